Source: an optimization exercise on an open RTL-to-GDS flow (aim: small area, a short achievable clock period and few clock cycles per item). Production flows keep margins and buffers that such runs may drop. RTL that was checked went through simulation tests only; none was proved equivalent to the original. Order is by start time. A run may have started before the one above it ended, and the first run may already hold edits. Some runs may be left out. An edit can pass the tests and still lose a function that they never use. No functional check of the RTL was part of runs 7 and 8.

File: run.sh
#!/bin/bash
# synth_recipe.tcl (not shown) runs the flow's synth.tcl, then flattens the netlist and writes it again
# the make line also repeats each setting of config.mk as NAME=value (left out here)
make -C /OpenROAD-flow-scripts/flow DESIGN_CONFIG=/design/flow/config.mk WORK_HOME=/design/flow/orfs CLKGATE_MAP_FILE= SYNTH_SCRIPT=/design/flow/synth_recipe.tcl finish
File: config.mk
export PLATFORM = sky130hd
export DESIGN_NAME = bpp_codec
export DESIGN_NICKNAME = bpp_codec
export VERILOG_FILES = /design/flow/design.v
export SDC_FILE = /design/flow/constraint.sdc
export NUM_CORES = 4
export LEC_CHECK = 0
export CAP_MARGIN = 20
export CORE_MARGIN = 2
export CORE_UTILIZATION = 40
export SLEW_MARGIN = 20
File: constraint.sdc
create_clock -name core_clock -period 11.0 [get_ports {clk}]
set_input_delay 2.2000 -clock core_clock [delete_from_list [all_inputs] [get_ports {clk}]]
set_output_delay 2.2000 -clock core_clock [all_outputs]
set_load 0.01 [all_outputs]
File: design.v
module bpp_codec (
    input  wire        clk,
    input  wire        rst,
    input  wire        cmd_valid,
    output wire        cmd_ready,
    input  wire        cmd_unpack,
    input  wire [1:0]  cmd_fam,
    input  wire [5:0]  cmd_bw,
    input  wire [31:0] cmd_init,
    input  wire        in_valid,
    output wire        in_ready,
    input  wire [31:0] in_data,
    output wire        out_valid,
    input  wire        out_ready,
    output wire [31:0] out_data,
    output reg         res_valid,
    output reg  [2:0]  res_err,
    output reg  [5:0]  res_bw,
    output reg  [31:0] res_seed,
    output reg  [7:0]  res_count,
    output reg  [5:0]  res_nrec
);
    localparam FAM_VAN = 2'd0;
    localparam FAM_M1  = 2'd1;
    localparam FAM_D1  = 2'd2;
    localparam FAM_D1Z = 2'd3;
    localparam ERR_NONE          = 3'd0;
    localparam ERR_WIDTH         = 3'd3;
    localparam ERR_ZERO_WIDTH    = 3'd4;
    localparam ERR_INVALID_VALUE = 3'd5;
    localparam S_IDLE  = 3'd0;
    localparam S_PLOAD = 3'd1;
    localparam S_PEMIT = 3'd2;
    localparam S_UNPK  = 3'd3;
    localparam S_RESP  = 3'd4;
    reg [2:0]  state;
    reg [1:0]  fam;
    reg [5:0]  bw;           
    reg [31:0] prev;         
    reg [31:0] seed;
    reg        zero_seen;
    reg [31:0] or_acc;       
    reg [31:0] scr [0:31];
    reg [5:0]  idx;          
    reg [63:0] acc;
    reg [6:0]  fill;         
    wire [31:0] cur      = in_data;
    wire [31:0] pre_fwd  = (idx == 6'd0) ? cur : prev;    
    wire        fwd_lt   = cur < pre_fwd;
    wire [31:0] fwd_d    = fwd_lt ? (pre_fwd - cur) : (cur - pre_fwd);
    reg  [31:0] fwd_t;
    always @(*) begin
        case (fam)
            FAM_VAN: fwd_t = cur;
            FAM_M1:  fwd_t = cur - 32'd1;
            FAM_D1:  fwd_t = cur - pre_fwd;
            default: fwd_t = fwd_lt ? ({fwd_d[30:0], 1'b0} - 32'd1) : {fwd_d[30:0], 1'b0};
        endcase
    end
    wire [31:0] or_all = or_acc | fwd_t;
    reg  [5:0]  est_bw;
    integer k;
    always @(*) begin
        est_bw = 6'd1;
        for (k = 1; k < 32; k = k + 1)
            if (or_all[k]) est_bw = k[5:0] + 6'd1;
    end
    wire [31:0] mask = (bw >= 6'd32) ? 32'hFFFF_FFFF : ((32'd1 << bw[4:0]) - 32'd1);
    wire [31:0] v      = acc[31:0] & mask;
    wire [31:0] zz_x   = {1'b0, v[31:1]};
    reg  [31:0] inv_v;
    always @(*) begin
        case (fam)
            FAM_VAN: inv_v = v;
            FAM_M1:  inv_v = v + 32'd1;
            FAM_D1:  inv_v = prev + v;
            default: inv_v = v[0] ? (prev - zz_x - 32'd1) : (prev + zz_x);
        endcase
    end
    wire pemit_out = (state == S_PEMIT) && (fill >= 7'd32);
    wire unpk_out  = (state == S_UNPK)  && (fill >= {1'b0, bw});
    assign cmd_ready = (state == S_IDLE);
    assign in_ready  = (state == S_PLOAD) || ((state == S_UNPK) && (fill < {1'b0, bw}));
    assign out_valid = pemit_out || unpk_out;
    assign out_data  = (state == S_UNPK) ? inv_v : acc[31:0];
    wire in_fire  = in_valid && in_ready;
    always @(posedge clk) begin
        if (state == S_PLOAD && in_fire)
            scr[idx[4:0]] <= fwd_t;
    end
    always @(posedge clk) begin
        if (rst) begin
            state     <= S_IDLE;
            res_valid <= 1'b0;
        end else begin
            res_valid <= 1'b0;
            case (state)
                S_IDLE: begin
                    if (cmd_valid) begin
                        fam       <= cmd_fam;
                        bw        <= cmd_bw;
                        prev      <= cmd_init;
                        idx       <= 6'd0;
                        acc       <= 64'd0;
                        fill      <= 7'd0;
                        or_acc    <= 32'd0;
                        zero_seen <= 1'b0;
                        seed      <= 32'd0;
                        res_err   <= ERR_NONE;
                        res_bw    <= 6'd0;
                        res_seed  <= 32'd0;
                        res_count <= 8'd0;
                        res_nrec  <= 6'd0;
                        if (cmd_bw > 6'd32) begin
                            res_err <= ERR_WIDTH;
                            state   <= S_RESP;
                        end else if (cmd_unpack && cmd_bw == 6'd0) begin
                            res_err <= ERR_ZERO_WIDTH;
                            state   <= S_RESP;
                        end else if (cmd_unpack) begin
                            state   <= S_UNPK;
                        end else begin
                            state   <= S_PLOAD;
                        end
                    end
                end
                S_PLOAD: begin
                    if (in_fire) begin
                        or_acc <= or_all;
                        prev   <= cur;
                        idx    <= idx + 6'd1;
                        if (idx == 6'd0)
                            seed <= cur;
                        if (fam == FAM_M1 && cur == 32'd0)
                            zero_seen <= 1'b1;
                        if (idx == 6'd31) begin
                            idx <= 6'd0;
                            if (zero_seen || (fam == FAM_M1 && cur == 32'd0)) begin
                                res_err <= ERR_INVALID_VALUE;
                                state   <= S_RESP;
                            end else begin
                                if (bw == 6'd0)
                                    bw <= est_bw;
                                state <= S_PEMIT;
                            end
                        end
                    end
                end
                S_PEMIT: begin
                    if (fill >= 7'd32) begin
                        if (out_ready) begin
                            acc  <= {32'd0, acc[63:32]};
                            fill <= fill - 7'd32;
                        end
                    end else if (idx != 6'd32) begin
                        acc  <= acc | ({32'd0, scr[idx[4:0]] & mask} << fill);
                        fill <= fill + {1'b0, bw};
                        idx  <= idx + 6'd1;
                    end else begin
                        res_bw    <= bw;
                        res_seed  <= (fam == FAM_D1 || fam == FAM_D1Z) ? seed : 32'd0;
                        res_count <= {bw, 2'b00};
                        state     <= S_RESP;
                    end
                end
                S_UNPK: begin
                    if (fill < {1'b0, bw}) begin
                        if (in_valid) begin
                            acc  <= acc | ({32'd0, in_data} << fill);
                            fill <= fill + 7'd32;
                        end
                    end else if (out_ready) begin
                        acc  <= acc >> bw;
                        fill <= fill - {1'b0, bw};
                        prev <= inv_v;
                        idx  <= idx + 6'd1;
                        if (idx == 6'd31) begin
                            res_bw    <= bw;
                            res_count <= (fam == FAM_D1) ? 8'd32 : {bw, 2'b00};
                            res_nrec  <= (fam == FAM_M1 || fam == FAM_D1Z) ? 6'd32 : 6'd0;
                            state     <= S_RESP;
                        end
                    end
                end
                default: begin  
                    res_valid <= 1'b1;
                    state     <= S_IDLE;
                end
            endcase
        end
    end
endmodule
==> summary.md, run 1 <==
| Metric | Value |
|---|---|
| Status | `timing/DRC/antenna clean` |
| Drt wl/cell | `about 33 um` |
| DRT iter0 DRCs | `roughly 8200` |
| Post-Syn Area | `0.07234 sq mm` |
| Die W | `429.3 um` |
| Fraction of layout cells with a size suffix above 1 | `approximately 16%` |
| Clk root buf | `clkbuf_16` |
| Initial antenna violation count | `14` |
| Vias/cell | `between 6 and 7` |
| Register-to-register path setup slack | `between 2 and 3 ns` |
| #FFs+latches synth | `about 1300` |
| DP HPWL | `between 150 and 200 mm` |
| Max reg flops | `around 1000` |
| Most used DFF post-synth | `edfxtp_1` |
| Synth area leader | `edfxtp_1` |
| CP endpoint kind | `output port` |
| Post-Syn Area per Cell | `approximately 12 sq um` |
| Clk slew on worst S/H paths | `0.06 ns` |
| Die area | `~0.18 sq mm` |
| HP Class | `register to register` |
| DR DRC count | `0` |
| FILL cells | `roughly 16000` |
| Die Height | `~430 um` |
| CTS resizes | `0` |
| Setup Fix Bufs, Post-CTS | `0` |
| Final ANT Viol Nets | `0` |
| Yosys cell types | `between 100 and 150` |
| Final setup violating endpoints | `0` |
| CTS sink count | `~1300` |
| Cell Count, Final, Fillers Out | `around 8500` |
| I/O pin cnt | `roughly 170` |
| Std-Cell Rows | `156` |
| Largest net degree at the start of global routing | `between 100 and 150` |
| CTS tree | `done` |
| Critical Path Start Type | `register` |
| Required time of the critical path | `between 8 and 9 ns` |
| Fin nets | `between 6000 and 7000` |
| First-pass GRT wire length | `just under 400 mm` |
| Port Buffers | `~160` |
| RePlAce Congestion | `~1` |
| Total number of H-tree levels | `4` |
| Largest fanout on the critical path | `18` |
| Reg area | `0.03782 sq mm` |
| Placed Cells incl. Taps | `just over 8000` |
| Setup TNS | `0 ns` |
| HP Start | `seed[29]` |
| Core Area | `roughly 0.18 sq mm` |
| Hold-fix buffers, CTS | `0` |
| Core Util, Final | `45.20%` |
| Synth area leaders | `edfxtp_1 (52%), mux4_2 (12%), a21oi_1 (3.2%)` |
| Cts bufs inserted | `around 140` |
| CTS Buffer Depth | `3` |
| Post-synth EDFFs | `between 1000 and 1500` |
| Sequential area share after synthesis | `a little over half` |
| Final period util | `roughly 96%` |
| Achievable Freq | `around 95 MHz` |
| Top cells by count, synth | `edfxtp_1 (1253), nand2_1 (536), nor2_1 (511), a21oi_1 (457), mux4_2 (380)` |
| Worst skew pair latency | `about 0.8 ns` |
| Post-layout min period | `roughly 11 ns` |
| Critical Setup Path Class | `register to output port` |
| Top-count cell post-synth | `edfxtp_1` |
| Yosys warning count | `1` |
| Final Hold Viols | `0` |
| Synth top area share | `52.02%` |
| Number of global-route vias before repair | `between 50000 and 60000` |
| Worst-Margin Slew | `between 1 and 1.5 ns` |
| Area of the multi-input gates | `around 0.033 sq mm` |
| Drt pass-1 iters | `7` |
| Total grt overflow | `0` |
| CP startpoint | `bw[1]` |
| Max_cap viols | `0` |
| Reg2reg start | `idx[2]` |
| Area grow syn2layout | `12.57%` |
| Routed vias | `about 54000` |
| Gr usage total | `~30%` |
| Final max-slew violation count | `0` |
| RSZ-0062 raised after global routing | `no` |
| WL final | `between 200 and 300 mm` |
| Critical Path AT | `~8.4 ns` |
| Ys async rst share | `0%` |
| Clk_skew | `0.07342 ns` |
| Worst slew margin | `12.66%` |
| Cell count after synthesis | `5932` |
| Initial Utilization | `between 40% and 50%` |
cell type report:
| cell class | count | area share (%) |
|---|---|---|
| Sequential cell | 1262 | 46.45 |
| Multi-Input combinational cell | 4097 | 40.06 |
| Clock buffer | 161 | 4.347 |
| Tap cell | 2370 | 3.642 |
| Timing Repair Buffer | 318 | 3.473 |
| Clock inverter | 82 | 1.194 |
| Inverter | 173 | 0.7975 |
| Antenna cell | 11 | 0.03380 |
layer usage:
layer / track usage (%) / wire length [um]
met5: 0 / 61
met4: 12.71 / 13420
met3: 5.507 / 25000
met2: 45.65 / 125900
met1: 40.85 / 114000
metrics by stage:
step / cell area [sq um] / setup slack [ns] / hold WS (ns)
after floorplan: 72360 / 2.313 / 0.4967
after global placement: 76850 / 1.250 / 0.5016
after detailed placement: 76880 / 1.201 / 0.5067
after CTS: 81390 / 0.3524 / 0.5063
after global routing: 81400 / 0.004678 / 0.5063
final: 81430 / 0.4402 / 0.4984
layout by cell type (no fill, tap or decap), drive strengths merged, types with 31 or more instances in the layout:
cell type / netlist / routed
o21ai: 337 / 337
inv: 170 / 174
xor2: 33 / 33
a211oi: 85 / 85
clkbuf: 257 / 161
nand2b: 31 / 31
or3: 45 / 45
o21bai: 39 / 39
nand3: 77 / 77
a21oi: 461 / 461
mux4: 380 / 380
nor2b: 37 / 37
ha: 179 / 179
o22ai: 43 / 43
nor2: 511 / 511
edfxtp: 1253 / 1253
o211ai: 44 / 44
xnor2: 95 / 95
clkdlybuf4s50: 0 / 161
mux2: 68 / 68
a221oi: 35 / 35
nand2: 537 / 537
clkinv: 3 / 67
buf: 149 / 157
mux2i: 221 / 221
a21o: 77 / 77
nor3: 116 / 116
a31oi: 57 / 57
and2: 111 / 111
cells by family after synthesis:
family	count (synthesis)	synth area share [%]
XOR/XNOR	128	1.550
flip-flops	1262	52.27
other	1	0.005184
multiplexers	669	15.95
buffers and inverters	579	3.255
adder cells (fa/ha/maj)	186	3.290
AO/OA/AOI/OAI	1504	13.53
AND/OR/NAND/NOR	1603	10.16
critical path: stages (launching register included):
cell and delay, ns:
edfxtp_1 0.35, buf_4 0.20, or2_2 0.36, nor2_2 0.28
nand2_1 0.10, ha_1 0.50, or2_2 0.42, nor3_1 0.14
a21oi_1 0.06, o21ai_0 0.36, and2_1 0.39, inv_1 0.08
ha_1 0.36, a21oi_1 0.24, nor3b_1 0.33, o311ai_0 0.37
a2111oi_0 0.54, a211oi_1 0.13, a21oi_1 0.41, o21ba_2 0.22
o21ai_0 0.15, a31oi_1 0.24, xnor2_1 0.14, nor3_1 0.06
nor3_1 0.41, a21o_1 0.17, clkdlybuf4s50_1 0.55
worst paths after layout:
| check | endpoint | cells past startpoint |
|---|---|---|
| setup / recovery | out_data[30] | 26 |
| hold / removal | res_seed[29] | 1 |
| setup reg to reg | bw[1] | 21 |
| hold reg to reg | res_seed[29] | 1 |
Testbench counts, summed over its fixed seeds: cycles 68,490, blocks 1,024.
Power of run 1 is not shown: the default activity estimate is doubtful for this run.
==> run 2: changes to the inputs <==
==> design.v (replaced) <==
module bpp_codec (
    input  wire        clk,
    input  wire        rst,
    input  wire        cmd_valid,
    output wire        cmd_ready,
    input  wire        cmd_unpack,
    input  wire [1:0]  cmd_fam,
    input  wire [5:0]  cmd_bw,
    input  wire [31:0] cmd_init,
    input  wire        in_valid,
    output wire        in_ready,
    input  wire [31:0] in_data,
    output wire        out_valid,
    input  wire        out_ready,
    output wire [31:0] out_data,
    output reg         res_valid,
    output reg  [2:0]  res_err,
    output reg  [5:0]  res_bw,
    output reg  [31:0] res_seed,
    output reg  [7:0]  res_count,
    output reg  [5:0]  res_nrec
);
    localparam T_P = 2'd0;    
    localparam T_U = 2'd1;    
    localparam T_X = 2'd2;    
    function [31:0] lomask5;   
        input [4:0] n;
        integer b;
        begin
            for (b = 0; b < 32; b = b + 1) lomask5[b] = (b < n);
        end
    endfunction
    function [31:0] lomask6;   
        input [5:0] n;
        integer b;
        begin
            for (b = 0; b < 32; b = b + 1) lomask6[b] = (b < n);
        end
    endfunction
    reg  [1023:0] ring;
    reg  [4:0]    ph;                  
    wire [31:0]   tap = ring[31:0];
    wire [4:0]    wa  = ph - 5'd1;     
    wire          l2_we;
    reg  [31:0]   l2_d;
    always @(posedge clk) begin
        ring[1023:992] <= ring[31:0];
        ring[991:960]  <= l2_we ? l2_d : ring[1023:992];
        ring[959:0]    <= ring[991:32];
    end
    always @(posedge clk) begin
        if (rst) ph <= 5'd0;
        else     ph <= ph + 5'd1;
    end
    reg [31:0] q0, q1, q2;
    reg [1:0]  qn;
    reg        i_valid;
    reg        i_unpack;
    reg [1:0]  i_fam;
    reg [5:0]  i_bw;
    reg [31:0] i_init;
    reg [2:0]  i_err;
    reg [5:0]  i_pu;         
    reg        u_init_pend;  
    reg        l_valid;
    reg [1:0]  l_fam;
    reg [5:0]  l_bw;         
    reg [5:0]  l_pu;
    reg [5:0]  l_j;          
    reg        l_zero;
    reg [31:0] l_prev;
    reg [31:0] or_acc;
    reg [4:0]  l_base;
    reg        l2_valid, l2_first, l2_tag;
    reg [4:0]  l2_addr;
    reg        e_valid;
    reg [1:0]  e_type;
    reg [1:0]  e_fam;
    reg [5:0]  e_bw;
    reg        e_bwv;
    reg        e_auto;
    reg [2:0]  e_err;
    reg [4:0]  e_addr;
    reg [4:0]  e_base;
    reg [5:0]  e_j;
    reg [4:0]  e_p;
    reg [4:0]  e_amt;
    reg [5:0]  e_pu, e_po;
    reg        b_valid;
    reg [1:0]  b_type;
    reg [1:0]  b_fam;
    reg [5:0]  b_bw;
    reg [2:0]  b_err;
    reg        b_first, b_last, b_cross;
    reg [4:0]  b_p;
    reg [31:0] rot_reg;
    reg [31:0] acc;
    reg [31:0] seed_e;
    reg        out_full, o_token, o_last;
    reg [1:0]  o_type;
    reg [1:0]  o_fam;
    reg [5:0]  o_bw;
    reg [2:0]  o_err;
    reg [31:0] out_reg;
    reg [1:0]  r_type;
    reg [1:0]  r_fam;
    reg [5:0]  r_bw;
    reg [2:0]  r_err;
    reg [31:0] r_seed;
    assign cmd_ready = ~i_valid & ~u_init_pend;
    wire cmd_fire = cmd_valid & cmd_ready;
    wire [2:0] cmd_err = (cmd_bw > 6'd32) ? 3'd3 :
                         (cmd_unpack && cmd_bw == 6'd0) ? 3'd4 : 3'd0;
    wire own_e = (e_pu != 6'd0);
    wire own_l = ~own_e & (l_pu != 6'd0);
    wire own_i = ~own_e & ~own_l & (i_pu != 6'd0);
    assign in_ready = (qn != 2'd3) & ((e_pu != 6'd0) | (l_pu != 6'd0) | (i_pu != 6'd0));
    wire push = in_valid & in_ready;
    wire q0v = (qn != 2'd0);
    wire q1v = qn[1];
    wire        l_first = (l_j == 6'd0);
    wire [31:0] cur     = q0;
    wire [31:0] sub     = (l_fam == 2'd0) ? 32'd0 :
                          (l_fam == 2'd1) ? 32'd1 :
                          (l_first ? cur : l_prev);
    wire [32:0] dd      = {1'b0, cur} - {1'b0, sub};
    wire        lt      = dd[32];
    wire [31:0] tf      = (l_fam == 2'd3) ? {dd[30:0] ^ {31{lt}}, lt} : dd[31:0];
    wire [31:0] wd      = (l_fam[1] & l_first) ? cur : tf;
    wire [4:0] widx = wa - e_base;
    wire live = e_valid & (e_type == T_P) & ~l2_tag & ({1'b0, widx} >= e_j);
    assign l2_we = l2_valid & (l2_first | (wa == l2_addr)) & ~live;
    wire l1_fire = l_valid & (l_j != 6'd32) & (e_po == 6'd0) & q0v & (~l2_valid | l2_we);
    reg [5:0] enc_bw;
    integer k;
    always @(*) begin
        enc_bw = 6'd1;
        for (k = 1; k < 32; k = k + 1)
            if (or_acc[k]) enc_bw = k[5:0] + 6'd1;
    end
    wire [5:0] bw_now = (e_auto & ~e_bwv) ? enc_bw : e_bw;
    wire [6:0] need   = {2'b00, e_p} + {1'b0, bw_now};
    wire       span   = (need > 7'd32);
    wire       adv    = (need >= 7'd32);
    wire b_fire;
    wire a_ok = ~b_valid | b_fire;
    wire a_fire_p = e_valid & (e_type == T_P) & (ph == e_addr) & a_ok;
    wire a_fire_u = e_valid & (e_type == T_U) & q0v & (~span | q1v) & a_ok;
    wire a_fire_x = e_valid & (e_type == T_X) & a_ok;
    wire a_fire   = a_fire_p | a_fire_u | a_fire_x;
    wire u_pop    = a_fire_u & adv;
    wire q_pop    = u_pop | l1_fire;
    wire e_last      = (e_type == T_X) | (e_j == 6'd31);
    wire e_free      = ~e_valid | (a_fire & e_last);
    wire [31:0] lo_p   = lomask5(e_p);
    wire [31:0] bmask  = lomask6(e_bw);
    wire [31:0] merge  = (q0 & ~lo_p) | (q1 & lo_p);
    wire        raw0   = (e_j == 6'd0) & e_fam[1];
    wire [31:0] pmask  = (e_auto | raw0) ? 32'hFFFF_FFFF : bmask;
    wire        e_isu  = (e_type == T_U);
    wire [31:0] xa     = e_isu ? merge : (tap & pmask);
    wire [63:0] xx     = {xa, xa} >> e_amt;
    wire [31:0] ra     = xx[31:0];
    wire [31:0] rot_nx = e_isu ? (ra & bmask) : ra;
    wire b_out = (b_type != T_P) | b_cross;
    wire o_consume = out_full & ~res_valid & (o_token | out_ready);
    wire o_free = ~out_full | o_consume;
    wire seed_block = b_first & (b_type == T_P) & out_full & o_last & ~o_consume;
    assign b_fire = b_valid & (~b_out | o_free) & ~seed_block;
    wire [31:0] v     = rot_reg;
    wire [31:0] y     = (b_fam == 2'd3) ? {v[0], v[31:1] ^ {31{v[0]}}} : v;
    wire [31:0] ubase = (b_fam == 2'd0) ? 32'd0 : (b_fam == 2'd1) ? 32'd1 : acc;
    wire [31:0] usum  = ubase + y;
    wire [31:0] pc    = (b_first & b_fam[1]) ? 32'd0 : rot_reg;
    wire [31:0] lo_b  = lomask5(b_p);
    wire [31:0] wf    = (b_first ? 32'd0 : acc) | (pc & ~lo_b);
    wire [31:0] sp    = pc & lo_b;
    assign out_valid = out_full & ~o_token & ~res_valid;
    assign out_data  = out_reg;
    wire l_done_now = l_valid & ((l_j == 6'd32) | (l1_fire & (l_j == 6'd31)));
    wire l_to_e     = l_done_now & e_free;
    wire zero_fin   = l_zero | (l1_fire & (l_fam == 2'd1) & lt);
    wire i_isp      = ~i_unpack & (i_err == 3'd0);
    wire i_to_l     = i_valid & i_isp & (~l_valid | l_to_e);
    wire i_to_e     = i_valid & ~i_isp & ~l_valid & e_free;
    wire [5:0] e_pu_n = e_pu - {5'd0, push & own_e};
    wire [5:0] l_pu_n = l_pu - {5'd0, push & own_l};
    wire [5:0] i_pu_n = i_pu - {5'd0, push & own_i};
    wire [1:0] qn_pop = qn - {1'b0, q_pop};
    wire [31:0] qa = q_pop ? q1 : q0;
    wire [31:0] qb = q_pop ? q2 : q1;
    always @(posedge clk) begin
        q0 <= (push && qn_pop == 2'd0) ? in_data : qa;
        q1 <= (push && qn_pop == 2'd1) ? in_data : qb;
        q2 <= (push && qn_pop == 2'd2) ? in_data : q2;
        if (cmd_fire) begin
            i_unpack <= cmd_unpack;
            i_fam    <= cmd_fam;
            i_bw     <= cmd_bw;
            i_init   <= cmd_init;
            i_err    <= cmd_err;
        end
        if (i_to_l) begin
            l_fam <= i_fam;
            l_bw  <= i_bw;
        end
        if (l1_fire) begin
            l_prev <= cur;
            or_acc <= l_first ? tf : (or_acc | tf);
            l2_d   <= wd;
            l2_first <= l_first;
        end
        if (l2_we) begin
            l2_addr <= ph;
            if (l2_first) l_base <= wa;
        end
        if (l_to_e) begin
            e_fam  <= l_fam;
            e_bw   <= l_bw;
            e_auto <= (l_bw == 6'd0);
            e_err  <= zero_fin ? 3'd5 : 3'd0;
            e_base <= l_base;
            e_addr <= l_base;
        end else if (i_to_e) begin
            e_fam  <= i_fam;
            e_bw   <= i_bw;
            e_auto <= 1'b0;
            e_err  <= i_err;
        end else if (e_valid & ~e_bwv) begin
            e_bw   <= enc_bw;
        end
        if (l_to_e | i_to_e) begin
            e_j   <= 6'd0;
            e_p   <= 5'd0;
            e_amt <= 5'd0;
        end else if (a_fire) begin
            e_j   <= e_j + 6'd1;
            e_p   <= need[4:0];
            e_amt <= e_isu ? need[4:0] : (5'd0 - need[4:0]);
            e_addr <= e_addr + 5'd1;
        end
        if (a_fire) begin
            b_type  <= e_type;
            b_fam   <= e_fam;
            b_bw    <= bw_now;
            b_err   <= e_err;
            b_first <= (e_j == 6'd0);
            b_last  <= e_last;
            b_cross <= adv;
            b_p     <= e_p;
            rot_reg <= rot_nx;
        end
        if (b_fire) begin
            if (b_type == T_U) begin
                out_reg <= usum;
                acc     <= usum;
            end else if (b_type == T_P) begin
                if (b_cross) begin
                    out_reg <= wf;
                    acc     <= sp;
                end else begin
                    acc     <= wf;
                end
                if (b_first) seed_e <= b_fam[1] ? rot_reg : 32'd0;
            end
            if (b_out) begin
                o_token <= (b_type == T_X);
                o_last  <= b_last;
                o_type  <= b_type;
                o_fam   <= b_fam;
                o_bw    <= (b_type == T_X) ? 6'd0 : b_bw;
                o_err   <= b_err;
            end
        end
        if (a_fire_u & (e_j == 6'd0))
            acc <= i_init;
        if (o_consume & o_last) begin
            r_type <= o_type;
            r_fam  <= o_fam;
            r_bw   <= o_bw;
            r_err  <= o_err;
            r_seed <= (o_type == T_P) ? seed_e : 32'd0;
        end
    end
    always @(posedge clk) begin
        if (rst) begin
            qn          <= 2'd0;
            i_valid     <= 1'b0;
            i_pu        <= 6'd0;
            u_init_pend <= 1'b0;
            l_valid     <= 1'b0;
            l_pu        <= 6'd0;
            l_j         <= 6'd0;
            l_zero      <= 1'b0;
            l2_valid    <= 1'b0;
            l2_tag      <= 1'b0;
            e_valid     <= 1'b0;
            e_type      <= T_X;
            e_bwv       <= 1'b0;
            e_pu        <= 6'd0;
            e_po        <= 6'd0;
            b_valid     <= 1'b0;
            out_full    <= 1'b0;
            res_valid   <= 1'b0;
        end else begin
            qn <= qn_pop + {1'b0, push};
            if (cmd_fire) begin
                i_valid <= 1'b1;
                i_pu    <= (cmd_err != 3'd0) ? 6'd0 : (cmd_unpack ? cmd_bw : 6'd32);
            end else if (i_to_l | i_to_e) begin
                i_valid <= 1'b0;
                i_pu    <= 6'd0;
            end else begin
                i_pu    <= i_pu_n;
            end
            if (i_to_e & i_unpack & (i_err == 3'd0))
                u_init_pend <= 1'b1;
            else if (a_fire_u & (e_j == 6'd0))
                u_init_pend <= 1'b0;
            if (i_to_l) begin
                l_valid <= 1'b1;
                l_pu    <= i_pu_n;
                l_j     <= 6'd0;
                l_zero  <= 1'b0;
            end else if (l_to_e) begin
                l_valid <= 1'b0;
                l_pu    <= 6'd0;
            end else begin
                l_pu    <= l_pu_n;
                if (l1_fire) begin
                    l_j    <= l_j + 6'd1;
                    l_zero <= zero_fin;
                end
            end
            if (l1_fire)
                l2_valid <= 1'b1;
            else if (l2_we)
                l2_valid <= 1'b0;
            if (l_to_e)
                l2_tag <= 1'b1;
            else if (l1_fire)
                l2_tag <= 1'b0;
            if (l_to_e) begin
                e_valid <= 1'b1;
                e_type  <= zero_fin ? T_X : T_P;
                e_bwv   <= (l_bw != 6'd0);
                e_pu    <= 6'd0;
                e_po    <= 6'd0;
            end else if (i_to_e) begin
                e_valid <= 1'b1;
                e_type  <= (i_err != 3'd0) ? T_X : T_U;
                e_bwv   <= 1'b1;
                e_pu    <= i_pu_n;
                e_po    <= (i_err != 3'd0) ? 6'd0 : i_bw;
            end else begin
                if (a_fire & e_last)
                    e_valid <= 1'b0;
                if (e_valid)
                    e_bwv <= 1'b1;
                e_pu <= e_pu_n;
                e_po <= e_po - {5'd0, u_pop};
            end
            if (a_fire)
                b_valid <= 1'b1;
            else if (b_fire)
                b_valid <= 1'b0;
            if (b_fire & b_out)
                out_full <= 1'b1;
            else if (o_consume)
                out_full <= 1'b0;
            res_valid <= o_consume & o_last;
        end
    end
    always @(*) begin
        res_err   = r_err;
        res_bw    = r_bw;
        res_seed  = r_seed;
        res_count = (r_type == T_X) ? 8'd0 :
                    ((r_type == T_U) && (r_fam == 2'd2)) ? 8'd32 : {r_bw, 2'b00};
        res_nrec  = ((r_type == T_U) && r_fam[0]) ? 6'd32 : 6'd0;
    end
endmodule
==> run 2 against run 1 <==
Net effect:
- design area is 24% lower
- synthesized cell count is 30% lower
- worst hold slack worse by 0.20 ns
- critical path depth is 6 lower
- clock skew is 0.020 ns lower
- cell count is 27% lower
- via count is 42% lower
- sequential cell count is 311 higher
- setup slack better by 4.3 ns
- wire length is 56% lower
- highest routed layer is now met4
==> summary.md, run 2 <==
| Metric | Value |
|---|---|
| Worst slew margin | `between 20% and 30%` |
| Status | `timing/DRC/antenna clean` |
| Top cells by count, synth | `dfxtp_1 (1094), edfxtp_1 (479), nand2_1 (389), nor2_1 (303), a21oi_1 (188)` |
| CTS Buffer Depth | `3` |
| Cell area after placement | `around 0.056 sq mm` |
| Most common cell after layout, fill and taps aside | `dfxtp_1` |
| I/O pin cnt | `about 170` |
| Die Height | `roughly 370 um` |
| Largest net degree at the start of global routing | `just under 80` |
| Clk slew on worst S/H paths | `~0.06 ns` |
| Fraction of layout cells with a size suffix above 1 | `between 10 and 15%` |
| Initial antenna violation count | `3` |
| Std-Cell Rows | `~130` |
| Synth top area share | `slightly above 40%` |
| HP Class | `register to register` |
| Cell Count, Final, Fillers Out | `between 6000 and 7000` |
| Post-layout min period | `around 6.3 ns` |
| Ys async rst share | `0%` |
| Required time of the critical path | `about 12 ns` |
| Core Area | `roughly 0.13 sq mm` |
| Max_cap viols | `0` |
| CP startpoint | `or_acc[4]` |
| Most frequent cells in the layout | `dfxtp_1 (1093), edfxtp_1 (479), nand2_1 (387), nor2_1 (301), a21oi_1 (188)` |
| Most used DFF post-synth | `dfxtp_1` |
| Cell count after synthesis | `~4100` |
| WL final | `~120 mm` |
| Yosys cell types | `just under 90` |
| Worst-Margin Slew | `roughly 1.1 ns` |
| DRT iter0 DRCs | `2619` |
| Die area | `between 0.1 and 0.15 sq mm` |
| RePlAce Congestion | `0.9270` |
| FILL cells | `between 10000 and 15000` |
| Total grt overflow | `0` |
| Worst R2R End | `e_amt[3]` |
| Clk root buf | `clkbuf_16` |
| Hold-fix buffers, CTS | `0` |
| Vias/cell | `approximately 5` |
| Critical Setup Path Class | `register to register` |
| Post-Syn Area | `0.05271 sq mm` |
| Top-count cell post-synth | `dfxtp_1` |
| Final ANT Viol Nets | `0` |
| R2R depth | `20` |
| #FFs+latches synth | `~1600` |
| Fin nets | `between 4000 and 5000` |
| Synth area leaders | `dfxtp_1 (42%), edfxtp_1 (27%), nand2_1 (2.8%)` |
| Sequential area share after synthesis | `between 60 and 70%` |
| Gr usage total | `17.92%` |
| CTS tree | `done` |
| Die W | `around 370 um` |
| CTS resizes | `0` |
| Setup Fix Bufs, Post-CTS | `0` |
| DR DRC count | `0` |
| Drt wl/cell | `between 15 and 20 um` |
| Max reg flops | `about 1000` |
| Final Instance Area | `0.06152 sq mm` |
| Setup TNS | `0 ns` |
| Cts bufs inserted | `roughly 150` |
| Placed Cells incl. Taps | `around 5900` |
| Critical Path Start Type | `register` |
| Final Hold Viols | `0` |
| Routed vias | `approximately 31000` |
| Post-synth EDFFs | `between 400 and 500` |
| Synth area leader | `dfxtp_1` |
| Reg2reg start | `or_acc[4]` |
| Final setup violating endpoints | `0` |
| CTS sink count | `between 1500 and 2000` |
| Worst skew pair latency | `around 0.79 ns` |
| Final setup margin | `4.729 ns` |
| DP HPWL | `~85 mm` |
| Achievable Freq | `between 150 and 200 MHz` |
| Clk_skew | `0.05388 ns` |
| Post-Syn Area per Cell | `about 13 sq um` |
| Register-to-register path setup slack | `about 4.7 ns` |
| Drt pass-1 iters | `7` |
| First-pass GRT wire length | `approximately 190 mm` |
| Area grow syn2layout | `16.70%` |
| RSZ-0062 raised after global routing | `no` |
| Largest fanout on the critical path | `21` |
| Yosys warning count | `1` |
| Post-Place Worst Slack | `about 4.7 ns` |
| Total number of H-tree levels | `4` |
| Critical Path AT | `just under 7 ns` |
| Final period util | `a little under three fifths` |
| Initial Utilization | `between 40% and 50%` |
| Final max-slew violation count | `0` |
| Port Buffers | `161` |
| CP endpoint kind | `register` |
| Number of global-route vias before repair | `30352` |
| Crit path capture | `e_amt[3]` |
run 2: changes by cell type in the layout (fill, tap and decap cells not counted), sizes merged, moves of 63 or more:
cell    change
a21oi     -273
buf       -116
dfxtp    +1085
edfxtp    -774
ha         -84
mux2       +63
mux2i     -117
mux4      -349
nand2     -148
nor2      -208
nor3       -81
o21ai     -211
run 2: worst min path at each step:
stage | start | to | cells past startpoint
2_1_floorplan | ring[32] | ring[0] | 0
3_5_place_dp | ring[34] | ring[2] | 0
5_1_grt | ring[404] | ring[372] | 0
4_1_cts | ring[221] | ring[189] | 0
3_3_place_gp | ring[131] | ring[99] | 0
6_report | ring[221] | ring[189] | 0
run 2: stage by stage:
| stage | hold slack (ns) | utilization [%] |
|---|---|---|
| 2_1_floorplan | 0.3096 | - |
| 3_3_place_gp | 0.3096 | 42.86 |
| 3_5_place_dp | 0.3121 | 42.86 |
| 4_1_cts | 0.2874 | 46.91 |
| 5_1_grt | 0.2937 | 46.91 |
| 6_report | 0.2939 | 46.91 |
run 2: routing by layer:
layer	track usage, %	vias to the layer above	wire [um]	share of wire [%]
met5	0	-	0	0
li1	-	14908	-	-
met1	25.45	15228	56740	47
met3	3.526	228	8152	6.7
met4	6.786	0	3823	3.1
met2	27.01	1099	53240	44
run 2: layout make-up:
cell class	count	area (sq um)	share of cell area, %
Clock buffer	223	4541	7.381
Inverter	97	365.4	0.5939
Timing Repair Buffer	202	1919	3.120
Tap cell	1755	2196	3.570
Antenna cell	1	2.502	0.004068
Clock inverter	59	767.0	1.247
Multi-Input combinational cell	2286	15440	25.10
Sequential cell	1573	36290	58.99
run 2: cell families (layout without fill, tap and decap cells):
logic type | Yosys count | after routing | share of synthesized area [%]
AO/OA/AOI/OAI | 696 | 696 | 8.694
other | 1 | 8 | 0.007114
multiplexers | 266 | 266 | 6.119
flip-flops | 1573 | 1573 | 68.83
XOR/XNOR | 161 | 161 | 2.675
AND/OR/NAND/NOR | 1057 | 1057 | 9.179
adder cells (fa/ha/maj) | 99 | 99 | 2.407
buffers and inverters | 274 | 581 | 2.086
run 2: worst max-delay path, cell delays in order, from the launching register on:
cell and delay, ns:
edfxtp_1 0.44, o31ai_1 0.26, a211oi_1 0.10, o31ai_1 0.28, a21boi_0 0.16, o31ai_1 0.29, a211oi_1 0.14, o31a_1 0.30
nor3_1 0.23, a21oi_1 0.10, fa_1 0.46, nor2b_1 0.14, o21a_1 0.12, nor2_1 0.07, and4_1 0.20, o21ba_1 0.23
o31ai_4 0.36, and2_1 0.67, a21o_1 0.51, nand2_1 0.62, a211oi_1 0.43
Testbench counts for the RTL of run 2, summed over its fixed seeds: cycles 41,964, blocks 1,024.
Power of run 2 is not shown: the default activity estimate is doubtful for this run.
==> run 3: changes to the inputs <==
==> design.v (replaced) <==
module bpp_codec (
    input  wire        clk,
    input  wire        rst,
    input  wire        cmd_valid,
    output wire        cmd_ready,
    input  wire        cmd_unpack,
    input  wire [1:0]  cmd_fam,
    input  wire [5:0]  cmd_bw,
    input  wire [31:0] cmd_init,
    input  wire        in_valid,
    output wire        in_ready,
    input  wire [31:0] in_data,
    output wire        out_valid,
    input  wire        out_ready,
    output wire [31:0] out_data,
    output reg         res_valid,
    output reg  [2:0]  res_err,
    output reg  [5:0]  res_bw,
    output reg  [31:0] res_seed,
    output reg  [7:0]  res_count,
    output reg  [5:0]  res_nrec
);
    localparam T_P = 2'd0;    
    localparam T_U = 2'd1;    
    localparam T_X = 2'd2;    
    function [31:0] lomask;   
        input [5:0] n;
        integer b;
        begin
            for (b = 0; b < 32; b = b + 1) lomask[b] = (b < n);
        end
    endfunction
    reg  [1023:0] ring;
    reg  [4:0]    ph;                  
    wire [31:0]   tap = ring[31:0];
    wire [4:0]    wa  = ph - 5'd1;     
    wire          l2_we;
    reg  [31:0]   l2_d;
    always @(posedge clk) begin
        ring[1023:992] <= ring[31:0];
        ring[991:960]  <= l2_we ? l2_d : ring[1023:992];
        ring[959:0]    <= ring[991:32];
    end
    always @(posedge clk) begin
        if (rst) ph <= 5'd0;
        else     ph <= ph + 5'd1;
    end
    reg [31:0] q0, q1, q2;
    reg [1:0]  qn;
    reg        in_rdy;
    reg        i_valid;
    reg        i_unpack;
    reg [1:0]  i_fam;
    reg [5:0]  i_bw;
    reg [31:0] i_init;
    reg [2:0]  i_err;
    reg [5:0]  i_pu;         
    reg        u_init_pend;  
    reg        cmd_rdy;
    reg        l_valid;
    reg        l_u;
    reg [1:0]  l_fam;
    reg [5:0]  l_bw;         
    reg [5:0]  l_pu;
    reg [5:0]  l_j;
    reg [4:0]  l_p;          
    reg [6:0]  l_need;       
    reg [31:0] v_r;
    reg        lb_valid, lb_first, lb_last, lb_u;
    reg [1:0]  lb_fam;
    reg [5:0]  lb_bw;
    reg [31:0] l_prev;       
    reg [31:0] or_acc;
    reg        l_zero;
    reg        l2_valid, l2_first, l2_tag, l2_gap, l2_hit;
    reg [4:0]  l2_addr;
    reg [4:0]  l_base;
    reg        rn_valid;
    reg [1:0]  rn_type;
    reg [1:0]  rn_fam;
    reg [5:0]  rn_bw;
    reg        rn_bwv, rn_auto;
    reg [4:0]  rn_base;
    reg        e_valid;
    reg [1:0]  e_type;
    reg [1:0]  e_fam;
    reg [5:0]  e_bw;
    reg        e_bwv;
    reg        e_auto;
    reg [2:0]  e_err;
    reg [4:0]  e_addr;
    reg        e_hit;
    reg [5:0]  e_j;
    reg [4:0]  e_p;
    reg [4:0]  e_amt;
    reg        rd_prev, rd_prev_first;
    reg        b_valid;
    reg [1:0]  b_type;
    reg [1:0]  b_fam;
    reg [5:0]  b_bw;
    reg [2:0]  b_err;
    reg        b_first, b_last, b_cross;
    reg [4:0]  b_p;
    reg [31:0] rot_reg;
    reg [31:0] acc;
    reg [31:0] seed_e;
    reg        o0_full, o0_tok, o0_last;
    reg [31:0] o0_d;
    reg        o1_full, o1_tok, o1_last;
    reg [31:0] o1_d;
    reg        out_vld;
    reg [1:0]  rp_type;
    reg [1:0]  rp_fam;
    reg [5:0]  rp_bw;
    reg [2:0]  rp_err;
    reg [31:0] rp_seed;
    assign cmd_ready = cmd_rdy;
    wire cmd_fire = cmd_valid & cmd_rdy;
    wire [2:0] cmd_err = (cmd_bw > 6'd32) ? 3'd3 :
                         (cmd_unpack && cmd_bw == 6'd0) ? 3'd4 : 3'd0;
    wire own_l = (l_pu != 6'd0);
    wire own_i = ~own_l & (i_pu != 6'd0);
    assign in_ready = in_rdy;
    wire push = in_valid & in_rdy;
    wire q0v = (qn != 2'd0);
    wire q1v = qn[1];
    wire live = e_valid & (e_type != T_X) & ~l2_tag & ~rd_prev;
    assign l2_we = l2_valid & ~live &
                   (l2_first ? ~(l2_gap & rd_prev_first) : l2_hit);
    wire lb_fire = lb_valid & (~l2_valid | l2_we) & (~lb_last | ~rn_valid);
    wire        l_span = (l_need > 7'd32);
    wire        l_adv  = l_need[5] | l_need[6];
    wire        l1_fire = l_valid & (l_j != 6'd32) & q0v & (~l_u | ~l_span | q1v) &
                          (~lb_valid | lb_fire);
    wire        q_pop  = l1_fire & (~l_u | l_adv);
    wire        l_first = (l_j == 6'd0);
    wire [31:0] lo_p   = lomask({1'b0, l_p});
    wire [31:0] merge  = (q0 & ~lo_p) | (q1 & lo_p);
    wire [63:0] mm     = {merge, merge} >> l_p;
    wire [31:0] umask  = l_u ? lomask(l_bw) : 32'hFFFF_FFFF;
    wire [31:0] vm     = mm[31:0] & umask;
    wire [31:0] v_nx   = (l_u & (l_fam == 2'd3)) ? {vm[0], vm[31:1] ^ {31{vm[0]}}} : vm;
    wire [31:0] psub   = (l_fam == 2'd0) ? 32'd0 :
                         (l_fam == 2'd1) ? 32'd1 :
                         (l_first ? q0 : v_r);
    wire [31:0] ubase  = (l_fam == 2'd0) ? 32'd0 :
                         (l_fam == 2'd1) ? 32'd1 : i_init;
    wire        famd_b = lb_fam[1];
    wire [32:0] add_s  = {1'b0, v_r} + {1'b0, l_prev} + {32'd0, ~lb_u};
    wire        lt     = ~add_s[32];
    wire [31:0] tf     = (lb_fam == 2'd3) ? {add_s[30:0] ^ {31{lt}}, lt} : add_s[31:0];
    wire [31:0] wd     = lb_u ? add_s[31:0] : ((famd_b & lb_first) ? v_r : tf);
    wire        zero_fin = (lb_first ? 1'b0 : l_zero) | (~lb_u & (lb_fam == 2'd1) & lt);
    wire [31:0] sm1 = or_acc | {1'b0, or_acc[31:1]};
    wire [31:0] sm2 = sm1 | {2'b0, sm1[31:2]};
    wire [31:0] sm4 = sm2 | {4'b0, sm2[31:4]};
    wire [31:0] sm8 = sm4 | {8'b0, sm4[31:8]};
    wire [31:0] sm  = sm8 | {16'b0, sm8[31:16]};      
    wire [32:0] top = {1'b0, sm} & ~{2'b0, sm[31:1]};  
    reg  [5:0]  enc_bw;
    integer k;
    always @(*) begin
        enc_bw = {5'd0, ~sm[0]};
        for (k = 0; k < 32; k = k + 1)
            if (top[k]) enc_bw = enc_bw | (k[5:0] + 6'd1);
    end
    wire       e_first = (e_j == 6'd0);
    wire [5:0] bw_now = (e_auto & ~e_bwv) ? enc_bw : e_bw;
    wire [6:0] need   = e_first ? {1'b0, bw_now} : ({2'b00, e_p} + {1'b0, e_bw});
    wire       adv    = need[5] | need[6];
    wire b_fire;
    wire a_ok     = ~b_valid | b_fire;
    wire a_fire_r = e_valid & (e_type != T_X) & e_hit & a_ok;
    wire a_fire_x = e_valid & (e_type == T_X) & a_ok;
    wire a_fire   = a_fire_r | a_fire_x;
    wire e_last   = (e_type == T_X) | (e_j == 6'd31);
    wire e_free   = ~e_valid | (a_fire & e_last);
    wire        raw0   = e_first & e_fam[1];
    wire [31:0] pmask  = (e_auto | raw0 | (e_type == T_U)) ? 32'hFFFF_FFFF : lomask(e_bw);
    wire [31:0] xa     = tap & pmask;
    wire [63:0] xx     = {xa, xa} >> e_amt;
    wire b_out     = (b_type != T_P) | b_cross;
    wire last_pend = (o0_full & o0_last) | (o1_full & o1_last);
    assign b_fire  = b_valid & (~b_out | ~o1_full) &
                     ~(b_out & b_last & (last_pend | res_valid));
    wire ins       = b_fire & b_out;
    wire [31:0] pc    = (b_first & b_fam[1]) ? 32'd0 : rot_reg;
    wire [31:0] lo_b  = lomask({1'b0, b_p});
    wire [31:0] wf    = (b_first ? 32'd0 : acc) | (pc & ~lo_b);
    wire [31:0] sp    = pc & lo_b;
    wire [31:0] bd    = (b_type == T_U) ? rot_reg : wf;
    wire        b_tok = (b_type == T_X);
    wire o_consume = o0_full & ~res_valid & (o0_tok | out_ready);
    wire o_shift   = o_consume & o1_full;          
    wire o0_take   = ins & (o0_full ? (o_consume & ~o1_full) : 1'b1);
    wire o1_take   = ins & ~o0_take;
    wire o0_full_n = o_shift | o0_take | (o0_full & ~o_consume);
    wire o1_full_n = o1_take | (o1_full & ~o_consume);
    wire o0_tok_n  = o_shift ? o1_tok : (o0_take ? b_tok : o0_tok);
    wire res_n     = o_consume & o0_last;
    assign out_valid = out_vld;
    assign out_data  = o0_d;
    wire l_last_fire = l1_fire & (l_j == 6'd31);
    wire i_ok    = (i_err == 3'd0);
    wire i_to_l  = i_valid & i_ok & (~l_valid | (l_j == 6'd32) | l_last_fire);
    wire i_to_r  = i_valid & ~i_ok & ~l_valid & ~lb_valid & ~rn_valid & e_free;
    wire hand    = lb_fire & lb_last;                  
    wire [1:0] h_type = lb_u ? T_U : (zero_fin ? T_X : T_P);
    wire hand_r  = hand & e_free;                      
    wire hand_n  = hand & ~e_free;                     
    wire rn_to_r = rn_valid & e_free;
    wire e_load  = hand_r | rn_to_r | i_to_r;
    wire [4:0] base_n = rn_to_r ? rn_base : l_base;
    wire [5:0] l_pu_n = l_pu - {5'd0, push & own_l};
    wire [5:0] i_pu_n = i_pu - {5'd0, push & own_i};
    wire       i_valid_n = cmd_fire | (i_valid & ~(i_to_l | i_to_r));
    wire [5:0] i_pu_nx   = cmd_fire ? ((cmd_err != 3'd0) ? 6'd0 : (cmd_unpack ? cmd_bw : 6'd32)) :
                           (i_to_l | i_to_r) ? 6'd0 : i_pu_n;
    wire [5:0] l_pu_nx   = i_to_l ? i_pu_n : l_pu_n;
    wire       uip_n     = (i_to_l & i_unpack) | (u_init_pend & ~(l1_fire & l_u & l_first));
    wire [1:0] qn_pop    = qn - {1'b0, q_pop};
    wire [1:0] qn_n      = qn_pop + {1'b0, push};
    wire [31:0] qa = q_pop ? q1 : q0;
    wire [31:0] qb = q_pop ? q2 : q1;
    always @(posedge clk) begin
        q0 <= (push && qn_pop == 2'd0) ? in_data : qa;
        q1 <= (push && qn_pop == 2'd1) ? in_data : qb;
        q2 <= (push && qn_pop == 2'd2) ? in_data : q2;
        if (cmd_fire) begin
            i_unpack <= cmd_unpack;
            i_fam    <= cmd_fam;
            i_bw     <= cmd_bw;
            i_init   <= cmd_init;
            i_err    <= cmd_err;
        end
        if (i_to_l) begin
            l_u    <= i_unpack;
            l_fam  <= i_fam;
            l_bw   <= i_bw;
            l_p    <= 5'd0;
            l_need <= i_unpack ? {1'b0, i_bw} : 7'd0;
        end else if (l1_fire & l_u) begin
            l_p    <= l_need[4:0];
            l_need <= {2'b00, l_need[4:0]} + {1'b0, l_bw};
        end
        if (l1_fire) begin
            v_r      <= v_nx;
            lb_first <= l_first;
            lb_last  <= (l_j == 6'd31);
            lb_u     <= l_u;
            lb_fam   <= l_fam;
            lb_bw    <= l_bw;
        end
        if (lb_fire) begin
            or_acc <= lb_first ? tf : (or_acc | tf);
            l_zero <= zero_fin;
            l2_d   <= wd;
            l2_first <= lb_first;
            l2_gap   <= lb_u | (lb_bw == 6'd32);
        end
        if (l1_fire & ~l_u)
            l_prev <= ~psub;
        else if (l1_fire & l_first)
            l_prev <= ubase;
        else if (lb_fire & lb_u & famd_b)
            l_prev <= add_s[31:0];
        if (l2_we) begin
            l2_addr <= ph;
            if (l2_first) l_base <= wa;
        end
        l2_hit <= l2_we | (ph == l2_addr);
        if (hand_n) begin
            rn_type <= h_type;
            rn_fam  <= lb_fam;
            rn_bw   <= lb_bw;
            rn_bwv  <= lb_u | (lb_bw != 6'd0);
            rn_auto <= ~lb_u & (lb_bw == 6'd0);
            rn_base <= l_base;
        end else if (rn_valid & ~rn_bwv) begin
            rn_bw   <= enc_bw;
            rn_bwv  <= 1'b1;
        end
        if (e_load) begin
            e_j   <= 6'd0;
            e_p   <= 5'd0;
            e_amt <= 5'd0;
            e_addr <= base_n;
            e_hit  <= (ph + 5'd1 == base_n);
        end else begin
            if (a_fire) begin
                e_j    <= e_j + 6'd1;
                e_addr <= e_addr + 5'd1;
                if (e_type == T_P) begin
                    e_p   <= need[4:0];
                    e_amt <= 5'd0 - need[4:0];
                end
            end
            e_hit <= a_fire_r | (ph + 5'd1 == e_addr);
        end
        if (rn_to_r) begin
            e_type <= rn_type;
            e_fam  <= rn_fam;
            e_bw   <= rn_bwv ? rn_bw : enc_bw;
            e_auto <= rn_auto;
            e_err  <= (rn_type == T_X) ? 3'd5 : 3'd0;
        end else if (hand_r) begin
            e_type <= h_type;
            e_fam  <= lb_fam;
            e_bw   <= lb_bw;
            e_auto <= ~lb_u & (lb_bw == 6'd0);
            e_err  <= (h_type == T_X) ? 3'd5 : 3'd0;
        end else if (i_to_r) begin
            e_type <= T_X;
            e_fam  <= i_fam;
            e_bw   <= 6'd0;
            e_auto <= 1'b0;
            e_err  <= i_err;
        end else if (e_valid & ~e_bwv) begin
            e_bw   <= enc_bw;
        end
        rd_prev       <= a_fire_r;
        rd_prev_first <= a_fire_r & e_first;
        if (a_fire) begin
            b_type  <= e_type;
            b_fam   <= e_fam;
            b_bw    <= bw_now;
            b_err   <= e_err;
            b_first <= e_first;
            b_last  <= e_last;
            b_cross <= adv;
            b_p     <= e_p;
            rot_reg <= xx[31:0];
        end
        if (b_fire & (b_type == T_P)) begin
            acc <= b_cross ? sp : wf;
            if (b_first) seed_e <= b_fam[1] ? rot_reg : 32'd0;
        end
        if (o_shift)
            o0_d <= o1_d;
        else if (o0_take)
            o0_d <= bd;
        if (o_shift)
            o0_last <= o1_last;
        else if (o0_take)
            o0_last <= b_last;
        o0_tok <= o0_tok_n;
        if (o1_take) begin
            o1_d    <= bd;
            o1_tok  <= b_tok;
            o1_last <= b_last;
        end
        if (ins & b_last) begin
            rp_type <= b_type;
            rp_fam  <= b_fam;
            rp_bw   <= (b_type == T_X) ? 6'd0 : b_bw;
            rp_err  <= b_err;
            rp_seed <= (b_type == T_P) ? seed_e : 32'd0;
        end
    end
    always @(posedge clk) begin
        if (rst) begin
            qn          <= 2'd0;
            in_rdy      <= 1'b0;
            i_valid     <= 1'b0;
            i_pu        <= 6'd0;
            u_init_pend <= 1'b0;
            cmd_rdy     <= 1'b0;
            l_valid     <= 1'b0;
            l_pu        <= 6'd0;
            l_j         <= 6'd0;
            lb_valid    <= 1'b0;
            l2_valid    <= 1'b0;
            l2_tag      <= 1'b0;
            rn_valid    <= 1'b0;
            e_valid     <= 1'b0;
            e_bwv       <= 1'b0;
            b_valid     <= 1'b0;
            o0_full     <= 1'b0;
            o1_full     <= 1'b0;
            out_vld     <= 1'b0;
            res_valid   <= 1'b0;
        end else begin
            qn      <= qn_n;
            in_rdy  <= (qn_n != 2'd3) & ((l_pu_nx != 6'd0) | (i_pu_nx != 6'd0));
            i_valid     <= i_valid_n;
            i_pu        <= i_pu_nx;
            u_init_pend <= uip_n;
            cmd_rdy     <= ~i_valid_n & ~uip_n;
            l_pu <= l_pu_nx;
            if (i_to_l) begin
                l_valid <= 1'b1;
                l_j     <= 6'd0;
            end else begin
                if (l1_fire)
                    l_j <= l_j + 6'd1;
                if (l_last_fire | (l_j == 6'd32))
                    l_valid <= 1'b0;
            end
            if (l1_fire)
                lb_valid <= 1'b1;
            else if (lb_fire)
                lb_valid <= 1'b0;
            if (lb_fire)
                l2_valid <= 1'b1;
            else if (l2_we)
                l2_valid <= 1'b0;
            if (lb_fire)
                l2_tag <= hand_r;
            else if (rn_to_r)
                l2_tag <= 1'b1;
            if (hand_n)
                rn_valid <= 1'b1;
            else if (rn_to_r)
                rn_valid <= 1'b0;
            if (e_load) begin
                e_valid <= 1'b1;
                e_bwv   <= hand_r ? (lb_u | (lb_bw != 6'd0)) : 1'b1;
            end else begin
                if (a_fire & e_last)
                    e_valid <= 1'b0;
                if (e_valid)
                    e_bwv <= 1'b1;
            end
            if (a_fire)
                b_valid <= 1'b1;
            else if (b_fire)
                b_valid <= 1'b0;
            o0_full   <= o0_full_n;
            o1_full   <= o1_full_n;
            res_valid <= res_n;
            out_vld   <= o0_full_n & ~o0_tok_n & ~res_n;
        end
    end
    always @(*) begin
        res_err   = rp_err;
        res_bw    = rp_bw;
        res_seed  = rp_seed;
        res_count = ((rp_type == T_U) && (rp_fam == 2'd2)) ? 8'd32 : {rp_bw, 2'b00};
        res_nrec  = ((rp_type == T_U) && rp_fam[0]) ? 6'd32 : 6'd0;
    end
endmodule
==> run 3 against run 2 <==
Net effect:
- first-iteration DRC count decreased by 9.2%
- critical path type is now register to output port
- setup slack improved by 1.3 ns
- critical endpoint is now res_count[5]
- count of clock-buffer cells in the layout increased by 1
==> summary.md, run 3 <==
| Metric | Value |
|---|---|
| Worst skew pair latency | `approximately 0.80 ns` |
| Number of global-route vias before repair | `around 31000` |
| Register-to-register path setup slack | `around 6.5 ns` |
| Synth top area share | `between 30% and 40%` |
| Synth area leaders | `dfxtp_1 (39%), edfxtp_1 (31%), mux2_2 (3.1%)` |
| Worst slew margin | `a little over 30%` |
| Compound-cell area share of the yosys netlist | `9.937%` |
| Core Area | `roughly 0.14 sq mm` |
| Gr usage total | `~17%` |
| Simple-Gate Fraction of Synth Area | `about 7.5%` |
| Most common cell after layout, fill and taps aside | `dfxtp_1` |
| FILL cells | `between 10000 and 15000` |
| CTS Buffer Depth | `3` |
| Reg2reg start | `e_type[1]` |
| Setup Fix Bufs, Post-CTS | `0` |
| Yosys warning count | `1` |
| CTS sink count | `about 1700` |
| #FFs+latches synth | `between 1500 and 2000` |
| Max_cap viols | `0` |
| Synth area leader | `dfxtp_1` |
| DRT iter0 DRCs | `about 2400` |
| Drt pass-1 iters | `6` |
| Final Instance Area | `~0.065 sq mm` |
| Largest fanout on the critical path | `4` |
| Port Buffers | `about 160` |
| Required time of the critical path | `8.80 ns` |
| Cell area after placement | `between 0.05 and 0.06 sq mm` |
| Buffers and inverters on the worst path | `2` |
| Setup TNS | `0 ns` |
| Top-count cell post-synth | `dfxtp_1` |
| DP HPWL | `83.19 mm` |
| Final setup violating endpoints | `0` |
| Slowest Stage Delay on Critical Path | `roughly 0.7 ns` |
| Post-synth EDFFs | `~570` |
| Critical Path AT | `~2.8 ns` |
| Total number of H-tree levels | `4` |
| DR DRC count | `0` |
| R2R depth | `12` |
| WL final | `roughly 120 mm` |
| Core Util, Final | `a little under half` |
| Achievable Freq | `200.6 MHz` |
| Adder-Cell Fraction of Synth Area | `under 10%` |
| Final Hold Viols | `0` |
| Worst hold stages | `0` |
| Drt wl/cell | `approximately 19 um` |
| Clk slew on worst S/H paths | `roughly 0.060 ns` |
| Top cells by count, synth | `dfxtp_1 (1090), edfxtp_1 (571), nand2_1 (324), nor2_1 (224), o21ai_0 (190)` |
| Hold-fix buffers, CTS | `0` |
| Worst path cell trace | `nor4bb_2, buf_4, or2_2, clkdlybuf4s50_1` |
| CTS tree | `done` |
| HP Start | `ring[880]` |
| CP endpoint kind | `output port` |
| Worst R2R End | `q1[4]` |
| Main combinational cell family by area after synthesis | `compound AO/OA/AOI/OAI gates` |
| Initial Utilization | `40.24%` |
| Hold Path End | `ring[848]` |
| XOR/XNOR Fraction of Synth Area | `2.189%` |
| First-pass GRT wire length | `roughly 180 mm` |
| Std-Cell Rows | `137` |
| Cell Count, Final, Fillers Out | `between 6000 and 7000` |
| Area grow syn2layout | `16.69%` |
| Post-layout min period | `4.985 ns` |
| Fraction of layout cells with a size suffix above 1 | `roughly 12%` |
| Post-Syn Area per Cell | `around 13 sq um` |
| CTS resizes | `0` |
| Initial antenna violation count | `5` |
| Clk root buf | `clkbuf_16` |
| Most frequent cells in the layout | `dfxtp_1 (1088), edfxtp_1 (571), nand2_1 (324), nor2_1 (221), o21ai_0 (189)` |
| Post-Syn Area | `between 0.05 and 0.06 sq mm` |
| HP Class | `register to register` |
| Final max-slew violation count | `0` |
| Mux contribution to synthesized area | `between 7 and 8%` |
| Critical Path Start Type | `register` |
| Area of the multi-input gates | `between 0.015 and 0.02 sq mm` |
| Clk_skew | `0.05771 ns` |
| RSZ-0062 raised after global routing | `no` |
| Die Height | `roughly 380 um` |
| Cell at the slowest stage of the critical path | `nor4bb_2` |
| Total grt overflow | `0` |
| Die W | `between 300 and 400 um` |
| Largest net degree at the start of global routing | `between 70 and 80` |
| Largest delay share family, worst path | `simple AND/OR/NAND/NOR gates` |
| Yosys cell types | `95` |
| RePlAce Congestion | `~0.90` |
| Most used DFF post-synth | `dfxtp_1` |
| Critical Setup Path Class | `register to output port` |
| Cell count after synthesis | `~4300` |
| Fin nets | `between 4000 and 5000` |
| Worst-Margin Slew | `~1.0 ns` |
| Final period util | `between 40% and 50%` |
| Final ANT Viol Nets | `0` |
| Reg area | `approximately 0.039 sq mm` |
| Placed Cells incl. Taps | `slightly above 6000` |
| Vias/cell | `5.022` |
| Die area | `approximately 0.14 sq mm` |
| Status | `timing/DRC/antenna clean` |
| Sequential area share after synthesis | `69.57%` |
| Cts bufs inserted | `approximately 160` |
| Ys async rst share | `0%` |
| Routed vias | `32334` |
| I/O pin cnt | `between 150 and 200` |
| Max reg flops | `1024` |
run 3: cell types whose count changed after synthesis, sizes merged, moves of 58 or more:
cell    delta
edfxtp    +92
nand2     -65
xnor2     -58
mux2i     +59
nor2      -78
o21ai     +86
run 3: cells by family after synthesis:
group,count (synthesis)
flops,1661
simple gates,897
compound gates,839
mux,348
buf+inv,310
xor+xnor,140
fa+ha+maj,59
other cells,1
run 3: how the worst max path moves through the flow:
stage	startpoint	endpoint	slack, ns	depth (start not counted)
after CTS	rp_type[1]	res_count[5]	5.88	4
after detailed placement	in_valid	in_rdy	6.10	11
final	rp_type[1]	res_count[5]	6.02	4
after global placement	in_valid	in_rdy	6.02	11
after floorplan	out_ready	o1_d[0]	5.59	3
after global routing	rp_type[1]	res_count[5]	5.87	4
run 3: cell type report:
type | count | area share, %
sequential | 1661 | 59.63
multi-input combinational | 2290 | 24.31
clock buffer | 224 | 7.062
tap | 1876 | 3.592
timing repair buffer | 219 | 3.144
clock inverter | 81 | 1.763
inverter | 85 | 0.4882
antenna | 3 | 0.01149
run 3: through the flow:
stage	hold WS (ns)	setup WS [ns]
final	0.2686	6.015
after global routing	0.2804	5.866
after CTS	0.2681	5.875
after detailed placement	0.3121	6.103
after global placement	0.3096	6.015
after floorplan	0.3096	5.588
run 3: per-layer routing:
metal | part of all wire (%) | global-route usage, %
met5 | 0 | 0
met4 | 2.8 | 5.984
met1 | 46 | 22.78
met2 | 46 | 26.38
met3 | 5.2 | 2.998
Testbench counts for the RTL of run 3, summed over its fixed seeds: cycles 34,240, blocks 1,024.
Power of run 3 is not shown: the default activity estimate is doubtful for this run.
==> run 4: changes to the inputs <==
--- a/design.v
+++ b/design.v
@@ -72,2 +72,3 @@
     reg [31:0] l_prev;       
+    reg        l_subz;       
     reg [31:0] or_acc;
@@ -95,3 +96,2 @@
     reg [4:0]  e_amt;
-    reg        rd_prev, rd_prev_first;
     reg        b_valid;
@@ -111,4 +111,2 @@
     reg        out_vld;
-    reg [1:0]  rp_type;
-    reg [1:0]  rp_fam;
     reg [5:0]  rp_bw;
@@ -116,2 +114,4 @@
     reg [31:0] rp_seed;
+    reg [7:0]  rp_count;
+    reg        rp_nrec;
     assign cmd_ready = cmd_rdy;
@@ -126,5 +126,4 @@
     wire q1v = qn[1];
-    wire live = e_valid & (e_type != T_X) & ~l2_tag & ~rd_prev;
-    assign l2_we = l2_valid & ~live &
-                   (l2_first ? ~(l2_gap & rd_prev_first) : l2_hit);
+    reg  live_r, okf_r;
+    assign l2_we = l2_valid & ~live_r & (l2_first ? okf_r : l2_hit);
     wire lb_fire = lb_valid & (~l2_valid | l2_we) & (~lb_last | ~rn_valid);
@@ -148,7 +147,7 @@
     wire        famd_b = lb_fam[1];
-    wire [32:0] add_s  = {1'b0, v_r} + {1'b0, l_prev} + {32'd0, ~lb_u};
-    wire        lt     = ~add_s[32];
+    wire [32:0] add_s  = {1'b0, v_r} + {1'b0, l_prev};
+    wire        lt     = ~add_s[32] & ~l_subz;       
     wire [31:0] tf     = (lb_fam == 2'd3) ? {add_s[30:0] ^ {31{lt}}, lt} : add_s[31:0];
     wire [31:0] wd     = lb_u ? add_s[31:0] : ((famd_b & lb_first) ? v_r : tf);
-    wire        zero_fin = (lb_first ? 1'b0 : l_zero) | (~lb_u & (lb_fam == 2'd1) & lt);
+    wire        zero_fin = (lb_first ? 1'b0 : l_zero) | (~lb_u & (lb_fam == 2'd1) & (v_r == 32'd0));
     wire [31:0] sm1 = or_acc | {1'b0, or_acc[31:1]};
@@ -213,2 +212,8 @@
     wire [4:0] base_n = rn_to_r ? rn_base : l_base;
+    wire       e_valid_nx = e_load | (e_valid & ~(a_fire & e_last));
+    wire [1:0] e_type_nx  = rn_to_r ? rn_type : hand_r ? h_type : i_to_r ? T_X : e_type;
+    wire       l2_tag_nx  = lb_fire ? hand_r : (rn_to_r | l2_tag);
+    wire       l2_gap_nx  = lb_fire ? (lb_u | (lb_bw == 6'd32)) : l2_gap;
+    wire       live_nx    = e_valid_nx & (e_type_nx != T_X) & ~l2_tag_nx & ~a_fire_r;
+    wire       okf_nx     = ~(l2_gap_nx & a_fire_r & e_first);
     wire [5:0] l_pu_n = l_pu - {5'd0, push & own_l};
@@ -222,8 +227,11 @@
     wire [1:0] qn_n      = qn_pop + {1'b0, push};
-    wire [31:0] qa = q_pop ? q1 : q0;
-    wire [31:0] qb = q_pop ? q2 : q1;
+    wire [31:0] q0_keep = q0v ? q0 : in_data;
+    wire [31:0] q0_pop  = qn[1] ? q1 : in_data;
+    wire [31:0] q1_keep = qn[1] ? q1 : in_data;
+    wire [31:0] q1_pop  = (qn == 2'd3) ? q2 : in_data;
+    wire        q2_hold = (qn == 2'd3);
     always @(posedge clk) begin
-        q0 <= (push && qn_pop == 2'd0) ? in_data : qa;
-        q1 <= (push && qn_pop == 2'd1) ? in_data : qb;
-        q2 <= (push && qn_pop == 2'd2) ? in_data : q2;
+        q0 <= q_pop ? q0_pop : q0_keep;
+        q1 <= q_pop ? q1_pop : q1_keep;
+        q2 <= (q2_hold & ~q_pop) ? q2 : in_data;
         if (cmd_fire) begin
@@ -260,4 +268,6 @@
         end
-        if (l1_fire & ~l_u)
-            l_prev <= ~psub;
+        if (l1_fire & ~l_u) begin
+            l_prev <= 32'd0 - psub;
+            l_subz <= (psub == 32'd0);
+        end
         else if (l1_fire & l_first)
@@ -320,4 +330,3 @@
         end
-        rd_prev       <= a_fire_r;
-        rd_prev_first <= a_fire_r & e_first;
+        okf_r <= okf_nx;
         if (a_fire) begin
@@ -352,7 +361,8 @@
         if (ins & b_last) begin
-            rp_type <= b_type;
-            rp_fam  <= b_fam;
-            rp_bw   <= (b_type == T_X) ? 6'd0 : b_bw;
-            rp_err  <= b_err;
-            rp_seed <= (b_type == T_P) ? seed_e : 32'd0;
+            rp_bw    <= (b_type == T_X) ? 6'd0 : b_bw;
+            rp_err   <= b_err;
+            rp_seed  <= (b_type == T_P) ? seed_e : 32'd0;
+            rp_count <= (b_type == T_X) ? 8'd0 :
+                        ((b_type == T_U) && (b_fam == 2'd2)) ? 8'd32 : {b_bw, 2'b00};
+            rp_nrec  <= (b_type == T_U) && b_fam[0];
         end
@@ -374,2 +384,3 @@
             rn_valid    <= 1'b0;
+            live_r      <= 1'b0;
             e_valid     <= 1'b0;
@@ -410,2 +421,3 @@
                 l2_tag <= 1'b1;
+            live_r <= live_nx;
             if (hand_n)
@@ -437,4 +449,4 @@
         res_seed  = rp_seed;
-        res_count = ((rp_type == T_U) && (rp_fam == 2'd2)) ? 8'd32 : {rp_bw, 2'b00};
-        res_nrec  = ((rp_type == T_U) && rp_fam[0]) ? 6'd32 : 6'd0;
+        res_count = rp_count;
+        res_nrec  = {rp_nrec, 5'd0};
     end
==> run 4 against run 3 <==
Net effect:
- maximum frequency increased by 10%
- wire length increased by 18%
- first-iteration DRC count grew 33%
- via count increased by 13%
- sequential cell count up 4
- sequential share of layout area is 1.8 points lower
- cell count up 6.6%
==> summary.md, run 4 <==
| Metric | Value |
|---|---|
| Status | `timing/DRC/antenna clean` |
| Critical Path Start Type | `register` |
| Initial Utilization | `40.33%` |
| Drt pass-1 iters | `5` |
| Final setup violating endpoints | `0` |
| Most frequent cells in the layout | `dfxtp_1 (1122), edfxtp_1 (540), nor2_1 (366), nand2_1 (306), a21oi_1 (206)` |
| Die Height | `just under 400 um` |
| Hold-fix buffers, CTS | `0` |
| Die area | `0.1481 sq mm` |
| Cell area after placement | `a little over 0.06 sq mm` |
| Initial antenna violation count | `7` |
| Total grt overflow | `0` |
| R2R depth | `10` |
| Vias/cell | `between 5 and 6` |
| Fin nets | `about 5000` |
| Yosys warning count | `1` |
| Core Util, Final | `46.55%` |
| Area grow syn2layout | `15.43%` |
| Required time of the critical path | `around 11 ns` |
| Critical Path AT | `roughly 5.0 ns` |
| Post-Syn Area | `~0.058 sq mm` |
| Clk slew on worst S/H paths | `0.07 ns` |
| DRT iter0 DRCs | `3153` |
| Ys async rst share | `0%` |
| HP Start | `ring[424]` |
| Final ANT Viol Nets | `0` |
| HP Class | `register to register` |
| Worst R2R End | `v_r[11]` |
| Achievable Freq | `roughly 220 MHz` |
| RSZ-0062 raised after global routing | `no` |
| CP endpoint kind | `register` |
| DR DRC count | `0` |
| Setup TNS | `0 ns` |
| I/O pin cnt | `around 170` |
| CTS sink count | `approximately 1700` |
| Std-Cell Rows | `roughly 140` |
| Post-synth EDFFs | `540` |
| Worst slew margin | `between 20% and 30%` |
| Most used DFF post-synth | `dfxtp_1` |
| Largest fanout on the critical path | `40` |
| Register-to-register path setup slack | `6.48 ns` |
| Die W | `just under 400 um` |
| Area of the multi-input gates | `around 0.018 sq mm` |
| Worst hold stages | `0` |
| Reg area | `0.03874 sq mm` |
| First-pass GRT wire length | `between 200 and 250 mm` |
| Max_cap viols | `0` |
| Final Instance Area | `0.06695 sq mm` |
| WL final | `140.6 mm` |
| Worst skew pair latency | `between 0.8 and 0.9 ns` |
| Max reg flops | `1024` |
| FILL cells | `roughly 13000` |
| Most common cell after layout, fill and taps aside | `dfxtp_1` |
| Reg2reg start | `l_p[4]` |
| CTS tree | `done` |
| Post-Syn Area per Cell | `approximately 12 sq um` |
| Cell count after synthesis | `approximately 4700` |
| Hold Path End | `ring[392]` |
| Synth area leaders | `dfxtp_1 (39%), edfxtp_1 (28%), nor2_1 (2.4%)` |
| Final period util | `41.05%` |
| Top cells by count, synth | `dfxtp_1 (1125), edfxtp_1 (540), nor2_1 (368), nand2_1 (306), a21oi_1 (208)` |
| Clk_skew | `between 0.04 and 0.05 ns` |
| Largest net degree at the start of global routing | `67` |
| Worst-Margin Slew | `between 1 and 1.5 ns` |
| Core Area | `approximately 0.14 sq mm` |
| Port Buffers | `roughly 160` |
| Total number of H-tree levels | `4` |
| Post-layout min period | `~4.5 ns` |
| Synth area leader | `dfxtp_1` |
| #FFs+latches synth | `1665` |
| Drt wl/cell | `20.49 um` |
| Number of global-route vias before repair | `~35000` |
| Synth top area share | `38.83%` |
| Fraction of layout cells with a size suffix above 1 | `between 10% and 20%` |
| DP HPWL | `between 90 and 100 mm` |
| Clk root buf | `clkbuf_16` |
| Gr usage total | `between 10% and 20%` |
| Critical Setup Path Class | `register to register` |
| Top-count cell post-synth | `dfxtp_1` |
| CTS Buffer Depth | `3` |
| Yosys cell types | `105` |
| Final Hold Viols | `0` |
| RePlAce Congestion | `about 0.92` |
| Sequential area share after synthesis | `between 60% and 70%` |
| CTS resizes | `0` |
| Cts bufs inserted | `160` |
| Routed vias | `36615` |
| Setup Fix Bufs, Post-CTS | `0` |
| Final max-slew violation count | `0` |
run 4: kinds of logic after synthesis:
family | after synthesis | synth area share, %
mux | 279 | 5.677
compound gates | 1046 | 12.32
flops | 1665 | 66.78
other cells | 1 | 0.006465
buf+inv | 363 | 2.563
xor+xnor | 132 | 1.993
simple gates | 1148 | 9.327
fa+ha+maj | 60 | 1.333
run 4: layout make-up:
type	count	area share, %
multi-input combinational	2672	26.69
clock inverter	76	1.306
inverter	100	0.5606
timing repair buffer	220	3.061
antenna	2	0.007475
clock buffer	225	6.957
sequential	1665	57.86
tap	1903	3.556
run 4: stage by stage:
step                      instances  hold slack, ns  setup WS (ns)
after floorplan                4700          0.3096          5.589
after global placement         6560          0.3097          6.261
after detailed placement       6560          0.3121          6.243
after CTS                      6861          0.2843          6.567
after global routing           6862          0.3097          6.140
final                          6863          0.2962          6.485
run 4: worst max path at each step:
| stage | slack, ns | endpoint | depth (start not counted) | from |
|---|---|---|---|---|
| floorplan | 5.59 | o1_d[0] | 3 | out_ready |
| global placement | 6.26 | in_rdy | 7 | cmd_bw[0] |
| detailed placement | 6.24 | in_rdy | 7 | cmd_bw[0] |
| CTS | 6.57 | v_r[11] | 10 | l_p[4] |
| global route | 6.14 | v_r[11] | 10 | l_p[4] |
| finish | 6.48 | v_r[11] | 10 | l_p[4] |
run 4: routing by layer:
metal	GRT usage [%]	up-vias	part of all wire [%]
met2	30.16	1221	47
met4	7.588	6	3.7
met1	25.15	17744	44
met3	3.165	283	5.4
li1	-	17361	-
met5	0	-	0.036
run 4: worst max-delay path, cell delays in order (launching register included):
cell	delay (ns)
dfxtp_2	0.77
buf_4	0.54
nor2b_1	0.15
a2111oi_0	0.77
a211oi_1	0.15
a311oi_1	0.49
o311ai_2	0.24
a21oi_1	0.47
nor2_1	0.29
mux2i_1	0.19
a21oi_1	0.09
Testbench counts for the RTL of run 4, summed over its fixed seeds: cycles 34,240, blocks 1,024.
Power of run 4 is not shown: the default activity estimate is doubtful for this run.
==> run 5: changes to the inputs <==
--- a/config.mk
+++ b/config.mk
@@ -10,2 +10,4 @@
 export CORE_UTILIZATION = 40
+export CTS_BUF_LIST = sky130_fd_sc_hd__clkbuf_4 sky130_fd_sc_hd__clkbuf_8
+export CTS_CLUSTER_SIZE = 20
 export SLEW_MARGIN = 20
==> run 5 against run 4 <==
Net effect:
- critical path depth unchanged
- design area up 0.18%
- non-clock buffer count unchanged
- critical endpoint unchanged
- cell count up 2.4%
- critical path type unchanged
- register-to-register slack better by 0.02 ns
- via count up 1.1%
- synthesized cell count unchanged
- sequential share of layout area down 0.10 points
- clock skew up 0.025 ns
==> summary.md, run 5 <==
| Metric | Value |
|---|---|
| RePlAce Congestion | `between 0.9 and 1` |
| Post-Syn Area per Cell | `about 12 sq um` |
| Final setup violating endpoints | `0` |
| Max reg flops | `slightly above 1000` |
| Port Buffers | `161` |
| DRT iter0 DRCs | `about 3200` |
| Most used DFF post-synth | `dfxtp_1` |
| CTS Buffer Depth | `4` |
| Total grt overflow | `0` |
| Most common cell on crit path | `a21oi_1` |
| Fraction of layout cells with a size suffix above 1 | `between 10 and 15%` |
| Worst slew margin | `approximately a quarter` |
| Fin nets | `approximately 5000` |
| Die W | `about 380 um` |
| Max_cap viols | `0` |
| Most frequent cells in the layout | `dfxtp_1 (1122), edfxtp_1 (540), nor2_1 (366), clkbuf_8 (331), nand2_1 (306)` |
| Worst path cell trace | `buf_4, nor2b_1, a2111oi_0, a211oi_1, a311oi_1, o311ai_2, a21oi_1, nor2_1, mux2i_1, a21oi_1` |
| Final Hold Viols | `0` |
| Status | `timing/DRC/antenna clean` |
| Clk root buf | `clkbuf_8` |
| Initial antenna violation count | `9` |
| CP startpoint | `l_p[4]` |
| Synth area leaders | `dfxtp_1 (39%), edfxtp_1 (28%), nor2_1 (2.4%)` |
| Critical Path AT | `between 5 and 6 ns` |
| Routed vias | `approximately 37000` |
| CP endpoint kind | `register` |
| Synth top area share | `around 39%` |
| Std-Cell Rows | `between 100 and 150` |
| I/O pin cnt | `169` |
| Drt wl/cell | `between 20 and 25 um` |
| Cell count after synthesis | `~4700` |
| Ys async rst share | `0%` |
| Achievable Freq | `between 200 and 250 MHz` |
| Crit path capture | `v_r[11]` |
| Yosys warning count | `1` |
| Top-count cell post-synth | `dfxtp_1` |
| Area grow syn2layout | `15.64%` |
| Cts bufs inserted | `between 200 and 300` |
| Post-layout min period | `4.490 ns` |
| CTS tree | `done` |
| Largest fanout on the critical path | `40` |
| CTS resizes | `0` |
| Largest net degree at the start of global routing | `67` |
| Final max-slew violation count | `0` |
| Reg2reg start | `l_p[4]` |
| Slowest Stage Delay on Critical Path | `0.77 ns` |
| DR DRC count | `0` |
| Vias/cell | `about 5.3` |
| Post-Syn Area | `~0.058 sq mm` |
| Post-Place Worst Slack | `approximately 6.2 ns` |
| WL final | `between 100 and 150 mm` |
| Critical Setup Path Class | `register to register` |
| Core Area | `about 0.14 sq mm` |
| Critical Path Start Type | `register` |
| Final setup margin | `~6.5 ns` |
| Post-synth EDFFs | `between 500 and 600` |
| Sequential area share after synthesis | `66.78%` |
| Yosys cell types | `~110` |
| Clk_skew | `roughly 0.075 ns` |
| Final period util | `roughly two fifths` |
| Required time of the critical path | `around 12 ns` |
| R2R depth | `10` |
| Worst skew pair latency | `between 0.9 and 1 ns` |
| Worst-Margin Slew | `roughly 1.1 ns` |
| Die Height | `~380 um` |
| Drt pass-1 iters | `6` |
| Synth area leader | `dfxtp_1` |
| Die area | `around 0.15 sq mm` |
| Final hold slack | `roughly 0.26 ns` |
| Number of global-route vias before repair | `around 36000` |
| Final ANT Viol Nets | `0` |
| Total number of H-tree levels | `5` |
| Top cells by count, synth | `dfxtp_1 (1125), edfxtp_1 (540), nor2_1 (368), nand2_1 (306), a21oi_1 (208)` |
| CTS sink count | `approximately 1700` |
| Initial Utilization | `around two fifths` |
| Setup TNS | `0 ns` |
| Setup Fix Bufs, Post-CTS | `0` |
| Hold-fix buffers, CTS | `0` |
| Gr usage total | `18.91%` |
| Cell at the slowest stage of the critical path | `a2111oi_0` |
| RSZ-0062 raised after global routing | `no` |
| First-pass GRT wire length | `215.8 mm` |
| #FFs+latches synth | `1665` |
| HP Class | `register to register` |
| Clk slew on worst S/H paths | `around 0.060 ns` |
| Most common cell after layout, fill and taps aside | `dfxtp_1` |
| DP HPWL | `98.99 mm` |
| Worst R2R End | `v_r[11]` |
| Register-to-register path setup slack | `between 6 and 7 ns` |
==> run 5: cell types whose count changed in the layout (fill, tap and decap cells not counted), moves of 4 or more <==
| cell | previous run | this run |
|---|---|---|
| clkbuf_1 | 31 | 0 |
| inv_6 | 5 | 1 |
| clkinv_1 | 10 | 20 |
| clkinv_2 | 28 | 22 |
| clkinv_16 | 8 | 0 |
| clkbuf_16 | 167 | 0 |
| clkbuf_8 | 26 | 331 |
| clkbuf_4 | 0 | 82 |
| clkinv_8 | 4 | 0 |
| inv_4 | 7 | 0 |
| clkinv_4 | 7 | 2 |
==> run 5: area by class of cell <==
cell class              instances  area [sq um]
well taps                    1903          2381
multi-input cells            2672         17870
repair buffers                220          2049
diodes                          4         10.01
clock buffers                 413          5171
flip-flops and latches       1665         38740
clock inverters                53         478.0
fillers                     12847         76750
inverters                     100         375.4
==> run 5: worst min-delay path by stage <==
stage           endpoint  cells after the start  slack, ns  startpoint
2_1_floorplan    ring[0]                      0       0.31    ring[32]
3_3_place_gp   ring[482]                      0       0.31   ring[514]
3_5_place_dp   ring[200]                      0       0.31   ring[232]
4_1_cts        ring[369]                      0       0.26   ring[401]
5_1_grt        ring[395]                      0       0.27   ring[427]
6_report       ring[369]                      0       0.26   ring[401]
==> run 5: per-layer routing <==
layer  share of wire (%)  vias to the layer above  GRT usage, %
li1                    -                    17631             -
met1                  44                    17874         24.98
met2                  47                     1248         30.17
met3                 5.8                      265         3.954
met4                 3.3                        6         7.885
met5               0.031                        -             0
==> run 5: critical path: cells and delay by family, from the launching register on <==
family                 cells  cell delay (ns)
DFF                        1             0.76
and+or+nand+nor            2             0.44
muxes                      1             0.20
AOI/OAI and AO/OA          6             2.24
buffers and inverters      1             0.54
==> run 5: stage by stage <==
stage | instances | utilization [%] | cell area (sq um)
after floorplan | 4700 | - | 58030
after global placement | 6560 | 42.69 | 61400
after detailed placement | 6560 | 42.69 | 61400
after CTS | 7026 | 46.62 | 67050
after global routing | 7029 | 46.63 | 67070
final | 7030 | 46.64 | 67080
==> run 5: logic make-up after synthesis <==
family / after synthesis / share of synthesized area (%)
buffers and inverters: 363 / 2.563
XOR/XNOR: 132 / 1.993
adder cells (fa/ha/maj): 60 / 1.333
other: 1 / 0.006465
AO/OA/AOI/OAI: 1046 / 12.32
multiplexers: 279 / 5.677
AND/OR/NAND/NOR: 1148 / 9.327
flip-flops: 1665 / 66.78
Power of run 5 is not shown: the default activity estimate is doubtful for this run.
==> run 6: changes to the inputs <==
==> flow/run.sh (new file) <==
#!/bin/bash
set -euo pipefail
export BUFFER_PORTS_ARGS="-buffer_cell sky130_fd_sc_hd__buf_4"
bash standard.sh > flow_make.log 2>&1
==> standard.sh (new file) <==
#!/bin/bash
# synth_recipe.tcl (not shown) runs the flow's synth.tcl, then flattens the netlist and writes it again
# the make line also repeats each setting of config.mk as NAME=value (left out here)
make -C /OpenROAD-flow-scripts/flow DESIGN_CONFIG=/design/flow/config.mk WORK_HOME=/design/flow/orfs CLKGATE_MAP_FILE= SYNTH_SCRIPT=/design/flow/synth_recipe.tcl "${@:-finish}"
--- a/config.mk
+++ b/config.mk
@@ -10,4 +10,2 @@
 export CORE_UTILIZATION = 40
-export CTS_BUF_LIST = sky130_fd_sc_hd__clkbuf_4 sky130_fd_sc_hd__clkbuf_8
-export CTS_CLUSTER_SIZE = 20
 export SLEW_MARGIN = 20
removed: run.sh
==> run 6 against run 5 <==
Net effect:
- die area did not move
- utilization is 0.15 points lower
- setup slack improved by 0.091 ns
- critical path depth decreased by 1
- register-to-register slack improved by 0.09 ns
- area after synthesis is the same
- sequential cell count did not move
- first-iteration DRC count is 6.4% higher
- count of clock-buffer cells in the layout is 196 lower
- design area is 0.33% lower
- synthesized cell count is the same
- cell count fell by 2.3%
- critical endpoint is now v_r[4]
- highest routed layer is now met4
==> summary.md, run 6 <==
| Metric | Value |
|---|---|
| Final Instance Area | `0.06685 sq mm` |
| Yosys cell types | `between 100 and 150` |
| WL final | `around 140 mm` |
| Largest net degree at the start of global routing | `67` |
| Slowest Stage Delay on Critical Path | `0.72 ns` |
| Critical Setup Path Class | `register to register` |
| CTS tree | `done` |
| CTS resizes | `0` |
| CP endpoint kind | `register` |
| Achievable Freq | `approximately 230 MHz` |
| Sequential area share after synthesis | `between 60% and 70%` |
| Drt wl/cell | `between 20 and 25 um` |
| Status | `timing/DRC/antenna clean` |
| DP HPWL | `~100 mm` |
| Critical Path AT | `4.96 ns` |
| Critical Path Start Type | `register` |
| Total grt overflow | `0` |
| Clk root buf | `clkbuf_16` |
| RePlAce Congestion | `0.9144` |
| Setup Fix Bufs, Post-CTS | `0` |
| CTS Buffer Depth | `3` |
| Die area | `0.1481 sq mm` |
| Port Buffers | `161` |
| Largest fanout on the critical path | `~60` |
| Fraction of layout cells with a size suffix above 1 | `between 10% and 20%` |
| Top cells by count, synth | `dfxtp_1 (1125), edfxtp_1 (540), nor2_1 (368), nand2_1 (306), a21oi_1 (208)` |
| Post-Syn Area | `0.05800 sq mm` |
| Hold-fix buffers, CTS | `0` |
| Std-Cell Rows | `139` |
| I/O pin cnt | `about 170` |
| Final ANT Viol Nets | `0` |
| Cts bufs inserted | `approximately 160` |
| HP Class | `register to register` |
| Worst-Margin Slew | `around 1.1 ns` |
| Final Hold Viols | `0` |
| Total number of H-tree levels | `4` |
| Post-Syn Area per Cell | `roughly 12 sq um` |
| Synth area leader | `dfxtp_1` |
| Initial Utilization | `40.33%` |
| Fin nets | `4962` |
| DRT iter0 DRCs | `3391` |
| Max_cap viols | `0` |
| Number of global-route vias before repair | `34768` |
| Clk_skew | `a little under 0.05 ns` |
| Core Area | `between 0.1 and 0.15 sq mm` |
| Vias/cell | `roughly 5.3` |
| Drt pass-1 iters | `7` |
| Area grow syn2layout | `15.25%` |
| #FFs+latches synth | `1665` |
| Final hold slack | `between 0.3 and 0.4 ns` |
| Post-Place Worst Slack | `between 6 and 7 ns` |
| Clk slew on worst S/H paths | `~0.06 ns` |
| Ys async rst share | `0%` |
| Required time of the critical path | `around 12 ns` |
| Post-synth EDFFs | `540` |
| Final setup margin | `around 6.6 ns` |
| Gr usage total | `18.68%` |
| Initial antenna violation count | `6` |
| Final setup violating endpoints | `0` |
| RSZ-0062 raised after global routing | `no` |
| Worst path cell trace | `buf_4, nor2_1, o311ai_0, a311oi_1, o311ai_2, nand3_2, nor2_1, mux2i_1, o21a_1` |
| Top-count cell post-synth | `dfxtp_1` |
| Worst skew pair latency | `approximately 0.8 ns` |
| Most frequent cells in the layout | `dfxtp_1 (1122), edfxtp_1 (540), nor2_1 (366), nand2_1 (306), buf_4 (223)` |
| Post-layout min period | `approximately 4.4 ns` |
| Max reg flops | `between 1000 and 1500` |
| Routed vias | `36509` |
| Final max-slew violation count | `0` |
| Final period util | `between 30% and 40%` |
| Cell area after placement | `just over 0.06 sq mm` |
| Most used DFF post-synth | `dfxtp_1` |
| # diodes | `0` |
| Die Height | `between 300 and 400 um` |
| Synth area leaders | `dfxtp_1 (39%), edfxtp_1 (28%), nor2_1 (2.4%)` |
| Most common cell on crit path | `nor2_1` |
| DR DRC count | `0` |
| Cell at the slowest stage of the critical path | `nor2_1` |
| CTS sink count | `1665` |
| Synth top area share | `between 30 and 40%` |
| Die W | `about 380 um` |
| Most common cell after layout, fill and taps aside | `dfxtp_1` |
| Setup TNS | `0 ns` |
| Cell count after synthesis | `approximately 4700` |
| Worst slew margin | `a little over a quarter` |
| First-pass GRT wire length | `roughly 210 mm` |
| Yosys warning count | `1` |
run 6: cell counts after synthesis:
No cell type changed its count.
run 6: worst paths after layout:
kind | slack [ns] | start | endpoint | cells after the start
worst max-delay path | 6.60 | l_p[4] | v_r[4] | 9
worst min-delay path | 0.30 | ring[107] | ring[75] | 0
worst max register to register | 6.60 | l_p[4] | v_r[4] | 9
worst min register to register | 0.30 | ring[107] | ring[75] | 0
run 6: critical path, delay by kind of cell (launching register included):
| kind | cells | cell delay, ns |
|---|---|---|
| compound gates | 4 | 1.48 |
| simple gates | 3 | 1.32 |
| buf+inv | 1 | 0.61 |
| flops | 1 | 0.53 |
| mux | 1 | 0.17 |
run 6: cells by family after synthesis:
logic type      count (synthesis)  share of synthesized area [%]
flops                        1665                          66.78
simple gates                 1148                          9.327
compound gates               1046                          12.32
buf+inv                       363                          2.563
mux                           279                          5.677
xor+xnor                      132                          1.993
fa+ha+maj                      60                          1.333
other cells                     1                       0.006465
run 6: area by class of cell:
cell class / instances / area, sq um
multi-input cells: 2672 / 17860
clock buffers: 217 / 4684
inverters: 100 / 375.4
clock inverters: 84 / 1116
flip-flops and latches: 1665 / 38740
well taps: 1903 / 2381
repair buffers: 224 / 1694
fillers: 12774 / 76980
run 6: routing by layer:
layer | share of wire [%] | vias to the layer above | GRT usage, %
met3 | 5.6 | 241 | 3.296
li1 | - | 17401 | -
met5 | 0 | - | 0
met1 | 44 | 17660 | 25.17
met4 | 3.5 | 0 | 7.111
met2 | 47 | 1207 | 30.01
run 6: per-stage QoR:
stage | utilization, % | instances
6_report | 46.48 | 6865
3_5_place_dp | 42.45 | 6564
5_1_grt | 46.48 | 6865
4_1_cts | 46.48 | 6865
2_1_floorplan | - | 4700
3_3_place_gp | 42.43 | 6563
Power of run 6 is not shown: the default activity estimate is doubtful for this run.
==> run 7: changes to the inputs <==
--- a/design.v
+++ b/design.v
@@ -65,2 +65,3 @@
     reg [5:0]  l_j;
+    reg        l_first, l_last, l_done;    
     reg [4:0]  l_p;          
@@ -96,10 +97,3 @@
     reg [4:0]  e_amt;
-    reg        b_valid;
-    reg [1:0]  b_type;
-    reg [1:0]  b_fam;
-    reg [5:0]  b_bw;
-    reg [2:0]  b_err;
-    reg        b_first, b_last, b_cross;
-    reg [4:0]  b_p;
-    reg [31:0] rot_reg;
+    reg        e_adv;        
     reg [31:0] acc;
@@ -108,4 +102,2 @@
     reg [31:0] o0_d;
-    reg        o1_full, o1_tok, o1_last;
-    reg [31:0] o1_d;
     reg        out_vld;
@@ -131,11 +123,12 @@
     wire        l_adv  = l_need[5] | l_need[6];
-    wire        l1_fire = l_valid & (l_j != 6'd32) & q0v & (~l_u | ~l_span | q1v) &
+    wire        l1_fire = l_valid & ~l_done & q0v & (~l_u | ~l_span | q1v) &
                           (~lb_valid | lb_fire);
     wire        q_pop  = l1_fire & (~l_u | l_adv);
-    wire        l_first = (l_j == 6'd0);
-    wire [31:0] lo_p   = lomask({1'b0, l_p});
-    wire [31:0] merge  = (q0 & ~lo_p) | (q1 & lo_p);
-    wire [63:0] mm     = {merge, merge} >> l_p;
+    wire [47:0] fs1    = l_p[4] ? {q1, q0[31:16]}       : {q1[15:0], q0};
+    wire [39:0] fs2    = l_p[3] ? fs1[47:8] : fs1[39:0];
+    wire [35:0] fs3    = l_p[2] ? fs2[39:4] : fs2[35:0];
+    wire [33:0] fs4    = l_p[1] ? fs3[35:2] : fs3[33:0];
+    wire [31:0] fs5    = l_p[0] ? fs4[32:1] : fs4[31:0];
     wire [31:0] umask  = l_u ? lomask(l_bw) : 32'hFFFF_FFFF;
-    wire [31:0] vm     = mm[31:0] & umask;
+    wire [31:0] vm     = fs5 & umask;
     wire [31:0] v_nx   = (l_u & (l_fam == 2'd3)) ? {vm[0], vm[31:1] ^ {31{vm[0]}}} : vm;
@@ -168,5 +161,9 @@
     wire [6:0] need   = e_first ? {1'b0, bw_now} : ({2'b00, e_p} + {1'b0, e_bw});
-    wire       adv    = need[5] | need[6];
-    wire b_fire;
-    wire a_ok     = ~b_valid | b_fire;
+    wire       adv_first = (e_auto & ~e_bwv) ? or_acc[31] : e_bw[5];
+    wire       adv    = e_first ? adv_first : e_adv;
+    wire [6:0] need_nx = {2'b00, need[4:0]} + {1'b0, bw_now};
+    wire o_consume = o0_full & ~res_valid & (o0_tok | out_ready);
+    wire o_free    = ~o0_full | o_consume;
+    wire r_out    = (e_type != T_P) | adv;           
+    wire a_ok     = ~r_out | (o_free & ~(e_last & ((o0_full & o0_last) | res_valid)));
     wire a_fire_r = e_valid & (e_type != T_X) & e_hit & a_ok;
@@ -179,21 +176,17 @@
     wire [31:0] xa     = tap & pmask;
-    wire [63:0] xx     = {xa, xa} >> e_amt;
-    wire b_out     = (b_type != T_P) | b_cross;
-    wire last_pend = (o0_full & o0_last) | (o1_full & o1_last);
-    assign b_fire  = b_valid & (~b_out | ~o1_full) &
-                     ~(b_out & b_last & (last_pend | res_valid));
-    wire ins       = b_fire & b_out;
-    wire [31:0] pc    = (b_first & b_fam[1]) ? 32'd0 : rot_reg;
-    wire [31:0] lo_b  = lomask({1'b0, b_p});
-    wire [31:0] wf    = (b_first ? 32'd0 : acc) | (pc & ~lo_b);
-    wire [31:0] sp    = pc & lo_b;
-    wire [31:0] bd    = (b_type == T_U) ? rot_reg : wf;
-    wire        b_tok = (b_type == T_X);
-    wire o_consume = o0_full & ~res_valid & (o0_tok | out_ready);
-    wire o_shift   = o_consume & o1_full;          
-    wire o0_take   = ins & (o0_full ? (o_consume & ~o1_full) : 1'b1);
-    wire o1_take   = ins & ~o0_take;
-    wire o0_full_n = o_shift | o0_take | (o0_full & ~o_consume);
-    wire o1_full_n = o1_take | (o1_full & ~o_consume);
-    wire o0_tok_n  = o_shift ? o1_tok : (o0_take ? b_tok : o0_tok);
+    wire [31:0] rr1    = e_amt[4] ? {xa[15:0], xa[31:16]} : xa;
+    wire [31:0] rr2    = e_amt[3] ? {rr1[7:0], rr1[31:8]} : rr1;
+    wire [31:0] rr3    = e_amt[2] ? {rr2[3:0], rr2[31:4]} : rr2;
+    wire [31:0] rr4    = e_amt[1] ? {rr3[1:0], rr3[31:2]} : rr3;
+    wire [31:0] rr5    = e_amt[0] ? {rr4[0], rr4[31:1]} : rr4;
+    wire        ins   = a_fire & r_out;
+    wire [31:0] rot   = rr5;
+    wire [31:0] pc    = raw0 ? 32'd0 : rot;
+    wire [31:0] lo_a  = lomask({1'b0, e_p});
+    wire [31:0] wf    = (e_first ? 32'd0 : acc) | (pc & ~lo_a);
+    wire [31:0] sp    = pc & lo_a;
+    wire [31:0] bd    = (e_type == T_U) ? rot : wf;
+    wire        b_tok = (e_type == T_X);
+    wire o0_full_n = ins | (o0_full & ~o_consume);
+    wire o0_tok_n  = ins ? b_tok : o0_tok;
     wire res_n     = o_consume & o0_last;
@@ -201,5 +194,5 @@
     assign out_data  = o0_d;
-    wire l_last_fire = l1_fire & (l_j == 6'd31);
+    wire l_last_fire = l1_fire & l_last;
     wire i_ok    = (i_err == 3'd0);
-    wire i_to_l  = i_valid & i_ok & (~l_valid | (l_j == 6'd32) | l_last_fire);
+    wire i_to_l  = i_valid & i_ok & (~l_valid | l_done | l_last_fire);
     wire i_to_r  = i_valid & ~i_ok & ~l_valid & ~lb_valid & ~rn_valid & e_free;
@@ -227,2 +220,8 @@
     wire [1:0] qn_n      = qn_pop + {1'b0, push};
+    wire       qn_full_n = ~q_pop & ((qn == 2'd3) | ((qn == 2'd2) & push));
+    wire       l_nz_af   = (push & own_l) ? (|l_pu[5:1]) : (|l_pu);
+    wire       i_nz_af   = (push & own_i) ? (|i_pu[5:1]) : (|i_pu);
+    wire       l_nz_nx   = i_to_l ? i_nz_af : l_nz_af;
+    wire       i_nz_nx   = cmd_fire ? ((cmd_err == 3'd0) & (~cmd_unpack | (cmd_bw != 6'd0))) :
+                           (i_to_l | i_to_r) ? 1'b0 : i_nz_af;
     wire [31:0] q0_keep = q0v ? q0 : in_data;
@@ -256,3 +255,3 @@
             lb_first <= l_first;
-            lb_last  <= (l_j == 6'd31);
+            lb_last  <= l_last;
             lb_u     <= l_u;
@@ -305,2 +304,3 @@
                     e_amt <= 5'd0 - need[4:0];
+                    e_adv <= need_nx[5] | need_nx[6];
                 end
@@ -331,38 +331,18 @@
         okf_r <= okf_nx;
-        if (a_fire) begin
-            b_type  <= e_type;
-            b_fam   <= e_fam;
-            b_bw    <= bw_now;
-            b_err   <= e_err;
-            b_first <= e_first;
-            b_last  <= e_last;
-            b_cross <= adv;
-            b_p     <= e_p;
-            rot_reg <= xx[31:0];
-        end
-        if (b_fire & (b_type == T_P)) begin
-            acc <= b_cross ? sp : wf;
-            if (b_first) seed_e <= b_fam[1] ? rot_reg : 32'd0;
-        end
-        if (o_shift)
-            o0_d <= o1_d;
-        else if (o0_take)
-            o0_d <= bd;
-        if (o_shift)
-            o0_last <= o1_last;
-        else if (o0_take)
-            o0_last <= b_last;
+        if (a_fire & (e_type == T_P)) begin
+            acc <= adv ? sp : wf;
+            if (e_first) seed_e <= e_fam[1] ? rot : 32'd0;
+        end
+        if (ins) begin
+            o0_d    <= bd;
+            o0_last <= e_last;
+        end
         o0_tok <= o0_tok_n;
-        if (o1_take) begin
-            o1_d    <= bd;
-            o1_tok  <= b_tok;
-            o1_last <= b_last;
-        end
-        if (ins & b_last) begin
-            rp_bw    <= (b_type == T_X) ? 6'd0 : b_bw;
-            rp_err   <= b_err;
-            rp_seed  <= (b_type == T_P) ? seed_e : 32'd0;
-            rp_count <= (b_type == T_X) ? 8'd0 :
-                        ((b_type == T_U) && (b_fam == 2'd2)) ? 8'd32 : {b_bw, 2'b00};
-            rp_nrec  <= (b_type == T_U) && b_fam[0];
+        if (ins & e_last) begin
+            rp_bw    <= (e_type == T_X) ? 6'd0 : bw_now;
+            rp_err   <= e_err;
+            rp_seed  <= (e_type == T_P) ? seed_e : 32'd0;
+            rp_count <= (e_type == T_X) ? 8'd0 :
+                        ((e_type == T_U) && (e_fam == 2'd2)) ? 8'd32 : {bw_now, 2'b00};
+            rp_nrec  <= (e_type == T_U) && e_fam[0];
         end
@@ -380,2 +360,5 @@
             l_j         <= 6'd0;
+            l_first     <= 1'b1;
+            l_last      <= 1'b0;
+            l_done      <= 1'b0;
             lb_valid    <= 1'b0;
@@ -387,5 +370,3 @@
             e_bwv       <= 1'b0;
-            b_valid     <= 1'b0;
             o0_full     <= 1'b0;
-            o1_full     <= 1'b0;
             out_vld     <= 1'b0;
@@ -394,3 +375,3 @@
             qn      <= qn_n;
-            in_rdy  <= (qn_n != 2'd3) & ((l_pu_nx != 6'd0) | (i_pu_nx != 6'd0));
+            in_rdy  <= ~qn_full_n & (l_nz_nx | i_nz_nx);
             i_valid     <= i_valid_n;
@@ -403,6 +384,13 @@
                 l_j     <= 6'd0;
+                l_first <= 1'b1;
+                l_last  <= 1'b0;
+                l_done  <= 1'b0;
             end else begin
-                if (l1_fire)
-                    l_j <= l_j + 6'd1;
-                if (l_last_fire | (l_j == 6'd32))
+                if (l1_fire) begin
+                    l_j     <= l_j + 6'd1;
+                    l_first <= 1'b0;
+                    l_last  <= (l_j == 6'd30);
+                    l_done  <= l_last;
+                end
+                if (l_last_fire | l_done)
                     l_valid <= 1'b0;
@@ -435,8 +423,3 @@
             end
-            if (a_fire)
-                b_valid <= 1'b1;
-            else if (b_fire)
-                b_valid <= 1'b0;
             o0_full   <= o0_full_n;
-            o1_full   <= o1_full_n;
             res_valid <= res_n;
==> flow/run.sh (replaced) <==
#!/bin/bash
set -euo pipefail
export BUFFER_PORTS_ARGS="-buffer_cell sky130_fd_sc_hd__buf_4"
export SETUP_SLACK_MARGIN=7.0
bash standard.sh > flow_make.log 2>&1
==> run 7 against run 6 <==
Net effect:
- first-iteration DRC count down 16%
- global-route usage down 0.48 points
- non-clock buffer count down 4
- still clean
- critical endpoint is now e_amt[3]
- critical path type is now primary input to register
==> summary.md, run 7 <==
| Metric | Value |
|---|---|
| RSZ-0062 raised after global routing | `yes` |
| Most common cell on crit path | `nand2_2` |
| Gr usage total | `a little under a fifth` |
| Largest fanout on the critical path | `12` |
| Sequential area share after synthesis | `~67%` |
| Die area | `between 0.1 and 0.15 sq mm` |
| Final Hold Viols | `0` |
| CTS Buffer Depth | `3` |
| Top cells by count, synth | `dfxtp_1 (1126), edfxtp_1 (454), nand2_1 (363), nor2_1 (284), o21ai_0 (190)` |
| Clk root buf | `clkbuf_16` |
| Final max-slew violation count | `0` |
| Yosys warning count | `1` |
| Most common cell after layout, fill and taps aside | `dfxtp_1` |
| Final Instance Area | `between 0.06 and 0.07 sq mm` |
| Cell count after synthesis | `~4300` |
| Yosys cell types | `90` |
| Area grow syn2layout | `16.01%` |
| #FFs+latches synth | `between 1500 and 2000` |
| Fin nets | `4595` |
| Synth area leader | `dfxtp_1` |
| Largest net degree at the start of global routing | `between 80 and 90` |
| Worst slew margin | `28.87%` |
| Final setup violating endpoints | `0` |
| Required time of the critical path | `approximately 12 ns` |
| Core Util, Final | `around 47%` |
| Drt pass-1 iters | `6` |
| Clk slew on worst S/H paths | `about 0.06 ns` |
| First-pass GRT wire length | `approximately 190 mm` |
| Critical Path AT | `4.59 ns` |
| Number of global-route vias before repair | `approximately 32000` |
| Final ANT Viol Nets | `0` |
| Clk_skew | `approximately 0.081 ns` |
| Die W | `approximately 370 um` |
| Synth top area share | `a little over two fifths` |
| Buffers and inverters on the worst path | `1` |
| Post-Syn Area per Cell | `roughly 13 sq um` |
| Status | `timing/DRC/antenna clean` |
| Most frequent cells in the layout | `dfxtp_1 (1121), edfxtp_1 (454), nand2_1 (361), nor2_1 (277), buf_4 (214)` |
| Routed vias | `between 30000 and 40000` |
| Top-count cell post-synth | `dfxtp_1` |
| Cell at the slowest stage of the critical path | `or3_1` |
| Synth area leaders | `dfxtp_1 (42%), edfxtp_1 (25%), mux4_2 (2.6%)` |
| Slowest Stage Delay on Critical Path | `between 0.4 and 0.5 ns` |
| Vias/cell | `~5.2` |
| Max reg flops | `around 1000` |
| Achievable Freq | `256.8 MHz` |
| CTS tree | `done` |
| Core Area | `between 0.1 and 0.15 sq mm` |
| Register-to-register path setup slack | `roughly 7.1 ns` |
| Cts bufs inserted | `approximately 150` |
| Max_cap viols | `0` |
| CTS sink count | `1580` |
| Initial Utilization | `just over 40%` |
| DR DRC count | `0` |
| Drt wl/cell | `around 20 um` |
| Most used DFF post-synth | `dfxtp_1` |
| Port Buffers | `161` |
| Cell area after placement | `approximately 0.057 sq mm` |
| Post-Syn Area | `about 0.054 sq mm` |
| Final period util | `a little over a third` |
| Initial antenna violation count | `5` |
| Ys async rst share | `0%` |
| Setup TNS | `0 ns` |
| WL final | `126.8 mm` |
| DP HPWL | `a little under 90 mm` |
| CP endpoint kind | `register` |
| Post-synth EDFFs | `~450` |
| Worst skew pair latency | `0.81 ns` |
| Worst path cell trace | `buf_4, or2_2, o211ai_1, a22oi_2, nand2_2, a21oi_4, nand2_2, or3_1, or4_1, o311ai_1` |
| DRT iter0 DRCs | `2853` |
| Total number of H-tree levels | `4` |
| Die Height | `approximately 370 um` |
| Fraction of layout cells with a size suffix above 1 | `between 10% and 20%` |
| Worst-Margin Slew | `roughly 1.1 ns` |
| HP Class | `register to register` |
| Post-layout min period | `3.894 ns` |
| Largest delay share family, worst path | `simple AND/OR/NAND/NOR gates` |
| I/O pin cnt | `about 170` |
| Critical Path Start Type | `primary input` |
| Critical Setup Path Class | `primary input to register` |
| Total grt overflow | `0` |
| Std-Cell Rows | `between 100 and 150` |
| FILL cells | `about 12000` |
| RePlAce Congestion | `between 0.8 and 0.9` |
-- run 7: layout make-up --
type / instances / area (sq um) / area share (%)
multi-input cells: 2416 / 17110 / 27.26
clock buffers: 228 / 4438 / 7.069
clock inverters: 55 / 804.5 / 1.282
repair buffers: 220 / 1692 / 2.695
well taps: 1768 / 2212 / 3.524
flip-flops and latches: 1580 / 36180 / 57.64
repair inverters: 1 / 5.005 / 0.007972
diodes: 1 / 2.502 / 0.003986
inverters: 81 / 329.1 / 0.5242
-- run 7: kinds of logic (layout without fill, tap and decap cells) --
logic type | Yosys count | in the layout | synth area share [%]
flip-flops | 1580 | 1580 | 66.85
other | 1 | 8 | 0.006930
AND/OR/NAND/NOR | 1025 | 1027 | 8.729
multiplexers | 298 | 298 | 7.272
buffers and inverters | 304 | 585 | 2.236
AO/OA/AOI/OAI | 834 | 834 | 10.38
adder cells (fa/ha/maj) | 63 | 63 | 1.498
XOR/XNOR | 187 | 187 | 3.027
-- run 7: worst paths after layout --
| check | startpoint | end | depth (start not counted) |
|---|---|---|---|
| worst max-delay path | out_ready | e_amt[3] | 10 |
| worst min-delay path | ring[671] | ring[639] | 0 |
| worst min register to register | ring[671] | ring[639] | 0 |
| worst max register to register | e_j[5] | acc[14] | 9 |
-- run 7: routing by layer --
metal	GRT usage, %	part of all wire [%]
met3	3.399	6.1
met4	6.126	2.8
met5	0	0.0079
met2	28.97	46
met1	24.97	45
-- run 7: what timing repair did --
item	CTS	global route
resized for setup	17	38
hold buffers	0	0
setup endpoints to repair	239	227
pin swaps	3	3
setup buffers	2	9
cloned	2	1
-- run 7: metrics by stage --
stage / cells / hold slack, ns / worst slack, ns
global route: 6349 / 0.2837 / 6.954
CTS: 6338 / 0.2731 / 6.860
floorplan: 4298 / 0.3096 / 6.768
global placement: 6051 / 0.3095 / 5.836
finish: 6350 / 0.2785 / 7.106
detailed placement: 6051 / 0.3121 / 5.814
Power of run 7 is not shown: the default activity estimate is doubtful for this run.
==> run 8: changes to the inputs <==
==> flow/run.sh (replaced) <==
#!/bin/bash
set -euo pipefail
export BUFFER_PORTS_ARGS="-buffer_cell sky130_fd_sc_hd__buf_4"
export SETUP_SLACK_MARGIN=7.6
bash standard.sh > flow_make.log 2>&1
==> run 8 against run 7 <==
Net effect:
- count of clock-buffer cells in the layout is 13 lower
- setup slack better by 0.25 ns
- first-iteration DRC count is 13% lower
- global-route usage is 0.76 points higher
- area after synthesis stayed put
- cell count is 3.2% higher
- maximum frequency is 6.9% higher
- sequential cell count stayed put
- wire length is 5.9% higher
- design area is 7.5% higher
- clock skew is 0.013 ns lower
==> summary.md, run 8 <==
| Metric | Value |
|---|---|
| Ys async rst share | `0%` |
| Max reg flops | `around 1000` |
| Clk slew on worst S/H paths | `0.06 ns` |
| Drt pass-1 iters | `6` |
| DR DRC count | `0` |
| CTS sink count | `approximately 1600` |
| Most frequent cells in the layout | `dfxtp_1 (1111), edfxtp_1 (454), nand2_1 (352), nor2_1 (260), buf_4 (257)` |
| Final Hold Viols | `0` |
| Final max-slew violation count | `0` |
| DP HPWL | `around 88 mm` |
| Die area | `between 0.1 and 0.15 sq mm` |
| Critical Path Start Type | `register` |
| Post-Syn Area per Cell | `between 10 and 15 sq um` |
| Setup TNS | `0 ns` |
| Worst slew margin | `5.702%` |
| Total number of H-tree levels | `4` |
| Worst skew pair latency | `between 0.7 and 0.8 ns` |
| Std-Cell Rows | `134` |
| Hold-fix buffers, CTS | `0` |
| Number of global-route vias before repair | `between 30000 and 40000` |
| CP endpoint kind | `register` |
| Synth area leader | `dfxtp_1` |
| Die W | `approximately 370 um` |
| Required time of the critical path | `between 10 and 15 ns` |
| Most used DFF post-synth | `dfxtp_1` |
| Yosys cell types | `90` |
| Final setup violating endpoints | `0` |
| Initial antenna violation count | `5` |
| Synth area leaders | `dfxtp_1 (42%), edfxtp_1 (25%), mux4_2 (2.6%)` |
| RePlAce Congestion | `about 0.87` |
| HP Class | `register to register` |
| Die Height | `roughly 370 um` |
| Port Buffers | `between 150 and 200` |
| Most common cell after layout, fill and taps aside | `dfxtp_1` |
| Worst-Margin Slew | `approximately 1.4 ns` |
| Routed vias | `34416` |
| DRT iter0 DRCs | `roughly 2500` |
| Sequential area share after synthesis | `around two thirds` |
| Register-to-register path setup slack | `7.36 ns` |
| Area grow syn2layout | `24.74%` |
| Critical Path AT | `around 4.2 ns` |
| Clk_skew | `just under 0.07 ns` |
| WL final | `about 130 mm` |
| Largest net degree at the start of global routing | `85` |
| Cts bufs inserted | `~160` |
| Hold Path End | `ring[467]` |
| Status | `timing/DRC/antenna clean` |
| Post-Syn Area | `around 0.054 sq mm` |
| FILL cells | `between 10000 and 15000` |
| Clk root buf | `clkbuf_16` |
| Top cells by count, synth | `dfxtp_1 (1126), edfxtp_1 (454), nand2_1 (363), nor2_1 (284), o21ai_0 (190)` |
| Worst R2R End | `acc[8]` |
| #FFs+latches synth | `roughly 1600` |
| RSZ-0062 raised after global routing | `yes` |
| CTS tree | `done` |
| Gr usage total | `around a fifth` |
| I/O pin cnt | `between 150 and 200` |
| Drt wl/cell | `a little over 20 um` |
| Post-synth EDFFs | `between 400 and 500` |
| Achievable Freq | `around 270 MHz` |
| CTS Buffer Depth | `3` |
| HP Start | `ring[499]` |
| Fraction of layout cells with a size suffix above 1 | `roughly 25%` |
| Worst hold stages | `0` |
| Initial Utilization | `40.44%` |
| Largest fanout on the critical path | `4` |
| Cell count after synthesis | `~4300` |
| Max_cap viols | `0` |
| Synth top area share | `about two fifths` |
| Total grt overflow | `0` |
| Yosys warning count | `1` |
| R2R depth | `9` |
| Reg2reg start | `e_bw[5]` |
| Final period util | `33.13%` |
| Fin nets | `about 4800` |
| First-pass GRT wire length | `around 200 mm` |
| Final ANT Viol Nets | `0` |
| Top-count cell post-synth | `dfxtp_1` |
| Post-layout min period | `around 3.6 ns` |
| Core Area | `roughly 0.13 sq mm` |
| Vias/cell | `between 5 and 6` |
| Critical Setup Path Class | `register to register` |
-- run 8: cell counts after synthesis --
No cell type changed its count.
-- run 8: worst max-delay path, stage by stage (launching register included) --
cell      delay (ns)
edfxtp_1        0.43
buf_12          0.16
or4_1           0.52
or4_4           0.47
o21a_1          0.23
mux4_2          0.52
nor2_4          0.12
a21oi_4         0.06
mux4_2          0.59
a32o_1          0.28
-- run 8: how the worst max path moves through the flow --
stage                   start  slack (ns)           to
global placement    out_ready        5.84     e_amt[4]
global route          o0_d[4]        7.32  out_data[4]
floorplan           out_ready        6.77    seed_e[0]
finish                e_bw[5]        7.36       acc[8]
detailed placement  out_ready        5.80     e_amt[4]
CTS                   o0_d[6]        7.31  out_data[6]
-- run 8: what timing repair did --
action / in CTS / in global routing
pin swaps: 48 / 111
cloned: 18 / 6
endpoints found under the setup margin: 584 / 488
hold endpoints to repair: 0 / 0
resized for setup: 332 / 300
setup buffers: 112 / 78
-- run 8: layout make-up --
class                      count  area (sq um)  share of cell area, %
antenna                        1         2.502               0.003707
clock buffer                 215          4463                  6.612
clock inverter                72         969.7                  1.437
inverter                      81         364.1                 0.5394
multi-input combinational   2423         19230                  28.49
sequential                  1580         36200                  53.63
tap                         1768          2212                  3.277
timing repair buffer         409          4023                  5.960
timing repair inverter         4         32.53                0.04820
-- run 8: kinds of logic (layout without fill, tap and decap cells) --
family,count (synthesis),after routing,synth area share [%]
AND/OR/NAND/NOR,1025,1034,8.729
AO/OA/AOI/OAI,834,834,10.38
other,1,8,0.006930
adder cells (fa/ha/maj),63,63,1.498
buffers and inverters,304,781,2.236
multiplexers,298,298,7.272
flip-flops,1580,1580,66.85
XOR/XNOR,187,187,3.027
-- run 8: through the flow --
step                std cells  hold slack [ns]  utilization [%]  setup slack (ns)  cell area [sq um]
floorplan                4298           0.3096                -             6.768              54250
global placement         6051           0.3097            42.72             5.842              57150
detailed placement       6051           0.3121            42.72             5.804              57150
CTS                      6468           0.2668            48.85             7.306              65350
global route             6552           0.2722            50.45             7.322              67490
finish                   6553           0.2729            50.45             7.355              67500
-- run 8: per-layer routing --
layer | up-vias | GRT usage, % | part of all wire (%)
li1 | 16158 | - | -
met1 | 16792 | 25.68 | 44
met2 | 1193 | 30.52 | 47
met3 | 273 | 3.460 | 6.0
met4 | 0 | 6.645 | 3.3
met5 | - | 0 | 0
Power of run 8 is not shown: the default activity estimate is doubtful for this run.
==> run 9: changes to the inputs <==
--- a/design.v
+++ b/design.v
@@ -47,3 +47,3 @@
     end
-    reg [31:0] q0, q1, q2;
+    reg [31:0] q0, q1;
     reg [1:0]  qn;
@@ -99,3 +99,4 @@
     reg [31:0] acc;
-    reg [31:0] seed_e;
+    reg [31:0] seed_e;       
+    reg        seed_cap;
     reg        o0_full, o0_tok, o0_last;
@@ -105,3 +106,3 @@
     reg [2:0]  rp_err;
-    reg [31:0] rp_seed;
+    reg        rp_seedv;
     reg [7:0]  rp_count;
@@ -121,4 +122,3 @@
     wire lb_fire = lb_valid & (~l2_valid | l2_we) & (~lb_last | ~rn_valid);
-    wire        l_span = (l_need > 7'd32);
-    wire        l_adv  = l_need[5] | l_need[6];
+    reg         l_span, l_adv;    
     wire        l1_fire = l_valid & ~l_done & q0v & (~l_u | ~l_span | q1v) &
@@ -167,3 +167,4 @@
     wire r_out    = (e_type != T_P) | adv;           
-    wire a_ok     = ~r_out | (o_free & ~(e_last & ((o0_full & o0_last) | res_valid)));
+    wire a_ok     = (~r_out | (o_free & ~(e_last & ((o0_full & o0_last) | res_valid)))) &
+                    ~((e_type == T_P) & e_first & o0_full & o0_last & ~o_consume);
     wire a_fire_r = e_valid & (e_type != T_X) & e_hit & a_ok;
@@ -220,3 +221,21 @@
     wire [1:0] qn_n      = qn_pop + {1'b0, push};
-    wire       qn_full_n = ~q_pop & ((qn == 2'd3) | ((qn == 2'd2) & push));
+    wire       l_valid_nx  = i_to_l | (l_valid & ~(l_last_fire | l_done));
+    wire       l_done_nx   = ~i_to_l & (l1_fire ? l_last : l_done);
+    wire       l_u_nx      = i_to_l ? i_unpack : l_u;
+    wire [6:0] l_need_nx   = i_to_l ? (i_unpack ? {1'b0, i_bw} : 7'd0) :
+                             (l1_fire & l_u) ? ({2'b00, l_need[4:0]} + {1'b0, l_bw}) : l_need;
+    wire       l_span_nx   = (l_need_nx > 7'd32);
+    wire       l_adv_nx    = l_need_nx[5] | l_need_nx[6];
+    wire       lb_valid_nx = l1_fire | (lb_valid & ~lb_fire);
+    wire       lb_last_nx  = l1_fire ? l_last : lb_last;
+    wire       rn_valid_nx = hand_n | (rn_valid & ~rn_to_r);
+    wire       l2_valid_nx = lb_fire | (l2_valid & ~l2_we);
+    wire       l2_first_nx = lb_fire ? lb_first : l2_first;
+    wire       l2_hit_nx   = l2_we | (ph == l2_addr);
+    wire       l2_we_nx    = l2_valid_nx & ~live_nx & (l2_first_nx ? okf_nx : l2_hit_nx);
+    wire       lb_fire_nx  = lb_valid_nx & (~l2_valid_nx | l2_we_nx) & (~lb_last_nx | ~rn_valid_nx);
+    wire       l1_fire_nx  = l_valid_nx & ~l_done_nx & (qn_n != 2'd0) &
+                             (~l_u_nx | ~l_span_nx | qn_n[1]) & (~lb_valid_nx | lb_fire_nx);
+    wire       q_pop_nx    = l1_fire_nx & (~l_u_nx | l_adv_nx);
+    wire       q_room_nx   = ~qn_n[1] | q_pop_nx;
     wire       l_nz_af   = (push & own_l) ? (|l_pu[5:1]) : (|l_pu);
@@ -228,9 +247,5 @@
     wire [31:0] q0_pop  = qn[1] ? q1 : in_data;
-    wire [31:0] q1_keep = qn[1] ? q1 : in_data;
-    wire [31:0] q1_pop  = (qn == 2'd3) ? q2 : in_data;
-    wire        q2_hold = (qn == 2'd3);
     always @(posedge clk) begin
         q0 <= q_pop ? q0_pop : q0_keep;
-        q1 <= q_pop ? q1_pop : q1_keep;
-        q2 <= (q2_hold & ~q_pop) ? q2 : in_data;
+        q1 <= (qn[1] & ~q_pop) ? q1 : in_data;
         if (cmd_fire) begin
@@ -331,5 +346,6 @@
         okf_r <= okf_nx;
+        seed_cap <= a_fire_r & (e_type == T_P) & e_first & e_fam[1];
+        if (seed_cap) seed_e <= ring[1023:992];
         if (a_fire & (e_type == T_P)) begin
             acc <= adv ? sp : wf;
-            if (e_first) seed_e <= e_fam[1] ? rot : 32'd0;
         end
@@ -343,3 +359,3 @@
             rp_err   <= e_err;
-            rp_seed  <= (e_type == T_P) ? seed_e : 32'd0;
+            rp_seedv <= (e_type == T_P) & e_fam[1];
             rp_count <= (e_type == T_X) ? 8'd0 :
@@ -352,2 +368,4 @@
             qn          <= 2'd0;
+            l_span      <= 1'b0;
+            l_adv       <= 1'b0;
             in_rdy      <= 1'b0;
@@ -375,3 +393,5 @@
             qn      <= qn_n;
-            in_rdy  <= ~qn_full_n & (l_nz_nx | i_nz_nx);
+            in_rdy  <= q_room_nx & (l_nz_nx | i_nz_nx);
+            l_span  <= l_span_nx;
+            l_adv   <= l_adv_nx;
             i_valid     <= i_valid_n;
@@ -431,3 +451,3 @@
         res_bw    = rp_bw;
-        res_seed  = rp_seed;
+        res_seed  = rp_seedv ? seed_e : 32'd0;
         res_count = rp_count;
==> flow/run.sh (replaced) <==
#!/bin/bash
set -euo pipefail
export BUFFER_PORTS_ARGS="-buffer_cell sky130_fd_sc_hd__buf_4"
export SETUP_SLACK_MARGIN=7.2
bash standard.sh > flow_make.log 2>&1
--- a/config.mk
+++ b/config.mk
@@ -10,2 +10,5 @@
 export CORE_UTILIZATION = 40
+export CTS_BUF_LIST = sky130_fd_sc_hd__clkbuf_16
+export CTS_CLUSTER_DIAMETER = 80
+export CTS_CLUSTER_SIZE = 25
 export SLEW_MARGIN = 20
==> run 9 against run 8 <==
Net effect:
- critical path type is now register to output port
- cell count is 8.9% lower
- die area is 4.4% lower
- sequential share of layout area is 6.1 points higher
- wire length is 12% lower
- still clean
==> summary.md, run 9 <==
| Metric | Value |
|---|---|
| Vias/cell | `approximately 5.1` |
| Area grow syn2layout | `11.80%` |
| Final setup violating endpoints | `0` |
| Routed vias | `30609` |
| Post-Syn Area per Cell | `between 10 and 15 sq um` |
| RSZ-0062 raised after global routing | `yes` |
| Synth area leader | `dfxtp_1` |
| Drt pass-1 iters | `5` |
| HP Class | `register to register` |
| Worst skew pair latency | `~0.74 ns` |
| DR DRC count | `0` |
| Worst path cell trace | `buf_12, and2_1, buf_4` |
| Gr usage total | `17.48%` |
| DP HPWL | `roughly 83 mm` |
| Hold-fix buffers, CTS | `0` |
| Slowest Stage Delay on Critical Path | `between 0.4 and 0.5 ns` |
| Post-Syn Area | `0.05173 sq mm` |
| Ys async rst share | `0%` |
| Total grt overflow | `0` |
| Final Hold Viols | `0` |
| Status | `timing/DRC/antenna clean` |
| Yosys cell types | `just over 100` |
| Post-layout min period | `just under 4 ns` |
| Synth area leaders | `dfxtp_1 (43%), edfxtp_1 (24%), mux2_2 (2.6%)` |
| Top cells by count, synth | `dfxtp_1 (1107), edfxtp_1 (413), nand2_1 (351), nor2_1 (231), o21ai_0 (189)` |
| Largest fanout on the critical path | `32` |
| Final hold slack | `about 0.30 ns` |
| Die W | `~360 um` |
| Post-synth EDFFs | `413` |
| Max_cap viols | `0` |
| Setup TNS | `0 ns` |
| CP endpoint kind | `output port` |
| CTS Buffer Depth | `3` |
| Required time of the critical path | `8.80 ns` |
| First-pass GRT wire length | `around 180 mm` |
| Placed Cells incl. Taps | `between 5000 and 6000` |
| Final max-slew violation count | `0` |
| Most frequent cells in the layout | `dfxtp_1 (1100), edfxtp_1 (413), nand2_1 (346), nor2_1 (226), buf_4 (222)` |
| Initial Utilization | `roughly two fifths` |
| Die Height | `roughly 360 um` |
| Achievable Freq | `between 200 and 300 MHz` |
| Core Area | `between 0.1 and 0.15 sq mm` |
| Std-Cell Rows | `131` |
| Clk_skew | `roughly 0.057 ns` |
| DRT iter0 DRCs | `roughly 2600` |
| Largest net degree at the start of global routing | `67` |
| Cell at the slowest stage of the critical path | `edfxtp_1` |
| Worst slew margin | `between 20% and 30%` |
| Drt wl/cell | `19.74 um` |
| Die area | `~0.13 sq mm` |
| Top-count cell post-synth | `dfxtp_1` |
| Fin nets | `4332` |
| Critical Setup Path Class | `register to output port` |
| Fraction of layout cells with a size suffix above 1 | `between 10% and 20%` |
| Clk root buf | `clkbuf_16` |
| Clk slew on worst S/H paths | `approximately 0.1 ns` |
| Critical Path AT | `between 1.5 and 2 ns` |
| Critical Path Start Type | `register` |
| Initial antenna violation count | `2` |
| Port Buffers | `between 150 and 200` |
| Number of global-route vias before repair | `28708` |
| RePlAce Congestion | `0.9139` |
| #FFs+latches synth | `between 1500 and 2000` |
| Max reg flops | `1024` |
| Yosys warning count | `1` |
| Sequential area share after synthesis | `roughly 67%` |
| Most used DFF post-synth | `dfxtp_1` |
| CTS tree | `done` |
| Worst-Margin Slew | `around 1.1 ns` |
| I/O pin cnt | `between 150 and 200` |
| Cell count after synthesis | `4084` |
| CTS sink count | `approximately 1500` |
| WL final | `117.9 mm` |
| Cts bufs inserted | `80` |
| Cell Count, Final, Fillers Out | `between 5000 and 6000` |
| Final ANT Viol Nets | `0` |
| Most common cell after layout, fill and taps aside | `dfxtp_1` |
| Total number of H-tree levels | `3` |
| Synth top area share | `between 40% and 50%` |
| Final period util | `between 30% and 40%` |
==> run 9: changes by cell type after synthesis, sizes merged, moves of 13 or more <==
cell,delta
and2,-26
edfxtp,-41
a21oi,+23
o22ai,-30
dfxtp,-19
nor2,-53
nand3,-21
xor2,+23
a311oi,+13
xnor2,-23
a22o,-18
==> run 9: per-stage QoR <==
stage                     util, %  worst slack [ns]  area, sq um
after floorplan                 -             6.948        51920
after global placement      42.74             5.978        54720
after detailed placement    42.76             5.988        54740
after CTS                   44.89             7.007        57460
after global routing        45.18             7.028        57830
final                       45.18             7.094        57840
==> run 9: what timing repair did <==
item                                    4_1_cts  5_1_grt
endpoints found under the setup margin      193      168
resized for setup                            24       52
setup buffers                                 6       19
pin swaps                                     3       18
gates cloned                                  2        1
==> run 9: path summary, 6_finish.rpt <==
path             start           to  slack [ns]  depth (start not counted)
min          ring[409]    ring[377]        0.30                          0
max reg2reg  e_type[1]     o0_d[30]        7.29                         10
min reg2reg  ring[409]    ring[377]        0.30                          0
max           rp_seedv  res_seed[4]        7.09                          3
==> run 9: kinds of logic after synthesis <==
family                     count (synthesis)  share of synthesized area, %
DFF                                     1520                         66.81
and+or+nand+nor                          909                         8.076
AOI/OAI and AO/OA                        817                         10.74
buffers and inverters                    303                         2.423
muxes                                    284                         7.212
xor gates and xnor gates                 187                         3.166
adders and majority gates                 63                         1.567
other                                      1                      0.007249
==> run 9: per-layer routing <==
metal  up-vias  GRT usage [%]  part of all wire [%]
li1      14797              -                     -
met1     14764          24.52                    46
met2       863          27.35                    45
met3       185          2.682                   5.5
met4         0          6.541                   3.6
met5         -              0                     0
==> run 9: cell type report <==
class                      instances  area (sq um)
tap                             1729          2163
inverter                          87         340.3
antenna                            2         5.005
timing repair inverter             1         7.507
sequential                      1520         34570
clock inverter                    53         564.3
timing repair buffer             232          1823
clock buffer                      80          2002
fill                           11557         70180
multi-input combinational       2269         16360
==> run 9: worst max-delay path: cells and delay by family (launching register included) <==
kind | cells | cell delay [ns]
buffers and inverters | 2 | 0.34
AND/OR/NAND/NOR | 1 | 0.19
flip-flops | 1 | 0.42
Testbench counts for the RTL of run 9, summed over its fixed seeds: cycles 34,232, blocks 1,024.
Power of run 9 is not shown: the default activity estimate is doubtful for this run.
==> run 10: changes to the inputs <==
--- a/config.mk
+++ b/config.mk
@@ -9,3 +9,3 @@
 export CORE_MARGIN = 2
-export CORE_UTILIZATION = 40
+export CORE_UTILIZATION = 55
 export CTS_BUF_LIST = sky130_fd_sc_hd__clkbuf_16
@@ -13,2 +13,3 @@
 export CTS_CLUSTER_SIZE = 25
+export PLACE_DENSITY = 0.7
 export SLEW_MARGIN = 20
==> run 10 against run 9 <==
Net effect:
- still clean
- area after synthesis stayed put
- non-clock buffer count is 19 higher
- cell count is 7.8% lower
- setup slack worse by 0.090 ns
- critical endpoint is now res_seed[12]
- largest cell class unchanged
- highest routed layer unchanged
==> summary.md, run 10 <==
| Metric | Value |
|---|---|
| Status | `timing/DRC/antenna clean` |
| Final hold slack | `0.3153 ns` |
| Port Buffers | `161` |
| Max_cap viols | `0` |
| Ys async rst share | `0%` |
| Initial antenna violation count | `1` |
| Synth top area share | `42.84%` |
| RePlAce Congestion | `0.9403` |
| Fraction of layout cells with a size suffix above 1 | `15.73%` |
| Drt wl/cell | `21.00 um` |
| Worst slew margin | `23.81%` |
| Largest net degree at the start of global routing | `75` |
| Top cells by count, synth | `dfxtp_1 (1107), edfxtp_1 (413), nand2_1 (351), nor2_1 (231), o21ai_0 (189)` |
| Largest fanout on the critical path | `8` |
| Vias/cell | `approximately 5.7` |
| CTS sink count | `between 1500 and 2000` |
| Final max-slew violation count | `0` |
| Fin nets | `between 4000 and 5000` |
| Reg area | `0.03457 sq mm` |
| DRT iter0 DRCs | `3360` |
| Top-count cell post-synth | `dfxtp_1` |
| RSZ-0062 raised after global routing | `yes` |
| Clk_skew | `0.03066 ns` |
| Yosys cell types | `~100` |
| Core Area | `between 0.09 and 0.1 sq mm` |
| Drt pass-1 iters | `6` |
| Hold-fix buffers, CTS | `0` |
| Number of global-route vias before repair | `between 20000 and 30000` |
| Most common cell after layout, fill and taps aside | `dfxtp_1` |
| Final Hold Viols | `0` |
| Gr usage total | `about a quarter` |
| CTS Buffer Depth | `3` |
| CP endpoint kind | `output port` |
| Die W | `~310 um` |
| CTS tree | `done` |
| Final period util | `~36%` |
| Required time of the critical path | `between 8 and 9 ns` |
| Cell count after synthesis | `a little over 4000` |
| Worst skew pair latency | `slightly below 0.7 ns` |
| Synth area leaders | `dfxtp_1 (43%), edfxtp_1 (24%), mux2_2 (2.6%)` |
| First-pass GRT wire length | `~180 mm` |
| #FFs+latches synth | `1520` |
| Yosys warning count | `1` |
| Cts bufs inserted | `75` |
| Critical Setup Path Class | `register to output port` |
| Die area | `~0.097 sq mm` |
| Total grt overflow | `0` |
| Total number of H-tree levels | `3` |
| Area grow syn2layout | `10.74%` |
| WL met3 | `a little under 8 mm` |
| Final ANT Viol Nets | `0` |
| Critical Path AT | `1.80 ns` |
| Uppermost layer routed | `met4` |
| Critical Path Start Type | `register` |
| Post-Syn Area | `a little over 0.05 sq mm` |
| I/O pin cnt | `between 150 and 200` |
| Post-Syn Area per Cell | `between 10 and 15 sq um` |
| WL final | `approximately 120 mm` |
| Max reg flops | `1024` |
| Initial Utilization | `55.43%` |
| Most frequent cells in the layout | `dfxtp_1 (1101), edfxtp_1 (413), nand2_1 (349), nor2_1 (226), buf_4 (209)` |
| FILL cells | `7368` |
| Clk slew on worst S/H paths | `around 0.09 ns` |
| Post-layout min period | `3.996 ns` |
| DP HPWL | `about 80 mm` |
| Worst-Margin Slew | `~1.1 ns` |
| DR DRC count | `0` |
| Sequential area share after synthesis | `66.81%` |
| Setup TNS | `0 ns` |
| Synth area leader | `dfxtp_1` |
| Routed wl met2 | `52.72 mm` |
| Most used DFF post-synth | `dfxtp_1` |
| Final setup violating endpoints | `0` |
| Std-Cell Rows | `between 100 and 150` |
| Metal1 wirelength | `around 50 mm` |
| HP Class | `register to register` |
| Routed vias | `31404` |
| Die Height | `~310 um` |
| Area of the multi-input gates | `0.01641 sq mm` |
| Clk root buf | `clkbuf_16` |
| Post-synth EDFFs | `roughly 410` |
| Achievable Freq | `between 200 and 300 MHz` |
## run 10: cell counts after synthesis
Identical to the previous run, type by type.
## run 10: final cells by class
| cell class | count | area share [%] |
|---|---|---|
| diodes | 2 | 0.008736 |
| clock buffers | 75 | 3.276 |
| clock inverters | 51 | 0.7011 |
| inverters | 87 | 0.5963 |
| multi-input cells | 2268 | 28.65 |
| flip-flops and latches | 1520 | 60.35 |
| well taps | 1254 | 2.739 |
| repair buffers | 251 | 3.687 |
## run 10: what timing repair did
| item | 4_1_cts | 5_1_grt |
|---|---|---|
| endpoints found under the setup margin | 256 | 184 |
| pin swaps | 7 | 8 |
| setup buffers | 14 | 33 |
| gates cloned | 3 | 0 |
| resized for setup | 101 | 33 |
## run 10: layer usage
layer | GRT usage, % | up-vias
met5 | 0 | -
met4 | 9.541 | 0
li1 | - | 14823
met2 | 37.11 | 1207
met3 | 3.572 | 240
met1 | 32.82 | 15134
## run 10: path summary, 6_finish.rpt
check / startpoint / end / slack [ns] / cells after the start
hold / removal: ring[117] / ring[85] / 0.32 / 0
hold reg to reg: ring[117] / ring[85] / 0.32 / 0
setup reg to reg: v_r[11] / l2_d[28] / 7.22 / 10
setup / recovery: rp_seedv / res_seed[12] / 7.00 / 5
## run 10: cells by family (layout without fill, tap and decap cells)
group,Yosys count,in the layout,share of synthesized area [%]
buffers and inverters,303,464,2.423
and+or+nand+nor,909,910,8.076
adders and majority gates,63,63,1.567
AOI/OAI and AO/OA,817,817,10.74
muxes,284,284,7.212
other,1,9,0.007249
xor gates and xnor gates,187,187,3.166
DFF,1520,1520,66.81
## run 10: critical path, cell delays in order, from the launching register on
cell	delay [ns]
edfxtp_1	0.43
buf_8	0.18
buf_12	0.13
buf_16	0.13
and2_4	0.13
buf_6	0.11
## run 10: per-stage QoR
step	instances	util, %	instance area, sq um	setup WS [ns]
final	5508	61.38	57290	7.004
after detailed placement	5330	57.94	54070	6.171
after floorplan	4090	-	51920	6.948
after global routing	5506	61.38	57280	6.954
after CTS	5473	60.97	56900	7.000
after global placement	5330	57.94	54070	6.179
Power of run 10 is not shown: the default activity estimate is doubtful for this run.
==> run 11: changes to the inputs <==
==> flow/run.sh (replaced) <==
#!/bin/bash
set -euo pipefail
export BUFFER_PORTS_ARGS="-buffer_cell sky130_fd_sc_hd__buf_4"
export SETUP_SLACK_MARGIN=7.0
bash standard.sh > flow_make.log 2>&1
--- a/config.mk
+++ b/config.mk
@@ -9,7 +9,6 @@
 export CORE_MARGIN = 2
-export CORE_UTILIZATION = 55
+export CORE_UTILIZATION = 40
 export CTS_BUF_LIST = sky130_fd_sc_hd__clkbuf_16
 export CTS_CLUSTER_DIAMETER = 80
-export CTS_CLUSTER_SIZE = 25
-export PLACE_DENSITY = 0.7
+export CTS_CLUSTER_SIZE = 30
 export SLEW_MARGIN = 20
==> run 11 against run 10 <==
Net effect:
- critical path type is now primary input to register
- critical path depth is 5 higher
- die area grew 37%
- register-to-register slack hardly changed
- still clean
- largest cell class unchanged
- worst hold slack got worse by 0.0011 ns
- clock skew increased by 0.0053 ns
- highest routed layer unchanged
- utilization down 17 points
- cell count grew 7.8%
- setup slack worse by 0.099 ns
- global-route usage fell by 6.4 points
- critical endpoint is now in_rdy
==> summary.md, run 11 <==
| Metric | Value |
|---|---|
| Final setup margin | `~7 ns` |
| Top cells by count, synth | `dfxtp_1 (1107), edfxtp_1 (413), nand2_1 (351), nor2_1 (231), o21ai_0 (189)` |
| Final Instance Area | `about 0.057 sq mm` |
| DR DRC count | `0` |
| Worst-Margin Slew | `1.094 ns` |
| RSZ-0062 raised after global routing | `yes` |
| First-pass GRT wire length | `174.5 mm` |
| Worst slew margin | `between 20% and 30%` |
| DRT iter0 DRCs | `2816` |
| XOR/XNOR Fraction of Synth Area | `under 10%` |
| Area grow syn2layout | `10.71%` |
| Fraction of layout cells with a size suffix above 1 | `13.60%` |
| Clk_skew | `0.03597 ns` |
| Post-Syn Area | `around 0.052 sq mm` |
| Worst skew pair latency | `approximately 0.70 ns` |
| Post-Place Worst Slack | `~6 ns` |
| Largest fanout on the critical path | `11` |
| WL final | `115.6 mm` |
| Achievable Freq | `approximately 240 MHz` |
| Final max-slew violation count | `0` |
| Adder-Cell Fraction of Synth Area | `1.567%` |
| Vias/cell | `slightly above 5` |
| Core Util, Final | `between 40 and 50%` |
| Post-Syn Area per Cell | `12.67 sq um` |
| Setup TNS | `0 ns` |
| Final setup violating endpoints | `0` |
| Critical Path Start Type | `primary input` |
| Initial Utilization | `between 40 and 50%` |
| CTS tree | `done` |
| Fin nets | `approximately 4300` |
| Mux contribution to synthesized area | `7.212%` |
| Total number of H-tree levels | `3` |
| Core Area | `approximately 0.13 sq mm` |
| Drt pass-1 iters | `6` |
| CP endpoint kind | `register` |
| Final period util | `between 30% and 40%` |
| Critical Path AT | `~4.7 ns` |
| Most frequent cells in the layout | `dfxtp_1 (1101), edfxtp_1 (413), nand2_1 (350), nor2_1 (227), buf_4 (202)` |
| Ys async rst share | `0%` |
| FILL cells | `11638` |
| Most used DFF post-synth | `dfxtp_1` |
| Sequential area share after synthesis | `66.81%` |
| #FFs+latches synth | `approximately 1500` |
| Cell count after synthesis | `4084` |
| Std-Cell Rows | `131` |
| Die W | `roughly 360 um` |
| Clk root buf | `clkbuf_16` |
| Final ANT Viol Nets | `0` |
| Post-layout min period | `about 4.1 ns` |
| Synth top area share | `a little over two fifths` |
| Required time of the critical path | `between 10 and 15 ns` |
| Area of the multi-input gates | `0.01610 sq mm` |
| Routed vias | `30688` |
| Top-count cell post-synth | `dfxtp_1` |
| HP Class | `register to register` |
| Initial antenna violation count | `6` |
| Main combinational cell family by area after synthesis | `compound AO/OA/AOI/OAI gates` |
| I/O pin cnt | `~170` |
| Max reg flops | `slightly above 1000` |
| Compound-cell area share of the yosys netlist | `10.74%` |
| CTS Buffer Depth | `3` |
| Max_cap viols | `0` |
| Number of global-route vias before repair | `roughly 29000` |
| Port Buffers | `around 160` |
| Post-synth EDFFs | `slightly above 400` |
| Final Hold Viols | `0` |
| Largest net degree at the start of global routing | `75` |
| Yosys cell types | `102` |
| Die Height | `~360 um` |
| Gr usage total | `between 10% and 20%` |
| DP HPWL | `~83 mm` |
| CTS sink count | `approximately 1500` |
| Total grt overflow | `0` |
| RePlAce Congestion | `about 0.9` |
| Die area | `around 0.13 sq mm` |
| Reg area | `0.03457 sq mm` |
| Synth area leaders | `dfxtp_1 (43%), edfxtp_1 (24%), mux2_2 (2.6%)` |
| Synth area leader | `dfxtp_1` |
| Hold-fix buffers, CTS | `0` |
| Clk slew on worst S/H paths | `around 0.1 ns` |
| Simple-Gate Fraction of Synth Area | `between 8 and 9%` |
| Most common cell after layout, fill and taps aside | `dfxtp_1` |
| Critical Setup Path Class | `primary input to register` |
| Status | `timing/DRC/antenna clean` |
| Cts bufs inserted | `72` |
| Yosys warning count | `1` |
| Cell area after placement | `~0.055 sq mm` |
| Drt wl/cell | `a little under 20 um` |
==> run 11: per-stage QoR <==
| stage | instances | hold WS, ns |
|---|---|---|
| after floorplan | 4090 | 0.3096 |
| after global placement | 5810 | 0.3096 |
| after detailed placement | 5810 | 0.3121 |
| after CTS | 5930 | 0.3129 |
| after global routing | 5935 | 0.3139 |
| final | 5940 | 0.3142 |
==> run 11: path summary, 6_finish.rpt <==
path         startpoint         to  cells past startpoint  slack, ns
max           out_ready     in_rdy                     10       6.90
min           ring[410]  ring[378]                      0       0.31
max reg2reg   e_type[1]   o0_d[28]                     10       7.21
min reg2reg   ring[410]  ring[378]                      0       0.31
==> run 11: worst max-delay path, stage by stage <==
cell and delay, ns:
buf_4 0.13, o21bai_4 0.18, a211oi_1 0.08, a2bb2oi_2 0.20
o211ai_1 0.44, a21oi_1 0.38, a32o_1 0.32, o31ai_1 0.39
o311ai_0 0.23, a21oi_1 0.17
==> run 11: cells by family (layout without fill, tap and decap cells) <==
logic type / after synthesis / in the layout
adders and majority gates: 63 / 63
muxes: 284 / 284
other: 1 / 12
buffers and inverters: 303 / 418
DFF: 1520 / 1520
xor gates and xnor gates: 187 / 187
and+or+nand+nor: 909 / 910
AOI/OAI and AO/OA: 817 / 817
==> run 11: metal layers <==
layer	routed length, um	track usage, %	vias up
li1	-	-	14738
met1	52840	23.79	14878
met2	52280	27.21	892
met3	6506	2.613	180
met4	4014	6.086	0
met5	0	0	-
==> run 11: what timing repair did <==
item,4_1_cts,5_1_grt
setup endpoints to repair,13,173
setup buffers,0,1
gates resized for setup,3,16
pin swaps,0,1
cloned,0,2
==> run 11: layout make-up <==
| class | instances | area share [%] |
|---|---|---|
| flip-flops and latches | 1520 | 60.36 |
| repair inverters | 1 | 0.01311 |
| clock buffers | 72 | 3.146 |
| diodes | 5 | 0.02185 |
| multi-input cells | 2268 | 28.12 |
| well taps | 1729 | 3.777 |
| inverters | 87 | 0.5877 |
| clock inverters | 48 | 1.099 |
| repair buffers | 210 | 2.875 |
Power of run 11 is not shown: the default activity estimate is doubtful for this run.
==> run 12: changes to the inputs <==
==> flow/run.sh (replaced) <==
#!/bin/bash
set -euo pipefail
export BUFFER_PORTS_ARGS="-buffer_cell sky130_fd_sc_hd__buf_4"
export SETUP_SLACK_MARGIN=7.35
bash standard.sh > flow_make.log 2>&1
--- a/config.mk
+++ b/config.mk
@@ -12,3 +12,3 @@
 export CTS_CLUSTER_DIAMETER = 80
-export CTS_CLUSTER_SIZE = 30
+export CTS_CLUSTER_SIZE = 25
 export SLEW_MARGIN = 20
==> run 12 against run 11 <==
Net effect:
- sequential share of layout area shrank 0.98 points
- critical path depth shrank 7
- clock skew is 0.028 ns higher
- first-iteration DRC count is 12% lower
- wire length is 2.5% higher
==> summary.md, run 12 <==
| Metric | Value |
|---|---|
| Status | `timing/DRC/antenna clean` |
| Port Buffers | `around 160` |
| CP endpoint kind | `output port` |
| Setup TNS | `0 ns` |
| Cell count after synthesis | `approximately 4000` |
| Drt pass-1 iters | `6` |
| Core Util, Final | `between 40% and 50%` |
| Cell area after placement | `between 0.05 and 0.06 sq mm` |
| Max_cap viols | `0` |
| Final period util | `35.48%` |
| R2R depth | `10` |
| CTS sink count | `around 1500` |
| First-pass GRT wire length | `178.1 mm` |
| Sequential area share after synthesis | `between 60% and 70%` |
| HP Class | `register to register` |
| Most frequent cells in the layout | `dfxtp_1 (1099), edfxtp_1 (413), nand2_1 (345), buf_4 (239), nor2_1 (223)` |
| Critical Path AT | `approximately 1.7 ns` |
| Final Instance Area | `between 0.05 and 0.06 sq mm` |
| Clk_skew | `approximately 0.064 ns` |
| I/O pin cnt | `between 150 and 200` |
| Most used DFF post-synth | `dfxtp_1` |
| Top cells by count, synth | `dfxtp_1 (1107), edfxtp_1 (413), nand2_1 (351), nor2_1 (231), o21ai_0 (189)` |
| Fin nets | `4355` |
| Ys async rst share | `0%` |
| Post-Syn Area | `approximately 0.052 sq mm` |
| Total number of H-tree levels | `3` |
| Die area | `roughly 0.13 sq mm` |
| Max reg flops | `1024` |
| Synth area leaders | `dfxtp_1 (43%), edfxtp_1 (24%), mux2_2 (2.6%)` |
| DRT iter0 DRCs | `~2500` |
| Critical Setup Path Class | `register to output port` |
| Vias/cell | `5.146` |
| Area grow syn2layout | `12.55%` |
| Post-layout min period | `between 3 and 4 ns` |
| Post-Syn Area per Cell | `around 13 sq um` |
| Hold-fix buffers, CTS | `0` |
| Clk slew on worst S/H paths | `approximately 0.090 ns` |
| CTS tree | `done` |
| Critical Path Start Type | `register` |
| CTS Buffer Depth | `3` |
| Final max-slew violation count | `0` |
| Number of global-route vias before repair | `between 20000 and 30000` |
| Worst skew pair latency | `approximately 0.74 ns` |
| Worst-Margin Slew | `roughly 1.2 ns` |
| Yosys cell types | `102` |
| Initial antenna violation count | `3` |
| Synth area leader | `dfxtp_1` |
| Worst slew margin | `17.98%` |
| Required time of the critical path | `8.80 ns` |
| Total grt overflow | `0` |
| Fraction of layout cells with a size suffix above 1 | `about 16%` |
| Achievable Freq | `~260 MHz` |
| Initial Utilization | `40.41%` |
| Most common cell after layout, fill and taps aside | `dfxtp_1` |
| Yosys warning count | `1` |
| Std-Cell Rows | `approximately 130` |
| Die Height | `between 300 and 400 um` |
| Final Hold Viols | `0` |
| Post-synth EDFFs | `just over 400` |
| #FFs+latches synth | `1520` |
| Largest net degree at the start of global routing | `66` |
| Routed vias | `between 30000 and 40000` |
| Worst hold stages | `0` |
| Core Area | `between 0.1 and 0.15 sq mm` |
| WL final | `roughly 120 mm` |
| DR DRC count | `0` |
| Final ANT Viol Nets | `0` |
| DP HPWL | `roughly 84 mm` |
| Largest fanout on the critical path | `33` |
| Final setup violating endpoints | `0` |
| Die W | `~360 um` |
| Synth top area share | `approximately 43%` |
| Clk root buf | `clkbuf_16` |
| RePlAce Congestion | `roughly 0.91` |
| RSZ-0062 raised after global routing | `yes` |
| Cts bufs inserted | `83` |
| Top-count cell post-synth | `dfxtp_1` |
| Register-to-register path setup slack | `between 7 and 8 ns` |
| Placed Cells incl. Taps | `between 5000 and 6000` |
| Cell Count, Final, Fillers Out | `6000` |
| Drt wl/cell | `19.76 um` |
| Gr usage total | `17.58%` |
-- run 12: critical path, cell delays in order (launching register included) --
cell	delay (ns)
edfxtp_1	0.42
buf_12	0.19
and2_1	0.19
buf_4	0.15
-- run 12: final timing paths --
path / from / endpoint
max: rp_seedv / res_seed[10]
min: ring[130] / ring[98]
max reg2reg: e_j[2] / acc[15]
min reg2reg: ring[130] / ring[98]
-- run 12: kinds of logic after synthesis --
kind of cell	after synthesis	synth area share [%]
AND/OR/NAND/NOR	909	8.076
buffers and inverters	303	2.423
adder cells (fa/ha/maj)	63	1.567
XOR/XNOR	187	3.166
AO/OA/AOI/OAI	817	10.74
multiplexers	284	7.212
other	1	0.007249
flip-flops	1520	66.81
-- run 12: routing by layer --
metal  share of wire (%)  routed length, um  vias up  track usage [%]
met5                   0                  0        -                0
met1                  46              54280    14951            24.33
li1                    -                  -    14875                -
met2                  45              53570      856            27.86
met3                 5.1               6006      191            2.608
met4                 4.0               4709        0            6.761
-- run 12: cell type report --
type / count / area, sq um
tap: 1729 / 2163
clock inverter: 58 / 665.6
clock buffer: 83 / 2077
fill: 11510 / 69790
sequential: 1520 / 34570
multi-input combinational: 2270 / 16450
timing repair inverter: 2 / 15.01
antenna: 1 / 2.502
inverter: 87 / 344.1
timing repair buffer: 250 / 1939
-- run 12: through the flow --
stage          hold WS [ns]  worst slack (ns)
6_report             0.3157             7.097
4_1_cts              0.3110             7.008
2_1_floorplan        0.3096             6.948
3_5_place_dp         0.3121             5.961
5_1_grt              0.3103             7.003
3_3_place_gp         0.3096             5.940
-- run 12: what timing repair did --
| item | CTS | global route |
|---|---|---|
| resized for setup | 35 | 51 |
| endpoints found under the setup margin | 340 | 311 |
| setup buffers | 13 | 26 |
| pin swaps | 8 | 10 |
| gates cloned | 3 | 2 |
Power of run 12 is not shown: the default activity estimate is doubtful for this run.
==> run 13: changes to the inputs <==
--- a/design.v
+++ b/design.v
@@ -209,3 +209,3 @@
     wire       l2_tag_nx  = lb_fire ? hand_r : (rn_to_r | l2_tag);
-    wire       l2_gap_nx  = lb_fire ? (lb_u | (lb_bw == 6'd32)) : l2_gap;
+    wire       l2_gap_nx  = lb_fire ? (lb_u | (lb_bw == 6'd32) | (lb_bw == 6'd0)) : l2_gap;
     wire       live_nx    = e_valid_nx & (e_type_nx != T_X) & ~l2_tag_nx & ~a_fire_r;
@@ -280,3 +280,3 @@
             l2_first <= lb_first;
-            l2_gap   <= lb_u | (lb_bw == 6'd32);
+            l2_gap   <= lb_u | (lb_bw == 6'd32) | (lb_bw == 6'd0);
         end
==> flow/run.sh (replaced) <==
#!/bin/bash
set -euo pipefail
export BUFFER_PORTS_ARGS="-buffer_cell sky130_fd_sc_hd__buf_4"
export SETUP_SLACK_MARGIN=7.2
bash standard.sh > flow_make.log 2>&1
==> run 13 against run 12 <==
Net effect:
- global-route usage fell by 0.55 points
- wire length fell by 3.9%
- area after synthesis decreased by 0.74%
- maximum frequency up 0.12%
- largest cell class unchanged
- critical path depth unchanged
- first-iteration DRC count decreased by 12%
- cell count fell by 1.9%
==> summary.md, run 13 <==
| Metric | Value |
|---|---|
| Die area | `around 0.13 sq mm` |
| Largest fanout on the critical path | `32` |
| Initial Utilization | `between 40% and 50%` |
| Port Buffers | `161` |
| Critical Path AT | `around 1.7 ns` |
| Final setup violating endpoints | `0` |
| Worst path cell trace | `buf_12, and2_1, buf_4` |
| Most used DFF post-synth | `dfxtp_1` |
| Cell count after synthesis | `around 4000` |
| Clk root buf | `clkbuf_16` |
| Most frequent cells in the layout | `dfxtp_1 (1102), edfxtp_1 (413), nand2_1 (340), nor2_1 (293), buf_4 (202)` |
| Std-Cell Rows | `about 130` |
| Synth top area share | `a little over two fifths` |
| RSZ-0062 raised after global routing | `yes` |
| Largest delay share family, worst path | `flip-flops` |
| Number of global-route vias before repair | `roughly 28000` |
| DP HPWL | `between 80 and 90 mm` |
| FILL cells | `between 10000 and 15000` |
| Area grow syn2layout | `11.24%` |
| Clk slew on worst S/H paths | `0.09 ns` |
| #FFs+latches synth | `about 1500` |
| Routed vias | `between 20000 and 30000` |
| Total number of H-tree levels | `3` |
| Vias/cell | `approximately 5` |
| Fraction of layout cells with a size suffix above 1 | `around 14%` |
| Die Height | `about 360 um` |
| CTS tree | `done` |
| Post-synth EDFFs | `between 400 and 500` |
| Worst slew margin | `about a quarter` |
| Critical path depth | `3` |
| Reg area | `between 0.03 and 0.04 sq mm` |
| Worst hold stages | `0` |
| Area of the multi-input gates | `around 0.016 sq mm` |
| Drt wl/cell | `approximately 19 um` |
| Buffers and inverters on the worst path | `2` |
| Sequential area share after synthesis | `between 60% and 70%` |
| CTS sink count | `1520` |
| Synth area leader | `dfxtp_1` |
| RePlAce Congestion | `between 0.8 and 0.9` |
| Ys async rst share | `0%` |
| DR DRC count | `0` |
| Post-Syn Area | `slightly above 0.05 sq mm` |
| Fin nets | `4309` |
| Yosys warning count | `1` |
| # diodes | `0` |
| Die W | `~360 um` |
| Critical Setup Path Class | `register to output port` |
| WL final | `between 100 and 150 mm` |
| Final ANT Viol Nets | `0` |
| Post-Place Worst Slack | `approximately 6.2 ns` |
| Post-Syn Area per Cell | `about 13 sq um` |
| CTS Buffer Depth | `3` |
| Total grt overflow | `0` |
| Top cells by count, synth | `dfxtp_1 (1107), edfxtp_1 (413), nand2_1 (342), nor2_1 (300), a21oi_1 (176)` |
| Status | `timing/DRC/antenna clean` |
| Cell at the slowest stage of the critical path | `edfxtp_1` |
| Yosys cell types | `84` |
| CP endpoint kind | `output port` |
| Post-layout min period | `slightly below 4 ns` |
| Hold-fix buffers, CTS | `0` |
| Clk_skew | `0.03412 ns` |
| Register-to-register path setup slack | `about 7.3 ns` |
| DRT iter0 DRCs | `2191` |
| Final period util | `a little over a third` |
| Synth area leaders | `dfxtp_1 (43%), edfxtp_1 (24%), mux2i_1 (3.3%)` |
| Worst skew pair latency | `between 0.7 and 0.8 ns` |
| I/O pin cnt | `roughly 170` |
| Max reg flops | `about 1000` |
| Most common cell after layout, fill and taps aside | `dfxtp_1` |
| Critical Path Start Type | `register` |
| Required time of the critical path | `slightly below 9 ns` |
| Core Util, Final | `between 40 and 50%` |
| Gr usage total | `about 17%` |
| First-pass GRT wire length | `around 170 mm` |
| Max_cap viols | `0` |
| Initial antenna violation count | `3` |
| Core Area | `around 0.13 sq mm` |
| Achievable Freq | `about 260 MHz` |
| Final max-slew violation count | `0` |
| Largest net degree at the start of global routing | `70` |
| Drt pass-1 iters | `8` |
| R2R depth | `13` |
| Worst-Margin Slew | `roughly 1.1 ns` |
| HP Class | `register to register` |
| Slowest Stage Delay on Critical Path | `around 0.42 ns` |
| Final Hold Viols | `0` |
| Cts bufs inserted | `slightly below 80` |
| Final setup margin | `just over 7 ns` |
| Setup TNS | `0 ns` |
| Top-count cell post-synth | `dfxtp_1` |
[run 13: through the flow]
stage | cells | instance area, sq um | hold WS (ns)
final | 5884 | 57120 | 0.3140
after detailed placement | 5743 | 54280 | 0.3121
after CTS | 5880 | 56900 | 0.3138
after floorplan | 4073 | 51440 | 0.3096
after global placement | 5742 | 54250 | 0.3095
after global routing | 5884 | 57120 | 0.3208
[run 13: timing repair]
item	4_1_cts	5_1_grt
endpoints found under the setup margin	98	197
gates resized for setup	23	42
gates cloned	1	0
pin swaps	1	3
setup buffers	1	4
[run 13: cell families after synthesis]
group,Yosys count,share of synthesized area (%)
buffers and inverters,282,2.300
other,1,0.007303
AO/OA/AOI/OAI,734,9.501
XOR/XNOR,176,3.002
multiplexers,332,7.885
adder cells (fa/ha/maj),63,1.579
flip-flops,1520,67.31
AND/OR/NAND/NOR,959,8.412
[run 13: area by class of cell]
type,count,share of cell area (%)
Clock inverter,54,0.8740
Multi-Input combinational cell,2272,27.92
Inverter,85,0.5936
Clock buffer,81,3.549
Timing Repair Buffer,210,2.902
Tap cell,1662,3.641
Sequential cell,1520,60.52
[run 13: layer usage]
layer  global-route usage [%]  vias up  wire, um
met1                    23.36    14464     52410
met3                    2.274      161      4820
met5                        0        -         0
met2                    27.90      715     53450
met4                    5.492        0      3289
li1                         -    14619         -
[run 13: final timing paths]
kind / startpoint / endpoint
setup / recovery: rp_seedv / res_seed[8]
hold / removal: ring[76] / ring[44]
setup reg to reg: or_acc[8] / e_adv
hold reg to reg: ring[76] / ring[44]
Testbench counts for the RTL of run 13, summed over its fixed seeds: cycles 33,975, blocks 1,024.
Power of run 13 is not shown: the default activity estimate is doubtful for this run.
==> run 14: changes to the inputs <==
--- a/config.mk
+++ b/config.mk
@@ -7,2 +7,3 @@
 export LEC_CHECK = 0
+export ABC_AREA = 1
 export CAP_MARGIN = 20
==> run 14 against run 13 <==
Net effect:
- register-to-register slack better by 0.14 ns
- sequential cell count rose by 1
- critical path depth grew 2
- sequential share of layout area shrank 1.7 points
- worst hold slack worse by 0.019 ns
- first-iteration DRC count is 15% higher
- largest cell class unchanged
==> summary.md, run 14 <==
| Metric | Value |
|---|---|
| Hold Path End | `ring[813]` |
| Drt wl/cell | `about 17 um` |
| HP Start | `ring[845]` |
| Top-count cell post-synth | `nand2_1` |
| Die Height | `between 300 and 400 um` |
| Worst-Margin Slew | `around 1.1 ns` |
| RSZ-0062 raised after global routing | `yes` |
| Number of global-route vias before repair | `about 33000` |
| Final setup margin | `approximately 7 ns` |
| DR DRC count | `0` |
| Cell at the slowest stage of the critical path | `edfxtp_1` |
| WL final | `122.7 mm` |
| CP endpoint kind | `output port` |
| Worst skew pair latency | `approximately 0.74 ns` |
| Achievable Freq | `about 250 MHz` |
| Core Area | `~0.13 sq mm` |
| Buffers and inverters on the worst path | `4` |
| Post-layout min period | `roughly 4 ns` |
| Critical Path AT | `approximately 1.8 ns` |
| Vias/cell | `about 4.9` |
| Worst slew margin | `between 20% and 30%` |
| Most used DFF post-synth | `dfxtp_1` |
| Reg2reg start | `v_r[3]` |
| Port Buffers | `about 160` |
| Total number of H-tree levels | `3` |
| Routed vias | `~35000` |
| Max_cap viols | `0` |
| Area of the multi-input gates | `between 0.015 and 0.02 sq mm` |
| Final Hold Viols | `0` |
| Reg area | `roughly 0.035 sq mm` |
| Sequential area share after synthesis | `65.74%` |
| CTS Buffer Depth | `3` |
| Most frequent cells in the layout | `nand2_1 (1142), dfxtp_1 (1105), nand3_1 (481), edfxtp_1 (414), inv_1 (413)` |
| Die area | `around 0.13 sq mm` |
| Slowest Stage Delay on Critical Path | `between 0.4 and 0.5 ns` |
| Cell count after synthesis | `5165` |
| Cell area after placement | `about 0.055 sq mm` |
| Synth top area share | `between 40% and 50%` |
| Clk_skew | `~0.063 ns` |
| R2R depth | `16` |
| Std-Cell Rows | `133` |
| Synth area leader | `dfxtp_1` |
| Critical Setup Path Class | `register to output port` |
| Yosys cell types | `between 70 and 80` |
| Worst path cell trace | `buf_12, buf_16, nand2_4, inv_2, buf_6` |
| Setup TNS | `0 ns` |
| Largest fanout on the critical path | `8` |
| Worst R2R End | `l2_d[14]` |
| Fraction of layout cells with a size suffix above 1 | `roughly 11%` |
| Final ANT Viol Nets | `0` |
| Final period util | `roughly 36%` |
| #FFs+latches synth | `approximately 1500` |
| Final max-slew violation count | `0` |
| I/O pin cnt | `about 170` |
| Placed Cells incl. Taps | `roughly 7000` |
| Clk root buf | `clkbuf_16` |
| Max reg flops | `slightly above 1000` |
| Cts bufs inserted | `between 80 and 90` |
| Largest delay share family, worst path | `buffers and inverters` |
| Post-Place Worst Slack | `roughly 5.9 ns` |
| Most common cell after layout, fill and taps aside | `nand2_1` |
| Initial Utilization | `40.18%` |
| Largest net degree at the start of global routing | `approximately 70` |
| Status | `timing/DRC/antenna clean` |
| Post-Syn Area | `~0.053 sq mm` |
| Area grow syn2layout | `11.73%` |
| HP Class | `register to register` |
| First-pass GRT wire length | `between 150 and 200 mm` |
| # diodes | `0` |
| Gr usage total | `17.90%` |
| DRT iter0 DRCs | `2527` |
| Post-synth EDFFs | `between 400 and 500` |
| FILL cells | `between 10000 and 15000` |
| DP HPWL | `approximately 88 mm` |
| Required time of the critical path | `just under 9 ns` |
| Cell Count, Final, Fillers Out | `7082` |
| CTS tree | `done` |
| Yosys warning count | `1` |
| Die W | `~370 um` |
| Critical Path Start Type | `register` |
| Final setup violating endpoints | `0` |
| Final Instance Area | `around 0.059 sq mm` |
| Top cells by count, synth | `nand2_1 (1177), dfxtp_1 (1107), nand3_1 (482), inv_1 (422), edfxtp_1 (414)` |
| Drt pass-1 iters | `6` |
| Clk slew on worst S/H paths | `~0.090 ns` |
| Fin nets | `5415` |
| Total grt overflow | `0` |
| Post-Syn Area per Cell | `10.19 sq um` |
| Register-to-register path setup slack | `around 7.4 ns` |
| Initial antenna violation count | `0` |
| RePlAce Congestion | `slightly above 0.9` |
| Ys async rst share | `0%` |
| Worst hold stages | `0` |
| CTS sink count | `1521` |
| Synth area leaders | `dfxtp_1 (42%), edfxtp_1 (24%), nand2_1 (8.4%)` |
==> run 14: cell count changes in the layout (fill, tap and decap cells not counted), sizes merged, moves of 60 or more <==
cell / previous run / this run
nand2: 342 / 1203
inv: 125 / 483
mux2: 117 / 22
nand3: 75 / 490
mux2i: 169 / 31
xnor2: 107 / 47
o21ai: 160 / 384
==> run 14: layer usage <==
layer	wire length (um)	part of all wire [%]	global-route usage, %
met1	55850	46	24.29
met2	56700	46	29.16
met5	0	0	0
met3	5407	4.4	2.416
met4	4716	3.8	6.640
==> run 14: cell type report <==
class,instances,area share (%)
Clock buffer,82,3.490
Multi-Input combinational cell,3003,26.85
Tap cell,1755,3.735
Timing Repair inverter,2,0.02554
Timing Repair Buffer,216,3.173
Clock inverter,54,0.9768
Sequential cell,1521,58.84
Inverter,449,2.907
==> run 14: worst max-delay path by stage <==
stage | startpoint | to | cells past startpoint
floorplan | out_ready | o0_d[0] | 11
global placement | out_ready | e_addr[0] | 12
detailed placement | out_ready | e_addr[3] | 12
CTS | rp_seedv | res_seed[5] | 5
global route | rp_seedv | res_seed[9] | 5
finish | rp_seedv | res_seed[4] | 5
==> run 14: per-stage QoR <==
step / util, % / hold slack (ns)
detailed placement: 42.34 / 0.3121
global placement: 42.33 / 0.3095
global route: 44.89 / 0.2796
floorplan: - / 0.3096
CTS: 44.61 / 0.2784
finish: 44.89 / 0.2950
==> run 14: kinds of logic after synthesis <==
| family | synth area share [%] |
|---|---|
| buffers and inverters | 5.048 |
| AOI/OAI and AO/OA | 7.378 |
| adders and majority gates | 1.541 |
| and+or+nand+nor | 17.58 |
| muxes | 1.060 |
| DFF | 65.74 |
| xor gates and xnor gates | 1.648 |
| other | 0.007127 |
==> run 14: what timing repair did <==
item                       CTS  global route
resized for setup           84            60
setup endpoints to repair  176           257
cloned                       4             4
hold buffers                 0             0
pin swaps                   11            22
setup buffers                1            12
Power of run 14 is not shown: the default activity estimate is doubtful for this run.
==> run 15: changes to the inputs <==
--- a/config.mk
+++ b/config.mk
@@ -7,3 +7,2 @@
 export LEC_CHECK = 0
-export ABC_AREA = 1
 export CAP_MARGIN = 20
@@ -12,4 +11,4 @@
 export CTS_BUF_LIST = sky130_fd_sc_hd__clkbuf_16
-export CTS_CLUSTER_DIAMETER = 80
-export CTS_CLUSTER_SIZE = 25
+export CTS_CLUSTER_DIAMETER = 70
+export CTS_CLUSTER_SIZE = 30
 export SLEW_MARGIN = 20
==> run 15 against run 14 <==
Net effect:
- sequential share of layout area grew 1.2 points
- wire length shrank 7.2%
- critical path depth shrank 2
- setup slack gained 0.10 ns
- synthesized cell count shrank 21%
- maximum frequency grew 2.6%
- non-clock buffer count shrank 4
- design area shrank 2.1%
- critical path type unchanged
==> summary.md, run 15 <==
| Metric | Value |
|---|---|
| Die area | `around 0.13 sq mm` |
| Sequential area share after synthesis | `between 60% and 70%` |
| DRT iter0 DRCs | `roughly 2100` |
| Std-Cell Rows | `131` |
| Final Hold Viols | `0` |
| Total number of H-tree levels | `3` |
| Synth area leaders | `dfxtp_1 (43%), edfxtp_1 (24%), mux2i_1 (3.3%)` |
| Top cells by count, synth | `dfxtp_1 (1107), edfxtp_1 (413), nand2_1 (342), nor2_1 (300), a21oi_1 (176)` |
| Area grow syn2layout | `12.12%` |
| Mux contribution to synthesized area | `about 7.9%` |
| Fin nets | `between 4000 and 5000` |
| Reg2reg start | `v_r[4]` |
| Required time of the critical path | `8.80 ns` |
| Final max-slew violation count | `0` |
| WL final | `around 110 mm` |
| Largest delay share family, worst path | `flip-flops` |
| Port Buffers | `161` |
| Simple-Gate Fraction of Synth Area | `under 10%` |
| Cts bufs inserted | `between 80 and 90` |
| Post-Syn Area | `about 0.051 sq mm` |
| Gr usage total | `around 17%` |
| Max reg flops | `1024` |
| Clk root buf | `clkbuf_16` |
| HP Class | `register to register` |
| First-pass GRT wire length | `roughly 170 mm` |
| Most frequent cells in the layout | `dfxtp_1 (1102), edfxtp_1 (413), nand2_1 (341), nor2_1 (293), buf_4 (202)` |
| Worst slew margin | `between 30% and 40%` |
| CTS sink count | `~1500` |
| Largest fanout on the critical path | `32` |
| CP endpoint kind | `output port` |
| Initial antenna violation count | `3` |
| Core Area | `0.1275 sq mm` |
| Fraction of layout cells with a size suffix above 1 | `between 10% and 20%` |
| Achievable Freq | `about 260 MHz` |
| Setup TNS | `0 ns` |
| DR DRC count | `0` |
| Clk_skew | `roughly 0.034 ns` |
| CP startpoint | `rp_seedv` |
| Critical Path Start Type | `register` |
| FILL cells | `11487` |
| Worst-Margin Slew | `1.039 ns` |
| Ys async rst share | `0%` |
| Drt pass-1 iters | `5` |
| Top-count cell post-synth | `dfxtp_1` |
| Worst skew pair latency | `just over 0.7 ns` |
| Total grt overflow | `0` |
| Main combinational cell family by area after synthesis | `compound AO/OA/AOI/OAI gates` |
| Cell at the slowest stage of the critical path | `edfxtp_1` |
| Final ANT Viol Nets | `0` |
| Critical Setup Path Class | `register to output port` |
| HP Start | `ring[945]` |
| Vias/cell | `slightly above 5` |
| Most common cell after layout, fill and taps aside | `dfxtp_1` |
| Area of the multi-input gates | `approximately 0.016 sq mm` |
| Post-synth EDFFs | `about 410` |
| Largest net degree at the start of global routing | `70` |
| Die W | `~360 um` |
| Yosys cell types | `84` |
| Cell count after synthesis | `about 4100` |
| Most used DFF post-synth | `dfxtp_1` |
| Synth top area share | `43.16%` |
| I/O pin cnt | `169` |
| Critical Path AT | `1.68 ns` |
| Drt wl/cell | `19.31 um` |
| Max_cap viols | `0` |
| #FFs+latches synth | `roughly 1500` |
| Post-Syn Area per Cell | `approximately 13 sq um` |
| RSZ-0062 raised after global routing | `yes` |
| Compound-cell area share of the yosys netlist | `about a tenth` |
| Hold-fix buffers, CTS | `0` |
| Buffers and inverters on the worst path | `2` |
| XOR/XNOR Fraction of Synth Area | `approximately 3%` |
| DP HPWL | `around 82 mm` |
| Synth area leader | `dfxtp_1` |
| Worst path cell trace | `buf_12, and2_1, buf_4` |
| Number of global-route vias before repair | `28511` |
| Die Height | `around 360 um` |
| CTS Buffer Depth | `3` |
| Clk slew on worst S/H paths | `0.10 ns` |
| RePlAce Congestion | `0.8919` |
| Adder-Cell Fraction of Synth Area | `under 10%` |
| Final setup violating endpoints | `0` |
| Reg area | `approximately 0.035 sq mm` |
| Status | `timing/DRC/antenna clean` |
| Initial Utilization | `40.27%` |
| CTS tree | `done` |
| Final period util | `around a third` |
| Routed vias | `29994` |
| Slowest Stage Delay on Critical Path | `0.42 ns` |
| Yosys warning count | `1` |
| Post-layout min period | `~3.9 ns` |
-- run 15: cell families (layout without fill, tap and decap cells) --
kind of cell	after synthesis	in the layout
other cells	1	8
flops	1520	1520
xor+xnor	176	176
simple gates	959	960
mux	332	332
compound gates	734	734
buf+inv	282	441
fa+ha+maj	63	63
-- run 15: final cells by class --
cell class	instances	area share (%)
Clock buffer	85	3.695
Clock inverter	59	1.456
Multi-Input combinational cell	2272	27.67
Timing Repair Buffer	212	2.925
Tap cell	1662	3.612
Sequential cell	1520	60.05
Inverter	85	0.5890
Antenna cell	1	0.004347
-- run 15: worst register-to-register path, cell delays in order, from the launching register on --
cell and delay (ns):
edfxtp_1 0.53, ha_1 0.42, a21o_1 0.22, a31oi_1 0.19
a21oi_1 0.17, o211a_1 0.28, o211ai_1 0.33, nand2_1 0.14
nor2_1 0.14, xor2_1 0.48, xnor2_1 0.17, a221oi_1 0.38
-- run 15: routing by layer --
| metal | track usage [%] | part of all wire [%] |
|---|---|---|
| met2 | 27.97 | 47 |
| met4 | 5.329 | 2.8 |
| met3 | 2.347 | 4.3 |
| met1 | 23.26 | 46 |
| met5 | 0 | 0 |
-- run 15: timing repair --
| action | 4_1_cts | 5_1_grt |
|---|---|---|
| pin swaps | 1 | 2 |
| gates resized for setup | 12 | 50 |
| endpoints found under the setup margin | 99 | 212 |
| setup buffers | 1 | 5 |
| gates cloned | 1 | 0 |
-- run 15: worst paths after layout --
| path | cells past startpoint | to | slack, ns |
|---|---|---|---|
| setup reg to reg | 11 | l2_d[28] | 7.33 |
| hold / removal | 0 | ring[913] | 0.31 |
| setup / recovery | 3 | res_seed[19] | 7.12 |
| hold reg to reg | 0 | ring[913] | 0.31 |
-- run 15: stage by stage --
step	cells	area, sq um	util (%)	hold slack, ns	setup slack, ns
after floorplan	4073	51440	-	0.3096	6.753
after global routing	5895	57570	45.15	0.3026	7.045
after global placement	5742	54250	42.54	0.3095	6.306
after CTS	5889	57310	44.94	0.2997	6.996
after detailed placement	5743	54280	42.56	0.3121	6.194
final	5896	57570	45.15	0.3062	7.118
Power of run 15 is not shown: the default activity estimate is doubtful for this run.
==> run 16: changes to the inputs <==
==> flow/run.sh (replaced) <==
#!/bin/bash
set -euo pipefail
export BUFFER_PORTS_ARGS="-buffer_cell sky130_fd_sc_hd__buf_4"
export SETUP_SLACK_MARGIN=7.1
bash standard.sh > flow_make.log 2>&1
--- a/config.mk
+++ b/config.mk
@@ -11,4 +11,4 @@
 export CTS_BUF_LIST = sky130_fd_sc_hd__clkbuf_16
-export CTS_CLUSTER_DIAMETER = 70
-export CTS_CLUSTER_SIZE = 30
+export CTS_CLUSTER_DIAMETER = 80
+export CTS_CLUSTER_SIZE = 25
 export SLEW_MARGIN = 20
==> run 16 against run 15 <==
Net effect:
- sequential cell count unchanged
- global-route usage increased by 0.071 points
- synthesized cell count stayed put
- worst hold slack improved by 0.0088 ns
- critical endpoint is now res_seed[10]
- area after synthesis unchanged
==> summary.md, run 16 <==
| Metric | Value |
|---|---|
| Largest net degree at the start of global routing | `70` |
| Max_cap viols | `0` |
| Worst skew pair latency | `0.73 ns` |
| Post-layout min period | `about 3.9 ns` |
| Clk slew on worst S/H paths | `around 0.10 ns` |
| Final max-slew violation count | `0` |
| Most frequent cells in the layout | `dfxtp_1 (1102), edfxtp_1 (413), nand2_1 (340), nor2_1 (293), buf_4 (205)` |
| Area grow syn2layout | `11.25%` |
| DRT iter0 DRCs | `around 1900` |
| CP startpoint | `rp_seedv` |
| Drt wl/cell | `slightly below 20 um` |
| Critical Setup Path Class | `register to output port` |
| Critical Path Start Type | `register` |
| Synth area leader | `dfxtp_1` |
| Most common cell after layout, fill and taps aside | `dfxtp_1` |
| DP HPWL | `81.63 mm` |
| Initial Utilization | `between 40% and 50%` |
| Port Buffers | `between 150 and 200` |
| HP Class | `register to register` |
| Total number of H-tree levels | `3` |
| FILL cells | `around 12000` |
| Initial antenna violation count | `0` |
| Worst R2R End | `o0_d[23]` |
| Ys async rst share | `0%` |
| R2R depth | `9` |
| Fin nets | `between 4000 and 5000` |
| Critical path depth | `3` |
| Top-count cell post-synth | `dfxtp_1` |
| Top cells by count, synth | `dfxtp_1 (1107), edfxtp_1 (413), nand2_1 (342), nor2_1 (300), a21oi_1 (176)` |
| Worst-Margin Slew | `between 1 and 1.5 ns` |
| Routed vias | `around 30000` |
| CTS sink count | `1520` |
| Die area | `approximately 0.13 sq mm` |
| Buffers and inverters on the worst path | `2` |
| Register-to-register path setup slack | `roughly 7.2 ns` |
| Largest delay share family, worst path | `flip-flops` |
| Post-Syn Area | `between 0.05 and 0.06 sq mm` |
| RePlAce Congestion | `between 0.8 and 0.9` |
| Gr usage total | `17.08%` |
| Final ANT Viol Nets | `0` |
| Reg2reg start | `e_fam[1]` |
| Worst path cell trace | `buf_12, and2_1, buf_4` |
| CP endpoint kind | `output port` |
| Clk root buf | `clkbuf_16` |
| Area of the multi-input gates | `around 0.016 sq mm` |
| Synth top area share | `43.16%` |
| Most used DFF post-synth | `dfxtp_1` |
| Status | `timing/DRC/antenna clean` |
| Die Height | `roughly 360 um` |
| Worst slew margin | `27.24%` |
| Largest fanout on the critical path | `32` |
| Final Hold Viols | `0` |
| # diodes | `0` |
| I/O pin cnt | `between 150 and 200` |
| Yosys cell types | `84` |
| #FFs+latches synth | `1520` |
| Cts bufs inserted | `81` |
| Sequential area share after synthesis | `a little under 70%` |
| DR DRC count | `0` |
| Setup TNS | `0 ns` |
| Max reg flops | `slightly above 1000` |
| Critical Path AT | `1.72 ns` |
| Std-Cell Rows | `131` |
| Hold-fix buffers, CTS | `0` |
| First-pass GRT wire length | `173.0 mm` |
| CTS Buffer Depth | `3` |
| Final setup violating endpoints | `0` |
| Die W | `about 360 um` |
| HP Start | `ring[940]` |
| Drt pass-1 iters | `5` |
| Yosys warning count | `1` |
| Post-Syn Area per Cell | `around 13 sq um` |
| Cell at the slowest stage of the critical path | `edfxtp_1` |
| Vias/cell | `5.094` |
| Required time of the critical path | `~9 ns` |
| Final period util | `a little over a third` |
| Clk_skew | `0.05749 ns` |
| Total grt overflow | `0` |
| Synth area leaders | `dfxtp_1 (43%), edfxtp_1 (24%), mux2i_1 (3.3%)` |
| CTS tree | `done` |
| Worst hold stages | `0` |
| Slowest Stage Delay on Critical Path | `0.43 ns` |
| Post-synth EDFFs | `between 400 and 500` |
| Fraction of layout cells with a size suffix above 1 | `approximately 14%` |
| Final hold slack | `around 0.31 ns` |
| Hold Path End | `ring[908]` |
| Cell count after synthesis | `around 4100` |
| Number of global-route vias before repair | `around 28000` |
| RSZ-0062 raised after global routing | `yes` |
| WL final | `114.0 mm` |
| Achievable Freq | `about 260 MHz` |
| Reg area | `0.03457 sq mm` |
| Core Area | `approximately 0.13 sq mm` |
## run 16: cell counts after synthesis
No cell type changed its count.
## run 16: timing repair
| item | in CTS | in global routing |
|---|---|---|
| setup buffers | 0 | 3 |
| setup endpoints to repair | 56 | 168 |
| cloned | 1 | 0 |
| pin swaps | 1 | 2 |
| resized for setup | 11 | 39 |
## run 16: cell families (layout without fill, tap and decap cells)
family	Yosys count	in the layout	share of synthesized area (%)
xor gates and xnor gates	176	176	3.002
buffers and inverters	282	432	2.300
adders and majority gates	63	63	1.579
muxes	332	332	7.885
DFF	1520	1520	67.31
other	1	7	0.007303
and+or+nand+nor	959	960	8.412
AOI/OAI and AO/OA	734	734	9.501
## run 16: final cells by class
type	instances	area share, %
Multi-Input combinational cell	2272	27.83
Inverter	85	0.5958
Clock inverter	55	0.9966
Timing Repair Buffer	211	2.876
Tap cell	1662	3.640
Sequential cell	1520	60.52
Clock buffer	81	3.548
## run 16: worst max path at each step
stage	end	slack (ns)
floorplan	rp_bw[0]	6.75
global placement	rp_err[0]	6.30
detailed placement	rp_err[1]	6.16
CTS	res_seed[7]	6.99
global route	res_seed[11]	6.98
finish	res_seed[10]	7.08
## run 16: worst register-to-register path: cells and delay by family, from the launching register on
kind	cells	cell delay, ns
AOI/OAI and AO/OA	5	1.49
buffers and inverters	1	0.52
DFF	1	0.78
muxes	2	0.53
and+or+nand+nor	1	0.26
## run 16: stage by stage
step	utilization (%)	area, sq um	worst slack, ns	cells
2_1_floorplan	-	51420	6.753	4073
3_3_place_gp	42.55	54260	6.298	5744
3_5_place_dp	42.57	54290	6.155	5745
4_1_cts	44.64	56920	6.990	5882
5_1_grt	44.80	57120	6.977	5886
6_report	44.80	57120	7.083	5886
## run 16: layer usage
metal	up-vias	part of all wire [%]	global-route usage (%)
met2	728	47	28.11
met5	-	0	0
met3	151	4.5	2.343
met4	0	2.5	4.743
li1	14632	-	-
met1	14475	46	23.59
Power of run 16 is not shown: the default activity estimate is doubtful for this run.

[afterwards: timing with drivers on the ports]
How much do the figures lean on ideal ports? The routed layouts below were timed once more, with nothing changed but the port constraints.
Step 1: set_driving_cell puts a clkbuf_16 on clk and a buf_2 on each other input, an assumption about the parent block.
Step 2 times the ports against the registers' clock, not the clock port: input delays grow and output delays shrink by t, the midpoint of the rising clock arrivals with the driver on.
Three values: ideal, step 1, step 2; two values: the first two.
| run | t (ns) | setup WS [ns] | worst setup path at the end | worst register clock-pin slew, ns | cell pins on the clock port's net |
|---|---|---|---|---|---|
| run 1 | 0.867 | 0.440 / 0.361 / 1.228 | register to output | 0.07 / 0.07 | 1 |
| run 2 | 0.841 | 4.729 / 4.729 / 4.729 | register to register | 0.07 / 0.07 | 1 |
| run 3 | 0.851 | 6.015 / 5.943 / 6.109 | input to register | 0.07 / 0.07 | 1 |
| run 4 | 0.855 | 6.485 / 6.485 / 6.240 | input to register | 0.07 / 0.07 | 1 |
| run 5 | 1.014 | 6.510 / 6.510 / 6.269 | input to register | 0.07 / 0.07 | 1 |
| run 6 | 0.853 | 6.601 / 6.601 / 6.601 | register to register | 0.07 / 0.07 | 1 |
| run 7 | 0.845 | 7.106 / 7.113 / 6.268 | input to register | 0.07 / 0.07 | 1 |
| run 8 | 0.850 | 7.355 / 7.301 / 6.625 | input to register | 0.07 / 0.07 | 1 |
| run 9 | 0.788 | 7.094 / 7.022 / 6.473 | input to register | 0.10 / 0.10 | 1 |
| run 10 | 0.726 | 7.004 / 6.938 / 6.599 | input to register | 0.11 / 0.11 | 1 |
| run 11 | 0.750 | 6.905 / 6.953 / 6.203 | input to register | 0.11 / 0.11 | 1 |
| run 12 | 0.782 | 7.097 / 7.021 / 6.432 | input to register | 0.10 / 0.10 | 1 |
| run 13 | 0.771 | 7.102 / 7.034 / 6.635 | input to register | 0.10 / 0.10 | 1 |
| run 14 | 0.780 | 7.018 / 6.948 / 6.669 | input to register | 0.10 / 0.10 | 1 |
| run 15 | 0.779 | 7.118 / 7.045 / 6.604 | input to register | 0.11 / 0.11 | 1 |
| run 16 | 0.773 | 7.083 / 7.008 / 6.524 | input to register | 0.10 / 0.10 | 1 |
After both steps every run listed still meets setup and hold. The setup slack of run 7, which loses most, moves by +0.007 ns with the drivers and by -0.838 ns with both steps.
